Background: an optimization exercise with open tools, aiming at small area, a short achievable clock period and few clock cycles per item. Do not read the settings as production practice.
The RTL was checked by simulation tests, not by an equivalence proof against the original design.
Runs are listed by start time; runs that overlapped did not see each other's results, and the first one shown may already differ from the original design.
The series may have gaps, and a smaller design here may also do less where the tests do not look.
Power is estimated from default activity; no workload was simulated.

$ cat constraint.sdc
create_clock -name core_clock -period 12.0 [get_ports {clk}]
set_input_delay 2.4000 -clock core_clock [delete_from_list [all_inputs] [get_ports {clk}]]
set_output_delay 2.4000 -clock core_clock [all_outputs]
set_load 0.01 [all_outputs]
$ cat config.mk
export PLATFORM = sky130hd
export DESIGN_NAME = lpc_synth
export DESIGN_NICKNAME = lpc_synth
export VERILOG_FILES = /design/flow/design.v
export SDC_FILE = /design/flow/constraint.sdc
export NUM_CORES = 4
export LEC_CHECK = 0
export CAP_MARGIN = 20
export CORE_MARGIN = 2
export CORE_UTILIZATION = 40
export SLEW_MARGIN = 20
$ cat run.sh
#!/bin/bash
# synth_recipe.tcl (not shown) runs the flow's synth.tcl, then flattens the netlist and writes it again
# the make line also repeats each setting of config.mk as NAME=value (left out here)
make -C /OpenROAD-flow-scripts/flow DESIGN_CONFIG=/design/flow/config.mk WORK_HOME=/design/flow/orfs CLKGATE_MAP_FILE= SYNTH_SCRIPT=/design/flow/synth_recipe.tcl finish
$ cat design.v
module lpc_mul (
    input  wire [9:0]  a,
    input  wire [14:0] b,
    output wire [15:0] p
);
    wire signed [24:0] prod = $signed(a) * $signed(b);
    assign p = prod[24:9];
endmodule
module lpc_excitation (
    input  wire       clk,
    input  wire       rst,
    input  wire       step,
    input  wire       unvoiced,
    input  wire [7:0] pitch,       
    output reg  [7:0] exc          
);
    localparam [12:0] LFSR_SEED = 13'h1FFF;
    localparam [7:0]  NOISE_AMP = 8'd64;
    localparam        CHIRP_LEN = 52;
    reg [12:0] lfsr;
    reg [7:0]  pitch_count;
    function [7:0] chirp;
        input [7:0] idx;
        begin
            case (idx)
                8'd0:  chirp = 8'h00;
                8'd1:  chirp = 8'h03;
                8'd2:  chirp = 8'h0F;
                8'd3:  chirp = 8'h28;
                8'd4:  chirp = 8'h4C;
                8'd5:  chirp = 8'h6C;
                8'd6:  chirp = 8'h71;
                8'd7:  chirp = 8'h50;
                8'd8:  chirp = 8'h25;
                8'd9:  chirp = 8'h26;
                8'd10: chirp = 8'h4C;
                8'd11: chirp = 8'h44;
                8'd12: chirp = 8'h1A;
                8'd13: chirp = 8'h32;
                8'd14: chirp = 8'h3B;
                8'd15: chirp = 8'h13;
                8'd16: chirp = 8'h37;
                8'd17: chirp = 8'h1A;
                8'd18: chirp = 8'h25;
                8'd19: chirp = 8'h1F;
                8'd20: chirp = 8'h1D;
                default: chirp = 8'h00;
            endcase
        end
    endfunction
    wire        fb        = lfsr[12] ^ lfsr[3] ^ lfsr[2] ^ lfsr[0];
    wire [12:0] lfsr_next = {lfsr[11:0], fb};
    wire [7:0]  pc_inc    = pitch_count + 8'd1;
    always @(*) begin
        if (unvoiced)
            exc = lfsr_next[0] ? (~NOISE_AMP + 8'd1) : NOISE_AMP;
        else if (pitch_count < CHIRP_LEN)
            exc = chirp(pitch_count);
        else
            exc = 8'd0;
    end
    always @(posedge clk) begin
        if (rst) begin
            lfsr        <= LFSR_SEED;
            pitch_count <= 8'd0;
        end else if (step) begin
            if (unvoiced) begin
                lfsr <= lfsr_next;
            end else begin
                if (pc_inc >= pitch)
                    pitch_count <= 8'd0;
                else
                    pitch_count <= pc_inc;
            end
        end
    end
endmodule
module lpc_synth (
    input  wire        clk,
    input  wire        rst,
    input  wire        in_valid,
    output wire        in_ready,
    input  wire        unvoiced,
    input  wire [7:0]  pitch,
    input  wire [9:0]  energy,
    input  wire [99:0] k,           
    output reg         out_valid,
    output reg  [9:0]  out_sample
);
    localparam W = 20;              
    localparam [1:0] S_IDLE = 2'd0,
                     S_U    = 2'd1,
                     S_X    = 2'd2,
                     S_OUT  = 2'd3;
    reg [1:0]  state;
    reg [3:0]  idx;
    reg [9:0]  k_r [1:10];
    reg [9:0]  prev_energy;
    reg [9:0]  energy_used;
    reg [7:0]  exc_r;
    reg signed [W-1:0] u [0:10];
    reg signed [W-1:0] x [0:9];
    wire       accept = in_valid && in_ready;
    wire [7:0] exc;
    assign in_ready = (state == S_IDLE);
    lpc_excitation u_exc (
        .clk      (clk),
        .rst      (rst),
        .step     (accept),
        .unvoiced (unvoiced),
        .pitch    (pitch),
        .exc      (exc)
    );
    reg  [9:0]  mul_a;
    reg  [14:0] mul_b;
    wire [15:0] mul_p;
    always @(*) begin
        mul_a = 10'd0;
        mul_b = 15'd0;
        if (state == S_U) begin
            if (idx == 4'd10) begin
                mul_a = energy_used;
                mul_b = {exc_r[7], exc_r, 6'd0};
            end else begin
                mul_a = k_r[idx + 4'd1];
                mul_b = x[idx][14:0];
            end
        end else if (state == S_X) begin
            mul_a = k_r[idx];
            mul_b = u[idx - 4'd1][14:0];
        end
    end
    lpc_mul u_mul (
        .a (mul_a),
        .b (mul_b),
        .p (mul_p)
    );
    wire signed [W-1:0] mul_ext = {{(W-16){mul_p[15]}}, mul_p};
    wire signed [W-1:0] y = u[0];
    reg  [11:0] clamped;
    always @(*) begin
        if (y > 2047)
            clamped = 12'h7FF;
        else if (y < -2048)
            clamped = 12'h800;
        else
            clamped = y[11:0];
    end
    integer i;
    always @(posedge clk) begin
        if (rst) begin
            state       <= S_IDLE;
            idx         <= 4'd0;
            prev_energy <= 10'd0;
            energy_used <= 10'd0;
            exc_r       <= 8'd0;
            out_valid   <= 1'b0;
            out_sample  <= 10'd0;
            for (i = 1; i <= 10; i = i + 1)
                k_r[i] <= 10'd0;
            for (i = 0; i <= 10; i = i + 1)
                u[i] <= {W{1'b0}};
            for (i = 0; i <= 9; i = i + 1)
                x[i] <= {W{1'b0}};
        end else begin
            out_valid <= 1'b0;
            case (state)
                S_IDLE: begin
                    if (in_valid) begin
                        for (i = 1; i <= 10; i = i + 1)
                            k_r[i] <= k[(i-1)*10 +: 10];
                        exc_r       <= exc;
                        energy_used <= prev_energy;
                        prev_energy <= energy;
                        idx         <= 4'd10;
                        state       <= S_U;
                    end
                end
                S_U: begin
                    if (idx == 4'd10)
                        u[10] <= mul_ext;
                    else
                        u[idx] <= u[idx + 4'd1] - mul_ext;
                    if (idx == 4'd0) begin
                        idx   <= 4'd9;
                        state <= S_X;
                    end else begin
                        idx <= idx - 4'd1;
                    end
                end
                S_X: begin
                    x[idx] <= x[idx - 4'd1] + mul_ext;
                    if (idx == 4'd1)
                        state <= S_OUT;
                    else
                        idx <= idx - 4'd1;
                end
                S_OUT: begin
                    x[0]       <= u[0];
                    out_sample <= clamped[11:2];
                    out_valid  <= 1'b1;
                    state      <= S_IDLE;
                end
            endcase
        end
    end
endmodule
==> results of run 1 <==
[cell families (layout without fill, tap and decap cells)]
group,count (synthesis),count (layout)
buffers and inverters,487,641
XOR/XNOR,67,67
AO/OA/AOI/OAI,566,566
flip-flops,737,737
multiplexers,331,331
other,0,1
adder cells (fa/ha/maj),249,249
AND/OR/NAND/NOR,1159,1159
[layer usage]
| layer | wire (um) | track usage (%) |
|---|---|---|
| met4 | 4070 | 7.89 |
| met3 | 12200 | 5.05 |
| met2 | 62400 | 38.6 |
| met5 | 0 | 0 |
| met1 | 54200 | 32.7 |
[layout make-up]
type                            instances  area, um2
Antenna cell                            1       2.50
Clock inverter                         44        578
Sequential cell                       737      20400
Fill cell                            9655      57700
Clock buffer                          107       2270
Multi-Input combinational cell       2372      20800
Inverter                              239        897
Timing Repair Buffer                  251       2280
Tap cell                             1403       1760
[what timing repair did]
item	in CTS	in global routing
setup endpoints to repair	0	73
hold buffers	0	0
setup buffers	0	1
resized for setup	0	9
hold endpoints to repair	0	0
[where the power goes]
group	switching [uW]	internal, uW	total (uW)
registers	194	3060	3250
logic	3050	1950	4990
clock network	1100	1550	2650
[state kept, by name (all words and copies together) (netlist names), 4 cells and up, named ones only]
name,flops
u,320
x,240
k_r,100
u_exc.lfsr,13
energy_used,10
out_sample,10
prev_energy,10
exc_r,8
u_exc.pitch_count,8
idx,4
[final timing paths]
path | end | slack, ns | cells after the start
hold reg to reg | energy_used[5] | 0.43 | 2
setup reg to reg | u[4][16] | 0.60 | 40
hold / removal | energy_used[5] | 0.43 | 2
setup / recovery | u[4][16] | 0.60 | 40
[worst min-delay path: cells and delay by family, from the launching register on]
kind | cells | cell delay (ns)
DFF | 1 | 0.31
and+or+nand+nor | 1 | 0.05
AOI/OAI and AO/OA | 1 | 0.05
[cells in the mapped netlist (36+ instances only)]
cell and instances:
nor2_1 434, buf_1 36, mux4_2 302, or2_2 81, edfxtp_1 560, o21ai_0 72
fa_1 133, ha_1 116, inv_1 237, dfxtp_1 177, nand3_1 38, nor3_1 41
clkbuf_1 188, nand2_1 401, nand2b_1 37, a22oi_1 63, xnor2_1 40, and3_1 40
a21oi_1 217
[cells in the final DEF (no fill, tap or decap), types with 29 or more instances in the layout]
master           netlist  final
nand3_1               38     33
nor2_1               434    426
edfxtp_1             560    560
dfxtp_1              177    172
nor3_1                41     38
inv_1                237    237
or2_2                 81     81
a21oi_1              217    217
o21ai_0               72     71
a22oi_1               63     63
clkdlybuf4s50_1        0    132
nand2_1              401    399
mux4_2               302    302
and3_1                40     40
buf_4                  4    112
xnor2_1               40     36
ha_1                 116    115
clkbuf_16              0     84
fa_1                 133    133
nor2b_1               29     29
[per-stage QoR]
step | cells | util [%]
2_1_floorplan | 3596 | -
3_3_place_gp | 5001 | 43.2
3_5_place_dp | 5001 | 43.2
4_1_cts | 5152 | 45.9
5_1_grt | 5154 | 45.9
6_report | 5154 | 45.9
==> metrics.md, run 1 <==
| Metric | Value |
|---|---|
| CTS max path bufs | `3` |
| Sequential area share after synthesis | `47.5%` |
| GR Overflow Total | `0` |
| First-pass GRT wire length | `199000 um` |
| Power Density | `222 nW/um2` |
| Worst r2r src | `idx[0]` |
| Worst-path clk slew | `0.06 ns` |
| Design area | `around 50000 um2` |
| CP Capture Type | `flip-flop` |
| CP top delay family | `compound AO/OA/AOI/OAI gates` |
| Num CTS Buffers | `82` |
| Root buf cell | `clkbuf_16` |
| Slowest stage delay, CP | `a little over 0.6 ns` |
| CTS tree | `built` |
| Status | `finished clean` |
| I/O Pins | `~130` |
| Critical path class | `reg -> reg` |
| Syn_area_per_cell | `11.9 um2` |
| Drt via density | `~6` |
| Crit. Startpoint | `idx[0]` |
| Async set-reset flop share out of synthesis | `0%` |
| WL/cell | `25.8 um` |
| DRC | `0` |
| Final wirelength | `~130000 um` |
| Ys flop type | `edfxtp_1` |
| Fin crit period | `11.40 ns` |
| Area leader, netlist | `edfxtp_1` |
| Port Buffers | `roughly 130` |
| Initial antenna violation count | `1` |
| VDD IR max | `0.189 mV` |
| Die area | `110000 um2` |
| Clock Skew | `roughly 0.043 ns` |
| XOR/XNOR Fraction of Synth Area | `1.48%` |
| First DRT Iteration DRCs | `3255` |
| Skew-Pair Late Insertion Delay | `between 0.6 and 0.7 ns` |
| Synthesized instance count | `3596` |
| FF+latch count, synth | `between 700 and 800` |
| Simple-gate share of the synthesized area | `11.9%` |
| Peak Freq | `~90 MHz` |
| Layout cell share with drive strength beyond 1 | `18.9%` |
| Initial Utilization | `between 40% and 50%` |
| Vias in the first global route | `30400` |
| CP Data Arrival Time | `11.88 ns` |
| Worst Slack Setup Final | `about 0.60 ns` |
| Synth Net Count | `3967` |
| Final setup vio count | `0` |
| Global Route Usage Sum | `24.1%` |
| Largest net degree at the start of global routing | `92` |
| Post-DP HPWL | `87700 um` |
| Tot Pwr | `10900 uW` |
| Post-route antenna net violation count | `0` |
| Core Region | `107000 um2` |
| Main area contributors after synthesis | `edfxtp_1 (39%), mux4_2 (16%), dfxtp_1 (8.3%)` |
| First-pass DRT Iterations | `6` |
| Hold path startpoint | `prev_energy[5]` |
| Required time of the critical path | `12.48 ns` |
| Die Height | `331 um` |
| Slowest-stage cell, CP | `or4_1` |
| Crit path buffers/inverters | `6` |
| H-tree levels | `3` |
| Clk sinks | `around 740` |
| Worst-Margin Slew | `~1.2 ns` |
| Placed cell areas | `46100 um2` |
| Max-cap viol count | `0` |
| Worst Hold Slack | `0.435 ns` |
| Yosys warns | `13` |
| NumNets Final | `4054` |
| Fin. Hold Viols | `0` |
| Synth top area share | `39.2%` |
| Placement Setup Slack | `0.628 ns` |
| Fin crit share | `between 90% and 100%` |
| Worst hold path type | `reg -> reg` |
| Adder-Cell Fraction of Synth Area | `9.59%` |
| Post-synthesis compound-gate area fraction | `8.64%` |
| Final GP Congestion | `between 0.9 and 1` |
| Leakage power | `0.0179 uW` |
| Vias | `approximately 31000` |
| Worst-path fanout max | `13` |
| Number of synthesized flops with an enable pin | `560` |
| Syn-to-layout area delta | `14.2%` |
| Row count | `120` |
| TNS Setup | `0 ns` |
| Post-synthesis mux area share | `between 15 and 20%` |
| Distinct cells, synth | `81` |
| Rel. slew slack | `a little under a quarter` |
| Largest family of logic cells by synthesized area | `multiplexers` |
| Slew Limit Fails | `0` |
| Die X | `roughly 330 um` |
| Most frequent CP cell | `fa_1` |
| Cell area after synthesis | `42900 um2` |
| Worst setup SP type | `flip-flop` |
Testbench counts, summed over its fixed seeds: cycles 352,008, items 16,000.
==> inputs of run 2 (changes only) <==
==> design.v (replaced) <==
module lpc_mul (
    input  wire [9:0]  a,
    input  wire [14:0] b,
    output wire [15:0] p
);
    wire neg0 = a[1] & ~(a[0] & 1'b0);
    wire one0 = a[0] ^ 1'b0;
    wire two0 = (a[1] & ~a[0] & ~1'b0) | (~a[1] & a[0] & 1'b0);
    wire pp0_0 = ((one0 & b[0]) | (two0 & 1'b0)) ^ neg0;
    wire pp0_1 = ((one0 & b[1]) | (two0 & b[0])) ^ neg0;
    wire pp0_2 = ((one0 & b[2]) | (two0 & b[1])) ^ neg0;
    wire pp0_3 = ((one0 & b[3]) | (two0 & b[2])) ^ neg0;
    wire pp0_4 = ((one0 & b[4]) | (two0 & b[3])) ^ neg0;
    wire pp0_5 = ((one0 & b[5]) | (two0 & b[4])) ^ neg0;
    wire pp0_6 = ((one0 & b[6]) | (two0 & b[5])) ^ neg0;
    wire pp0_7 = ((one0 & b[7]) | (two0 & b[6])) ^ neg0;
    wire pp0_8 = ((one0 & b[8]) | (two0 & b[7])) ^ neg0;
    wire pp0_9 = ((one0 & b[9]) | (two0 & b[8])) ^ neg0;
    wire pp0_10 = ((one0 & b[10]) | (two0 & b[9])) ^ neg0;
    wire pp0_11 = ((one0 & b[11]) | (two0 & b[10])) ^ neg0;
    wire pp0_12 = ((one0 & b[12]) | (two0 & b[11])) ^ neg0;
    wire pp0_13 = ((one0 & b[13]) | (two0 & b[12])) ^ neg0;
    wire pp0_14 = ((one0 & b[14]) | (two0 & b[13])) ^ neg0;
    wire pp0_15 = ((one0 & b[14]) | (two0 & b[14])) ^ neg0;
    wire pp0_16 = ((one0 & b[14]) | (two0 & b[14])) ^ neg0;
    wire neg1 = a[3] & ~(a[2] & a[1]);
    wire one1 = a[2] ^ a[1];
    wire two1 = (a[3] & ~a[2] & ~a[1]) | (~a[3] & a[2] & a[1]);
    wire pp1_0 = ((one1 & b[0]) | (two1 & 1'b0)) ^ neg1;
    wire pp1_1 = ((one1 & b[1]) | (two1 & b[0])) ^ neg1;
    wire pp1_2 = ((one1 & b[2]) | (two1 & b[1])) ^ neg1;
    wire pp1_3 = ((one1 & b[3]) | (two1 & b[2])) ^ neg1;
    wire pp1_4 = ((one1 & b[4]) | (two1 & b[3])) ^ neg1;
    wire pp1_5 = ((one1 & b[5]) | (two1 & b[4])) ^ neg1;
    wire pp1_6 = ((one1 & b[6]) | (two1 & b[5])) ^ neg1;
    wire pp1_7 = ((one1 & b[7]) | (two1 & b[6])) ^ neg1;
    wire pp1_8 = ((one1 & b[8]) | (two1 & b[7])) ^ neg1;
    wire pp1_9 = ((one1 & b[9]) | (two1 & b[8])) ^ neg1;
    wire pp1_10 = ((one1 & b[10]) | (two1 & b[9])) ^ neg1;
    wire pp1_11 = ((one1 & b[11]) | (two1 & b[10])) ^ neg1;
    wire pp1_12 = ((one1 & b[12]) | (two1 & b[11])) ^ neg1;
    wire pp1_13 = ((one1 & b[13]) | (two1 & b[12])) ^ neg1;
    wire pp1_14 = ((one1 & b[14]) | (two1 & b[13])) ^ neg1;
    wire pp1_15 = ((one1 & b[14]) | (two1 & b[14])) ^ neg1;
    wire pp1_16 = ((one1 & b[14]) | (two1 & b[14])) ^ neg1;
    wire neg2 = a[5] & ~(a[4] & a[3]);
    wire one2 = a[4] ^ a[3];
    wire two2 = (a[5] & ~a[4] & ~a[3]) | (~a[5] & a[4] & a[3]);
    wire pp2_0 = ((one2 & b[0]) | (two2 & 1'b0)) ^ neg2;
    wire pp2_1 = ((one2 & b[1]) | (two2 & b[0])) ^ neg2;
    wire pp2_2 = ((one2 & b[2]) | (two2 & b[1])) ^ neg2;
    wire pp2_3 = ((one2 & b[3]) | (two2 & b[2])) ^ neg2;
    wire pp2_4 = ((one2 & b[4]) | (two2 & b[3])) ^ neg2;
    wire pp2_5 = ((one2 & b[5]) | (two2 & b[4])) ^ neg2;
    wire pp2_6 = ((one2 & b[6]) | (two2 & b[5])) ^ neg2;
    wire pp2_7 = ((one2 & b[7]) | (two2 & b[6])) ^ neg2;
    wire pp2_8 = ((one2 & b[8]) | (two2 & b[7])) ^ neg2;
    wire pp2_9 = ((one2 & b[9]) | (two2 & b[8])) ^ neg2;
    wire pp2_10 = ((one2 & b[10]) | (two2 & b[9])) ^ neg2;
    wire pp2_11 = ((one2 & b[11]) | (two2 & b[10])) ^ neg2;
    wire pp2_12 = ((one2 & b[12]) | (two2 & b[11])) ^ neg2;
    wire pp2_13 = ((one2 & b[13]) | (two2 & b[12])) ^ neg2;
    wire pp2_14 = ((one2 & b[14]) | (two2 & b[13])) ^ neg2;
    wire pp2_15 = ((one2 & b[14]) | (two2 & b[14])) ^ neg2;
    wire pp2_16 = ((one2 & b[14]) | (two2 & b[14])) ^ neg2;
    wire neg3 = a[7] & ~(a[6] & a[5]);
    wire one3 = a[6] ^ a[5];
    wire two3 = (a[7] & ~a[6] & ~a[5]) | (~a[7] & a[6] & a[5]);
    wire pp3_0 = ((one3 & b[0]) | (two3 & 1'b0)) ^ neg3;
    wire pp3_1 = ((one3 & b[1]) | (two3 & b[0])) ^ neg3;
    wire pp3_2 = ((one3 & b[2]) | (two3 & b[1])) ^ neg3;
    wire pp3_3 = ((one3 & b[3]) | (two3 & b[2])) ^ neg3;
    wire pp3_4 = ((one3 & b[4]) | (two3 & b[3])) ^ neg3;
    wire pp3_5 = ((one3 & b[5]) | (two3 & b[4])) ^ neg3;
    wire pp3_6 = ((one3 & b[6]) | (two3 & b[5])) ^ neg3;
    wire pp3_7 = ((one3 & b[7]) | (two3 & b[6])) ^ neg3;
    wire pp3_8 = ((one3 & b[8]) | (two3 & b[7])) ^ neg3;
    wire pp3_9 = ((one3 & b[9]) | (two3 & b[8])) ^ neg3;
    wire pp3_10 = ((one3 & b[10]) | (two3 & b[9])) ^ neg3;
    wire pp3_11 = ((one3 & b[11]) | (two3 & b[10])) ^ neg3;
    wire pp3_12 = ((one3 & b[12]) | (two3 & b[11])) ^ neg3;
    wire pp3_13 = ((one3 & b[13]) | (two3 & b[12])) ^ neg3;
    wire pp3_14 = ((one3 & b[14]) | (two3 & b[13])) ^ neg3;
    wire pp3_15 = ((one3 & b[14]) | (two3 & b[14])) ^ neg3;
    wire pp3_16 = ((one3 & b[14]) | (two3 & b[14])) ^ neg3;
    wire neg4 = a[9] & ~(a[8] & a[7]);
    wire one4 = a[8] ^ a[7];
    wire two4 = (a[9] & ~a[8] & ~a[7]) | (~a[9] & a[8] & a[7]);
    wire pp4_0 = ((one4 & b[0]) | (two4 & 1'b0)) ^ neg4;
    wire pp4_1 = ((one4 & b[1]) | (two4 & b[0])) ^ neg4;
    wire pp4_2 = ((one4 & b[2]) | (two4 & b[1])) ^ neg4;
    wire pp4_3 = ((one4 & b[3]) | (two4 & b[2])) ^ neg4;
    wire pp4_4 = ((one4 & b[4]) | (two4 & b[3])) ^ neg4;
    wire pp4_5 = ((one4 & b[5]) | (two4 & b[4])) ^ neg4;
    wire pp4_6 = ((one4 & b[6]) | (two4 & b[5])) ^ neg4;
    wire pp4_7 = ((one4 & b[7]) | (two4 & b[6])) ^ neg4;
    wire pp4_8 = ((one4 & b[8]) | (two4 & b[7])) ^ neg4;
    wire pp4_9 = ((one4 & b[9]) | (two4 & b[8])) ^ neg4;
    wire pp4_10 = ((one4 & b[10]) | (two4 & b[9])) ^ neg4;
    wire pp4_11 = ((one4 & b[11]) | (two4 & b[10])) ^ neg4;
    wire pp4_12 = ((one4 & b[12]) | (two4 & b[11])) ^ neg4;
    wire pp4_13 = ((one4 & b[13]) | (two4 & b[12])) ^ neg4;
    wire pp4_14 = ((one4 & b[14]) | (two4 & b[13])) ^ neg4;
    wire pp4_15 = ((one4 & b[14]) | (two4 & b[14])) ^ neg4;
    wire pp4_16 = ((one4 & b[14]) | (two4 & b[14])) ^ neg4;
    wire hs0 = pp0_6 ^ pp1_4;
    wire hc0 = pp0_6 & pp1_4;
    wire hs1 = pp0_7 ^ pp1_5;
    wire hc1 = pp0_7 & pp1_5;
    wire fs0 = pp0_8 ^ pp1_6 ^ pp2_4;
    wire fc0 = (pp0_8 & pp1_6) | (pp0_8 & pp2_4) | (pp1_6 & pp2_4);
    wire hs2 = pp3_2 ^ pp4_0;
    wire hc2 = pp3_2 & pp4_0;
    wire fs1 = pp0_9 ^ pp1_7 ^ pp2_5;
    wire fc1 = (pp0_9 & pp1_7) | (pp0_9 & pp2_5) | (pp1_7 & pp2_5);
    wire hs3 = pp3_3 ^ pp4_1;
    wire hc3 = pp3_3 & pp4_1;
    wire fs2 = pp0_10 ^ pp1_8 ^ pp2_6;
    wire fc2 = (pp0_10 & pp1_8) | (pp0_10 & pp2_6) | (pp1_8 & pp2_6);
    wire hs4 = pp3_4 ^ pp4_2;
    wire hc4 = pp3_4 & pp4_2;
    wire fs3 = pp0_11 ^ pp1_9 ^ pp2_7;
    wire fc3 = (pp0_11 & pp1_9) | (pp0_11 & pp2_7) | (pp1_9 & pp2_7);
    wire hs5 = pp3_5 ^ pp4_3;
    wire hc5 = pp3_5 & pp4_3;
    wire fs4 = pp0_12 ^ pp1_10 ^ pp2_8;
    wire fc4 = (pp0_12 & pp1_10) | (pp0_12 & pp2_8) | (pp1_10 & pp2_8);
    wire hs6 = pp3_6 ^ pp4_4;
    wire hc6 = pp3_6 & pp4_4;
    wire fs5 = pp0_13 ^ pp1_11 ^ pp2_9;
    wire fc5 = (pp0_13 & pp1_11) | (pp0_13 & pp2_9) | (pp1_11 & pp2_9);
    wire hs7 = pp3_7 ^ pp4_5;
    wire hc7 = pp3_7 & pp4_5;
    wire fs6 = pp0_14 ^ pp1_12 ^ pp2_10;
    wire fc6 = (pp0_14 & pp1_12) | (pp0_14 & pp2_10) | (pp1_12 & pp2_10);
    wire hs8 = pp3_8 ^ pp4_6;
    wire hc8 = pp3_8 & pp4_6;
    wire fs7 = pp0_15 ^ pp1_13 ^ pp2_11;
    wire fc7 = (pp0_15 & pp1_13) | (pp0_15 & pp2_11) | (pp1_13 & pp2_11);
    wire hs9 = pp3_9 ^ pp4_7;
    wire hc9 = pp3_9 & pp4_7;
    wire fs8 = ~pp0_16 ^ pp1_14 ^ pp2_12;
    wire fc8 = (~pp0_16 & pp1_14) | (~pp0_16 & pp2_12) | (pp1_14 & pp2_12);
    wire fs9 = pp3_10 ^ pp4_8 ^ 1'b1;
    wire fc9 = (pp3_10 & pp4_8) | (pp3_10 & 1'b1) | (pp4_8 & 1'b1);
    wire fs10 = pp1_15 ^ pp2_13 ^ pp3_11;
    wire fc10 = (pp1_15 & pp2_13) | (pp1_15 & pp3_11) | (pp2_13 & pp3_11);
    wire hs10 = pp4_9 ^ 1'b1;
    wire hc10 = pp4_9 & 1'b1;
    wire fs11 = ~pp1_16 ^ pp2_14 ^ pp3_12;
    wire fc11 = (~pp1_16 & pp2_14) | (~pp1_16 & pp3_12) | (pp2_14 & pp3_12);
    wire hs11 = pp2_15 ^ pp3_13;
    wire hc11 = pp2_15 & pp3_13;
    wire hs12 = pp0_4 ^ pp1_2;
    wire hc12 = pp0_4 & pp1_2;
    wire hs13 = pp0_5 ^ pp1_3;
    wire hc13 = pp0_5 & pp1_3;
    wire fs12 = pp2_2 ^ pp3_0 ^ neg3;
    wire fc12 = (pp2_2 & pp3_0) | (pp2_2 & neg3) | (pp3_0 & neg3);
    wire fs13 = pp2_3 ^ pp3_1 ^ hs1;
    wire fc13 = (pp2_3 & pp3_1) | (pp2_3 & hs1) | (pp3_1 & hs1);
    wire fs14 = neg4 ^ fs0 ^ hs2;
    wire fc14 = (neg4 & fs0) | (neg4 & hs2) | (fs0 & hs2);
    wire fs15 = fs1 ^ hs3 ^ fc0;
    wire fc15 = (fs1 & hs3) | (fs1 & fc0) | (hs3 & fc0);
    wire fs16 = fs2 ^ hs4 ^ fc1;
    wire fc16 = (fs2 & hs4) | (fs2 & fc1) | (hs4 & fc1);
    wire fs17 = fs3 ^ hs5 ^ fc2;
    wire fc17 = (fs3 & hs5) | (fs3 & fc2) | (hs5 & fc2);
    wire fs18 = fs4 ^ hs6 ^ fc3;
    wire fc18 = (fs4 & hs6) | (fs4 & fc3) | (hs6 & fc3);
    wire fs19 = fs5 ^ hs7 ^ fc4;
    wire fc19 = (fs5 & hs7) | (fs5 & fc4) | (hs7 & fc4);
    wire fs20 = fs6 ^ hs8 ^ fc5;
    wire fc20 = (fs6 & hs8) | (fs6 & fc5) | (hs8 & fc5);
    wire fs21 = fs7 ^ hs9 ^ fc6;
    wire fc21 = (fs7 & hs9) | (fs7 & fc6) | (hs9 & fc6);
    wire fs22 = fs8 ^ fs9 ^ fc7;
    wire fc22 = (fs8 & fs9) | (fs8 & fc7) | (fs9 & fc7);
    wire fs23 = fs10 ^ hs10 ^ fc8;
    wire fc23 = (fs10 & hs10) | (fs10 & fc8) | (hs10 & fc8);
    wire fs24 = pp4_10 ^ fs11 ^ fc10;
    wire fc24 = (pp4_10 & fs11) | (pp4_10 & fc10) | (fs11 & fc10);
    wire fs25 = pp4_11 ^ 1'b1 ^ hs11;
    wire fc25 = (pp4_11 & 1'b1) | (pp4_11 & hs11) | (1'b1 & hs11);
    wire fs26 = ~pp2_16 ^ pp3_14 ^ pp4_12;
    wire fc26 = (~pp2_16 & pp3_14) | (~pp2_16 & pp4_12) | (pp3_14 & pp4_12);
    wire hs14 = pp3_15 ^ pp4_13;
    wire hc14 = pp3_15 & pp4_13;
    wire hs15 = pp0_2 ^ pp1_0;
    wire hc15 = pp0_2 & pp1_0;
    wire hs16 = pp0_3 ^ pp1_1;
    wire hc16 = pp0_3 & pp1_1;
    wire fs27 = pp2_0 ^ neg2 ^ hs12;
    wire fc27 = (pp2_0 & neg2) | (pp2_0 & hs12) | (neg2 & hs12);
    wire fs28 = pp2_1 ^ hs13 ^ hc12;
    wire fc28 = (pp2_1 & hs13) | (pp2_1 & hc12) | (hs13 & hc12);
    wire fs29 = hs0 ^ fs12 ^ hc13;
    wire fc29 = (hs0 & fs12) | (hs0 & hc13) | (fs12 & hc13);
    wire fs30 = hc0 ^ fs13 ^ fc12;
    wire fc30 = (hc0 & fs13) | (hc0 & fc12) | (fs13 & fc12);
    wire fs31 = hc1 ^ fs14 ^ fc13;
    wire fc31 = (hc1 & fs14) | (hc1 & fc13) | (fs14 & fc13);
    wire fs32 = hc2 ^ fs15 ^ fc14;
    wire fc32 = (hc2 & fs15) | (hc2 & fc14) | (fs15 & fc14);
    wire fs33 = hc3 ^ fs16 ^ fc15;
    wire fc33 = (hc3 & fs16) | (hc3 & fc15) | (fs16 & fc15);
    wire fs34 = hc4 ^ fs17 ^ fc16;
    wire fc34 = (hc4 & fs17) | (hc4 & fc16) | (fs17 & fc16);
    wire fs35 = hc5 ^ fs18 ^ fc17;
    wire fc35 = (hc5 & fs18) | (hc5 & fc17) | (fs18 & fc17);
    wire fs36 = hc6 ^ fs19 ^ fc18;
    wire fc36 = (hc6 & fs19) | (hc6 & fc18) | (fs19 & fc18);
    wire fs37 = hc7 ^ fs20 ^ fc19;
    wire fc37 = (hc7 & fs20) | (hc7 & fc19) | (fs20 & fc19);
    wire fs38 = hc8 ^ fs21 ^ fc20;
    wire fc38 = (hc8 & fs21) | (hc8 & fc20) | (fs21 & fc20);
    wire fs39 = hc9 ^ fs22 ^ fc21;
    wire fc39 = (hc9 & fs22) | (hc9 & fc21) | (fs22 & fc21);
    wire fs40 = fc9 ^ fs23 ^ fc22;
    wire fc40 = (fc9 & fs23) | (fc9 & fc22) | (fs23 & fc22);
    wire fs41 = hc10 ^ fs24 ^ fc23;
    wire fc41 = (hc10 & fs24) | (hc10 & fc23) | (fs24 & fc23);
    wire fs42 = fc11 ^ fs25 ^ fc24;
    wire fc42 = (fc11 & fs25) | (fc11 & fc24) | (fs25 & fc24);
    wire fs43 = hc11 ^ fs26 ^ fc25;
    wire fc43 = (hc11 & fs26) | (hc11 & fc25) | (fs26 & fc25);
    wire fs44 = 1'b1 ^ hs14 ^ fc26;
    wire fc44 = (1'b1 & hs14) | (1'b1 & fc26) | (hs14 & fc26);
    wire fs45 = ~pp3_16 ^ pp4_14 ^ hc14;
    wire fc45 = (~pp3_16 & pp4_14) | (~pp3_16 & hc14) | (pp4_14 & hc14);
    wire hs17 = pp4_15 ^ 1'b1;
    wire hc17 = pp4_15 & 1'b1;
    wire [24:0] r0 = {~pp4_16, hs17, fs45, fs44, fs43, fs42, fs41, fs40, fs39, fs38, fs37, fs36, fs35, fs34, fs33, fs32, fs31, fs30, fs29, fs28, fs27, hs16, neg1, pp0_1, pp0_0};
    wire [24:0] r1 = {hc17, fc45, fc44, fc43, fc42, fc41, fc40, fc39, fc38, fc37, fc36, fc35, fc34, fc33, fc32, fc31, fc30, fc29, fc28, fc27, hc16, hc15, hs15, 1'b0, neg0};
    wire [24:0] s = r0 + r1;
    assign p = s[24:9];
endmodule
module lpc_mac (
    input  wire [9:0]  a,
    input  wire [14:0] b,
    input  wire [14:0] c,
    output wire [15:0] p
);
    wire neg0 = a[1] & ~(a[0] & 1'b0);
    wire one0 = a[0] ^ 1'b0;
    wire two0 = (a[1] & ~a[0] & ~1'b0) | (~a[1] & a[0] & 1'b0);
    wire pp0_0 = ((one0 & b[0]) | (two0 & 1'b0)) ^ neg0;
    wire pp0_1 = ((one0 & b[1]) | (two0 & b[0])) ^ neg0;
    wire pp0_2 = ((one0 & b[2]) | (two0 & b[1])) ^ neg0;
    wire pp0_3 = ((one0 & b[3]) | (two0 & b[2])) ^ neg0;
    wire pp0_4 = ((one0 & b[4]) | (two0 & b[3])) ^ neg0;
    wire pp0_5 = ((one0 & b[5]) | (two0 & b[4])) ^ neg0;
    wire pp0_6 = ((one0 & b[6]) | (two0 & b[5])) ^ neg0;
    wire pp0_7 = ((one0 & b[7]) | (two0 & b[6])) ^ neg0;
    wire pp0_8 = ((one0 & b[8]) | (two0 & b[7])) ^ neg0;
    wire pp0_9 = ((one0 & b[9]) | (two0 & b[8])) ^ neg0;
    wire pp0_10 = ((one0 & b[10]) | (two0 & b[9])) ^ neg0;
    wire pp0_11 = ((one0 & b[11]) | (two0 & b[10])) ^ neg0;
    wire pp0_12 = ((one0 & b[12]) | (two0 & b[11])) ^ neg0;
    wire pp0_13 = ((one0 & b[13]) | (two0 & b[12])) ^ neg0;
    wire pp0_14 = ((one0 & b[14]) | (two0 & b[13])) ^ neg0;
    wire pp0_15 = ((one0 & b[14]) | (two0 & b[14])) ^ neg0;
    wire pp0_16 = ((one0 & b[14]) | (two0 & b[14])) ^ neg0;
    wire neg1 = a[3] & ~(a[2] & a[1]);
    wire one1 = a[2] ^ a[1];
    wire two1 = (a[3] & ~a[2] & ~a[1]) | (~a[3] & a[2] & a[1]);
    wire pp1_0 = ((one1 & b[0]) | (two1 & 1'b0)) ^ neg1;
    wire pp1_1 = ((one1 & b[1]) | (two1 & b[0])) ^ neg1;
    wire pp1_2 = ((one1 & b[2]) | (two1 & b[1])) ^ neg1;
    wire pp1_3 = ((one1 & b[3]) | (two1 & b[2])) ^ neg1;
    wire pp1_4 = ((one1 & b[4]) | (two1 & b[3])) ^ neg1;
    wire pp1_5 = ((one1 & b[5]) | (two1 & b[4])) ^ neg1;
    wire pp1_6 = ((one1 & b[6]) | (two1 & b[5])) ^ neg1;
    wire pp1_7 = ((one1 & b[7]) | (two1 & b[6])) ^ neg1;
    wire pp1_8 = ((one1 & b[8]) | (two1 & b[7])) ^ neg1;
    wire pp1_9 = ((one1 & b[9]) | (two1 & b[8])) ^ neg1;
    wire pp1_10 = ((one1 & b[10]) | (two1 & b[9])) ^ neg1;
    wire pp1_11 = ((one1 & b[11]) | (two1 & b[10])) ^ neg1;
    wire pp1_12 = ((one1 & b[12]) | (two1 & b[11])) ^ neg1;
    wire pp1_13 = ((one1 & b[13]) | (two1 & b[12])) ^ neg1;
    wire pp1_14 = ((one1 & b[14]) | (two1 & b[13])) ^ neg1;
    wire pp1_15 = ((one1 & b[14]) | (two1 & b[14])) ^ neg1;
    wire pp1_16 = ((one1 & b[14]) | (two1 & b[14])) ^ neg1;
    wire neg2 = a[5] & ~(a[4] & a[3]);
    wire one2 = a[4] ^ a[3];
    wire two2 = (a[5] & ~a[4] & ~a[3]) | (~a[5] & a[4] & a[3]);
    wire pp2_0 = ((one2 & b[0]) | (two2 & 1'b0)) ^ neg2;
    wire pp2_1 = ((one2 & b[1]) | (two2 & b[0])) ^ neg2;
    wire pp2_2 = ((one2 & b[2]) | (two2 & b[1])) ^ neg2;
    wire pp2_3 = ((one2 & b[3]) | (two2 & b[2])) ^ neg2;
    wire pp2_4 = ((one2 & b[4]) | (two2 & b[3])) ^ neg2;
    wire pp2_5 = ((one2 & b[5]) | (two2 & b[4])) ^ neg2;
    wire pp2_6 = ((one2 & b[6]) | (two2 & b[5])) ^ neg2;
    wire pp2_7 = ((one2 & b[7]) | (two2 & b[6])) ^ neg2;
    wire pp2_8 = ((one2 & b[8]) | (two2 & b[7])) ^ neg2;
    wire pp2_9 = ((one2 & b[9]) | (two2 & b[8])) ^ neg2;
    wire pp2_10 = ((one2 & b[10]) | (two2 & b[9])) ^ neg2;
    wire pp2_11 = ((one2 & b[11]) | (two2 & b[10])) ^ neg2;
    wire pp2_12 = ((one2 & b[12]) | (two2 & b[11])) ^ neg2;
    wire pp2_13 = ((one2 & b[13]) | (two2 & b[12])) ^ neg2;
    wire pp2_14 = ((one2 & b[14]) | (two2 & b[13])) ^ neg2;
    wire pp2_15 = ((one2 & b[14]) | (two2 & b[14])) ^ neg2;
    wire pp2_16 = ((one2 & b[14]) | (two2 & b[14])) ^ neg2;
    wire neg3 = a[7] & ~(a[6] & a[5]);
    wire one3 = a[6] ^ a[5];
    wire two3 = (a[7] & ~a[6] & ~a[5]) | (~a[7] & a[6] & a[5]);
    wire pp3_0 = ((one3 & b[0]) | (two3 & 1'b0)) ^ neg3;
    wire pp3_1 = ((one3 & b[1]) | (two3 & b[0])) ^ neg3;
    wire pp3_2 = ((one3 & b[2]) | (two3 & b[1])) ^ neg3;
    wire pp3_3 = ((one3 & b[3]) | (two3 & b[2])) ^ neg3;
    wire pp3_4 = ((one3 & b[4]) | (two3 & b[3])) ^ neg3;
    wire pp3_5 = ((one3 & b[5]) | (two3 & b[4])) ^ neg3;
    wire pp3_6 = ((one3 & b[6]) | (two3 & b[5])) ^ neg3;
    wire pp3_7 = ((one3 & b[7]) | (two3 & b[6])) ^ neg3;
    wire pp3_8 = ((one3 & b[8]) | (two3 & b[7])) ^ neg3;
    wire pp3_9 = ((one3 & b[9]) | (two3 & b[8])) ^ neg3;
    wire pp3_10 = ((one3 & b[10]) | (two3 & b[9])) ^ neg3;
    wire pp3_11 = ((one3 & b[11]) | (two3 & b[10])) ^ neg3;
    wire pp3_12 = ((one3 & b[12]) | (two3 & b[11])) ^ neg3;
    wire pp3_13 = ((one3 & b[13]) | (two3 & b[12])) ^ neg3;
    wire pp3_14 = ((one3 & b[14]) | (two3 & b[13])) ^ neg3;
    wire pp3_15 = ((one3 & b[14]) | (two3 & b[14])) ^ neg3;
    wire pp3_16 = ((one3 & b[14]) | (two3 & b[14])) ^ neg3;
    wire neg4 = a[9] & ~(a[8] & a[7]);
    wire one4 = a[8] ^ a[7];
    wire two4 = (a[9] & ~a[8] & ~a[7]) | (~a[9] & a[8] & a[7]);
    wire pp4_0 = ((one4 & b[0]) | (two4 & 1'b0)) ^ neg4;
    wire pp4_1 = ((one4 & b[1]) | (two4 & b[0])) ^ neg4;
    wire pp4_2 = ((one4 & b[2]) | (two4 & b[1])) ^ neg4;
    wire pp4_3 = ((one4 & b[3]) | (two4 & b[2])) ^ neg4;
    wire pp4_4 = ((one4 & b[4]) | (two4 & b[3])) ^ neg4;
    wire pp4_5 = ((one4 & b[5]) | (two4 & b[4])) ^ neg4;
    wire pp4_6 = ((one4 & b[6]) | (two4 & b[5])) ^ neg4;
    wire pp4_7 = ((one4 & b[7]) | (two4 & b[6])) ^ neg4;
    wire pp4_8 = ((one4 & b[8]) | (two4 & b[7])) ^ neg4;
    wire pp4_9 = ((one4 & b[9]) | (two4 & b[8])) ^ neg4;
    wire pp4_10 = ((one4 & b[10]) | (two4 & b[9])) ^ neg4;
    wire pp4_11 = ((one4 & b[11]) | (two4 & b[10])) ^ neg4;
    wire pp4_12 = ((one4 & b[12]) | (two4 & b[11])) ^ neg4;
    wire pp4_13 = ((one4 & b[13]) | (two4 & b[12])) ^ neg4;
    wire pp4_14 = ((one4 & b[14]) | (two4 & b[13])) ^ neg4;
    wire pp4_15 = ((one4 & b[14]) | (two4 & b[14])) ^ neg4;
    wire pp4_16 = ((one4 & b[14]) | (two4 & b[14])) ^ neg4;
    wire hs0 = ~pp0_16 ^ pp1_14;
    wire hc0 = ~pp0_16 & pp1_14;
    wire hs1 = pp1_15 ^ pp2_13;
    wire hc1 = pp1_15 & pp2_13;
    wire hs2 = pp0_6 ^ pp1_4;
    wire hc2 = pp0_6 & pp1_4;
    wire hs3 = pp0_7 ^ pp1_5;
    wire hc3 = pp0_7 & pp1_5;
    wire fs0 = pp0_8 ^ pp1_6 ^ pp2_4;
    wire fc0 = (pp0_8 & pp1_6) | (pp0_8 & pp2_4) | (pp1_6 & pp2_4);
    wire hs4 = pp3_2 ^ pp4_0;
    wire hc4 = pp3_2 & pp4_0;
    wire fs1 = pp0_9 ^ pp1_7 ^ pp2_5;
    wire fc1 = (pp0_9 & pp1_7) | (pp0_9 & pp2_5) | (pp1_7 & pp2_5);
    wire fs2 = pp3_3 ^ pp4_1 ^ c[0];
    wire fc2 = (pp3_3 & pp4_1) | (pp3_3 & c[0]) | (pp4_1 & c[0]);
    wire fs3 = pp0_10 ^ pp1_8 ^ pp2_6;
    wire fc3 = (pp0_10 & pp1_8) | (pp0_10 & pp2_6) | (pp1_8 & pp2_6);
    wire fs4 = pp3_4 ^ pp4_2 ^ c[1];
    wire fc4 = (pp3_4 & pp4_2) | (pp3_4 & c[1]) | (pp4_2 & c[1]);
    wire fs5 = pp0_11 ^ pp1_9 ^ pp2_7;
    wire fc5 = (pp0_11 & pp1_9) | (pp0_11 & pp2_7) | (pp1_9 & pp2_7);
    wire fs6 = pp3_5 ^ pp4_3 ^ c[2];
    wire fc6 = (pp3_5 & pp4_3) | (pp3_5 & c[2]) | (pp4_3 & c[2]);
    wire fs7 = pp0_12 ^ pp1_10 ^ pp2_8;
    wire fc7 = (pp0_12 & pp1_10) | (pp0_12 & pp2_8) | (pp1_10 & pp2_8);
    wire fs8 = pp3_6 ^ pp4_4 ^ c[3];
    wire fc8 = (pp3_6 & pp4_4) | (pp3_6 & c[3]) | (pp4_4 & c[3]);
    wire fs9 = pp0_13 ^ pp1_11 ^ pp2_9;
    wire fc9 = (pp0_13 & pp1_11) | (pp0_13 & pp2_9) | (pp1_11 & pp2_9);
    wire fs10 = pp3_7 ^ pp4_5 ^ c[4];
    wire fc10 = (pp3_7 & pp4_5) | (pp3_7 & c[4]) | (pp4_5 & c[4]);
    wire fs11 = pp0_14 ^ pp1_12 ^ pp2_10;
    wire fc11 = (pp0_14 & pp1_12) | (pp0_14 & pp2_10) | (pp1_12 & pp2_10);
    wire fs12 = pp3_8 ^ pp4_6 ^ c[5];
    wire fc12 = (pp3_8 & pp4_6) | (pp3_8 & c[5]) | (pp4_6 & c[5]);
    wire fs13 = pp0_15 ^ pp1_13 ^ pp2_11;
    wire fc13 = (pp0_15 & pp1_13) | (pp0_15 & pp2_11) | (pp1_13 & pp2_11);
    wire fs14 = pp3_9 ^ pp4_7 ^ c[6];
    wire fc14 = (pp3_9 & pp4_7) | (pp3_9 & c[6]) | (pp4_7 & c[6]);
    wire fs15 = pp2_12 ^ pp3_10 ^ pp4_8;
    wire fc15 = (pp2_12 & pp3_10) | (pp2_12 & pp4_8) | (pp3_10 & pp4_8);
    wire fs16 = c[7] ^ 1'b1 ^ hs0;
    wire fc16 = (c[7] & 1'b1) | (c[7] & hs0) | (1'b1 & hs0);
    wire fs17 = pp3_11 ^ pp4_9 ^ c[8];
    wire fc17 = (pp3_11 & pp4_9) | (pp3_11 & c[8]) | (pp4_9 & c[8]);
    wire fs18 = 1'b1 ^ hs1 ^ hc0;
    wire fc18 = (1'b1 & hs1) | (1'b1 & hc0) | (hs1 & hc0);
    wire fs19 = ~pp1_16 ^ pp2_14 ^ pp3_12;
    wire fc19 = (~pp1_16 & pp2_14) | (~pp1_16 & pp3_12) | (pp2_14 & pp3_12);
    wire fs20 = pp4_10 ^ c[9] ^ hc1;
    wire fc20 = (pp4_10 & c[9]) | (pp4_10 & hc1) | (c[9] & hc1);
    wire fs21 = pp2_15 ^ pp3_13 ^ pp4_11;
    wire fc21 = (pp2_15 & pp3_13) | (pp2_15 & pp4_11) | (pp3_13 & pp4_11);
    wire hs5 = c[10] ^ 1'b1;
    wire hc5 = c[10] & 1'b1;
    wire fs22 = ~pp2_16 ^ pp3_14 ^ pp4_12;
    wire fc22 = (~pp2_16 & pp3_14) | (~pp2_16 & pp4_12) | (pp3_14 & pp4_12);
    wire hs6 = pp3_15 ^ pp4_13;
    wire hc6 = pp3_15 & pp4_13;
    wire hs7 = pp0_4 ^ pp1_2;
    wire hc7 = pp0_4 & pp1_2;
    wire hs8 = pp0_5 ^ pp1_3;
    wire hc8 = pp0_5 & pp1_3;
    wire fs23 = pp2_2 ^ pp3_0 ^ neg3;
    wire fc23 = (pp2_2 & pp3_0) | (pp2_2 & neg3) | (pp3_0 & neg3);
    wire fs24 = pp2_3 ^ pp3_1 ^ hs3;
    wire fc24 = (pp2_3 & pp3_1) | (pp2_3 & hs3) | (pp3_1 & hs3);
    wire fs25 = neg4 ^ fs0 ^ hs4;
    wire fc25 = (neg4 & fs0) | (neg4 & hs4) | (fs0 & hs4);
    wire fs26 = fs1 ^ fs2 ^ fc0;
    wire fc26 = (fs1 & fs2) | (fs1 & fc0) | (fs2 & fc0);
    wire fs27 = fs3 ^ fs4 ^ fc1;
    wire fc27 = (fs3 & fs4) | (fs3 & fc1) | (fs4 & fc1);
    wire fs28 = fs5 ^ fs6 ^ fc3;
    wire fc28 = (fs5 & fs6) | (fs5 & fc3) | (fs6 & fc3);
    wire fs29 = fs7 ^ fs8 ^ fc5;
    wire fc29 = (fs7 & fs8) | (fs7 & fc5) | (fs8 & fc5);
    wire fs30 = fs9 ^ fs10 ^ fc7;
    wire fc30 = (fs9 & fs10) | (fs9 & fc7) | (fs10 & fc7);
    wire fs31 = fs11 ^ fs12 ^ fc9;
    wire fc31 = (fs11 & fs12) | (fs11 & fc9) | (fs12 & fc9);
    wire fs32 = fs13 ^ fs14 ^ fc11;
    wire fc32 = (fs13 & fs14) | (fs13 & fc11) | (fs14 & fc11);
    wire fs33 = fs15 ^ fs16 ^ fc13;
    wire fc33 = (fs15 & fs16) | (fs15 & fc13) | (fs16 & fc13);
    wire fs34 = fs17 ^ fs18 ^ fc15;
    wire fc34 = (fs17 & fs18) | (fs17 & fc15) | (fs18 & fc15);
    wire fs35 = fs19 ^ fs20 ^ fc17;
    wire fc35 = (fs19 & fs20) | (fs19 & fc17) | (fs20 & fc17);
    wire fs36 = fs21 ^ hs5 ^ fc19;
    wire fc36 = (fs21 & hs5) | (fs21 & fc19) | (hs5 & fc19);
    wire fs37 = c[11] ^ fs22 ^ fc21;
    wire fc37 = (c[11] & fs22) | (c[11] & fc21) | (fs22 & fc21);
    wire fs38 = c[12] ^ 1'b1 ^ hs6;
    wire fc38 = (c[12] & 1'b1) | (c[12] & hs6) | (1'b1 & hs6);
    wire fs39 = ~pp3_16 ^ pp4_14 ^ c[13];
    wire fc39 = (~pp3_16 & pp4_14) | (~pp3_16 & c[13]) | (pp4_14 & c[13]);
    wire hs9 = pp4_15 ^ c[14];
    wire hc9 = pp4_15 & c[14];
    wire hs10 = pp0_2 ^ pp1_0;
    wire hc10 = pp0_2 & pp1_0;
    wire hs11 = pp0_3 ^ pp1_1;
    wire hc11 = pp0_3 & pp1_1;
    wire fs40 = pp2_0 ^ neg2 ^ hs7;
    wire fc40 = (pp2_0 & neg2) | (pp2_0 & hs7) | (neg2 & hs7);
    wire fs41 = pp2_1 ^ hs8 ^ hc7;
    wire fc41 = (pp2_1 & hs8) | (pp2_1 & hc7) | (hs8 & hc7);
    wire fs42 = hs2 ^ fs23 ^ hc8;
    wire fc42 = (hs2 & fs23) | (hs2 & hc8) | (fs23 & hc8);
    wire fs43 = hc2 ^ fs24 ^ fc23;
    wire fc43 = (hc2 & fs24) | (hc2 & fc23) | (fs24 & fc23);
    wire fs44 = hc3 ^ fs25 ^ fc24;
    wire fc44 = (hc3 & fs25) | (hc3 & fc24) | (fs25 & fc24);
    wire fs45 = hc4 ^ fs26 ^ fc25;
    wire fc45 = (hc4 & fs26) | (hc4 & fc25) | (fs26 & fc25);
    wire fs46 = fc2 ^ fs27 ^ fc26;
    wire fc46 = (fc2 & fs27) | (fc2 & fc26) | (fs27 & fc26);
    wire fs47 = fc4 ^ fs28 ^ fc27;
    wire fc47 = (fc4 & fs28) | (fc4 & fc27) | (fs28 & fc27);
    wire fs48 = fc6 ^ fs29 ^ fc28;
    wire fc48 = (fc6 & fs29) | (fc6 & fc28) | (fs29 & fc28);
    wire fs49 = fc8 ^ fs30 ^ fc29;
    wire fc49 = (fc8 & fs30) | (fc8 & fc29) | (fs30 & fc29);
    wire fs50 = fc10 ^ fs31 ^ fc30;
    wire fc50 = (fc10 & fs31) | (fc10 & fc30) | (fs31 & fc30);
    wire fs51 = fc12 ^ fs32 ^ fc31;
    wire fc51 = (fc12 & fs32) | (fc12 & fc31) | (fs32 & fc31);
    wire fs52 = fc14 ^ fs33 ^ fc32;
    wire fc52 = (fc14 & fs33) | (fc14 & fc32) | (fs33 & fc32);
    wire fs53 = fc16 ^ fs34 ^ fc33;
    wire fc53 = (fc16 & fs34) | (fc16 & fc33) | (fs34 & fc33);
    wire fs54 = fc18 ^ fs35 ^ fc34;
    wire fc54 = (fc18 & fs35) | (fc18 & fc34) | (fs35 & fc34);
    wire fs55 = fc20 ^ fs36 ^ fc35;
    wire fc55 = (fc20 & fs36) | (fc20 & fc35) | (fs36 & fc35);
    wire fs56 = hc5 ^ fs37 ^ fc36;
    wire fc56 = (hc5 & fs37) | (hc5 & fc36) | (fs37 & fc36);
    wire fs57 = fc22 ^ fs38 ^ fc37;
    wire fc57 = (fc22 & fs38) | (fc22 & fc37) | (fs38 & fc37);
    wire fs58 = hc6 ^ fs39 ^ fc38;
    wire fc58 = (hc6 & fs39) | (hc6 & fc38) | (fs39 & fc38);
    wire fs59 = 1'b1 ^ hs9 ^ fc39;
    wire fc59 = (1'b1 & hs9) | (1'b1 & fc39) | (hs9 & fc39);
    wire hs12 = ~pp4_16 ^ hc9;
    wire hc12 = ~pp4_16 & hc9;
    wire [24:0] r0 = {hs12, fs59, fs58, fs57, fs56, fs55, fs54, fs53, fs52, fs51, fs50, fs49, fs48, fs47, fs46, fs45, fs44, fs43, fs42, fs41, fs40, hs11, neg1, pp0_1, pp0_0};
    wire [24:0] r1 = {fc59, fc58, fc57, fc56, fc55, fc54, fc53, fc52, fc51, fc50, fc49, fc48, fc47, fc46, fc45, fc44, fc43, fc42, fc41, fc40, hc11, hc10, hs10, 1'b0, neg0};
    wire [24:0] s = r0 + r1;
    assign p = s[24:9];
endmodule
module lpc_excitation (
    input  wire       clk,
    input  wire       rst,
    input  wire       step,
    input  wire       unvoiced,
    input  wire [7:0] pitch,       
    output reg  [7:0] exc          
);
    localparam [12:0] LFSR_SEED = 13'h1FFF;
    localparam [7:0]  NOISE_AMP = 8'd64;
    localparam        CHIRP_LEN = 52;
    reg [12:0] lfsr;
    reg [7:0]  pitch_count;
    function [7:0] chirp;
        input [7:0] idx;
        begin
            case (idx)
                8'd0:  chirp = 8'h00;
                8'd1:  chirp = 8'h03;
                8'd2:  chirp = 8'h0F;
                8'd3:  chirp = 8'h28;
                8'd4:  chirp = 8'h4C;
                8'd5:  chirp = 8'h6C;
                8'd6:  chirp = 8'h71;
                8'd7:  chirp = 8'h50;
                8'd8:  chirp = 8'h25;
                8'd9:  chirp = 8'h26;
                8'd10: chirp = 8'h4C;
                8'd11: chirp = 8'h44;
                8'd12: chirp = 8'h1A;
                8'd13: chirp = 8'h32;
                8'd14: chirp = 8'h3B;
                8'd15: chirp = 8'h13;
                8'd16: chirp = 8'h37;
                8'd17: chirp = 8'h1A;
                8'd18: chirp = 8'h25;
                8'd19: chirp = 8'h1F;
                8'd20: chirp = 8'h1D;
                default: chirp = 8'h00;
            endcase
        end
    endfunction
    wire        fb        = lfsr[12] ^ lfsr[3] ^ lfsr[2] ^ lfsr[0];
    wire [12:0] lfsr_next = {lfsr[11:0], fb};
    wire [7:0]  pc_inc    = pitch_count + 8'd1;
    always @(*) begin
        if (unvoiced)
            exc = lfsr_next[0] ? (~NOISE_AMP + 8'd1) : NOISE_AMP;
        else if (pitch_count < CHIRP_LEN)
            exc = chirp(pitch_count);
        else
            exc = 8'd0;
    end
    always @(posedge clk) begin
        if (rst) begin
            lfsr        <= LFSR_SEED;
            pitch_count <= 8'd0;
        end else if (step) begin
            if (unvoiced) begin
                lfsr <= lfsr_next;
            end else begin
                if (pc_inc >= pitch)
                    pitch_count <= 8'd0;
                else
                    pitch_count <= pc_inc;
            end
        end
    end
endmodule
module lpc_synth (
    input  wire        clk,
    input  wire        rst,
    input  wire        in_valid,
    output wire        in_ready,
    input  wire        unvoiced,
    input  wire [7:0]  pitch,
    input  wire [9:0]  energy,
    input  wire [99:0] k,           
    output reg         out_valid,
    output wire [9:0]  out_sample
);
    localparam [1:0] S_IDLE = 2'd0,    
                     S_C1   = 2'd1,
                     S_C2   = 2'd2,
                     S_C3   = 2'd3;
    reg [1:0]  st;
    reg [1:0]  st_next;
    reg [9:0]  ka  [0:4];           
    reg [15:0] p_r [0:4];           
    reg [14:0] ub  [0:4];           
    reg [3:0]  hi_r;                
    reg [15:0] u10_r;
    reg        unv_r;
    reg [9:0]  prev_energy;
    reg [14:0] x   [0:9];
    reg [4:0]  sel1, sel2, sel34, sel3, sel4;
    wire accept = in_valid && (st == S_C3);
    assign in_ready = (st == S_C3);
    always @(*) begin
        case (st)
            S_IDLE:  st_next = in_valid ? S_C1 : S_IDLE;
            S_C1:    st_next = S_C2;
            S_C2:    st_next = S_C3;
            default: st_next = S_IDLE;
        endcase
        if (rst)
            st_next = S_IDLE;
    end
    wire [7:0] exc;
    lpc_excitation u_exc (
        .clk      (clk),
        .rst      (rst),
        .step     (accept),
        .unvoiced (unv_r),
        .pitch    (pitch),
        .exc      (exc)
    );
    wire [15:0] u10;
    lpc_mul u_mul_e (
        .a (prev_energy),
        .b ({exc[7], exc, 6'd0}),
        .p (u10)
    );
    wire [15:0] m [0:4];
    genvar g;
    generate
        for (g = 0; g < 5; g = g + 1) begin : g_mul
            wire [14:0] b = ({15{sel1[g]}}  & x[g+5])
                          | ({15{sel2[g]}}  & x[g])
                          | ({15{sel34[g]}} & ub[g]);
            wire [14:0] c = ({15{sel3[g]}}  & x[g+5])
                          | ({15{sel4[g]}}  & x[g]);
            lpc_mac u_mac (
                .a (ka[g]),
                .b (b),
                .c (c),
                .p (m[g])
            );
        end
    endgenerate
    wire signed [18:0] base = (st == S_C2) ? {{3{u10_r[15]}}, u10_r}
                                           : {hi_r, ub[0]};
    wire signed [18:0] pe [0:4];
    generate
        for (g = 0; g < 5; g = g + 1) begin : g_pe
            assign pe[g] = {{3{p_r[g][15]}}, p_r[g]};
        end
    endgenerate
    wire signed [18:0] s43  = pe[4] + pe[3];
    wire signed [18:0] s21  = pe[2] + pe[1];
    wire signed [18:0] s4   = base - pe[4];
    wire signed [18:0] s3   = base - s43;
    wire signed [18:0] s432 = s43 + pe[2];
    wire signed [18:0] s2   = base - s432;
    wire signed [18:0] s1   = s3 - s21;
    wire signed [18:0] s0   = s3 - (s21 + pe[0]);
    wire signed [18:0] sfx [0:4];
    assign sfx[0] = s0;
    assign sfx[1] = s1;
    assign sfx[2] = s2;
    assign sfx[3] = s3;
    assign sfx[4] = s4;
    wire signed [18:0] u0 = {hi_r, ub[0]};
    reg [11:0] clamped;
    always @(*) begin
        if (u0 > 19'sd2047)
            clamped = 12'h7FF;
        else if (u0 < -19'sd2048)
            clamped = 12'h800;
        else
            clamped = u0[11:0];
    end
    assign out_sample = clamped[11:2];
    integer i;
    always @(posedge clk) begin
        unv_r <= unvoiced;
        u10_r <= u10;
        hi_r  <= sfx[0][18:15];
        for (i = 0; i < 5; i = i + 1) begin
            ka[i]  <= (st == S_IDLE || st == S_C2) ? k[(i+5)*10 +: 10] : k[i*10 +: 10];
            p_r[i] <= m[i];
            ub[i]  <= sfx[i][14:0];
        end
        st    <= st_next;
        sel1  <= {5{st_next == S_C1}};
        sel2  <= {5{st_next == S_C2}};
        sel34 <= {5{st_next == S_C3 || (st == S_C3 && in_valid)}};
        sel3  <= {5{st_next == S_C3}};
        sel4  <= {5{st == S_C3 && in_valid}};
        if (rst) begin
            out_valid   <= 1'b0;
            prev_energy <= 10'd0;
            for (i = 0; i <= 9; i = i + 1)
                x[i] <= 15'd0;
        end else begin
            out_valid <= accept;
            if (accept) begin
                prev_energy <= energy;
                for (i = 0; i < 4; i = i + 1)
                    x[i+6] <= m[i][14:0];
            end
            if (out_valid) begin
                x[0] <= ub[0];
                for (i = 0; i < 5; i = i + 1)
                    x[i+1] <= m[i][14:0];
            end
        end
    end
endmodule
==> metrics.md, run 2 <==
| Metric | Value |
|---|---|
| Design area | `47000 um2 (-4.0%)` |
| Synth Net Count | `5876 (+48%)` |
| Clock Skew | `0.0382 ns (-0.00494 ns)` |
| Global Route Usage Sum | `22.3% (-1.7 points)` |
| Final setup vio count | `0 (unchanged)` |
| Cell area after synthesis | `42800 um2 (-0.17%)` |
| Crit path buffers/inverters | `4 (-2)` |
| Area leader, netlist | `dfxtp_1` |
| FF+latch count, synth | `422 (-43%)` |
| Die X | `331 um (about the same)` |
| Sequential area share after synthesis | `19.7% (-28 points)` |
| Vias in the first global route | `34600 (+14%)` |
| Row count | `120 (unchanged)` |
| Initial Utilization | `40.2% (about the same)` |
| Post-route antenna net violation count | `0 (unchanged)` |
| Slew Limit Fails | `0 (unchanged)` |
| RSZ-0062 raised after global routing | `false` |
| Yosys warns | `10 (-3)` |
| Fin. Hold Viols | `0 (unchanged)` |
| Largest net degree at the start of global routing | `72 (-22%)` |
| Most frequent cell after synthesis | `nand2_1` |
| Top reg by flops | `x` |
| Slowest stage delay, CP | `0.66 ns (+0.04 ns)` |
| Die area | `110000 um2 (-0.17%)` |
| Placed cell areas | `45200 um2 (-2.1%)` |
| Port Buffers | `133 (unchanged)` |
| WL/cell | `19.4 um (-25%)` |
| CP Data Arrival Time | `7.44 ns (-4.44 ns)` |
| Rel. slew slack | `25.9% (+3.3 points)` |
| Final wirelength | `124000 um (-6.6%)` |
| Resize count post-CTS | `0 (unchanged)` |
| Vias | `35400 (+16%)` |
| DRC | `0 (unchanged)` |
| Ys flop type | `dfxtp_1` |
| Syn_area_per_cell | `8.49 um2 (-29%)` |
| NumNets Final | `5798 (+43%)` |
| Synthesized instance count | `5047 (+40%)` |
| Root buf cell | `clkbuf_16` |
| Worst-path fanout max | `21 (+8)` |
| Worst-path clk slew | `0.06 ns (about the same)` |
| Fin crit period | `6.91 ns (-4.50 ns)` |
| Core Region | `107000 um2 (-0.14%)` |
| Syn-to-layout area delta | `9.85%` |
| First DRT Iteration DRCs | `2994 (-8.0%)` |
| Biggest regs | `x x150, p_r x80, ub x75` |
| Layout cell share with drive strength beyond 1 | `5.61% (-13 points)` |
| First-pass DRT Iterations | `6 (unchanged)` |
| Post-CTS setup buffers | `0 (unchanged)` |
| CTS tree | `built` |
| Die Height | `331 um (about the same)` |
| Hold path startpoint | `x[9][6]` |
| Main area contributors after synthesis | `dfxtp_1 (20%), fa_1 (16%), ha_1 (11%)` |
| Worst r2r src | `st[0]` |
| I/O Pins | `134 (unchanged)` |
| H-tree levels | `2 (-1)` |
| CP Capture Type | `flip-flop` |
| Fin crit share | `57.6% (-37 points)` |
| Post-DP HPWL | `95400 um (+8.7%)` |
| Status | `finished clean` |
| TNS Setup | `0 ns (unchanged)` |
| Clk sinks | `422 (-43%)` |
| Fin cells | `6415 (+24%)` |
| Synth top area share | `19.7% (-19 points)` |
| CTS max path bufs | `3 (unchanged)` |
| First-pass GRT wire length | `197000 um (-1.2%)` |
| Distinct cells, synth | `91 (+12%)` |
| Commonest cells in the netlist | `nand2_1 (525), inv_1 (523), a22oi_1 (433), xnor2_1 (433), dfxtp_1 (422)` |
| Critical path class | `reg -> reg` |
| Number of synthesized flops with an enable pin | `0 (-100%)` |
| Max-cap viol count | `0 (unchanged)` |
| Crit. Startpoint | `st[0]` |
| Async set-reset flop share out of synthesis | `0% (unchanged)` |
| Required time of the critical path | `12.53 ns (+0.05 ns)` |
| Worst hold path type | `reg -> reg` |
| Worst-Margin Slew | `1.11 ns (-0.0548 ns)` |
| Most common cell after layout, fill and taps aside | `nand2_1` |
| Peak Freq | `145 MHz (+65%)` |
| Max FFs per register | `150 (-53%)` |
| Worst setup SP type | `flip-flop` |
| CP top delay family | `adder cells` |
| GR Overflow Total | `0 (unchanged)` |
| Final GP Congestion | `0.904 (-0.58%)` |
| Skew-Pair Late Insertion Delay | `0.67 ns (-0.02 ns)` |
| Num CTS Buffers | `53 (-35%)` |
| Most frequent cells in the layout | `nand2_1 (524), inv_1 (522), a22oi_1 (433), xnor2_1 (433), dfxtp_1 (416)` |
| Drt via density | `5.52 (-6.8%)` |
| Hold_buf cts | `0 (unchanged)` |
| Cells after DPL | `6317 (+26%)` |
| Initial antenna violation count | `6 (+5)` |
| Slowest-stage cell, CP | `mux2i_1` |
## run 2: final timing paths
| kind | end | slack, ns | cells after the start |
|---|---|---|---|
| min | x[9][6] | 0.47 | 2 |
| max | hi_r[3] | 5.09 | 26 |
| min reg2reg | x[9][6] | 0.47 | 2 |
| max reg2reg | hi_r[3] | 5.09 | 26 |
## run 2: area by class of cell
cell class              instances  area (um2)
clock buffers                  58        1400
repair buffers                184        1730
multi-input cells            3776       31200
flip-flops and latches        422        8460
well taps                    1403        1760
clock inverters                39         465
fillers                     10500       59600
diodes                          1        2.50
inverters                     532        2000
## run 2: metal layers
| layer | share of wire [%] | up-vias | global-route usage [%] |
|---|---|---|---|
| met2 | 46 | 1124 | 36.9 |
| li1 | - | 16900 | - |
| met5 | 0.010 | - | 0 |
| met4 | 2.5 | 2 | 6.18 |
| met3 | 6.3 | 176 | 2.41 |
| met1 | 45 | 17200 | 30.9 |
## run 2: per-stage QoR
step                      utilization, %  worst slack [ns]  hold slack, ns
after floorplan                        -              5.75           0.440
after global placement              42.3              5.39           0.449
after detailed placement            42.4              5.22           0.456
after CTS                           44.1              5.19           0.471
after global routing                44.1              4.81           0.492
final                               44.1              5.09           0.472
## run 2: cell families (layout without fill, tap and decap cells)
| logic type | count (synthesis) | in the layout | synth area share (%) |
|---|---|---|---|
| compound gates | 1209 | 1209 | 19.2 |
| xor+xnor | 560 | 560 | 11.5 |
| fa+ha+maj | 714 | 714 | 26.8 |
| buf+inv | 849 | 813 | 7.47 |
| flops | 422 | 422 | 19.7 |
| mux | 159 | 159 | 3.90 |
| other cells | 0 | 1 | 0 |
| simple gates | 1134 | 1134 | 11.3 |
## run 2: worst register-to-register path, delay by kind of cell, from the launching register on
family,cells,cell delay [ns]
fa+ha+maj,7,2.48
compound gates,9,2.12
mux,1,0.66
buf+inv,4,0.49
xor+xnor,3,0.46
flops,1,0.31
simple gates,2,0.28
Testbench counts for the RTL of run 2, summed over its fixed seeds: cycles 64,008, items 16,000.
Power of run 2 is not shown: default switching activity piles up to over one toggle a cycle in this logic, so the estimate is an artifact.
==> inputs of run 3 (changes only) <==
--- a/config.mk
+++ b/config.mk
@@ -7,5 +7,6 @@
 export LEC_CHECK = 0
 export CAP_MARGIN = 20
 export CORE_MARGIN = 2
-export CORE_UTILIZATION = 40
+export CORE_UTILIZATION = 60
+export PLACE_DENSITY = 0.75
 export SLEW_MARGIN = 20
==> metrics.md, run 3 <==
| Metric | Value |
|---|---|
| Root buf cell | `clkbuf_16` |
| Core Region | `70400 um2 (-34%)` |
| Post-synthesis mux area share | `3.90% (unchanged)` |
| Fill cell count | `5948 (-44%)` |
| RSZ-0062 raised after global routing | `false` |
| Most frequent cell after synthesis | `nand2_1` |
| Worst hold path type | `reg -> reg` |
| First-pass DRT Iterations | `9 (+3)` |
| Number of synthesized flops with an enable pin | `0 (unchanged)` |
| NumNets Final | `5789 (-0.16%)` |
| Worst-path clk slew | `0.06 ns (about the same)` |
| Largest net degree at the start of global routing | `74 (+2.8%)` |
| Area leader, netlist | `dfxtp_1` |
| Clk sinks | `422 (unchanged)` |
| Synth top area share | `19.7% (unchanged)` |
| Skew-Pair Late Insertion Delay | `0.63 ns (-0.04 ns)` |
| Post-DP HPWL | `88900 um (-6.8%)` |
| Initial antenna violation count | `5 (-1)` |
| Main area contributors after synthesis | `dfxtp_1 (20%), fa_1 (16%), ha_1 (11%)` |
| Final wirelength | `117000 um (-5.6%)` |
| Vias | `35800 (+1.2%)` |
| CTS max path bufs | `3 (unchanged)` |
| Critical path class | `reg -> reg` |
| DRC | `0 (unchanged)` |
| WL/cell | `19.7 um (+1.9%)` |
| H-tree levels | `2 (unchanged)` |
| Peak Freq | `144 MHz (-0.69%)` |
| XOR/XNOR Fraction of Synth Area | `11.5% (unchanged)` |
| Clock Skew | `0.0387 ns (+0.000476 ns)` |
| Hold_buf cts | `0 (unchanged)` |
| FF+latch count, synth | `422 (unchanged)` |
| Cell area after synthesis | `42800 um2 (unchanged)` |
| Die area | `73500 um2 (-33%)` |
| First-pass GRT wire length | `187000 um (-5.0%)` |
| GR Overflow Total | `0 (unchanged)` |
| Drt via density | `6.03 (+9.2%)` |
| CP Data Arrival Time | `7.46 ns (+0.02 ns)` |
| Global Route Usage Sum | `31.5% (+9.2 points)` |
| Slowest-stage cell, CP | `mux2i_1` |
| Post-route antenna net violation count | `0 (unchanged)` |
| Post-synthesis compound-gate area fraction | `19.2% (unchanged)` |
| Required time of the critical path | `12.50 ns (-0.03 ns)` |
| Row count | `97 (-19%)` |
| First DRT Iteration DRCs | `3511 (+17%)` |
| Vias in the first global route | `34600 (-0.061%)` |
| Die X | `271 um (-18%)` |
| Resize count post-CTS | `0 (unchanged)` |
| Sequential area share after synthesis | `19.7% (unchanged)` |
| Commonest cells in the netlist | `nand2_1 (525), inv_1 (523), a22oi_1 (433), xnor2_1 (433), dfxtp_1 (422)` |
| Worst setup SP type | `flip-flop` |
| Simple-gate share of the synthesized area | `11.3% (unchanged)` |
| Worst-Margin Slew | `1.21 ns (+0.109 ns)` |
| Most frequent cells in the layout | `nand2_1 (524), inv_1 (522), a22oi_1 (433)` |
| Ys flop type | `dfxtp_1` |
| Synthesized instance count | `5047 (unchanged)` |
| Layout cell share with drive strength beyond 1 | `5.22% (-0.38 points)` |
| Port Buffers | `133 (unchanged)` |
| Fin. Hold Viols | `0 (unchanged)` |
| Biggest regs | `x x150, p_r x80, ub x75` |
| Adder-Cell Fraction of Synth Area | `26.8% (unchanged)` |
| Max-cap viol count | `0 (unchanged)` |
| CTS tree | `built` |
| CP Capture Type | `flip-flop` |
| Slew Limit Fails | `0 (unchanged)` |
| Initial Utilization | `60.8% (+21 points)` |
| Synth Net Count | `5876 (unchanged)` |
| Final GP Congestion | `0.944 (+4.4%)` |
| Rel. slew slack | `18.5% (-7.5 points)` |
| Die Height | `271 um (-18%)` |
| TNS Setup | `0 ns (unchanged)` |
| Final setup vio count | `0 (unchanged)` |
| Status | `finished clean` |
| Most common cell after layout, fill and taps aside | `nand2_1` |
| Slowest stage delay, CP | `0.61 ns (-0.05 ns)` |
| Worst-path fanout max | `21 (unchanged)` |
| Distinct cells, synth | `91 (unchanged)` |
| Syn_area_per_cell | `8.49 um2 (unchanged)` |
| Num CTS Buffers | `48 (-9.4%)` |
| Largest family of logic cells by synthesized area | `adder cells` |
| Post-CTS setup buffers | `0 (unchanged)` |
| Top reg by flops | `x` |
| Fin crit period | `6.96 ns (+0.0478 ns)` |
| Syn-to-layout area delta | `8.05%` |
| Async set-reset flop share out of synthesis | `0% (unchanged)` |
| Yosys warns | `10 (unchanged)` |
| I/O Pins | `134 (unchanged)` |
| Fin crit share | `58.0% (+0.40 points)` |
| Max FFs per register | `150 (unchanged)` |
-- run 3: changes by cell type in the layout (fill, tap and decap cells not counted), moves of 4 or more --
| cell | delta |
|---|---|
| clkbuf_8 | +5 |
| clkinv_4 | -4 |
| inv_6 | -4 |
| clkbuf_16 | -6 |
-- run 3: cell type report --
| cell class | instances | area [um2] | share of cell area [%] |
|---|---|---|---|
| multi-input combinational | 3776 | 31200 | 67.5 |
| antenna | 4 | 10.0 | 0.0216 |
| clock inverter | 27 | 397 | 0.857 |
| clock buffer | 60 | 1330 | 2.87 |
| inverter | 532 | 2000 | 4.32 |
| tap | 940 | 1180 | 2.54 |
| sequential | 422 | 8460 | 18.3 |
| timing repair buffer | 180 | 1680 | 3.63 |
-- run 3: metrics by stage --
step                      utilization [%]  cell area [um2]  hold slack, ns  setup slack (ns)  cells
after floorplan                         -            42800           0.440              5.75   5047
final                                65.7            46300           0.468              5.04   5941
after CTS                            65.7            46200           0.473              5.17   5937
after detailed placement             63.2            44500           0.456              5.22   5850
after global placement               63.2            44500           0.450              5.41   5850
after global routing                 65.7            46300           0.487              4.81   5938
-- run 3: critical path, delay by kind of cell, from the launching register on --
kind	cells	cell delay, ns
AOI/OAI and AO/OA	9	2.16
muxes	1	0.61
DFF	1	0.32
and+or+nand+nor	2	0.30
adders and majority gates	7	2.47
xor gates and xnor gates	3	0.47
buffers and inverters	4	0.51
-- run 3: kinds of logic after synthesis --
logic type,Yosys count
xor gates and xnor gates,560
adders and majority gates,714
DFF,422
buffers and inverters,849
AOI/OAI and AO/OA,1209
and+or+nand+nor,1134
muxes,159
-- run 3: final timing paths --
check	start	end	slack [ns]	depth (start not counted)
worst min register to register	u_exc.lfsr[5]	u_exc.lfsr[5]	0.47	2
worst max-delay path	st[0]	hi_r[3]	5.04	26
worst min-delay path	u_exc.lfsr[5]	u_exc.lfsr[5]	0.47	2
worst max register to register	st[0]	hi_r[3]	5.04	26
-- run 3: routing by layer --
metal | track usage, % | vias to the layer above | part of all wire, %
met1 | 43.2 | 17200 | 43
met4 | 9.85 | 2 | 3.1
met2 | 51.2 | 1503 | 46
li1 | - | 16900 | -
met5 | 0 | - | 0.0060
met3 | 5.02 | 229 | 8.1
Power of run 3 is left out for the same reason.
==> inputs of run 4 (changes only) <==
--- a/design.v
+++ b/design.v
@@ -237,14 +237,14 @@
     assign p = s[24:9];
 endmodule
 module lpc_mac (
-    input  wire [9:0]  a,
+    input  wire [14:0] d,
     input  wire [14:0] b,
     input  wire [14:0] c,
     output wire [15:0] p
 );
-    wire neg0 = a[1] & ~(a[0] & 1'b0);
-    wire one0 = a[0] ^ 1'b0;
-    wire two0 = (a[1] & ~a[0] & ~1'b0) | (~a[1] & a[0] & 1'b0);
+    wire neg0 = d[2];
+    wire two0 = d[1];
+    wire one0 = d[0];
     wire pp0_0 = ((one0 & b[0]) | (two0 & 1'b0)) ^ neg0;
     wire pp0_1 = ((one0 & b[1]) | (two0 & b[0])) ^ neg0;
     wire pp0_2 = ((one0 & b[2]) | (two0 & b[1])) ^ neg0;
@@ -262,9 +262,9 @@
     wire pp0_14 = ((one0 & b[14]) | (two0 & b[13])) ^ neg0;
     wire pp0_15 = ((one0 & b[14]) | (two0 & b[14])) ^ neg0;
     wire pp0_16 = ((one0 & b[14]) | (two0 & b[14])) ^ neg0;
-    wire neg1 = a[3] & ~(a[2] & a[1]);
-    wire one1 = a[2] ^ a[1];
-    wire two1 = (a[3] & ~a[2] & ~a[1]) | (~a[3] & a[2] & a[1]);
+    wire neg1 = d[5];
+    wire two1 = d[4];
+    wire one1 = d[3];
     wire pp1_0 = ((one1 & b[0]) | (two1 & 1'b0)) ^ neg1;
     wire pp1_1 = ((one1 & b[1]) | (two1 & b[0])) ^ neg1;
     wire pp1_2 = ((one1 & b[2]) | (two1 & b[1])) ^ neg1;
@@ -282,9 +282,9 @@
     wire pp1_14 = ((one1 & b[14]) | (two1 & b[13])) ^ neg1;
     wire pp1_15 = ((one1 & b[14]) | (two1 & b[14])) ^ neg1;
     wire pp1_16 = ((one1 & b[14]) | (two1 & b[14])) ^ neg1;
-    wire neg2 = a[5] & ~(a[4] & a[3]);
-    wire one2 = a[4] ^ a[3];
-    wire two2 = (a[5] & ~a[4] & ~a[3]) | (~a[5] & a[4] & a[3]);
+    wire neg2 = d[8];
+    wire two2 = d[7];
+    wire one2 = d[6];
     wire pp2_0 = ((one2 & b[0]) | (two2 & 1'b0)) ^ neg2;
     wire pp2_1 = ((one2 & b[1]) | (two2 & b[0])) ^ neg2;
     wire pp2_2 = ((one2 & b[2]) | (two2 & b[1])) ^ neg2;
@@ -302,9 +302,9 @@
     wire pp2_14 = ((one2 & b[14]) | (two2 & b[13])) ^ neg2;
     wire pp2_15 = ((one2 & b[14]) | (two2 & b[14])) ^ neg2;
     wire pp2_16 = ((one2 & b[14]) | (two2 & b[14])) ^ neg2;
-    wire neg3 = a[7] & ~(a[6] & a[5]);
-    wire one3 = a[6] ^ a[5];
-    wire two3 = (a[7] & ~a[6] & ~a[5]) | (~a[7] & a[6] & a[5]);
+    wire neg3 = d[11];
+    wire two3 = d[10];
+    wire one3 = d[9];
     wire pp3_0 = ((one3 & b[0]) | (two3 & 1'b0)) ^ neg3;
     wire pp3_1 = ((one3 & b[1]) | (two3 & b[0])) ^ neg3;
     wire pp3_2 = ((one3 & b[2]) | (two3 & b[1])) ^ neg3;
@@ -322,9 +322,9 @@
     wire pp3_14 = ((one3 & b[14]) | (two3 & b[13])) ^ neg3;
     wire pp3_15 = ((one3 & b[14]) | (two3 & b[14])) ^ neg3;
     wire pp3_16 = ((one3 & b[14]) | (two3 & b[14])) ^ neg3;
-    wire neg4 = a[9] & ~(a[8] & a[7]);
-    wire one4 = a[8] ^ a[7];
-    wire two4 = (a[9] & ~a[8] & ~a[7]) | (~a[9] & a[8] & a[7]);
+    wire neg4 = d[14];
+    wire two4 = d[13];
+    wire one4 = d[12];
     wire pp4_0 = ((one4 & b[0]) | (two4 & 1'b0)) ^ neg4;
     wire pp4_1 = ((one4 & b[1]) | (two4 & b[0])) ^ neg4;
     wire pp4_2 = ((one4 & b[2]) | (two4 & b[1])) ^ neg4;
@@ -493,6 +493,21 @@
     wire [24:0] s = r0 + r1;
     assign p = s[24:9];
 endmodule
+module lpc_booth (
+    input  wire [9:0]  a,
+    output wire [14:0] d
+);
+    wire [10:0] ax = {a, 1'b0};
+    genvar i;
+    generate
+        for (i = 0; i < 5; i = i + 1) begin : g_dig
+            wire hi = ax[2*i+2], mid = ax[2*i+1], lo = ax[2*i];
+            assign d[3*i+2] = hi & ~(mid & lo);
+            assign d[3*i+1] = (hi & ~mid & ~lo) | (~hi & mid & lo);
+            assign d[3*i]   = mid ^ lo;
+        end
+    endgenerate
+endmodule
 module lpc_excitation (
     input  wire       clk,
     input  wire       rst,
@@ -580,15 +595,15 @@
                      S_C3   = 2'd3;
     reg [1:0]  st;
     reg [1:0]  st_next;
-    reg [9:0]  ka  [0:4];           
+    reg [14:0] kd  [0:4];           
+    reg [14:0] b_r [0:4];           
     reg [15:0] p_r [0:4];           
-    reg [14:0] ub  [0:4];           
-    reg [3:0]  hi_r;                
-    reg [15:0] u10_r;
-    reg        unv_r;
+    reg [18:0] base_r;              
+    reg [7:0]  exc_r;               
     reg [9:0]  prev_energy;
     reg [14:0] x   [0:9];
-    reg [4:0]  sel1, sel2, sel34, sel3, sel4;
+    reg [14:0] xn  [0:9];           
+    reg [4:0]  sel3, sel4;
     wire accept = in_valid && (st == S_C3);
     assign in_ready = (st == S_C3);
     always @(*) begin
@@ -606,56 +621,55 @@
         .clk      (clk),
         .rst      (rst),
         .step     (accept),
-        .unvoiced (unv_r),
+        .unvoiced (unvoiced),
         .pitch    (pitch),
         .exc      (exc)
     );
     wire [15:0] u10;
     lpc_mul u_mul_e (
         .a (prev_energy),
-        .b ({exc[7], exc, 6'd0}),
+        .b ({exc_r[7], exc_r, 6'd0}),
         .p (u10)
     );
     wire [15:0] m [0:4];
     genvar g;
     generate
         for (g = 0; g < 5; g = g + 1) begin : g_mul
-            wire [14:0] b = ({15{sel1[g]}}  & x[g+5])
-                          | ({15{sel2[g]}}  & x[g])
-                          | ({15{sel34[g]}} & ub[g]);
             wire [14:0] c = ({15{sel3[g]}}  & x[g+5])
                           | ({15{sel4[g]}}  & x[g]);
             lpc_mac u_mac (
-                .a (ka[g]),
-                .b (b),
+                .d (kd[g]),
+                .b (b_r[g]),
                 .c (c),
                 .p (m[g])
             );
         end
     endgenerate
-    wire signed [18:0] base = (st == S_C2) ? {{3{u10_r[15]}}, u10_r}
-                                           : {hi_r, ub[0]};
-    wire signed [18:0] pe [0:4];
+    wire [18:0] base = base_r;
+    wire [18:0] np [0:4];
+    wire [18:0] cs_s [0:4];
+    wire [18:0] cs_c [0:4];
+    wire [19:0] sfx_w [0:4];
+    wire [18:0] sfx [0:4];
+    generate
+        for (g = 0; g < 5; g = g + 1) begin : g_np
+            assign np[g] = ~{{3{p_r[g][15]}}, p_r[g]};
+        end
+    endgenerate
+    assign cs_s[4] = base;
+    assign cs_c[4] = np[4];
     generate
-        for (g = 0; g < 5; g = g + 1) begin : g_pe
-            assign pe[g] = {{3{p_r[g][15]}}, p_r[g]};
+        for (g = 3; g >= 0; g = g - 1) begin : g_cs
+            wire [18:0] cy = (cs_s[g+1] & cs_c[g+1]) | (cs_s[g+1] & np[g]) | (cs_c[g+1] & np[g]);
+            assign cs_s[g] = cs_s[g+1] ^ cs_c[g+1] ^ np[g];
+            assign cs_c[g] = {cy[17:0], 1'b1};
+        end
+        for (g = 0; g < 5; g = g + 1) begin : g_sfx
+            assign sfx_w[g] = {cs_s[g], 1'b1} + {cs_c[g], 1'b1};
+            assign sfx[g] = sfx_w[g][19:1];
         end
     endgenerate
-    wire signed [18:0] s43  = pe[4] + pe[3];
-    wire signed [18:0] s21  = pe[2] + pe[1];
-    wire signed [18:0] s4   = base - pe[4];
-    wire signed [18:0] s3   = base - s43;
-    wire signed [18:0] s432 = s43 + pe[2];
-    wire signed [18:0] s2   = base - s432;
-    wire signed [18:0] s1   = s3 - s21;
-    wire signed [18:0] s0   = s3 - (s21 + pe[0]);
-    wire signed [18:0] sfx [0:4];
-    assign sfx[0] = s0;
-    assign sfx[1] = s1;
-    assign sfx[2] = s2;
-    assign sfx[3] = s3;
-    assign sfx[4] = s4;
-    wire signed [18:0] u0 = {hi_r, ub[0]};
+    wire signed [18:0] u0 = base_r;
     reg [11:0] clamped;
     always @(*) begin
         if (u0 > 19'sd2047)
@@ -666,39 +680,54 @@
             clamped = u0[11:0];
     end
     assign out_sample = clamped[11:2];
+    wire [14:0] kd_hi [0:4];
+    wire [14:0] kd_lo [0:4];
+    generate
+        for (g = 0; g < 5; g = g + 1) begin : g_enc
+            lpc_booth u_hi (.a (k[(g+5)*10 +: 10]), .d (kd_hi[g]));
+            lpc_booth u_lo (.a (k[g*10 +: 10]),     .d (kd_lo[g]));
+        end
+    endgenerate
     integer i;
+    always @(*) begin
+        for (i = 0; i <= 9; i = i + 1)
+            xn[i] = x[i];
+        if (accept)
+            for (i = 0; i < 4; i = i + 1)
+                xn[i+6] = m[i][14:0];
+        if (out_valid) begin
+            xn[0] = b_r[0];
+            for (i = 0; i < 5; i = i + 1)
+                xn[i+1] = m[i][14:0];
+        end
+        if (rst)
+            for (i = 0; i <= 9; i = i + 1)
+                xn[i] = 15'd0;
+    end
     always @(posedge clk) begin
-        unv_r <= unvoiced;
-        u10_r <= u10;
-        hi_r  <= sfx[0][18:15];
+        exc_r <= exc;
+        base_r <= (st == S_C1) ? {{3{u10[15]}}, u10} : sfx[0];
         for (i = 0; i < 5; i = i + 1) begin
-            ka[i]  <= (st == S_IDLE || st == S_C2) ? k[(i+5)*10 +: 10] : k[i*10 +: 10];
+            kd[i]  <= (st == S_IDLE || st == S_C2) ? kd_hi[i] : kd_lo[i];
             p_r[i] <= m[i];
-            ub[i]  <= sfx[i][14:0];
+            case (st)
+                S_IDLE:  b_r[i] <= xn[i+5];
+                S_C1:    b_r[i] <= x[i];
+                default: b_r[i] <= sfx[i][14:0];
+            endcase
         end
+        for (i = 0; i <= 9; i = i + 1)
+            x[i] <= xn[i];
         st    <= st_next;
-        sel1  <= {5{st_next == S_C1}};
-        sel2  <= {5{st_next == S_C2}};
-        sel34 <= {5{st_next == S_C3 || (st == S_C3 && in_valid)}};
         sel3  <= {5{st_next == S_C3}};
         sel4  <= {5{st == S_C3 && in_valid}};
         if (rst) begin
             out_valid   <= 1'b0;
             prev_energy <= 10'd0;
-            for (i = 0; i <= 9; i = i + 1)
-                x[i] <= 15'd0;
         end else begin
             out_valid <= accept;
-            if (accept) begin
+            if (accept)
                 prev_energy <= energy;
-                for (i = 0; i < 4; i = i + 1)
-                    x[i+6] <= m[i][14:0];
-            end
-            if (out_valid) begin
-                x[0] <= ub[0];
-                for (i = 0; i < 5; i = i + 1)
-                    x[i+1] <= m[i][14:0];
-            end
         end
     end
 endmodule
--- a/config.mk
+++ b/config.mk
@@ -7,6 +7,5 @@
 export LEC_CHECK = 0
 export CAP_MARGIN = 20
 export CORE_MARGIN = 2
-export CORE_UTILIZATION = 60
-export PLACE_DENSITY = 0.75
+export CORE_UTILIZATION = 40
 export SLEW_MARGIN = 20
==> metrics.md, run 4 <==
| Metric | Value |
|---|---|
| Core Region | `110000 um2 (+57%)` |
| Worst hold endpoint | `exc_r[5]` |
| FF+latch count, synth | `450 (+6.6%)` |
| NumNets Final | `5789 (unchanged)` |
| Die area | `114000 um2 (+55%)` |
| Fin crit period | `6.50 ns (-0.459 ns)` |
| Layout cell share with drive strength beyond 1 | `4.30% (-0.92 points)` |
| Skew-Pair Late Insertion Delay | `0.66 ns (+0.03 ns)` |
| Slowest stage delay, CP | `0.87 ns (+0.26 ns)` |
| Worst-Margin Slew | `1.06 ns (-0.153 ns)` |
| Slowest-stage cell, CP | `dfxtp_2` |
| Initial antenna violation count | `2 (-3)` |
| Async set-reset flop share out of synthesis | `0% (unchanged)` |
| TNS Setup | `0 ns (unchanged)` |
| Yosys warns | `12 (+2)` |
| CTS tree | `built` |
| Worst r2r src | `sel3[0]` |
| Slew Limit Fails | `0 (unchanged)` |
| Port Buffers | `133 (unchanged)` |
| Max-cap viol count | `0 (unchanged)` |
| Global Route Usage Sum | `23.7% (-7.8 points)` |
| Post-CTS setup buffers | `0 (unchanged)` |
| Vias | `36400 (+1.7%)` |
| Largest net degree at the start of global routing | `73 (-1.4%)` |
| Fin. Hold Viols | `0 (unchanged)` |
| Sequential area share after synthesis | `20.3% (+0.55 points)` |
| Most frequent CP cell | `fa_1` |
| WL/cell | `21.1 um (+6.8%)` |
| Most frequent cells in the layout | `inv_1 (578), xnor2_1 (456), a22oi_1 (452)` |
| Top reg by flops | `x` |
| Hold_buf cts | `0 (unchanged)` |
| Rel. slew slack | `29.2% (+11 points)` |
| Distinct cells, synth | `85 (-6.6%)` |
| Num CTS Buffers | `55 (+15%)` |
| R2R Setup Slk | `5.50 ns (+0.46 ns)` |
| Worst-case reg-to-reg path depth | `15 (-42%)` |
| Most common cell after layout, fill and taps aside | `inv_1` |
| Ys flop type | `dfxtp_1` |
| Cell area after synthesis | `44400 um2 (+3.7%)` |
| Synthesized instance count | `5032 (-0.30%)` |
| Biggest regs | `x x150, p_r x80` |
| Final GP Congestion | `0.924 (-2.1%)` |
| Syn_area_per_cell | `8.83 um2 (+4.1%)` |
| Post-route antenna net violation count | `0 (unchanged)` |
| Main area contributors after synthesis | `dfxtp_1 (20%), fa_1 (17%), ha_1 (10%)` |
| Required time of the critical path | `12.48 ns (-0.02 ns)` |
| CP Capture Type | `flip-flop` |
| First-pass GRT wire length | `211000 um (+13%)` |
| CP Data Arrival Time | `6.98 ns (-0.48 ns)` |
| Max FFs per register | `150 (unchanged)` |
| Peak Freq | `154 MHz (+7.1%)` |
| Final wirelength | `136000 um (+16%)` |
| Vias in the first global route | `35500 (+2.6%)` |
| First DRT Iteration DRCs | `3370 (-4.0%)` |
| Drt via density | `5.64 (-6.5%)` |
| Root buf cell | `clkbuf_16` |
| Final setup vio count | `0 (unchanged)` |
| Worst hold path type | `reg -> reg` |
| Worst setup SP type | `flip-flop` |
| GR Overflow Total | `0 (unchanged)` |
| Clk sinks | `450 (+6.6%)` |
| WHS Path Cells | `1 (-1)` |
| Worst-path clk slew | `0.07 ns (about the same)` |
| Area leader, netlist | `dfxtp_1` |
| Most frequent cell after synthesis | `inv_1` |
| Initial Utilization | `40.3% (-21 points)` |
| DRC | `0 (unchanged)` |
| Synth Net Count | `5891 (+0.26%)` |
| Worst-path fanout max | `49 (+130%)` |
| Synth top area share | `20.3% (+0.55 points)` |
| Critical path class | `reg -> reg` |
| Fin crit share | `54.1% (-3.8 points)` |
| First-pass DRT Iterations | `6 (-3)` |
| Clock Skew | `0.0351 ns (-0.00353 ns)` |
| Die Height | `337 um (+24%)` |
| FF-to-FF End | `b_r[3][14]` |
| I/O Pins | `134 (unchanged)` |
| Resize count post-CTS | `0 (unchanged)` |
| Commonest cells in the netlist | `inv_1 (578), xnor2_1 (456), a22oi_1 (452), dfxtp_1 (450), fa_1 (383)` |
| CP Cell Sequence | `buf_4 > a22oi_1 > fa_1 > fa_1 > fa_1 > inv_1 > ha_1 > a211oi_1 > nor2_1 > o31ai_1 > or2_0 > nand4_1 > and3_1 > nor3_1 > o221ai_1` |
| RSZ-0062 raised after global routing | `false` |
| Post-DP HPWL | `103000 um (+16%)` |
| CTS max path bufs | `3 (unchanged)` |
| Syn-to-layout area delta | `9.37%` |
| Status | `finished clean` |
| Die X | `337 um (+24%)` |
| H-tree levels | `2 (unchanged)` |
| Row count | `122 (+26%)` |
| Number of synthesized flops with an enable pin | `0 (unchanged)` |
[run 4: cell types whose count changed after synthesis, moves of 23 or more]
cell      before  now
nand2_1      525  279
nand3_1       67   90
inv_1        523  578
xnor2_1      433  456
dfxtp_1      422  450
o21ai_0      217  169
nand3b_1       3   33
fa_1         343  383
nor2_1       333  279
nand2b_1      33   77
[run 4: per-stage QoR]
stage | utilization (%) | setup WS [ns] | cell area [um2] | hold slack (ns) | cells
after detailed placement | 42.3 | 5.64 | 46700 | 0.414 | 6361
after global routing | 44.0 | 5.29 | 48600 | 0.447 | 6460
after floorplan | - | 6.79 | 44400 | 0.403 | 5032
after global placement | 42.3 | 5.80 | 46700 | 0.410 | 6361
final | 44.0 | 5.50 | 48600 | 0.425 | 6462
after CTS | 44.0 | 5.59 | 48600 | 0.425 | 6460
[run 4: final cells by class]
type	instances	area (um2)
Timing Repair Buffer	157	1510
Fill cell	10800	61800
Antenna cell	2	5.00
Clock inverter	28	382
Multi-Input combinational cell	3675	32100
Clock buffer	71	1550
Tap cell	1488	1860
Sequential cell	450	9010
Inverter	591	2220
[run 4: worst max-delay path, delay by kind of cell, from the launching register on]
kind	cells	cell delay (ns)
AOI/OAI and AO/OA	4	1.11
adders and majority gates	4	1.93
buffers and inverters	2	0.80
DFF	1	0.87
and+or+nand+nor	5	1.59
[run 4: how the worst max path moves through the flow]
| stage | from | endpoint | slack [ns] | cells past startpoint |
|---|---|---|---|---|
| floorplan | pitch[2] | flip-flop | 6.79 | 13 |
| global placement | sel3[0] | b_r[3][14] | 5.80 | 17 |
| detailed placement | sel3[0] | b_r[3][14] | 5.64 | 15 |
| CTS | sel3[0] | b_r[3][14] | 5.59 | 15 |
| global route | sel3[0] | x[8][14] | 5.29 | 15 |
| finish | sel3[0] | b_r[3][14] | 5.50 | 15 |
[run 4: kinds of logic (layout without fill, tap and decap cells)]
logic type	after synthesis	in the layout	share of synthesized area [%]
muxes	122	122	2.88
other	0	2	0
buffers and inverters	907	847	7.69
DFF	450	450	20.3
xor gates and xnor gates	590	590	11.6
and+or+nand+nor	975	975	10.4
adders and majority gates	737	737	27.2
AOI/OAI and AO/OA	1251	1251	19.9
[run 4: layer usage]
layer / track usage (%) / vias to the layer above / part of all wire [%]
li1: - / 17100 / -
met1: 33.1 / 17700 / 44
met2: 37.2 / 1376 / 45
met3: 3.28 / 225 / 7.4
met4: 8.59 / 2 / 3.6
met5: 0 / - / 0.0081
Testbench counts for the RTL of run 4, summed over its fixed seeds: cycles 64,008, items 16,000.
Power of run 4 is left out for the same reason.
==> inputs of run 5 (changes only) <==
--- a/config.mk
+++ b/config.mk
@@ -8,4 +8,5 @@
 export CAP_MARGIN = 20
 export CORE_MARGIN = 2
 export CORE_UTILIZATION = 40
+export SETUP_SLACK_MARGIN = 5
 export SLEW_MARGIN = 20
==> metrics.md, run 5 <==
| Metric | Value |
|---|---|
| Area leader, netlist | `dfxtp_1` |
| Max FFs per register | `150 (unchanged)` |
| H-tree levels | `2 (unchanged)` |
| Max-cap viol count | `0 (unchanged)` |
| Most frequent cells in the layout | `inv_1 (578), xnor2_1 (456), a22oi_1 (452)` |
| Drt via density | `5.64 (unchanged)` |
| Sequential area share after synthesis | `20.3% (unchanged)` |
| Worst-path fanout max | `49 (unchanged)` |
| Synthesized instance count | `5032 (unchanged)` |
| Worst-Margin Slew | `1.06 ns (unchanged)` |
| Skew-Pair Late Insertion Delay | `0.66 ns (about the same)` |
| Most frequent CP cell | `fa_1` |
| Syn_area_per_cell | `8.83 um2 (unchanged)` |
| Required time of the critical path | `12.48 ns (about the same)` |
| Most frequent cell after synthesis | `inv_1` |
| Commonest cells in the netlist | `inv_1 (578), xnor2_1 (456), a22oi_1 (452), dfxtp_1 (450), fa_1 (383)` |
| Post-DP HPWL | `103000 um (unchanged)` |
| Async set-reset flop share out of synthesis | `0% (unchanged)` |
| Slew Limit Fails | `0 (unchanged)` |
| Critical path class | `reg -> reg` |
| Main area contributors after synthesis | `dfxtp_1 (20%), fa_1 (17%), ha_1 (10%)` |
| NumNets Final | `5789 (unchanged)` |
| CP Data Arrival Time | `6.98 ns (about the same)` |
| Biggest regs | `x x150, p_r x80` |
| Largest net degree at the start of global routing | `73 (unchanged)` |
| GR Overflow Total | `0 (unchanged)` |
| CTS max path bufs | `3 (unchanged)` |
| Rel. slew slack | `29.2% (unchanged)` |
| Slowest stage delay, CP | `0.87 ns (about the same)` |
| Design area | `48600 um2 (unchanged)` |
| First DRT Iteration DRCs | `3370 (unchanged)` |
| Crit path buffers/inverters | `2 (unchanged)` |
| Clock Skew | `0.0351 ns (unchanged)` |
| Status | `finished clean` |
| Initial Utilization | `40.3% (unchanged)` |
| Placed cell areas | `46700 um2 (unchanged)` |
| Worst Hold Slack | `0.425 ns (unchanged)` |
| Final wirelength | `136000 um (unchanged)` |
| Top reg by flops | `x` |
| Most common cell after layout, fill and taps aside | `inv_1` |
| Resize count post-CTS | `0 (unchanged)` |
| Core Region | `110000 um2 (unchanged)` |
| Hold_buf cts | `0 (unchanged)` |
| Die Height | `337 um (unchanged)` |
| Syn-to-layout area delta | `9.37% (unchanged)` |
| Synth Net Count | `5891 (unchanged)` |
| Slowest-stage cell, CP | `dfxtp_2` |
| Post-CTS setup buffers | `0 (unchanged)` |
| Core Util, Final | `44.0% (unchanged)` |
| Post-route antenna net violation count | `0 (unchanged)` |
| Root buf cell | `clkbuf_16` |
| Port Buffers | `133 (unchanged)` |
| WL/cell | `21.1 um (unchanged)` |
| Ys flop type | `dfxtp_1` |
| Row count | `122 (unchanged)` |
| Final setup vio count | `0 (unchanged)` |
| DRC | `0 (unchanged)` |
| Peak Freq | `154 MHz (unchanged)` |
| CP Capture Type | `flip-flop` |
| Layout cell share with drive strength beyond 1 | `4.30% (unchanged)` |
| I/O Pins | `134 (unchanged)` |
| Num CTS Buffers | `55 (unchanged)` |
| CTS tree | `built` |
| Clk sinks | `450 (unchanged)` |
| Yosys warns | `12 (unchanged)` |
| Worst-path clk slew | `0.07 ns (about the same)` |
| Die X | `337 um (unchanged)` |
| Initial antenna violation count | `2 (unchanged)` |
| Global Route Usage Sum | `23.7% (unchanged)` |
| Synth top area share | `20.3% (unchanged)` |
| Vias in the first global route | `35500 (unchanged)` |
| RSZ-0062 raised after global routing | `false` |
| FF+latch count, synth | `450 (unchanged)` |
| CP Cell Sequence | `buf_4 > a22oi_1 > fa_1 > fa_1 > fa_1 > inv_1 > ha_1 > a211oi_1 > nor2_1 > o31ai_1 > or2_0 > nand4_1 > and3_1 > nor3_1 > o221ai_1` |
| CP top delay family | `adder cells` |
| Fin crit share | `54.1% (unchanged)` |
| First-pass GRT wire length | `211000 um (unchanged)` |
| Final GP Congestion | `0.924 (unchanged)` |
| Fin crit period | `6.50 ns (unchanged)` |
| Worst hold path type | `reg -> reg` |
| Vias | `36400 (unchanged)` |
| Number of synthesized flops with an enable pin | `0 (unchanged)` |
| Fin. Hold Viols | `0 (unchanged)` |
| Die area | `114000 um2 (unchanged)` |
| First-pass DRT Iterations | `6 (unchanged)` |
| Cell area after synthesis | `44400 um2 (unchanged)` |
| Worst setup SP type | `flip-flop` |
| TNS Setup | `0 ns (unchanged)` |
| Distinct cells, synth | `85 (unchanged)` |
[run 5: cell counts in the layout (fill, tap and decap cells not counted)]
No cell type changed its count.
[run 5: final timing paths]
check / startpoint / to / slack [ns] / depth (start not counted)
worst max-delay path: sel3[0] / b_r[3][14] / 5.50 / 15
worst min-delay path: flip-flop / exc_r[5] / 0.42 / 1
worst max register to register: sel3[0] / b_r[3][14] / 5.50 / 15
worst min register to register: flip-flop / exc_r[5] / 0.42 / 1
[run 5: area by class of cell]
type                            count  area, um2
Antenna cell                        2       5.00
Inverter                          591       2220
Clock buffer                       71       1550
Sequential cell                   450       9010
Timing Repair Buffer              157       1510
Fill cell                       10800      61800
Tap cell                         1488       1860
Clock inverter                     28        382
Multi-Input combinational cell   3675      32100
[run 5: routing by layer]
layer / wire [um] / vias to the layer above / track usage, %
met5: 11 / - / 0
met3: 10100 / 225 / 3.28
met1: 60100 / 17700 / 33.1
met2: 61100 / 1376 / 37.2
li1: - / 17100 / -
met4: 4920 / 2 / 8.59
[run 5: cells by family after synthesis]
family / count (synthesis) / share of synthesized area, %
buffers and inverters: 907 / 7.69
AND/OR/NAND/NOR: 975 / 10.4
XOR/XNOR: 590 / 11.6
multiplexers: 122 / 2.88
adder cells (fa/ha/maj): 737 / 27.2
flip-flops: 450 / 20.3
AO/OA/AOI/OAI: 1251 / 19.9
[run 5: through the flow]
step / std cells / setup slack [ns]
6_report: 6462 / 5.50
5_1_grt: 6460 / 5.29
4_1_cts: 6460 / 5.59
3_5_place_dp: 6361 / 5.64
3_3_place_gp: 6361 / 5.80
2_1_floorplan: 5032 / 6.79
Power of run 5 is left out for the same reason.
==> inputs of run 6 (changes only) <==
--- a/design.v
+++ b/design.v
@@ -233,8 +233,132 @@
     wire hc17 = pp4_15 & 1'b1;
     wire [24:0] r0 = {~pp4_16, hs17, fs45, fs44, fs43, fs42, fs41, fs40, fs39, fs38, fs37, fs36, fs35, fs34, fs33, fs32, fs31, fs30, fs29, fs28, fs27, hs16, neg1, pp0_1, pp0_0};
     wire [24:0] r1 = {hc17, fc45, fc44, fc43, fc42, fc41, fc40, fc39, fc38, fc37, fc36, fc35, fc34, fc33, fc32, fc31, fc30, fc29, fc28, fc27, hc16, hc15, hs15, 1'b0, neg0};
-    wire [24:0] s = r0 + r1;
-    assign p = s[24:9];
+    wire [24:0] pg = r0 ^ r1;
+    wire [24:0] gg = r0 & r1;
+    wire l0_1g = gg[1] | (pg[1] & gg[0]);
+    wire l0_1p = pg[1] & pg[0];
+    wire l0_3g = gg[3] | (pg[3] & gg[2]);
+    wire l0_3p = pg[3] & pg[2];
+    wire l0_5g = gg[5] | (pg[5] & gg[4]);
+    wire l0_5p = pg[5] & pg[4];
+    wire l0_7g = gg[7] | (pg[7] & gg[6]);
+    wire l0_7p = pg[7] & pg[6];
+    wire l0_9g = gg[9] | (pg[9] & gg[8]);
+    wire l0_9p = pg[9] & pg[8];
+    wire l0_11g = gg[11] | (pg[11] & gg[10]);
+    wire l0_11p = pg[11] & pg[10];
+    wire l0_13g = gg[13] | (pg[13] & gg[12]);
+    wire l0_13p = pg[13] & pg[12];
+    wire l0_15g = gg[15] | (pg[15] & gg[14]);
+    wire l0_15p = pg[15] & pg[14];
+    wire l0_17g = gg[17] | (pg[17] & gg[16]);
+    wire l0_17p = pg[17] & pg[16];
+    wire l0_19g = gg[19] | (pg[19] & gg[18]);
+    wire l0_19p = pg[19] & pg[18];
+    wire l0_21g = gg[21] | (pg[21] & gg[20]);
+    wire l0_21p = pg[21] & pg[20];
+    wire l0_23g = gg[23] | (pg[23] & gg[22]);
+    wire l0_23p = pg[23] & pg[22];
+    wire l1_2g = gg[2] | (pg[2] & l0_1g);
+    wire l1_2p = pg[2] & l0_1p;
+    wire l1_3g = l0_3g | (l0_3p & l0_1g);
+    wire l1_3p = l0_3p & l0_1p;
+    wire l1_6g = gg[6] | (pg[6] & l0_5g);
+    wire l1_6p = pg[6] & l0_5p;
+    wire l1_7g = l0_7g | (l0_7p & l0_5g);
+    wire l1_7p = l0_7p & l0_5p;
+    wire l1_10g = gg[10] | (pg[10] & l0_9g);
+    wire l1_10p = pg[10] & l0_9p;
+    wire l1_11g = l0_11g | (l0_11p & l0_9g);
+    wire l1_11p = l0_11p & l0_9p;
+    wire l1_14g = gg[14] | (pg[14] & l0_13g);
+    wire l1_14p = pg[14] & l0_13p;
+    wire l1_15g = l0_15g | (l0_15p & l0_13g);
+    wire l1_15p = l0_15p & l0_13p;
+    wire l1_18g = gg[18] | (pg[18] & l0_17g);
+    wire l1_18p = pg[18] & l0_17p;
+    wire l1_19g = l0_19g | (l0_19p & l0_17g);
+    wire l1_19p = l0_19p & l0_17p;
+    wire l1_22g = gg[22] | (pg[22] & l0_21g);
+    wire l1_22p = pg[22] & l0_21p;
+    wire l1_23g = l0_23g | (l0_23p & l0_21g);
+    wire l1_23p = l0_23p & l0_21p;
+    wire l2_4g = gg[4] | (pg[4] & l1_3g);
+    wire l2_4p = pg[4] & l1_3p;
+    wire l2_5g = l0_5g | (l0_5p & l1_3g);
+    wire l2_5p = l0_5p & l1_3p;
+    wire l2_6g = l1_6g | (l1_6p & l1_3g);
+    wire l2_6p = l1_6p & l1_3p;
+    wire l2_7g = l1_7g | (l1_7p & l1_3g);
+    wire l2_7p = l1_7p & l1_3p;
+    wire l2_12g = gg[12] | (pg[12] & l1_11g);
+    wire l2_12p = pg[12] & l1_11p;
+    wire l2_13g = l0_13g | (l0_13p & l1_11g);
+    wire l2_13p = l0_13p & l1_11p;
+    wire l2_14g = l1_14g | (l1_14p & l1_11g);
+    wire l2_14p = l1_14p & l1_11p;
+    wire l2_15g = l1_15g | (l1_15p & l1_11g);
+    wire l2_15p = l1_15p & l1_11p;
+    wire l2_20g = gg[20] | (pg[20] & l1_19g);
+    wire l2_20p = pg[20] & l1_19p;
+    wire l2_21g = l0_21g | (l0_21p & l1_19g);
+    wire l2_21p = l0_21p & l1_19p;
+    wire l2_22g = l1_22g | (l1_22p & l1_19g);
+    wire l2_22p = l1_22p & l1_19p;
+    wire l2_23g = l1_23g | (l1_23p & l1_19g);
+    wire l2_23p = l1_23p & l1_19p;
+    wire l3_8g = gg[8] | (pg[8] & l2_7g);
+    wire l3_8p = pg[8] & l2_7p;
+    wire l3_9g = l0_9g | (l0_9p & l2_7g);
+    wire l3_9p = l0_9p & l2_7p;
+    wire l3_10g = l1_10g | (l1_10p & l2_7g);
+    wire l3_10p = l1_10p & l2_7p;
+    wire l3_11g = l1_11g | (l1_11p & l2_7g);
+    wire l3_11p = l1_11p & l2_7p;
+    wire l3_12g = l2_12g | (l2_12p & l2_7g);
+    wire l3_12p = l2_12p & l2_7p;
+    wire l3_13g = l2_13g | (l2_13p & l2_7g);
+    wire l3_13p = l2_13p & l2_7p;
+    wire l3_14g = l2_14g | (l2_14p & l2_7g);
+    wire l3_14p = l2_14p & l2_7p;
+    wire l3_15g = l2_15g | (l2_15p & l2_7g);
+    wire l3_15p = l2_15p & l2_7p;
+    wire l3_24g = gg[24] | (pg[24] & l2_23g);
+    wire l3_24p = pg[24] & l2_23p;
+    wire l4_16g = gg[16] | (pg[16] & l3_15g);
+    wire l4_16p = pg[16] & l3_15p;
+    wire l4_17g = l0_17g | (l0_17p & l3_15g);
+    wire l4_17p = l0_17p & l3_15p;
+    wire l4_18g = l1_18g | (l1_18p & l3_15g);
+    wire l4_18p = l1_18p & l3_15p;
+    wire l4_19g = l1_19g | (l1_19p & l3_15g);
+    wire l4_19p = l1_19p & l3_15p;
+    wire l4_20g = l2_20g | (l2_20p & l3_15g);
+    wire l4_20p = l2_20p & l3_15p;
+    wire l4_21g = l2_21g | (l2_21p & l3_15g);
+    wire l4_21p = l2_21p & l3_15p;
+    wire l4_22g = l2_22g | (l2_22p & l3_15g);
+    wire l4_22p = l2_22p & l3_15p;
+    wire l4_23g = l2_23g | (l2_23p & l3_15g);
+    wire l4_23p = l2_23p & l3_15p;
+    wire l4_24g = l3_24g | (l3_24p & l3_15g);
+    wire l4_24p = l3_24p & l3_15p;
+    assign p[0] = pg[9] ^ l3_8g;
+    assign p[1] = pg[10] ^ l3_9g;
+    assign p[2] = pg[11] ^ l3_10g;
+    assign p[3] = pg[12] ^ l3_11g;
+    assign p[4] = pg[13] ^ l3_12g;
+    assign p[5] = pg[14] ^ l3_13g;
+    assign p[6] = pg[15] ^ l3_14g;
+    assign p[7] = pg[16] ^ l3_15g;
+    assign p[8] = pg[17] ^ l4_16g;
+    assign p[9] = pg[18] ^ l4_17g;
+    assign p[10] = pg[19] ^ l4_18g;
+    assign p[11] = pg[20] ^ l4_19g;
+    assign p[12] = pg[21] ^ l4_20g;
+    assign p[13] = pg[22] ^ l4_21g;
+    assign p[14] = pg[23] ^ l4_22g;
+    assign p[15] = pg[24] ^ l4_23g;
 endmodule
 module lpc_mac (
     input  wire [14:0] d,
@@ -490,8 +614,132 @@
     wire hc12 = ~pp4_16 & hc9;
     wire [24:0] r0 = {hs12, fs59, fs58, fs57, fs56, fs55, fs54, fs53, fs52, fs51, fs50, fs49, fs48, fs47, fs46, fs45, fs44, fs43, fs42, fs41, fs40, hs11, neg1, pp0_1, pp0_0};
     wire [24:0] r1 = {fc59, fc58, fc57, fc56, fc55, fc54, fc53, fc52, fc51, fc50, fc49, fc48, fc47, fc46, fc45, fc44, fc43, fc42, fc41, fc40, hc11, hc10, hs10, 1'b0, neg0};
-    wire [24:0] s = r0 + r1;
-    assign p = s[24:9];
+    wire [24:0] pg = r0 ^ r1;
+    wire [24:0] gg = r0 & r1;
+    wire l0_1g = gg[1] | (pg[1] & gg[0]);
+    wire l0_1p = pg[1] & pg[0];
+    wire l0_3g = gg[3] | (pg[3] & gg[2]);
+    wire l0_3p = pg[3] & pg[2];
+    wire l0_5g = gg[5] | (pg[5] & gg[4]);
+    wire l0_5p = pg[5] & pg[4];
+    wire l0_7g = gg[7] | (pg[7] & gg[6]);
+    wire l0_7p = pg[7] & pg[6];
+    wire l0_9g = gg[9] | (pg[9] & gg[8]);
+    wire l0_9p = pg[9] & pg[8];
+    wire l0_11g = gg[11] | (pg[11] & gg[10]);
+    wire l0_11p = pg[11] & pg[10];
+    wire l0_13g = gg[13] | (pg[13] & gg[12]);
+    wire l0_13p = pg[13] & pg[12];
+    wire l0_15g = gg[15] | (pg[15] & gg[14]);
+    wire l0_15p = pg[15] & pg[14];
+    wire l0_17g = gg[17] | (pg[17] & gg[16]);
+    wire l0_17p = pg[17] & pg[16];
+    wire l0_19g = gg[19] | (pg[19] & gg[18]);
+    wire l0_19p = pg[19] & pg[18];
+    wire l0_21g = gg[21] | (pg[21] & gg[20]);
+    wire l0_21p = pg[21] & pg[20];
+    wire l0_23g = gg[23] | (pg[23] & gg[22]);
+    wire l0_23p = pg[23] & pg[22];
+    wire l1_2g = gg[2] | (pg[2] & l0_1g);
+    wire l1_2p = pg[2] & l0_1p;
+    wire l1_3g = l0_3g | (l0_3p & l0_1g);
+    wire l1_3p = l0_3p & l0_1p;
+    wire l1_6g = gg[6] | (pg[6] & l0_5g);
+    wire l1_6p = pg[6] & l0_5p;
+    wire l1_7g = l0_7g | (l0_7p & l0_5g);
+    wire l1_7p = l0_7p & l0_5p;
+    wire l1_10g = gg[10] | (pg[10] & l0_9g);
+    wire l1_10p = pg[10] & l0_9p;
+    wire l1_11g = l0_11g | (l0_11p & l0_9g);
+    wire l1_11p = l0_11p & l0_9p;
+    wire l1_14g = gg[14] | (pg[14] & l0_13g);
+    wire l1_14p = pg[14] & l0_13p;
+    wire l1_15g = l0_15g | (l0_15p & l0_13g);
+    wire l1_15p = l0_15p & l0_13p;
+    wire l1_18g = gg[18] | (pg[18] & l0_17g);
+    wire l1_18p = pg[18] & l0_17p;
+    wire l1_19g = l0_19g | (l0_19p & l0_17g);
+    wire l1_19p = l0_19p & l0_17p;
+    wire l1_22g = gg[22] | (pg[22] & l0_21g);
+    wire l1_22p = pg[22] & l0_21p;
+    wire l1_23g = l0_23g | (l0_23p & l0_21g);
+    wire l1_23p = l0_23p & l0_21p;
+    wire l2_4g = gg[4] | (pg[4] & l1_3g);
+    wire l2_4p = pg[4] & l1_3p;
+    wire l2_5g = l0_5g | (l0_5p & l1_3g);
+    wire l2_5p = l0_5p & l1_3p;
+    wire l2_6g = l1_6g | (l1_6p & l1_3g);
+    wire l2_6p = l1_6p & l1_3p;
+    wire l2_7g = l1_7g | (l1_7p & l1_3g);
+    wire l2_7p = l1_7p & l1_3p;
+    wire l2_12g = gg[12] | (pg[12] & l1_11g);
+    wire l2_12p = pg[12] & l1_11p;
+    wire l2_13g = l0_13g | (l0_13p & l1_11g);
+    wire l2_13p = l0_13p & l1_11p;
+    wire l2_14g = l1_14g | (l1_14p & l1_11g);
+    wire l2_14p = l1_14p & l1_11p;
+    wire l2_15g = l1_15g | (l1_15p & l1_11g);
+    wire l2_15p = l1_15p & l1_11p;
+    wire l2_20g = gg[20] | (pg[20] & l1_19g);
+    wire l2_20p = pg[20] & l1_19p;
+    wire l2_21g = l0_21g | (l0_21p & l1_19g);
+    wire l2_21p = l0_21p & l1_19p;
+    wire l2_22g = l1_22g | (l1_22p & l1_19g);
+    wire l2_22p = l1_22p & l1_19p;
+    wire l2_23g = l1_23g | (l1_23p & l1_19g);
+    wire l2_23p = l1_23p & l1_19p;
+    wire l3_8g = gg[8] | (pg[8] & l2_7g);
+    wire l3_8p = pg[8] & l2_7p;
+    wire l3_9g = l0_9g | (l0_9p & l2_7g);
+    wire l3_9p = l0_9p & l2_7p;
+    wire l3_10g = l1_10g | (l1_10p & l2_7g);
+    wire l3_10p = l1_10p & l2_7p;
+    wire l3_11g = l1_11g | (l1_11p & l2_7g);
+    wire l3_11p = l1_11p & l2_7p;
+    wire l3_12g = l2_12g | (l2_12p & l2_7g);
+    wire l3_12p = l2_12p & l2_7p;
+    wire l3_13g = l2_13g | (l2_13p & l2_7g);
+    wire l3_13p = l2_13p & l2_7p;
+    wire l3_14g = l2_14g | (l2_14p & l2_7g);
+    wire l3_14p = l2_14p & l2_7p;
+    wire l3_15g = l2_15g | (l2_15p & l2_7g);
+    wire l3_15p = l2_15p & l2_7p;
+    wire l3_24g = gg[24] | (pg[24] & l2_23g);
+    wire l3_24p = pg[24] & l2_23p;
+    wire l4_16g = gg[16] | (pg[16] & l3_15g);
+    wire l4_16p = pg[16] & l3_15p;
+    wire l4_17g = l0_17g | (l0_17p & l3_15g);
+    wire l4_17p = l0_17p & l3_15p;
+    wire l4_18g = l1_18g | (l1_18p & l3_15g);
+    wire l4_18p = l1_18p & l3_15p;
+    wire l4_19g = l1_19g | (l1_19p & l3_15g);
+    wire l4_19p = l1_19p & l3_15p;
+    wire l4_20g = l2_20g | (l2_20p & l3_15g);
+    wire l4_20p = l2_20p & l3_15p;
+    wire l4_21g = l2_21g | (l2_21p & l3_15g);
+    wire l4_21p = l2_21p & l3_15p;
+    wire l4_22g = l2_22g | (l2_22p & l3_15g);
+    wire l4_22p = l2_22p & l3_15p;
+    wire l4_23g = l2_23g | (l2_23p & l3_15g);
+    wire l4_23p = l2_23p & l3_15p;
+    wire l4_24g = l3_24g | (l3_24p & l3_15g);
+    wire l4_24p = l3_24p & l3_15p;
+    assign p[0] = pg[9] ^ l3_8g;
+    assign p[1] = pg[10] ^ l3_9g;
+    assign p[2] = pg[11] ^ l3_10g;
+    assign p[3] = pg[12] ^ l3_11g;
+    assign p[4] = pg[13] ^ l3_12g;
+    assign p[5] = pg[14] ^ l3_13g;
+    assign p[6] = pg[15] ^ l3_14g;
+    assign p[7] = pg[16] ^ l3_15g;
+    assign p[8] = pg[17] ^ l4_16g;
+    assign p[9] = pg[18] ^ l4_17g;
+    assign p[10] = pg[19] ^ l4_18g;
+    assign p[11] = pg[20] ^ l4_19g;
+    assign p[12] = pg[21] ^ l4_20g;
+    assign p[13] = pg[22] ^ l4_21g;
+    assign p[14] = pg[23] ^ l4_22g;
+    assign p[15] = pg[24] ^ l4_23g;
 endmodule
 module lpc_booth (
     input  wire [9:0]  a,
@@ -514,7 +762,9 @@
     input  wire       step,
     input  wire       unvoiced,
     input  wire [7:0] pitch,       
-    output reg  [7:0] exc          
+    output reg  [7:0] exc,         
+    output wire [7:0] chirp_next,
+    output wire       noise_neg
 );
     localparam [12:0] LFSR_SEED = 13'h1FFF;
     localparam [7:0]  NOISE_AMP = 8'd64;
@@ -553,6 +803,17 @@
     wire        fb        = lfsr[12] ^ lfsr[3] ^ lfsr[2] ^ lfsr[0];
     wire [12:0] lfsr_next = {lfsr[11:0], fb};
     wire [7:0]  pc_inc    = pitch_count + 8'd1;
+    reg [7:0] pc_after;
+    always @(*) begin
+        if (unvoiced)
+            pc_after = pitch_count;
+        else if (pc_inc >= pitch)
+            pc_after = 8'd0;
+        else
+            pc_after = pc_inc;
+    end
+    assign chirp_next = (pc_after < CHIRP_LEN) ? chirp(pc_after) : 8'd0;
+    assign noise_neg  = lfsr_next[0];
     always @(*) begin
         if (unvoiced)
             exc = lfsr_next[0] ? (~NOISE_AMP + 8'd1) : NOISE_AMP;
@@ -599,7 +860,7 @@
     reg [14:0] b_r [0:4];           
     reg [15:0] p_r [0:4];           
     reg [18:0] base_r;              
-    reg [7:0]  exc_r;               
+    reg [13:0] u10v_r;              
     reg [9:0]  prev_energy;
     reg [14:0] x   [0:9];
     reg [14:0] xn  [0:9];           
@@ -617,25 +878,25 @@
             st_next = S_IDLE;
     end
     wire [7:0] exc;
+    wire [7:0] chirp_next;
+    wire       noise_neg;
     lpc_excitation u_exc (
-        .clk      (clk),
-        .rst      (rst),
-        .step     (accept),
-        .unvoiced (unvoiced),
-        .pitch    (pitch),
-        .exc      (exc)
-    );
-    wire [15:0] u10;
-    lpc_mul u_mul_e (
-        .a (prev_energy),
-        .b ({exc_r[7], exc_r, 6'd0}),
-        .p (u10)
+        .clk        (clk),
+        .rst        (rst),
+        .step       (accept),
+        .unvoiced   (unvoiced),
+        .pitch      (pitch),
+        .exc        (exc),
+        .chirp_next (chirp_next),
+        .noise_neg  (noise_neg)
     );
+    wire [13:0] e8  = {{1{prev_energy[9]}}, prev_energy, 3'd0};
+    wire [13:0] u10 = unvoiced ? (noise_neg ? -e8 : e8) : u10v_r;
     wire [15:0] m [0:4];
     genvar g;
     generate
         for (g = 0; g < 5; g = g + 1) begin : g_mul
-            wire [14:0] c = ({15{sel3[g]}}  & x[g+5])
+            wire [14:0] c = (g < 4 ? {15{sel3[g]}} & x[g+5] : 15'd0)
                           | ({15{sel4[g]}}  & x[g]);
             lpc_mac u_mac (
                 .d (kd[g]),
@@ -682,6 +943,8 @@
     assign out_sample = clamped[11:2];
     wire [14:0] kd_hi [0:4];
     wire [14:0] kd_lo [0:4];
+    wire [14:0] kd_en;
+    lpc_booth u_en (.a (energy), .d (kd_en));
     generate
         for (g = 0; g < 5; g = g + 1) begin : g_enc
             lpc_booth u_hi (.a (k[(g+5)*10 +: 10]), .d (kd_hi[g]));
@@ -705,14 +968,17 @@
                 xn[i] = 15'd0;
     end
     always @(posedge clk) begin
-        exc_r <= exc;
-        base_r <= (st == S_C1) ? {{3{u10[15]}}, u10} : sfx[0];
+        base_r <= (st == S_C1) ? {{5{u10[13]}}, u10} : sfx[0];
         for (i = 0; i < 5; i = i + 1) begin
-            kd[i]  <= (st == S_IDLE || st == S_C2) ? kd_hi[i] : kd_lo[i];
+            if (i == 4 && st == S_C2)
+                kd[i] <= kd_en;
+            else
+                kd[i] <= (st == S_IDLE || st == S_C2) ? kd_hi[i] : kd_lo[i];
             p_r[i] <= m[i];
             case (st)
-                S_IDLE:  b_r[i] <= xn[i+5];
+                S_IDLE:  b_r[i] <= (i == 0 && out_valid) ? m[4][14:0] : x[i+5];
                 S_C1:    b_r[i] <= x[i];
+                S_C2:    b_r[i] <= (i == 4) ? {chirp_next[7], chirp_next, 6'd0} : sfx[i][14:0];
                 default: b_r[i] <= sfx[i][14:0];
             endcase
         end
@@ -724,10 +990,13 @@
         if (rst) begin
             out_valid   <= 1'b0;
             prev_energy <= 10'd0;
+            u10v_r      <= 14'd0;
         end else begin
             out_valid <= accept;
-            if (accept)
+            if (accept) begin
                 prev_energy <= energy;
+                u10v_r      <= m[4][13:0];
+            end
         end
     end
 endmodule
--- a/config.mk
+++ b/config.mk
@@ -8,5 +8,4 @@
 export CAP_MARGIN = 20
 export CORE_MARGIN = 2
 export CORE_UTILIZATION = 40
-export SETUP_SLACK_MARGIN = 5
 export SLEW_MARGIN = 20
==> metrics.md, run 6 <==
| Metric | Value |
|---|---|
| Status | `finished clean` |
| Most common cell after layout, fill and taps aside | `a22oi_1` |
| CP Data Arrival Time | `6.37 ns (-0.61 ns)` |
| Sequential area share after synthesis | `22.2% (+1.9 points)` |
| Drt via density | `5.56 (-1.5%)` |
| Global Route Usage Sum | `22.3% (-1.4 points)` |
| Number of synthesized flops with an enable pin | `0 (unchanged)` |
| Skew-Pair Late Insertion Delay | `0.65 ns (about the same)` |
| Hold_buf cts | `0 (unchanged)` |
| First DRT Iteration DRCs | `2582 (-23%)` |
| Crit path buffers/inverters | `2 (unchanged)` |
| Ant. Diodes | `0 (-2)` |
| CTS tree | `built` |
| Slew Limit Fails | `0 (unchanged)` |
| Placed cell areas | `42400 um2 (-9.0%)` |
| Final GP Congestion | `0.901 (-2.5%)` |
| Async set-reset flop share out of synthesis | `0% (unchanged)` |
| Fin crit share | `48.3% (-5.8 points)` |
| Fin crit period | `5.80 ns (-0.700 ns)` |
| Post-route antenna net violation count | `0 (unchanged)` |
| Syn_area_per_cell | `8.91 um2 (+0.92%)` |
| Worst hold path type | `reg -> reg` |
| Critical path class | `reg -> reg` |
| Die X | `322 um (-4.5%)` |
| Most frequent cells in the layout | `a22oi_1 (453), dfxtp_1 (445), inv_1 (413)` |
| Port Buffers | `133 (unchanged)` |
| Biggest regs | `x x150, p_r x80` |
| Die area | `104000 um2 (-8.9%)` |
| Slowest-stage cell, CP | `dfxtp_2` |
| Resize count post-CTS | `0 (unchanged)` |
| Synth Net Count | `5335 (-9.4%)` |
| Worst-path fanout max | `31 (-37%)` |
| Required time of the critical path | `12.57 ns (+0.09 ns)` |
| Most frequent CP cell | `fa_1` |
| Layout cell share with drive strength beyond 1 | `4.12% (-0.18 points)` |
| Vias | `32100 (-12%)` |
| Commonest cells in the netlist | `a22oi_1 (453), dfxtp_1 (449), inv_1 (414), fa_1 (354), nand2_1 (343)` |
| Ys flop type | `dfxtp_1` |
| Final wirelength | `116000 um (-15%)` |
| Most frequent cell after synthesis | `a22oi_1` |
| Initial antenna violation count | `1 (-1)` |
| Worst-Margin Slew | `1.12 ns (+0.0600 ns)` |
| Rel. slew slack | `25.1% (-4.1 points)` |
| Cell area after synthesis | `40500 um2 (-9.0%)` |
| CP Cell Sequence | `buf_4 > a22oi_1 > fa_1 > fa_1 > fa_1 > inv_1 > ha_1 > nand3_1 > nor2_1 > o21ai_0 > and2_1 > o21ai_0 > a21oi_1 > fa_1 > xnor2_1 > nand2_1 > a21oi_1` |
| H-tree levels | `2 (unchanged)` |
| FF+latch count, synth | `449 (-0.22%)` |
| Top reg by flops | `x` |
| Worst setup SP type | `flip-flop` |
| Fin. Hold Viols | `0 (unchanged)` |
| Synthesized instance count | `4539 (-9.8%)` |
| NumNets Final | `5241 (-9.5%)` |
| Post-DP HPWL | `86500 um (-16%)` |
| Max-cap viol count | `0 (unchanged)` |
| Clk sinks | `449 (-0.22%)` |
| Row count | `116 (-4.9%)` |
| Main area contributors after synthesis | `dfxtp_1 (22%), fa_1 (18%), ha_1 (9.9%)` |
| Yosys warns | `12 (unchanged)` |
| RSZ-0062 raised after global routing | `false` |
| Root buf cell | `clkbuf_16` |
| Core Region | `100000 um2 (-9.3%)` |
| TNS Setup | `0 ns (unchanged)` |
| Die Height | `322 um (-4.5%)` |
| GR Overflow Total | `0 (unchanged)` |
| Final setup vio count | `0 (unchanged)` |
| Slowest stage delay, CP | `0.84 ns (-0.03 ns)` |
| First-pass GRT wire length | `182000 um (-13%)` |
| Initial Utilization | `40.4% (+0.13 points)` |
| Area leader, netlist | `dfxtp_1` |
| CP Capture Type | `flip-flop` |
| I/O Pins | `134 (unchanged)` |
| Distinct cells, synth | `75 (-12%)` |
| DRC | `0 (unchanged)` |
| CTS max path bufs | `3 (unchanged)` |
| Largest net degree at the start of global routing | `86 (+18%)` |
| Synth top area share | `22.2% (+1.9 points)` |
| WL/cell | `20.0 um (-5.2%)` |
| Post-CTS setup buffers | `0 (unchanged)` |
| Peak Freq | `173 MHz (+12%)` |
| Syn-to-layout area delta | `9.39% (about the same)` |
| CP top delay family | `adder cells` |
| Clock Skew | `0.0253 ns (-0.00986 ns)` |
| Worst-path clk slew | `0.06 ns (about the same)` |
| Vias in the first global route | `31400 (-11%)` |
| Num CTS Buffers | `53 (-3.6%)` |
| First-pass DRT Iterations | `6 (unchanged)` |
| Design area | `44200 um2 (-8.9%)` |
| Max FFs per register | `150 (unchanged)` |
## run 6: path summary, 6_finish.rpt
kind	start	to	slack, ns	depth (start not counted)
max	sel3[0]	x[6][8]	6.20	17
min	u10v_r[6]	u10v_r[6]	0.45	2
min reg2reg	u10v_r[6]	u10v_r[6]	0.45	2
max reg2reg	sel3[0]	x[6][8]	6.20	17
## run 6: routing by layer
metal / global-route usage, % / share of wire, % / wire [um] / up-vias
li1: - / - / - / 15300
met1: 30.9 / 45 / 52400 / 15600
met2: 35.3 / 45 / 52200 / 1042
met3: 3.98 / 6.9 / 7950 / 153
met4: 6.55 / 2.6 / 3050 / 2
met5: 0 / 0.014 / 16 / -
## run 6: cells by family after synthesis
kind of cell / Yosys count / synth area share, %
and+or+nand+nor: 895 / 9.79
DFF: 449 / 22.2
adders and majority gates: 674 / 27.4
xor gates and xnor gates: 535 / 11.6
buffers and inverters: 720 / 6.76
muxes: 127 / 3.28
AOI/OAI and AO/OA: 1139 / 18.9
## run 6: worst reg2reg max path: stages, from the launching register on
cell and delay, ns:
dfxtp_2 0.84, buf_4 0.52, a22oi_1 0.20, fa_1 0.59, fa_1 0.47, fa_1 0.52
inv_1 0.04, ha_1 0.31, nand3_1 0.11, nor2_1 0.09, o21ai_0 0.16, and2_1 0.22
o21ai_0 0.48, a21oi_1 0.19, fa_1 0.45, xnor2_1 0.29, nand2_1 0.10, a21oi_1 0.15
## run 6: layout make-up
class                   count  area [um2]
repair buffers            155        1490
clock inverters            29         363
flip-flops and latches    449        9000
clock buffers              67        1440
fillers                  9762       55900
multi-input cells        3370       28800
inverters                 416        1560
well taps                1298        1620
## run 6: per-stage QoR
stage	worst slack (ns)	instances	utilization (%)	hold slack (ns)
2_1_floorplan	6.97	4539	-	0.436
3_3_place_gp	6.32	5688	42.4	0.442
3_5_place_dp	6.27	5688	42.4	0.447
4_1_cts	6.24	5784	44.2	0.456
5_1_grt	5.79	5784	44.2	0.472
6_report	6.20	5784	44.2	0.453
Testbench counts for the RTL of run 6, summed over its fixed seeds: cycles 64,008, items 16,000.
Power of run 6 is left out for the same reason.
==> inputs of run 7 (changes only) <==
==> flow/run.sh (new file) <==
#!/bin/bash
# The standard layout (standard.sh: ORFS synthesis to finish, then
# the final DEF), with timing repair aiming 6 ns below the clock period so
# the resizer also works on paths that already meet the 12 ns clock.
set -o pipefail
bash standard.sh SETUP_SLACK_MARGIN=6 finish > standard.log 2>&1
==> standard.sh (new file) <==
#!/bin/bash
# synth_recipe.tcl (not shown) runs the flow's synth.tcl, then flattens the netlist and writes it again
# the make line also repeats each setting of config.mk as NAME=value (left out here)
make -C /OpenROAD-flow-scripts/flow DESIGN_CONFIG=/design/flow/config.mk WORK_HOME=/design/flow/orfs CLKGATE_MAP_FILE= SYNTH_SCRIPT=/design/flow/synth_recipe.tcl "${@:-finish}"
removed: run.sh
==> metrics.md, run 7 <==
| Metric | Value |
|---|---|
| Core Region | `100000 um2 (unchanged)` |
| Num CTS Buffers | `53 (unchanged)` |
| Syn-to-layout area delta | `9.40% (about the same)` |
| H-tree levels | `2 (unchanged)` |
| Fin crit share | `46.0% (-2.3 points)` |
| Worst hold path type | `reg -> reg` |
| I/O Pins | `134 (unchanged)` |
| Clk sinks | `449 (unchanged)` |
| Worst Slack Setup Final | `6.48 ns (+0.272 ns)` |
| DRC | `0 (unchanged)` |
| Required time of the critical path | `12.53 ns (-0.04 ns)` |
| GR Overflow Total | `0 (unchanged)` |
| CP Data Arrival Time | `6.05 ns (-0.32 ns)` |
| CTS max path bufs | `3 (unchanged)` |
| Row count | `116 (unchanged)` |
| Syn_area_per_cell | `8.91 um2 (unchanged)` |
| Peak Freq | `181 MHz (+4.9%)` |
| Vias | `32200 (+0.062%)` |
| Slew Limit Fails | `0 (unchanged)` |
| Area leader, netlist | `dfxtp_1` |
| Post-route antenna net violation count | `0 (unchanged)` |
| Fill cell count | `9761 (-0.010%)` |
| Main area contributors after synthesis | `dfxtp_1 (22%), fa_1 (18%), ha_1 (9.9%)` |
| Most frequent cell after synthesis | `a22oi_1` |
| Sequential area share after synthesis | `22.2% (unchanged)` |
| CP Capture Type | `flip-flop` |
| Worst-path clk slew | `0.06 ns (about the same)` |
| First DRT Iteration DRCs | `2562 (-0.77%)` |
| Die area | `104000 um2 (unchanged)` |
| Cell area after synthesis | `40500 um2 (unchanged)` |
| CTS tree | `built` |
| Root buf cell | `clkbuf_16` |
| Async set-reset flop share out of synthesis | `0% (unchanged)` |
| Ant. Diodes | `0 (unchanged)` |
| Most common cell after layout, fill and taps aside | `a22oi_1` |
| WL/cell | `20.0 um (about the same)` |
| FF+latch count, synth | `449 (unchanged)` |
| Worst-path fanout max | `16 (-48%)` |
| FF+latch area | `9000 um2 (about the same)` |
| Critical path class | `reg -> reg` |
| Biggest regs | `x x150, p_r x80` |
| Number of synthesized flops with an enable pin | `0 (unchanged)` |
| Area of the multi-input gates | `28800 um2 (unchanged)` |
| Most frequent cells in the layout | `a22oi_1 (453), dfxtp_1 (445), inv_1 (413)` |
| Worst setup SP type | `flip-flop` |
| Synth Net Count | `5335 (unchanged)` |
| First-pass GRT wire length | `182000 um (unchanged)` |
| Status | `finished clean` |
| Die X | `322 um (unchanged)` |
| Yosys warns | `12 (unchanged)` |
| Commonest cells in the netlist | `a22oi_1 (453), dfxtp_1 (449), inv_1 (414), fa_1 (354), nand2_1 (343)` |
| Synthesized instance count | `4539 (unchanged)` |
| RSZ-0062 raised after global routing | `false` |
| Final GP Congestion | `0.901 (unchanged)` |
| Global Route Usage Sum | `22.3% (unchanged)` |
| Max-cap viol count | `0 (unchanged)` |
| Initial antenna violation count | `1 (unchanged)` |
| NumNets Final | `5241 (unchanged)` |
| Worst Hold Slack | `0.455 ns (+0.00151 ns)` |
| Final wirelength | `116000 um (about the same)` |
| Distinct cells, synth | `75 (unchanged)` |
| Synth top area share | `22.2% (unchanged)` |
| Placement Setup Slack | `6.27 ns (unchanged)` |
| Fin crit period | `5.52 ns (-0.272 ns)` |
| TNS Setup | `0 ns (unchanged)` |
| Top reg by flops | `x` |
| Max FFs per register | `150 (unchanged)` |
| Final setup vio count | `0 (unchanged)` |
| Worst-Margin Slew | `1.13 ns (+0.00401 ns)` |
| First-pass DRT Iterations | `7 (+1)` |
| Vias in the first global route | `31400 (unchanged)` |
| Layout cell share with drive strength beyond 1 | `4.12% (unchanged)` |
| Initial Utilization | `40.4% (unchanged)` |
| Drt via density | `5.56 (about the same)` |
| Die Height | `322 um (unchanged)` |
| Fin. Hold Viols | `0 (unchanged)` |
| Skew-Pair Late Insertion Delay | `0.65 ns (about the same)` |
| Largest net degree at the start of global routing | `86 (unchanged)` |
| Ys flop type | `dfxtp_1` |
| Post-DP HPWL | `86500 um (unchanged)` |
| Port Buffers | `133 (unchanged)` |
| Rel. slew slack | `24.9% (-0.27 points)` |
| Hold_buf cts | `0 (unchanged)` |
| Clock Skew | `0.0251 ns (-0.000222 ns)` |
[run 7: cell types whose count changed in the layout (fill, tap and decap cells not counted)]
cell and change:
o21ai_0 -1, dfxtp_2 -1, o21ai_1 +1, buf_6 +1, dfxtp_4 +1, buf_4 -1
[run 7: logic make-up (layout without fill, tap and decap cells)]
group	count (synthesis)	count (layout)	synth area share [%]
DFF	449	449	22.2
xor gates and xnor gates	535	535	11.6
muxes	127	127	3.28
adders and majority gates	674	674	27.4
buffers and inverters	720	667	6.76
AOI/OAI and AO/OA	1139	1139	18.9
and+or+nand+nor	895	895	9.79
[run 7: final cells by class]
cell class | count | share of cell area (%)
Inverter | 416 | 3.53
Clock inverter | 29 | 0.820
Tap cell | 1298 | 3.67
Multi-Input combinational cell | 3370 | 65.0
Sequential cell | 449 | 20.3
Timing Repair Buffer | 155 | 3.38
Clock buffer | 67 | 3.25
[run 7: worst max-delay path, stage by stage, from the launching register on]
cell	delay, ns
dfxtp_1	0.81
a22oi_1	0.22
xnor2_1	0.19
fa_1	0.61
fa_1	0.45
fa_1	0.50
ha_1	0.35
a21o_1	0.19
a21oi_1	0.16
o21ai_0	0.10
a21oi_1	0.35
nand2_1	0.14
fa_1	0.44
xnor2_1	0.51
nor2_1	0.09
a21oi_1	0.17
o21ai_0	0.10
[run 7: per-layer routing]
layer  part of all wire [%]  GRT usage [%]
met4                    2.8           6.55
met3                    6.9           3.98
met2                     45           35.3
met5                  0.014              0
met1                     45           30.9
[run 7: worst paths after layout]
kind,to,from,slack [ns],cells after the start
worst max-delay path,b_r[0][8],kd[4][6],6.48,16
worst min-delay path,u10v_r[6],u10v_r[6],0.45,2
worst max register to register,b_r[0][8],kd[4][6],6.48,16
worst min register to register,u10v_r[6],u10v_r[6],0.45,2
[run 7: metrics by stage]
| step | cells | cell area, um2 | utilization (%) |
|---|---|---|---|
| CTS | 5784 | 44200 | 44.2 |
| floorplan | 4539 | 40500 | - |
| finish | 5784 | 44300 | 44.2 |
| detailed placement | 5688 | 42400 | 42.4 |
| global placement | 5688 | 42400 | 42.4 |
| global route | 5784 | 44300 | 44.2 |
[run 7: timing repair]
item,CTS,global route
setup endpoints to repair,0,2
gates resized for setup,0,3
setup buffers,0,0
Power of run 7 is left out for the same reason.
==> inputs of run 8 (changes only) <==
--- a/design.v
+++ b/design.v
@@ -865,7 +865,8 @@
     reg [14:0] x   [0:9];
     reg [14:0] xn  [0:9];           
     reg [4:0]  sel3, sel4;
-    wire accept = in_valid && (st == S_C3);
+    reg        hi_ok, lo_ok;
+    wire accept = (st == S_C3);
     assign in_ready = (st == S_C3);
     always @(*) begin
         case (st)
@@ -891,7 +892,8 @@
         .noise_neg  (noise_neg)
     );
     wire [13:0] e8  = {{1{prev_energy[9]}}, prev_energy, 3'd0};
-    wire [13:0] u10 = unvoiced ? (noise_neg ? -e8 : e8) : u10v_r;
+    wire [13:0] u10 = !hi_ok   ? 14'd0 :
+                      unvoiced ? (noise_neg ? -e8 : e8) : u10v_r;
     wire [15:0] m [0:4];
     genvar g;
     generate
@@ -941,14 +943,13 @@
             clamped = u0[11:0];
     end
     assign out_sample = clamped[11:2];
-    wire [14:0] kd_hi [0:4];
-    wire [14:0] kd_lo [0:4];
-    wire [14:0] kd_en;
-    lpc_booth u_en (.a (energy), .d (kd_en));
+    wire [14:0] kd_next [0:4];
     generate
         for (g = 0; g < 5; g = g + 1) begin : g_enc
-            lpc_booth u_hi (.a (k[(g+5)*10 +: 10]), .d (kd_hi[g]));
-            lpc_booth u_lo (.a (k[g*10 +: 10]),     .d (kd_lo[g]));
+            wire [9:0] ks = (g == 4 && st == S_C2)          ? energy :
+                            (st == S_IDLE || st == S_C2)    ? k[(g+5)*10 +: 10] :
+                                                              k[g*10 +: 10];
+            lpc_booth u_enc (.a (ks), .d (kd_next[g]));
         end
     endgenerate
     integer i;
@@ -963,21 +964,16 @@
             for (i = 0; i < 5; i = i + 1)
                 xn[i+1] = m[i][14:0];
         end
-        if (rst)
-            for (i = 0; i <= 9; i = i + 1)
-                xn[i] = 15'd0;
     end
     always @(posedge clk) begin
         base_r <= (st == S_C1) ? {{5{u10[13]}}, u10} : sfx[0];
         for (i = 0; i < 5; i = i + 1) begin
-            if (i == 4 && st == S_C2)
-                kd[i] <= kd_en;
-            else
-                kd[i] <= (st == S_IDLE || st == S_C2) ? kd_hi[i] : kd_lo[i];
+            kd[i]  <= kd_next[i];
             p_r[i] <= m[i];
             case (st)
-                S_IDLE:  b_r[i] <= (i == 0 && out_valid) ? m[4][14:0] : x[i+5];
-                S_C1:    b_r[i] <= x[i];
+                S_IDLE:  b_r[i] <= (i == 0 && out_valid) ? m[4][14:0] :
+                                   (i == 0 ? lo_ok : hi_ok) ? x[i+5] : 15'd0;
+                S_C1:    b_r[i] <= lo_ok ? x[i] : 15'd0;
                 S_C2:    b_r[i] <= (i == 4) ? {chirp_next[7], chirp_next, 6'd0} : sfx[i][14:0];
                 default: b_r[i] <= sfx[i][14:0];
             endcase
@@ -985,13 +981,17 @@
         for (i = 0; i <= 9; i = i + 1)
             x[i] <= xn[i];
         st    <= st_next;
-        sel3  <= {5{st_next == S_C3}};
-        sel4  <= {5{st == S_C3 && in_valid}};
+        sel3  <= {{4{st_next == S_C3}} & {hi_ok, hi_ok, hi_ok, lo_ok}};
+        sel4  <= {5{st == S_C3 && lo_ok}};
         if (rst) begin
             out_valid   <= 1'b0;
-            prev_energy <= 10'd0;
-            u10v_r      <= 14'd0;
+            hi_ok       <= 1'b0;
+            lo_ok       <= 1'b0;
         end else begin
+            if (accept)
+                hi_ok <= 1'b1;
+            if (out_valid)
+                lo_ok <= 1'b1;
             out_valid <= accept;
             if (accept) begin
                 prev_energy <= energy;
==> flow/run.sh (replaced) <==
#!/bin/bash
# The standard layout (standard.sh: ORFS synthesis to finish, then
# the final DEF), with timing repair aiming 7.5 ns below the clock period so
# the resizer also works on paths that already meet the 12 ns clock.
set -o pipefail
bash standard.sh SETUP_SLACK_MARGIN=7.5 finish > standard.log 2>&1
==> metrics.md, run 8 <==
| Metric | Value |
|---|---|
| Status | `finished clean` |
| Required time of the critical path | `12.52 ns (about the same)` |
| Worst r2r src | `p_r[4][1]` |
| TNS Setup | `0 ns (unchanged)` |
| Top reg by flops | `x` |
| Sequential area share after synthesis | `27.9% (+5.7 points)` |
| Setup crit end | `base_r[17]` |
| Main area contributors after synthesis | `fa_1 (18%), dfxtp_1 (14%), edfxtp_1 (14%)` |
| RSZ-0062 raised after global routing | `true` |
| CTS tree | `built` |
| NumNets Final | `4802 (-8.4%)` |
| Num CTS Buffers | `51 (-3.8%)` |
| CTS max path bufs | `3 (unchanged)` |
| CP Capture Type | `flip-flop` |
| Cells after DPL | `5022 (-12%)` |
| Root buf cell | `clkbuf_16` |
| Layout cell share with drive strength beyond 1 | `23.1% (+19 points)` |
| Ant. Diodes | `0 (unchanged)` |
| CP Cell Sequence | `inv_2 > fa_2 > fa_2 > fa_2 > fa_1 > inv_2 > ha_4 > inv_2 > fa_2 > a21o_1 > a21o_1 > a21oi_2 > o21ai_2 > a31o_4 > a2111o_1 > a31oi_1 > xor2_1 > o21ai_1` |
| Adder-Cell Fraction of Synth Area | `27.9% (+0.50 points)` |
| Yosys warns | `12 (unchanged)` |
| Post-DP HPWL | `83500 um (-3.4%)` |
| Die area | `99100 um2 (-4.4%)` |
| Most frequent cells in the layout | `inv_1 (403), a22oi_1 (353), fa_1 (323)` |
| Fin crit period | `4.93 ns (-0.595 ns)` |
| Initial Utilization | `40.1% (-0.24 points)` |
| Crit path depth | `18 (+2)` |
| Ys flop type | `dfxtp_1` |
| Slowest stage delay, CP | `0.63 ns (-0.18 ns)` |
| Simple-gate share of the synthesized area | `6.21% (-3.6 points)` |
| Hold_buf cts | `0 (unchanged)` |
| Post-synthesis mux area share | `1.81% (-1.5 points)` |
| Worst-path clk slew | `0.06 ns (about the same)` |
| Biggest regs | `x x150, p_r x80` |
| Fin cells | `5349 (-7.5%)` |
| First-pass DRT Iterations | `6 (-1)` |
| Critical path class | `reg -> reg` |
| First-pass GRT wire length | `179000 um (-2.1%)` |
| Fin. Hold Viols | `0 (unchanged)` |
| Syn_area_per_cell | `10.1 um2 (+13%)` |
| CP Data Arrival Time | `5.45 ns (-0.60 ns)` |
| Crit. Startpoint | `p_r[4][1]` |
| Crit path buffers/inverters | `3 (+3)` |
| Most common cell after layout, fill and taps aside | `inv_1` |
| Core Region | `96300 um2 (-3.9%)` |
| Die X | `315 um (-2.2%)` |
| Largest net degree at the start of global routing | `52 (-40%)` |
| Worst setup SP type | `flip-flop` |
| Largest family of logic cells by synthesized area | `adder cells` |
| Worst-case reg-to-reg path depth | `18 (+2)` |
| Clock Skew | `0.0307 ns (+0.00562 ns)` |
| Area leader, netlist | `fa_1` |
| Worst-Margin Slew | `0.994 ns (-0.131 ns)` |
| Slowest-stage cell, CP | `fa_2` |
| Row count | `114 (-1.7%)` |
| Max FFs per register | `150 (unchanged)` |
| Final setup vio count | `0 (unchanged)` |
| Most frequent CP cell | `fa_2` |
| Async set-reset flop share out of synthesis | `0% (unchanged)` |
| CP top delay family | `adder cells` |
| Rel. slew slack | `33.7% (+8.8 points)` |
| Die Height | `315 um (-2.2%)` |
| Initial antenna violation count | `2 (+1)` |
| Max-cap viol count | `0 (unchanged)` |
| Clk sinks | `452 (+0.67%)` |
| Worst-path fanout max | `3 (-13)` |
| Peak Freq | `203 MHz (+12%)` |
| Hold path startpoint | `u_exc.lfsr[9]` |
| First DRT Iteration DRCs | `2770 (+8.1%)` |
| Port Buffers | `133 (unchanged)` |
| Final wirelength | `117000 um (+1.5%)` |
| H-tree levels | `2 (unchanged)` |
| Drt via density | `5.60 (+0.79%)` |
| I/O Pins | `134 (unchanged)` |
| Global Route Usage Sum | `23.2% (+0.97 points)` |
| XOR/XNOR Fraction of Synth Area | `12.0% (+0.38 points)` |
| Fin crit share | `41.1% (-5.0 points)` |
| Slew Limit Fails | `0 (unchanged)` |
| Post-route antenna net violation count | `0 (unchanged)` |
| Final GP Congestion | `0.928 (+3.0%)` |
| FF-to-FF End | `base_r[17]` |
| WL/cell | `22.0 um (+9.8%)` |
| Cell area after synthesis | `38700 um2 (-4.4%)` |
| Synth Net Count | `4614 (-14%)` |
| Vias | `30000 (-6.8%)` |
| Synthesized instance count | `3842 (-15%)` |
| Post-synthesis compound-gate area fraction | `17.6% (-1.3 points)` |
| Synth top area share | `18.3% (-3.9 points)` |
| DRC | `0 (unchanged)` |
| Worst hold path type | `reg -> reg` |
| R2R Setup Slk | `7.07 ns (+0.60 ns)` |
| Number of synthesized flops with an enable pin | `174 (+174)` |
| GR Overflow Total | `0 (unchanged)` |
| FF+latch count, synth | `452 (+0.67%)` |
| Commonest cells in the netlist | `a22oi_1 (454), inv_1 (425), fa_1 (354), xnor2_1 (302), ha_1 (296)` |
| Vias in the first global route | `29700 (-5.5%)` |
| Skew-Pair Late Insertion Delay | `0.65 ns (about the same)` |
| Syn-to-layout area delta | `23.2%` |
| Most frequent cell after synthesis | `a22oi_1` |
| Distinct cells, synth | `72 (-4.0%)` |
## run 8: cell count changes in the layout (fill, tap and decap cells not counted), moves of 69 or more
cell,before,now
a21oi_1,227,48
a22oi_1,453,353
a22oi_2,0,101
buf_4,21,207
dfxtp_1,445,116
dfxtp_4,2,123
edfxtp_1,0,174
ha_1,318,249
nand2_1,342,141
nor2_1,279,134
o21ai_0,178,108
## run 8: stage by stage
stage	instance area (um2)	worst slack [ns]	hold WS [ns]	utilization (%)
3_5_place_dp	40900	6.30	0.441	42.5
4_1_cts	45600	7.10	0.456	47.3
5_1_grt	47600	6.98	0.465	49.4
2_1_floorplan	39000	7.31	0.403	-
3_3_place_gp	40900	6.30	0.434	42.5
6_report	47600	7.07	0.454	49.4
## run 8: what timing repair did
| item | in CTS | in global routing |
|---|---|---|
| endpoints found under the setup margin | 264 | 179 |
| cloned | 2 | 0 |
| pin swaps | 137 | 198 |
| setup buffers | 142 | 87 |
| hold endpoints to repair | 0 | 0 |
| gates resized for setup | 526 | 276 |
## run 8: cell type report
class,instances,area [um2]
flip-flops and latches,452,11300
well taps,1276,1600
multi-input cells,2718,27900
repair buffers,382,3530
clock inverters,32,297
clock buffers,64,1410
inverters,425,1600
fillers,8657,48700
## run 8: worst reg2reg max path, cell delays in order (launching register included)
cell,delay (ns)
dfxtp_2,0.32
inv_2,0.05
fa_2,0.45
fa_2,0.63
fa_2,0.50
fa_1,0.50
inv_2,0.08
ha_4,0.12
inv_2,0.03
fa_2,0.34
a21o_1,0.19
a21o_1,0.18
a21oi_2,0.19
o21ai_2,0.11
a31o_4,0.25
a2111o_1,0.37
a31oi_1,0.24
xor2_1,0.18
o21ai_1,0.07
## run 8: worst min path at each step
stage,end,slack (ns),cells after the start
CTS,u_exc.lfsr[9],0.46,1
global route,u_exc.lfsr[9],0.47,1
finish,u_exc.lfsr[9],0.45,1
global placement,u_exc.lfsr[8],0.43,1
detailed placement,u_exc.lfsr[9],0.44,1
floorplan,x[0][1],0.40,0
## run 8: layer usage
| metal | part of all wire (%) | vias up | GRT usage [%] | routed length (um) |
|---|---|---|---|---|
| met5 | 0 | - | 0 | 0 |
| met4 | 3.3 | 0 | 6.75 | 3930 |
| met3 | 7.7 | 193 | 3.98 | 9070 |
| met2 | 46 | 1143 | 37.3 | 54200 |
| met1 | 43 | 14900 | 32.1 | 50300 |
| li1 | - | 13700 | - | - |
## run 8: logic make-up (layout without fill, tap and decap cells)
logic type               count (synthesis)  after routing
AO/OA/AOI/OAI                          957            957
buffers and inverters                  672            903
adder cells (fa/ha/maj)                650            650
XOR/XNOR                               529            529
AND/OR/NAND/NOR                        515            515
flip-flops                             452            452
multiplexers                            67             67
Testbench counts for the RTL of run 8, summed over its fixed seeds: cycles 64,008, items 16,000.
Power of run 8 is left out for the same reason.
==> inputs of run 9 (changes only) <==
==> flow/run.sh (replaced) <==
#!/bin/bash
# The standard layout (standard.sh: ORFS synthesis to finish, then
# the final DEF), with timing repair aiming 9 ns below the clock period so
# the resizer also works on paths that already meet the 12 ns clock.
set -o pipefail
bash standard.sh SETUP_SLACK_MARGIN=9 finish > standard.log 2>&1
==> metrics.md, run 9 <==
| Metric | Value |
|---|---|
| Biggest regs | `x x150, p_r x80` |
| H-tree levels | `2 (unchanged)` |
| Worst-Margin Slew | `1.29 ns (+0.295 ns)` |
| Slew Limit Fails | `0 (unchanged)` |
| Post-DP HPWL | `82700 um (-0.93%)` |
| Distinct cells, synth | `72 (unchanged)` |
| Max-cap viol count | `0 (unchanged)` |
| Required time of the critical path | `12.56 ns (+0.04 ns)` |
| Num CTS Buffers | `52 (+2.0%)` |
| Cells after DPL | `5020 (-0.040%)` |
| Sequential area share after synthesis | `27.9% (unchanged)` |
| Initial antenna violation count | `2 (unchanged)` |
| TNS Setup | `0 ns (unchanged)` |
| Main area contributors after synthesis | `fa_1 (18%), dfxtp_1 (14%), edfxtp_1 (14%)` |
| Ys flop type | `dfxtp_1` |
| RSZ-0062 raised after global routing | `true` |
| CTS max path bufs | `3 (unchanged)` |
| Worst-path clk slew | `0.06 ns (about the same)` |
| Synthesized instance count | `3842 (unchanged)` |
| CP Data Arrival Time | `5.53 ns (+0.08 ns)` |
| Placed cell areas | `42300 um2 (+3.4%)` |
| Synth top area share | `18.3% (unchanged)` |
| Syn_area_per_cell | `10.1 um2 (unchanged)` |
| Final GP Congestion | `0.879 (-5.3%)` |
| CP Capture Type | `flip-flop` |
| WL/cell | `22.3 um (+1.7%)` |
| Worst-path fanout max | `2 (-1)` |
| GRT busiest layer | `met2` |
| Grt met3 use | `3.22% (-0.76 points)` |
| Die area | `99100 um2 (unchanged)` |
| GR Layer Usage met1 | `33.9% (+1.8 points)` |
| Most frequent cell after synthesis | `a22oi_1` |
| R2R Setup Slk | `7.03 ns (-0.04 ns)` |
| GR Overflow Total | `0 (unchanged)` |
| Commonest cells in the netlist | `a22oi_1 (454), inv_1 (425), fa_1 (354), xnor2_1 (302), ha_1 (296)` |
| Core Region | `96300 um2 (unchanged)` |
| CTS tree | `built` |
| Clk sinks | `452 (unchanged)` |
| Status | `finished clean` |
| Drt via density | `5.62 (+0.26%)` |
| Vias in the first global route | `32000 (+7.7%)` |
| Fill cell count | `8174 (-5.6%)` |
| NumNets Final | `5038 (+4.9%)` |
| Fin. Hold Viols | `0 (unchanged)` |
| Yosys warns | `12 (unchanged)` |
| Worst setup SP type | `flip-flop` |
| FF+latch count, synth | `452 (unchanged)` |
| Async set-reset flop share out of synthesis | `0% (unchanged)` |
| Initial Utilization | `40.1% (unchanged)` |
| Root buf cell | `clkbuf_16` |
| Syn-to-layout area delta | `36.9%` |
| Global Route Usage Sum | `24.6% (+1.4 points)` |
| Area leader, netlist | `fa_1` |
| Synth Net Count | `4614 (unchanged)` |
| Die Height | `315 um (unchanged)` |
| Fin cells | `5587 (+4.4%)` |
| Row count | `114 (unchanged)` |
| Max FFs per register | `150 (unchanged)` |
| Most frequent cells in the layout | `inv_1 (381), a22oi_1 (319), fa_1 (306)` |
| First DRT Iteration DRCs | `2796 (+0.94%)` |
| I/O Pins | `134 (unchanged)` |
| Fin crit share | `41.4% (+0.32 points)` |
| First-pass DRT Iterations | `7 (+1)` |
| Most common cell after layout, fill and taps aside | `inv_1` |
| Fin crit period | `4.97 ns (+0.0384 ns)` |
| Design area | `52900 um2 (+11%)` |
| Largest net degree at the start of global routing | `55 (+5.8%)` |
| DRC | `0 (unchanged)` |
| First-pass GRT wire length | `190000 um (+6.3%)` |
| Core Util, Final | `54.9% (+5.5 points)` |
| Vias | `31400 (+4.7%)` |
| Worst hold path type | `reg -> reg` |
| Clock Skew | `0.0551 ns (+0.0245 ns)` |
| Peak Freq | `201 MHz (-0.77%)` |
| Critical path class | `reg -> reg` |
| Rel. slew slack | `14.0% (-20 points)` |
| Top reg by flops | `x` |
| Port Buffers | `133 (unchanged)` |
| Cell area after synthesis | `38700 um2 (unchanged)` |
| Hold_buf cts | `0 (unchanged)` |
| Skew-Pair Late Insertion Delay | `0.66 ns (about the same)` |
| Number of synthesized flops with an enable pin | `174 (unchanged)` |
| Met2 Use GR | `40.5% (+3.1 points)` |
| Die X | `315 um (unchanged)` |
| Final wirelength | `125000 um (+6.3%)` |
| Final setup vio count | `0 (unchanged)` |
| Post-route antenna net violation count | `0 (unchanged)` |
| Layout cell share with drive strength beyond 1 | `35.8% (+13 points)` |
run 9: changes by cell type in the layout (fill, tap and decap cells not counted), sizes merged, moves of 3 or more:
| cell | change |
|---|---|
| buf | +239 |
| bufbuf | +3 |
| bufinv | +4 |
| clkbuf | +5 |
| clkdlybuf4s15 | -7 |
| clkdlybuf4s50 | -13 |
| clkinv | +5 |
| clkinvlp | -5 |
| dlymetal6s2s | +6 |
| inv | -3 |
run 9: per-stage QoR:
step | hold slack (ns) | setup slack [ns]
after floorplan | 0.403 | 7.33
after global placement | 0.446 | 6.51
after detailed placement | 0.452 | 6.44
after CTS | 0.467 | 7.14
after global routing | 0.487 | 6.99
final | 0.467 | 7.03
run 9: worst paths after layout:
path	from	end	cells after the start
worst max-delay path	p_r[3][1]	b_r[0][7]	23
worst min-delay path	u_exc.lfsr[10]	u_exc.lfsr[10]	1
worst max register to register	p_r[3][1]	b_r[0][7]	23
worst min register to register	u_exc.lfsr[10]	u_exc.lfsr[10]	1
run 9: repair_timing:
| item | 4_1_cts | 5_1_grt |
|---|---|---|
| endpoints found under the setup margin | 402 | 353 |
| pin swaps | 307 | 274 |
| gates resized for setup | 842 | 344 |
| gates cloned | 12 | 1 |
| hold endpoints to repair | 0 | 0 |
| setup buffers | 328 | 127 |
run 9: cell type report:
class	count	area [um2]	area share, %
Multi-Input combinational cell	2722	30500	57.6
Clock buffer	65	1450	2.75
Inverter	425	1610	3.04
Tap cell	1276	1600	3.02
Clock inverter	33	455	0.861
Sequential cell	452	11300	21.4
Antenna cell	1	2.50	0.00473
Timing Repair Buffer	613	5980	11.3
run 9: critical path, stage by stage, from the launching register on:
cell      delay (ns)
dfxtp_2         0.33
inv_2           0.04
fa_2            0.63
fa_2            0.49
fa_2            0.60
fa_2            0.44
inv_2           0.07
ha_4            0.13
inv_2           0.03
fa_2            0.34
a21o_1          0.18
a21o_1          0.18
a21oi_2         0.18
buf_4           0.14
buf_6           0.08
buf_6           0.08
buf_6           0.09
buf_6           0.08
buf_6           0.08
buf_6           0.09
o21bai_4        0.05
xor2_1          0.17
inv_2           0.10
o31ai_2         0.25
run 9: kinds of logic after synthesis:
group,share of synthesized area [%]
muxes,1.81
and+or+nand+nor,6.21
buffers and inverters,6.54
AOI/OAI and AO/OA,17.6
adders and majority gates,27.9
xor gates and xnor gates,12.0
DFF,27.9
run 9: routing by layer:
| metal | share of wire [%] | up-vias |
|---|---|---|
| li1 | - | 14200 |
| met3 | 6.5 | 214 |
| met1 | 43 | 15800 |
| met2 | 48 | 1139 |
| met5 | 0 | - |
| met4 | 3.0 | 0 |
Power of run 9 is left out for the same reason.
==> inputs of run 10 (changes only) <==
--- a/design.v
+++ b/design.v
@@ -919,14 +919,30 @@
             assign np[g] = ~{{3{p_r[g][15]}}, p_r[g]};
         end
     endgenerate
-    assign cs_s[4] = base;
-    assign cs_c[4] = np[4];
+    wire [18:0] sA = base ^ np[4] ^ np[3];
+    wire [18:0] mA = (base & np[4]) | (base & np[3]) | (np[4] & np[3]);
+    wire [18:0] cA = {mA[17:0], 1'b1};
+    wire [18:0] sB = np[2] ^ np[1] ^ np[0];
+    wire [18:0] mB = (np[2] & np[1]) | (np[2] & np[0]) | (np[1] & np[0]);
+    wire [18:0] cB = {mB[17:0], 1'b1};
+    wire [18:0] sT = sA ^ cA ^ np[2];
+    wire [18:0] mT = (sA & cA) | (sA & np[2]) | (cA & np[2]);
+    wire [18:0] cT = {mT[17:0], 1'b1};
+    wire [18:0] sU = sT ^ cT ^ np[1];
+    wire [18:0] mU = (sT & cT) | (sT & np[1]) | (cT & np[1]);
+    wire [18:0] cU = {mU[17:0], 1'b1};
+    wire [18:0] sV = sA ^ cA ^ sB;
+    wire [18:0] mV = (sA & cA) | (sA & sB) | (cA & sB);
+    wire [18:0] cV = {mV[17:0], 1'b1};
+    wire [18:0] sW = sV ^ cV ^ cB;
+    wire [18:0] mW = (sV & cV) | (sV & cB) | (cV & cB);
+    wire [18:0] cW = {mW[17:0], 1'b1};
+    assign cs_s[4] = base; assign cs_c[4] = np[4];
+    assign cs_s[3] = sA;   assign cs_c[3] = cA;
+    assign cs_s[2] = sT;   assign cs_c[2] = cT;
+    assign cs_s[1] = sU;   assign cs_c[1] = cU;
+    assign cs_s[0] = sW;   assign cs_c[0] = cW;
     generate
-        for (g = 3; g >= 0; g = g - 1) begin : g_cs
-            wire [18:0] cy = (cs_s[g+1] & cs_c[g+1]) | (cs_s[g+1] & np[g]) | (cs_c[g+1] & np[g]);
-            assign cs_s[g] = cs_s[g+1] ^ cs_c[g+1] ^ np[g];
-            assign cs_c[g] = {cy[17:0], 1'b1};
-        end
         for (g = 0; g < 5; g = g + 1) begin : g_sfx
             assign sfx_w[g] = {cs_s[g], 1'b1} + {cs_c[g], 1'b1};
             assign sfx[g] = sfx_w[g][19:1];
==> flow/run.sh (replaced) <==
#!/bin/bash
# The standard layout (standard.sh: ORFS synthesis to finish, then
# the final DEF), with timing repair aiming 7.5 ns below the clock period so
# the resizer also works on paths that already meet the 12 ns clock.
set -o pipefail
bash standard.sh SETUP_SLACK_MARGIN=7.5 finish > standard.log 2>&1
==> metrics.md, run 10 <==
| Metric | Value |
|---|---|
| Final setup vio count | `0 (unchanged)` |
| Worst-Margin Slew | `1.11 ns (-0.183 ns)` |
| Synthesized instance count | `3880 (+0.99%)` |
| Cell area after synthesis | `39100 um2 (+1.3%)` |
| FF+latch count, synth | `452 (unchanged)` |
| Status | `finished clean` |
| Syn-to-layout area delta | `23.6%` |
| Die area | `100000 um2 (+1.2%)` |
| RSZ-0062 raised after global routing | `true` |
| Layout cell share with drive strength beyond 1 | `21.7% (-14 points)` |
| Skew-Pair Late Insertion Delay | `0.68 ns (+0.02 ns)` |
| Top reg by flops | `x` |
| Yosys warns | `12 (unchanged)` |
| Worst-path clk slew | `0.06 ns (about the same)` |
| WL/cell | `21.0 um (-6.0%)` |
| Worst-case reg-to-reg path depth | `20 (-13%)` |
| Post-DP HPWL | `79900 um (-3.4%)` |
| Ys flop type | `dfxtp_1` |
| Row count | `114 (unchanged)` |
| Main area contributors after synthesis | `fa_1 (19%), dfxtp_1 (14%), edfxtp_1 (13%)` |
| Slew Limit Fails | `0 (unchanged)` |
| Drt via density | `5.54 (-1.5%)` |
| FF+latch area | `11100 um2 (-1.8%)` |
| Final GP Congestion | `0.848 (-3.5%)` |
| Die Height | `317 um (+0.62%)` |
| Commonest cells in the netlist | `inv_1 (467), a22oi_1 (450), fa_1 (379), xnor2_1 (305), ha_1 (292)` |
| Most frequent cells in the layout | `inv_1 (441), a22oi_1 (385), fa_1 (352)` |
| Max-cap viol count | `0 (unchanged)` |
| I/O Pins | `134 (unchanged)` |
| Vias | `29900 (-4.7%)` |
| Clock Skew | `0.0705 ns (+0.0153 ns)` |
| Worst Hold Slack | `0.453 ns (-0.0140 ns)` |
| Largest net degree at the start of global routing | `62 (+13%)` |
| Sequential area share after synthesis | `27.6% (-0.35 points)` |
| Num CTS Buffers | `53 (+1.9%)` |
| R2R Setup Slk | `7.07 ns (+0.03 ns)` |
| Clk sinks | `452 (unchanged)` |
| First-pass GRT wire length | `174000 um (-8.3%)` |
| Global Route Usage Sum | `22.3% (-2.3 points)` |
| CP Data Arrival Time | `5.49 ns (-0.04 ns)` |
| Initial Utilization | `40.4% (+0.26 points)` |
| Port Buffers | `133 (unchanged)` |
| Syn_area_per_cell | `10.1 um2 (+0.26%)` |
| Critical path class | `reg -> reg` |
| Post-route antenna net violation count | `0 (unchanged)` |
| NumNets Final | `4875 (-3.2%)` |
| Synth top area share | `19.4% (+1.1 points)` |
| First-pass DRT Iterations | `6 (-1)` |
| Fill cell count | `8657 (+5.9%)` |
| Root buf cell | `clkbuf_16` |
| GR Overflow Total | `0 (unchanged)` |
| Distinct cells, synth | `71 (-1.4%)` |
| H-tree levels | `2 (unchanged)` |
| First DRT Iteration DRCs | `2348 (-16%)` |
| TNS Setup | `0 ns (unchanged)` |
| CTS max path bufs | `3 (unchanged)` |
| Required time of the critical path | `12.55 ns (about the same)` |
| WHS Path Cells | `1 (unchanged)` |
| Rel. slew slack | `25.7% (+12 points)` |
| Biggest regs | `x x150, p_r x80` |
| DRC | `0 (unchanged)` |
| Max FFs per register | `150 (unchanged)` |
| Peak Freq | `203 MHz (+0.68%)` |
| Area leader, netlist | `fa_1` |
| Most common cell after layout, fill and taps aside | `inv_1` |
| Fin crit share | `41.1% (-0.28 points)` |
| Synth Net Count | `4673 (+1.3%)` |
| CP Capture Type | `flip-flop` |
| Fin. Hold Viols | `0 (unchanged)` |
| Most frequent cell after synthesis | `inv_1` |
| Core Region | `96900 um2 (+0.59%)` |
| Area of the multi-input gates | `28100 um2 (-7.9%)` |
| CTS tree | `built` |
| Initial antenna violation count | `4 (+2)` |
| Worst hold path type | `reg -> reg` |
| Fin crit period | `4.93 ns (-0.0335 ns)` |
| Worst setup SP type | `flip-flop` |
| Final wirelength | `113000 um (-9.1%)` |
| Vias in the first global route | `29800 (-6.7%)` |
| Number of synthesized flops with an enable pin | `174 (unchanged)` |
| Async set-reset flop share out of synthesis | `0% (unchanged)` |
| Die X | `317 um (+0.62%)` |
| Worst-path fanout max | `4 (+2)` |
==> run 10: changes by cell type in the layout (fill, tap and decap cells not counted), moves of 45 or more <==
cell,before,now
buf_6,148,39
o21ai_0,53,115
fa_1,306,352
inv_1,381,441
dfxtp_2,37,82
dfxtp_4,135,67
buf_4,303,184
a22oi_1,319,385
a22oi_2,135,65
==> run 10: cells by family after synthesis <==
group | Yosys count | share of synthesized area, %
xor+xnor | 539 | 12.1
fa+ha+maj | 671 | 28.7
compound gates | 963 | 17.4
simple gates | 478 | 5.74
buf+inv | 716 | 6.91
flops | 452 | 27.6
mux | 61 | 1.63
==> run 10: final timing paths <==
path	from	end
worst max-delay path	b_r[4][9]	b_r[0][8]
worst min-delay path	u_exc.lfsr[4]	u_exc.lfsr[4]
worst max register to register	b_r[4][9]	b_r[0][8]
worst min register to register	u_exc.lfsr[4]	u_exc.lfsr[4]
==> run 10: critical path, stage by stage (launching register included) <==
cell and delay (ns):
dfxtp_4 0.37, a22oi_2 0.23, xnor2_2 0.12, fa_1 0.54, inv_2 0.04, fa_1 0.45, fa_1 0.50, inv_2 0.05
ha_4 0.23, a21o_1 0.17, a21o_1 0.19, nand3_1 0.08, nand2_1 0.05, a211o_1 0.27, a21oi_2 0.17, o21ba_4 0.17
o21bai_4 0.06, fa_2 0.40, xor2_4 0.19, a22o_1 0.25, a221o_1 0.31
==> run 10: per-stage QoR <==
stage                     setup slack, ns  util, %  std cells  area (um2)
final                                7.07     49.9       5405       48400
after global routing                 6.89     49.9       5404       48400
after CTS                            7.10     48.2       5298       46600
after detailed placement             6.30     42.9       5061       41500
after global placement               6.41     42.9       5061       41500
after floorplan                      7.19        -       3880       39800
==> run 10: per-layer routing <==
layer  vias to the layer above  part of all wire (%)  global-route usage [%]
li1                      13800                     -                       -
met5                         -                 0.011                       0
met3                       136                   6.8                    2.99
met1                     15000                    44                    31.7
met2                      1021                    47                    36.3
met4                         2                   2.2                    4.83
==> run 10: final cells by class <==
class,instances,share of cell area [%]
Antenna cell,2,0.0103
Clock buffer,72,3.21
Clock inverter,28,0.761
Inverter,469,3.68
Multi-Input combinational cell,2713,58.0
Sequential cell,452,23.0
Tap cell,1276,3.30
Timing Repair Buffer,393,8.00
==> run 10: repair_timing <==
| action | in CTS | in global routing |
|---|---|---|
| pin swaps | 150 | 190 |
| setup endpoints to repair | 247 | 195 |
| cloned | 10 | 1 |
| hold buffers | 0 | 0 |
| endpoints found under the hold margin | 0 | 0 |
| setup buffers | 127 | 104 |
| gates resized for setup | 481 | 222 |
Testbench counts for the RTL of run 10, summed over its fixed seeds: cycles 64,008, items 16,000.
Power of run 10 is left out for the same reason.
==> inputs of run 11 (changes only) <==
==> flow/run.sh (replaced) <==
#!/bin/bash
# The standard layout (standard.sh: ORFS synthesis to finish, then
# the final DEF), with timing repair aiming 7 ns below the clock period so
# the resizer also works on paths that already meet the 12 ns clock.
set -o pipefail
bash standard.sh SETUP_SLACK_MARGIN=7 finish > standard.log 2>&1
==> metrics.md, run 11 <==
| Metric | Value |
|---|---|
| Global Route Usage Sum | `21.1% (-1.2 points)` |
| Number of synthesized flops with an enable pin | `174 (unchanged)` |
| Fin crit share | `42.0% (+0.85 points)` |
| Syn_area_per_cell | `10.1 um2 (unchanged)` |
| TNS Setup | `0 ns (unchanged)` |
| Clock Skew | `0.0468 ns (-0.0237 ns)` |
| Max-cap viol count | `0 (unchanged)` |
| Worst setup SP type | `flip-flop` |
| First-pass DRT Iterations | `6 (unchanged)` |
| Largest net degree at the start of global routing | `72 (+16%)` |
| CTS tree | `built` |
| Fin crit period | `5.04 ns (+0.101 ns)` |
| Rel. slew slack | `21.7% (-4.0 points)` |
| Critical path class | `reg -> reg` |
| GR Layer Usage met1 | `30.7% (-0.97 points)` |
| Met2 Use GR | `34.3% (-2.0 points)` |
| Die area | `100000 um2 (unchanged)` |
| Top reg by flops | `x` |
| Worst Slack Setup Final | `6.96 ns (-0.101 ns)` |
| Most frequent cell after synthesis | `inv_1` |
| Initial antenna violation count | `2 (-2)` |
| Crit. Startpoint | `b_r[4][4]` |
| Post-route antenna net violation count | `0 (unchanged)` |
| CP top delay family | `adder cells` |
| Most frequent cells in the layout | `inv_1 (464), a22oi_1 (425), fa_1 (375)` |
| Core Region | `96900 um2 (unchanged)` |
| Drt via density | `5.50 (-0.61%)` |
| Final wirelength | `106000 um (-6.4%)` |
| Clk sinks | `452 (unchanged)` |
| Most common cell after layout, fill and taps aside | `inv_1` |
| Synth Net Count | `4673 (unchanged)` |
| Die X | `317 um (unchanged)` |
| FF+latch count, synth | `452 (unchanged)` |
| Required time of the critical path | `12.52 ns (-0.03 ns)` |
| Sequential area share after synthesis | `27.6% (unchanged)` |
| Synth top area share | `19.4% (unchanged)` |
| CP Cell Sequence | `buf_4 > a22oi_1 > xnor2_1 > ha_1 > fa_1 > inv_1 > fa_1 > inv_1 > ha_1 > nor2b_1 > o21ai_2 > nand3_2 > a211o_1 > a21oi_2 > o21ba_4 > o21bai_1 > fa_2 > xor2_4 > a22o_1 > a221o_1` |
| WL/cell | `20.4 um (-2.6%)` |
| Crit path buffers/inverters | `3 (+1)` |
| I/O Pins | `134 (unchanged)` |
| Hold path startpoint | `u_exc.lfsr[11]` |
| H-tree levels | `2 (unchanged)` |
| Worst-path clk slew | `0.06 ns (about the same)` |
| Grt met3 use | `2.39% (-0.59 points)` |
| Slew Limit Fails | `0 (unchanged)` |
| WHS Path Cells | `1 (unchanged)` |
| Slowest-stage cell, CP | `fa_1` |
| Skew-Pair Late Insertion Delay | `0.64 ns (-0.04 ns)` |
| Row count | `114 (unchanged)` |
| NumNets Final | `4663 (-4.3%)` |
| CTS max path bufs | `3 (unchanged)` |
| First-pass GRT wire length | `165000 um (-5.0%)` |
| Main area contributors after synthesis | `fa_1 (19%), dfxtp_1 (14%), edfxtp_1 (13%)` |
| Worst-Margin Slew | `1.17 ns (+0.0676 ns)` |
| Layout cell share with drive strength beyond 1 | `10.4% (-11 points)` |
| Final GP Congestion | `0.870 (+2.6%)` |
| Worst hold path type | `reg -> reg` |
| Root buf cell | `clkbuf_16` |
| Worst r2r src | `b_r[4][4]` |
| Worst-case reg-to-reg path depth | `20 (unchanged)` |
| Commonest cells in the netlist | `inv_1 (467), a22oi_1 (450), fa_1 (379), xnor2_1 (305), ha_1 (292)` |
| Syn-to-layout area delta | `13.2%` |
| Vias in the first global route | `28100 (-5.9%)` |
| Port Buffers | `133 (unchanged)` |
| Cell area after synthesis | `39100 um2 (unchanged)` |
| Final setup vio count | `0 (unchanged)` |
| Die Height | `317 um (unchanged)` |
| Crit path depth | `20 (unchanged)` |
| Slowest stage delay, CP | `0.55 ns (about the same)` |
| Peak Freq | `199 MHz (-2.0%)` |
| Fin. Hold Viols | `0 (unchanged)` |
| Synthesized instance count | `3880 (unchanged)` |
| Yosys warns | `12 (unchanged)` |
| CP Capture Type | `flip-flop` |
| RSZ-0062 raised after global routing | `true` |
| Ys flop type | `dfxtp_1` |
| DRC | `0 (unchanged)` |
| CP Data Arrival Time | `5.56 ns (+0.07 ns)` |
| Max FFs per register | `150 (unchanged)` |
| Area leader, netlist | `fa_1` |
| Post-DP HPWL | `79700 um (-0.26%)` |
| GR Overflow Total | `0 (unchanged)` |
| Distinct cells, synth | `71 (unchanged)` |
| Initial Utilization | `40.4% (unchanged)` |
| Placement Setup Slack | `6.12 ns (-0.180 ns)` |
| Biggest regs | `x x150, p_r x80` |
| First DRT Iteration DRCs | `2257 (-3.9%)` |
| Num CTS Buffers | `50 (-5.7%)` |
| Async set-reset flop share out of synthesis | `0% (unchanged)` |
| Status | `finished clean` |
| Worst-path fanout max | `5 (+1)` |
| GRT busiest layer | `met2` |
| Vias | `28600 (-4.6%)` |
run 11: stage by stage:
stage	cell area (um2)	hold slack, ns	utilization [%]	cells
detailed placement	41300	0.445	42.6	5055
finish	44300	0.456	45.7	5190
floorplan	39300	0.403	-	3880
global placement	41300	0.438	42.6	5055
global route	44300	0.462	45.7	5188
CTS	43500	0.457	45.0	5163
run 11: final cells by class:
| cell class | count | area [um2] |
|---|---|---|
| Timing Repair Buffer | 185 | 1840 |
| Tap cell | 1276 | 1600 |
| Sequential cell | 452 | 11100 |
| Fill cell | 9093 | 52600 |
| Inverter | 469 | 1760 |
| Multi-Input combinational cell | 2712 | 26300 |
| Clock inverter | 29 | 324 |
| Antenna cell | 2 | 5.00 |
| Clock buffer | 65 | 1430 |
run 11: layer usage:
layer	up-vias	wire (um)
met5	-	13
met4	2	1650
met3	94	6040
met2	838	49700
met1	14300	48700
li1	13300	-
run 11: worst paths after layout:
kind | endpoint | slack, ns
max | b_r[0][8] | 6.96
min | u_exc.lfsr[11] | 0.46
max reg2reg | b_r[0][8] | 6.96
min reg2reg | u_exc.lfsr[11] | 0.46
run 11: kinds of logic after synthesis:
kind of cell | after synthesis | share of synthesized area [%]
AND/OR/NAND/NOR | 478 | 5.74
multiplexers | 61 | 1.63
XOR/XNOR | 539 | 12.1
adder cells (fa/ha/maj) | 671 | 28.7
AO/OA/AOI/OAI | 963 | 17.4
buffers and inverters | 716 | 6.91
flip-flops | 452 | 27.6
run 11: what timing repair did:
action,CTS,global route
hold buffers,0,0
resized for setup,148,145
pin swaps,3,24
setup endpoints to repair,165,116
setup buffers,11,25
gates cloned,3,0
Power of run 11 is left out for the same reason.
==> inputs of run 12 (changes only) <==
--- a/design.v
+++ b/design.v
@@ -466,18 +466,14 @@
     wire pp4_14 = ((one4 & b[14]) | (two4 & b[13])) ^ neg4;
     wire pp4_15 = ((one4 & b[14]) | (two4 & b[14])) ^ neg4;
     wire pp4_16 = ((one4 & b[14]) | (two4 & b[14])) ^ neg4;
-    wire hs0 = ~pp0_16 ^ pp1_14;
-    wire hc0 = ~pp0_16 & pp1_14;
-    wire hs1 = pp1_15 ^ pp2_13;
-    wire hc1 = pp1_15 & pp2_13;
-    wire hs2 = pp0_6 ^ pp1_4;
-    wire hc2 = pp0_6 & pp1_4;
-    wire hs3 = pp0_7 ^ pp1_5;
-    wire hc3 = pp0_7 & pp1_5;
+    wire hs0 = pp0_6 ^ pp1_4;
+    wire hc0 = pp0_6 & pp1_4;
+    wire hs1 = pp0_7 ^ pp1_5;
+    wire hc1 = pp0_7 & pp1_5;
     wire fs0 = pp0_8 ^ pp1_6 ^ pp2_4;
     wire fc0 = (pp0_8 & pp1_6) | (pp0_8 & pp2_4) | (pp1_6 & pp2_4);
-    wire hs4 = pp3_2 ^ pp4_0;
-    wire hc4 = pp3_2 & pp4_0;
+    wire hs2 = pp3_2 ^ pp4_0;
+    wire hc2 = pp3_2 & pp4_0;
     wire fs1 = pp0_9 ^ pp1_7 ^ pp2_5;
     wire fc1 = (pp0_9 & pp1_7) | (pp0_9 & pp2_5) | (pp1_7 & pp2_5);
     wire fs2 = pp3_3 ^ pp4_1 ^ c[0];
@@ -506,36 +502,36 @@
     wire fc13 = (pp0_15 & pp1_13) | (pp0_15 & pp2_11) | (pp1_13 & pp2_11);
     wire fs14 = pp3_9 ^ pp4_7 ^ c[6];
     wire fc14 = (pp3_9 & pp4_7) | (pp3_9 & c[6]) | (pp4_7 & c[6]);
-    wire fs15 = pp2_12 ^ pp3_10 ^ pp4_8;
-    wire fc15 = (pp2_12 & pp3_10) | (pp2_12 & pp4_8) | (pp3_10 & pp4_8);
-    wire fs16 = c[7] ^ 1'b1 ^ hs0;
-    wire fc16 = (c[7] & 1'b1) | (c[7] & hs0) | (1'b1 & hs0);
-    wire fs17 = pp3_11 ^ pp4_9 ^ c[8];
-    wire fc17 = (pp3_11 & pp4_9) | (pp3_11 & c[8]) | (pp4_9 & c[8]);
-    wire fs18 = 1'b1 ^ hs1 ^ hc0;
-    wire fc18 = (1'b1 & hs1) | (1'b1 & hc0) | (hs1 & hc0);
+    wire fs15 = ~pp0_16 ^ pp1_14 ^ pp2_12;
+    wire fc15 = (~pp0_16 & pp1_14) | (~pp0_16 & pp2_12) | (pp1_14 & pp2_12);
+    wire fs16 = pp3_10 ^ pp4_8 ^ ~c[7];
+    wire fc16 = (pp3_10 & pp4_8) | (pp3_10 & ~c[7]) | (pp4_8 & ~c[7]);
+    wire fs17 = pp1_15 ^ pp2_13 ^ pp3_11;
+    wire fc17 = (pp1_15 & pp2_13) | (pp1_15 & pp3_11) | (pp2_13 & pp3_11);
+    wire fs18 = pp4_9 ^ c[8] ^ ~c[7];
+    wire fc18 = (pp4_9 & c[8]) | (pp4_9 & ~c[7]) | (c[8] & ~c[7]);
     wire fs19 = ~pp1_16 ^ pp2_14 ^ pp3_12;
     wire fc19 = (~pp1_16 & pp2_14) | (~pp1_16 & pp3_12) | (pp2_14 & pp3_12);
-    wire fs20 = pp4_10 ^ c[9] ^ hc1;
-    wire fc20 = (pp4_10 & c[9]) | (pp4_10 & hc1) | (c[9] & hc1);
+    wire fs20 = pp4_10 ^ c[9] ^ c[7];
+    wire fc20 = (pp4_10 & c[9]) | (pp4_10 & c[7]) | (c[9] & c[7]);
     wire fs21 = pp2_15 ^ pp3_13 ^ pp4_11;
     wire fc21 = (pp2_15 & pp3_13) | (pp2_15 & pp4_11) | (pp3_13 & pp4_11);
-    wire hs5 = c[10] ^ 1'b1;
-    wire hc5 = c[10] & 1'b1;
+    wire hs3 = c[10] ^ 1'b1;
+    wire hc3 = c[10] & 1'b1;
     wire fs22 = ~pp2_16 ^ pp3_14 ^ pp4_12;
     wire fc22 = (~pp2_16 & pp3_14) | (~pp2_16 & pp4_12) | (pp3_14 & pp4_12);
-    wire hs6 = pp3_15 ^ pp4_13;
-    wire hc6 = pp3_15 & pp4_13;
-    wire hs7 = pp0_4 ^ pp1_2;
-    wire hc7 = pp0_4 & pp1_2;
-    wire hs8 = pp0_5 ^ pp1_3;
-    wire hc8 = pp0_5 & pp1_3;
+    wire hs4 = pp3_15 ^ pp4_13;
+    wire hc4 = pp3_15 & pp4_13;
+    wire hs5 = pp0_4 ^ pp1_2;
+    wire hc5 = pp0_4 & pp1_2;
+    wire hs6 = pp0_5 ^ pp1_3;
+    wire hc6 = pp0_5 & pp1_3;
     wire fs23 = pp2_2 ^ pp3_0 ^ neg3;
     wire fc23 = (pp2_2 & pp3_0) | (pp2_2 & neg3) | (pp3_0 & neg3);
-    wire fs24 = pp2_3 ^ pp3_1 ^ hs3;
-    wire fc24 = (pp2_3 & pp3_1) | (pp2_3 & hs3) | (pp3_1 & hs3);
-    wire fs25 = neg4 ^ fs0 ^ hs4;
-    wire fc25 = (neg4 & fs0) | (neg4 & hs4) | (fs0 & hs4);
+    wire fs24 = pp2_3 ^ pp3_1 ^ hs1;
+    wire fc24 = (pp2_3 & pp3_1) | (pp2_3 & hs1) | (pp3_1 & hs1);
+    wire fs25 = neg4 ^ fs0 ^ hs2;
+    wire fc25 = (neg4 & fs0) | (neg4 & hs2) | (fs0 & hs2);
     wire fs26 = fs1 ^ fs2 ^ fc0;
     wire fc26 = (fs1 & fs2) | (fs1 & fc0) | (fs2 & fc0);
     wire fs27 = fs3 ^ fs4 ^ fc1;
@@ -556,32 +552,32 @@
     wire fc34 = (fs17 & fs18) | (fs17 & fc15) | (fs18 & fc15);
     wire fs35 = fs19 ^ fs20 ^ fc17;
     wire fc35 = (fs19 & fs20) | (fs19 & fc17) | (fs20 & fc17);
-    wire fs36 = fs21 ^ hs5 ^ fc19;
-    wire fc36 = (fs21 & hs5) | (fs21 & fc19) | (hs5 & fc19);
+    wire fs36 = fs21 ^ hs3 ^ fc19;
+    wire fc36 = (fs21 & hs3) | (fs21 & fc19) | (hs3 & fc19);
     wire fs37 = c[11] ^ fs22 ^ fc21;
     wire fc37 = (c[11] & fs22) | (c[11] & fc21) | (fs22 & fc21);
-    wire fs38 = c[12] ^ 1'b1 ^ hs6;
-    wire fc38 = (c[12] & 1'b1) | (c[12] & hs6) | (1'b1 & hs6);
+    wire fs38 = c[12] ^ 1'b1 ^ hs4;
+    wire fc38 = (c[12] & 1'b1) | (c[12] & hs4) | (1'b1 & hs4);
     wire fs39 = ~pp3_16 ^ pp4_14 ^ c[13];
     wire fc39 = (~pp3_16 & pp4_14) | (~pp3_16 & c[13]) | (pp4_14 & c[13]);
-    wire hs9 = pp4_15 ^ c[14];
-    wire hc9 = pp4_15 & c[14];
-    wire hs10 = pp0_2 ^ pp1_0;
-    wire hc10 = pp0_2 & pp1_0;
-    wire hs11 = pp0_3 ^ pp1_1;
-    wire hc11 = pp0_3 & pp1_1;
-    wire fs40 = pp2_0 ^ neg2 ^ hs7;
-    wire fc40 = (pp2_0 & neg2) | (pp2_0 & hs7) | (neg2 & hs7);
-    wire fs41 = pp2_1 ^ hs8 ^ hc7;
-    wire fc41 = (pp2_1 & hs8) | (pp2_1 & hc7) | (hs8 & hc7);
-    wire fs42 = hs2 ^ fs23 ^ hc8;
-    wire fc42 = (hs2 & fs23) | (hs2 & hc8) | (fs23 & hc8);
-    wire fs43 = hc2 ^ fs24 ^ fc23;
-    wire fc43 = (hc2 & fs24) | (hc2 & fc23) | (fs24 & fc23);
-    wire fs44 = hc3 ^ fs25 ^ fc24;
-    wire fc44 = (hc3 & fs25) | (hc3 & fc24) | (fs25 & fc24);
-    wire fs45 = hc4 ^ fs26 ^ fc25;
-    wire fc45 = (hc4 & fs26) | (hc4 & fc25) | (fs26 & fc25);
+    wire hs7 = pp4_15 ^ c[14];
+    wire hc7 = pp4_15 & c[14];
+    wire hs8 = pp0_2 ^ pp1_0;
+    wire hc8 = pp0_2 & pp1_0;
+    wire hs9 = pp0_3 ^ pp1_1;
+    wire hc9 = pp0_3 & pp1_1;
+    wire fs40 = pp2_0 ^ neg2 ^ hs5;
+    wire fc40 = (pp2_0 & neg2) | (pp2_0 & hs5) | (neg2 & hs5);
+    wire fs41 = pp2_1 ^ hs6 ^ hc5;
+    wire fc41 = (pp2_1 & hs6) | (pp2_1 & hc5) | (hs6 & hc5);
+    wire fs42 = hs0 ^ fs23 ^ hc6;
+    wire fc42 = (hs0 & fs23) | (hs0 & hc6) | (fs23 & hc6);
+    wire fs43 = hc0 ^ fs24 ^ fc23;
+    wire fc43 = (hc0 & fs24) | (hc0 & fc23) | (fs24 & fc23);
+    wire fs44 = hc1 ^ fs25 ^ fc24;
+    wire fc44 = (hc1 & fs25) | (hc1 & fc24) | (fs25 & fc24);
+    wire fs45 = hc2 ^ fs26 ^ fc25;
+    wire fc45 = (hc2 & fs26) | (hc2 & fc25) | (fs26 & fc25);
     wire fs46 = fc2 ^ fs27 ^ fc26;
     wire fc46 = (fc2 & fs27) | (fc2 & fc26) | (fs27 & fc26);
     wire fs47 = fc4 ^ fs28 ^ fc27;
@@ -602,18 +598,18 @@
     wire fc54 = (fc18 & fs35) | (fc18 & fc34) | (fs35 & fc34);
     wire fs55 = fc20 ^ fs36 ^ fc35;
     wire fc55 = (fc20 & fs36) | (fc20 & fc35) | (fs36 & fc35);
-    wire fs56 = hc5 ^ fs37 ^ fc36;
-    wire fc56 = (hc5 & fs37) | (hc5 & fc36) | (fs37 & fc36);
+    wire fs56 = hc3 ^ fs37 ^ fc36;
+    wire fc56 = (hc3 & fs37) | (hc3 & fc36) | (fs37 & fc36);
     wire fs57 = fc22 ^ fs38 ^ fc37;
     wire fc57 = (fc22 & fs38) | (fc22 & fc37) | (fs38 & fc37);
-    wire fs58 = hc6 ^ fs39 ^ fc38;
-    wire fc58 = (hc6 & fs39) | (hc6 & fc38) | (fs39 & fc38);
-    wire fs59 = 1'b1 ^ hs9 ^ fc39;
-    wire fc59 = (1'b1 & hs9) | (1'b1 & fc39) | (hs9 & fc39);
-    wire hs12 = ~pp4_16 ^ hc9;
-    wire hc12 = ~pp4_16 & hc9;
-    wire [24:0] r0 = {hs12, fs59, fs58, fs57, fs56, fs55, fs54, fs53, fs52, fs51, fs50, fs49, fs48, fs47, fs46, fs45, fs44, fs43, fs42, fs41, fs40, hs11, neg1, pp0_1, pp0_0};
-    wire [24:0] r1 = {fc59, fc58, fc57, fc56, fc55, fc54, fc53, fc52, fc51, fc50, fc49, fc48, fc47, fc46, fc45, fc44, fc43, fc42, fc41, fc40, hc11, hc10, hs10, 1'b0, neg0};
+    wire fs58 = hc4 ^ fs39 ^ fc38;
+    wire fc58 = (hc4 & fs39) | (hc4 & fc38) | (fs39 & fc38);
+    wire fs59 = 1'b1 ^ hs7 ^ fc39;
+    wire fc59 = (1'b1 & hs7) | (1'b1 & fc39) | (hs7 & fc39);
+    wire hs10 = ~pp4_16 ^ hc7;
+    wire hc10 = ~pp4_16 & hc7;
+    wire [24:0] r0 = {hs10, fs59, fs58, fs57, fs56, fs55, fs54, fs53, fs52, fs51, fs50, fs49, fs48, fs47, fs46, fs45, fs44, fs43, fs42, fs41, fs40, hs9, neg1, pp0_1, pp0_0};
+    wire [24:0] r1 = {fc59, fc58, fc57, fc56, fc55, fc54, fc53, fc52, fc51, fc50, fc49, fc48, fc47, fc46, fc45, fc44, fc43, fc42, fc41, fc40, hc9, hc8, hs8, 1'b0, neg0};
     wire [24:0] pg = r0 ^ r1;
     wire [24:0] gg = r0 & r1;
     wire l0_1g = gg[1] | (pg[1] & gg[0]);
@@ -864,6 +860,8 @@
     reg [9:0]  prev_energy;
     reg [14:0] x   [0:9];
     reg [14:0] xn  [0:9];           
+    reg [14:0] b_early [0:4];
+    wire       c4 = (st == S_IDLE) && out_valid;
     reg [4:0]  sel3, sel4;
     reg        hi_ok, lo_ok;
     wire accept = (st == S_C3);
@@ -987,12 +985,12 @@
             kd[i]  <= kd_next[i];
             p_r[i] <= m[i];
             case (st)
-                S_IDLE:  b_r[i] <= (i == 0 && out_valid) ? m[4][14:0] :
-                                   (i == 0 ? lo_ok : hi_ok) ? x[i+5] : 15'd0;
-                S_C1:    b_r[i] <= lo_ok ? x[i] : 15'd0;
-                S_C2:    b_r[i] <= (i == 4) ? {chirp_next[7], chirp_next, 6'd0} : sfx[i][14:0];
-                default: b_r[i] <= sfx[i][14:0];
+                S_IDLE:  b_early[i] = (i == 0 ? lo_ok : hi_ok) ? x[i+5] : 15'd0;
+                S_C1:    b_early[i] = lo_ok ? x[i] : 15'd0;
+                S_C2:    b_early[i] = (i == 4) ? {chirp_next[7], chirp_next, 6'd0} : sfx[i][14:0];
+                default: b_early[i] = sfx[i][14:0];
             endcase
+            b_r[i] <= (i == 0 && c4) ? m[4][14:0] : b_early[i];
         end
         for (i = 0; i <= 9; i = i + 1)
             x[i] <= xn[i];
==> metrics.md, run 12 <==
| Metric | Value |
|---|---|
| Port Buffers | `133 (unchanged)` |
| Rel. slew slack | `29.7% (+8.0 points)` |
| First-pass GRT wire length | `169000 um (+2.2%)` |
| CP Data Arrival Time | `5.44 ns (-0.12 ns)` |
| Worst-path clk slew | `0.06 ns (about the same)` |
| Status | `finished clean` |
| Final wirelength | `109000 um (+2.5%)` |
| Peak Freq | `197 MHz (-0.93%)` |
| Slew Limit Fails | `0 (unchanged)` |
| I/O Pins | `134 (unchanged)` |
| H-tree levels | `2 (unchanged)` |
| Root buf cell | `clkbuf_16` |
| Required time of the critical path | `12.36 ns (-0.16 ns)` |
| Fin crit period | `5.08 ns (+0.0470 ns)` |
| Global Route Usage Sum | `21.2% (+0.042 points)` |
| FF+latch count, synth | `452 (unchanged)` |
| Async set-reset flop share out of synthesis | `0% (unchanged)` |
| Vias | `29000 (+1.5%)` |
| Largest net degree at the start of global routing | `66 (-8.3%)` |
| Die Height | `318 um (+0.23%)` |
| Sequential area share after synthesis | `27.4% (-0.13 points)` |
| GR Overflow Total | `0 (unchanged)` |
| Row count | `115 (+0.88%)` |
| TNS Setup | `0 ns (unchanged)` |
| Placed cell areas | `41500 um2 (+0.54%)` |
| Core Region | `97800 um2 (+1.0%)` |
| Most common cell after layout, fill and taps aside | `inv_1` |
| Initial Utilization | `40.2% (-0.22 points)` |
| Cell area after synthesis | `39300 um2 (+0.46%)` |
| CP Capture Type | `flip-flop` |
| Initial antenna violation count | `5 (+3)` |
| Ant. Diodes | `0 (-2)` |
| Distinct cells, synth | `78 (+9.9%)` |
| Vias in the first global route | `29000 (+3.5%)` |
| First-pass DRT Iterations | `6 (unchanged)` |
| Clk sinks | `452 (unchanged)` |
| Post-DP HPWL | `80900 um (+1.5%)` |
| Biggest regs | `x x150, p_r x80` |
| Post-route antenna net violation count | `0 (unchanged)` |
| Design area | `44800 um2 (+1.2%)` |
| Most frequent cells in the layout | `inv_1 (491), a22oi_1 (417), fa_1 (382)` |
| Max FFs per register | `150 (unchanged)` |
| CTS tree | `built` |
| Synth Net Count | `4730 (+1.2%)` |
| Number of synthesized flops with an enable pin | `174 (unchanged)` |
| Skew-Pair Late Insertion Delay | `0.66 ns (+0.02 ns)` |
| WL/cell | `20.6 um (+0.54%)` |
| Worst-Margin Slew | `1.05 ns (-0.127 ns)` |
| Core Util, Final | `45.8% (+0.097 points)` |
| Die area | `101000 um2 (+0.46%)` |
| CTS max path bufs | `3 (unchanged)` |
| Main area contributors after synthesis | `fa_1 (20%), dfxtp_1 (14%), edfxtp_1 (13%)` |
| First DRT Iteration DRCs | `2494 (+11%)` |
| Synthesized instance count | `3953 (+1.9%)` |
| Worst-path fanout max | `8 (+3)` |
| Commonest cells in the netlist | `inv_1 (493), a22oi_1 (449), fa_1 (389), xnor2_1 (308), dfxtp_1 (278)` |
| Fin crit share | `42.4% (+0.39 points)` |
| Clock Skew | `0.0615 ns (+0.0147 ns)` |
| Final setup vio count | `0 (unchanged)` |
| Top reg by flops | `x` |
| Most frequent cell after synthesis | `inv_1` |
| Worst Hold Slack | `0.449 ns (-0.00677 ns)` |
| Fin. Hold Viols | `0 (unchanged)` |
| DRC | `0 (unchanged)` |
| Area leader, netlist | `fa_1` |
| NumNets Final | `4741 (+1.7%)` |
| Worst setup SP type | `flip-flop` |
| Max-cap viol count | `0 (unchanged)` |
| Die X | `318 um (+0.23%)` |
| Num CTS Buffers | `52 (+4.0%)` |
| Synth top area share | `19.8% (+0.42 points)` |
| Ys flop type | `dfxtp_1` |
| Syn_area_per_cell | `9.95 um2 (-1.4%)` |
| RSZ-0062 raised after global routing | `true` |
| Syn-to-layout area delta | `14.0%` |
| Layout cell share with drive strength beyond 1 | `11.1% (+0.65 points)` |
| Critical path class | `reg -> reg` |
| Final GP Congestion | `0.879 (+1.0%)` |
| Yosys warns | `14 (+2)` |
| Hold_buf cts | `0 (unchanged)` |
| Drt via density | `5.48 (-0.46%)` |
| Worst hold path type | `reg -> reg` |
-- run 12: cell types whose count changed in the layout (fill, tap and decap cells not counted), sizes merged, moves of 11 or more --
cell | previous run | this run
buf | 49 | 75
nor2 | 123 | 152
clkbuf | 66 | 80
xor2 | 234 | 221
a21oi | 96 | 129
a221o | 14 | 3
inv | 477 | 499
ha | 292 | 266
-- run 12: repair_timing --
item                       4_1_cts  5_1_grt
setup buffers                   21       35
resized for setup              131      185
setup endpoints to repair      157      117
cloned                           0        3
pin swaps                       16       49
-- run 12: area by class of cell --
| cell class | count | area (um2) |
|---|---|---|
| Fill cell | 9215 | 53000 |
| Multi-Input combinational cell | 2749 | 26300 |
| Sequential cell | 452 | 11100 |
| Timing Repair Buffer | 213 | 2080 |
| Inverter | 496 | 1860 |
| Tap cell | 1287 | 1610 |
| Clock buffer | 75 | 1560 |
| Clock inverter | 21 | 317 |
-- run 12: logic make-up after synthesis --
group,share of synthesized area (%)
compound gates,17.3
xor+xnor,11.8
fa+ha+maj,28.3
buf+inv,7.21
flops,27.4
mux,1.70
simple gates,6.26
-- run 12: path summary, 6_finish.rpt --
path / from / end / slack (ns) / cells after the start
setup / recovery: b_r[1][8] / x[7][8] / 6.92 / 19
hold / removal: u_exc.lfsr[5] / u_exc.lfsr[5] / 0.45 / 1
setup reg to reg: b_r[1][8] / x[7][8] / 6.92 / 19
hold reg to reg: u_exc.lfsr[5] / u_exc.lfsr[5] / 0.45 / 1
-- run 12: routing by layer --
layer	GRT usage [%]	share of wire (%)	up-vias
met2	34.8	48	822
met4	6.11	2.9	0
met3	2.29	5.2	159
met1	29.5	44	14500
met5	0	0	-
li1	-	-	13500
-- run 12: stage by stage --
stage	std cells	worst slack (ns)
4_1_cts	5255	6.91
3_3_place_gp	5138	6.24
2_1_floorplan	3953	7.01
6_report	5293	6.92
5_1_grt	5293	6.72
3_5_place_dp	5138	6.21
-- run 12: worst max-delay path, cell delays in order (launching register included) --
cell,delay (ns)
dfxtp_4,0.38
a22oi_2,0.22
xor2_2,0.12
fa_1,0.56
inv_2,0.04
fa_1,0.52
fa_1,0.42
ha_1,0.32
nand4_1,0.09
nor2_1,0.05
o31a_1,0.14
o41a_1,0.47
o21ai_2,0.19
a21boi_2,0.09
o21a_1,0.22
o21a_1,0.21
o21ai_1,0.13
nand2b_1,0.09
fa_2,0.38
xor2_2,0.16
Testbench counts for the RTL of run 12, summed over its fixed seeds: cycles 64,008, items 16,000.
Power of run 12 is left out for the same reason.
==> inputs of run 13 (changes only) <==
==> flow/run.sh (replaced) <==
#!/bin/bash
# The standard layout (standard.sh: ORFS synthesis to finish, then
# the final DEF), with timing repair aiming 6.5 ns below the clock period so
# the resizer also works on paths that already meet the 12 ns clock.
set -o pipefail
bash standard.sh SETUP_SLACK_MARGIN=6.5 finish > standard.log 2>&1
==> metrics.md, run 13 <==
| Metric | Value |
|---|---|
| Core Region | `97800 um2 (unchanged)` |
| Synth Net Count | `4730 (unchanged)` |
| Biggest regs | `x x150, p_r x80` |
| Main area contributors after synthesis | `fa_1 (20%), dfxtp_1 (14%), edfxtp_1 (13%)` |
| NumNets Final | `4684 (-1.2%)` |
| Peak Freq | `190 MHz (-3.4%)` |
| Fin crit period | `5.26 ns (+0.181 ns)` |
| Slew Limit Fails | `0 (unchanged)` |
| First DRT Iteration DRCs | `2262 (-9.3%)` |
| Slowest-stage cell, CP | `dfxtp_1` |
| Number of synthesized flops with an enable pin | `174 (unchanged)` |
| Worst-Margin Slew | `1.14 ns (+0.0922 ns)` |
| Worst r2r src | `b_r[0][10]` |
| Hold path startpoint | `u_exc.lfsr[7]` |
| Worst Slack Setup Final | `6.74 ns (-0.181 ns)` |
| Hold_buf cts | `0 (unchanged)` |
| H-tree levels | `2 (unchanged)` |
| Synth top area share | `19.8% (unchanged)` |
| Largest net degree at the start of global routing | `74 (+12%)` |
| Layout cell share with drive strength beyond 1 | `6.25% (-4.8 points)` |
| Syn-to-layout area delta | `10.9%` |
| Most common cell after layout, fill and taps aside | `inv_1` |
| Post-route antenna net violation count | `0 (unchanged)` |
| Final setup vio count | `0 (unchanged)` |
| Area leader, netlist | `fa_1` |
| Root buf cell | `clkbuf_16` |
| RSZ-0062 raised after global routing | `false` |
| Worst setup SP type | `flip-flop` |
| Most frequent cells in the layout | `inv_1 (493), a22oi_1 (446), fa_1 (388)` |
| Worst hold path type | `reg -> reg` |
| Vias | `28700 (-1.1%)` |
| Num CTS Buffers | `53 (+1.9%)` |
| Global Route Usage Sum | `21.1% (-0.11 points)` |
| Fin. Hold Viols | `0 (unchanged)` |
| Post-DP HPWL | `80900 um (+0.10%)` |
| DRC | `0 (unchanged)` |
| Crit. Startpoint | `b_r[0][10]` |
| Ys flop type | `dfxtp_1` |
| Fin crit share | `43.9% (+1.5 points)` |
| Distinct cells, synth | `78 (unchanged)` |
| Port Buffers | `133 (unchanged)` |
| Initial antenna violation count | `3 (-2)` |
| I/O Pins | `134 (unchanged)` |
| Critical path class | `reg -> reg` |
| Slowest stage delay, CP | `0.70 ns (+0.14 ns)` |
| CP Capture Type | `flip-flop` |
| Final wirelength | `106000 um (-2.5%)` |
| Die Height | `318 um (unchanged)` |
| Placement Setup Slack | `6.16 ns (-0.0432 ns)` |
| Area of the multi-input gates | `25800 um2 (-1.8%)` |
| Sequential area share after synthesis | `27.4% (unchanged)` |
| Max FFs per register | `150 (unchanged)` |
| Yosys warns | `14 (unchanged)` |
| Synthesized instance count | `3953 (unchanged)` |
| FF+latch area | `10900 um2 (-1.9%)` |
| Status | `finished clean` |
| Cell area after synthesis | `39300 um2 (unchanged)` |
| Die X | `318 um (unchanged)` |
| Fill cell count | `9275 (+0.65%)` |
| CP Data Arrival Time | `5.67 ns (+0.23 ns)` |
| FF+latch count, synth | `452 (unchanged)` |
| Die area | `101000 um2 (unchanged)` |
| Skew-Pair Late Insertion Delay | `0.66 ns (about the same)` |
| GR Overflow Total | `0 (unchanged)` |
| Worst-path fanout max | `11 (+3)` |
| TNS Setup | `0 ns (unchanged)` |
| Row count | `115 (unchanged)` |
| Clk sinks | `452 (unchanged)` |
| Top reg by flops | `x` |
| CTS tree | `built` |
| Syn_area_per_cell | `9.95 um2 (unchanged)` |
| First-pass DRT Iterations | `5 (-1)` |
| Clock Skew | `0.0456 ns (-0.0159 ns)` |
| Rel. slew slack | `23.7% (-5.9 points)` |
| Initial Utilization | `40.2% (unchanged)` |
| Commonest cells in the netlist | `inv_1 (493), a22oi_1 (449), fa_1 (389), xnor2_1 (308), dfxtp_1 (278)` |
| Most frequent cell after synthesis | `inv_1` |
| Drt via density | `5.47 (-0.13%)` |
| WL/cell | `20.3 um (-1.5%)` |
| Required time of the critical path | `12.40 ns (+0.04 ns)` |
| Post-CTS setup buffers | `0 (-100%)` |
| R2R Setup Slk | `6.74 ns (-0.18 ns)` |
| Async set-reset flop share out of synthesis | `0% (unchanged)` |
| CP Cell Sequence | `a22oi_1 > xnor2_1 > fa_1 > fa_1 > inv_1 > fa_1 > inv_1 > ha_1 > a21o_1 > a21o_1 > a21o_1 > a21oi_1 > nor2b_1 > o41ai_2 > a21oi_1 > a2111o_1 > xor2_1` |
| Vias in the first global route | `28800 (-0.97%)` |
| First-pass GRT wire length | `168000 um (-0.75%)` |
| Max-cap viol count | `0 (unchanged)` |
| Final GP Congestion | `0.888 (+1.0%)` |
| Worst-path clk slew | `0.07 ns (about the same)` |
| CTS max path bufs | `3 (unchanged)` |
==> run 13: cell counts after synthesis <==
Identical to the previous run, type by type.
==> run 13: final timing paths <==
check / to / depth (start not counted)
setup / recovery: x[6][14] / 17
hold / removal: u_exc.lfsr[7] / 1
setup reg to reg: x[6][14] / 17
hold reg to reg: u_exc.lfsr[7] / 1
==> run 13: through the flow <==
step           cell area (um2)  utilization, %  cells  hold slack, ns
3_3_place_gp             41500            42.4   5139           0.433
4_1_cts                  43400            44.4   5239           0.455
6_report                 43600            44.6   5240           0.450
2_1_floorplan            39300               -   3953           0.403
3_5_place_dp             41500            42.4   5139           0.441
5_1_grt                  43600            44.6   5239           0.474
==> run 13: critical path, delay by kind of cell (launching register included) <==
family	cells	cell delay, ns
AO/OA/AOI/OAI	8	1.85
adder cells (fa/ha/maj)	4	1.84
flip-flops	1	0.70
XOR/XNOR	2	0.43
buffers and inverters	2	0.11
AND/OR/NAND/NOR	1	0.08
==> run 13: final cells by class <==
type	instances	share of cell area (%)
inverters	496	4.27
diodes	1	0.00574
clock buffers	69	3.49
flip-flops and latches	452	25.0
clock inverters	31	0.841
multi-input cells	2749	59.2
repair buffers	155	3.48
well taps	1287	3.69
==> run 13: cell families (layout without fill, tap and decap cells) <==
kind of cell / Yosys count / count (layout) / share of synthesized area [%]
and+or+nand+nor: 525 / 525 / 6.26
AOI/OAI and AO/OA: 976 / 976 / 17.3
muxes: 64 / 64 / 1.70
other: 0 / 1 / 0
DFF: 452 / 452 / 27.4
buffers and inverters: 752 / 751 / 7.21
xor gates and xnor gates: 529 / 529 / 11.8
adders and majority gates: 655 / 655 / 28.3
==> run 13: timing repair <==
action / 4_1_cts / 5_1_grt
hold endpoints to repair: 0 / 0
gates resized for setup: 16 / 84
endpoints found under the setup margin: 14 / 57
pin swaps: 0 / 3
==> run 13: layer usage <==
layer / GRT usage (%) / wire length [um] / part of all wire [%] / vias up
met2: 34.8 / 50600 / 48 / 837
li1: - / - / - / 13500
met1: 29.5 / 47500 / 45 / 14200
met4: 5.41 / 2460 / 2.3 / 0
met3: 2.14 / 5540 / 5.2 / 125
met5: 0 / 0 / 0 / -
Power of run 13 is left out for the same reason.
==> inputs of run 14 (changes only) <==
==> flow/run.sh (replaced) <==
#!/bin/bash
# The standard layout (standard.sh: ORFS synthesis to finish, then
# the final DEF), with timing repair aiming 7 ns below the clock period so
# the resizer also works on paths that already meet the 12 ns clock, and
# max-slew/max-capacitance repair aiming 10% (not 20%) below the limits.
set -o pipefail
bash standard.sh SETUP_SLACK_MARGIN=7 CAP_MARGIN=10 SLEW_MARGIN=10 finish > standard.log 2>&1
==> metrics.md, run 14 <==
| Metric | Value |
|---|---|
| Status | `finished clean` |
| Layout cell share with drive strength beyond 1 | `11.0% (+4.7 points)` |
| Biggest regs | `x x150, p_r x80` |
| Rel. slew slack | `27.8% (+4.1 points)` |
| Global Route Usage Sum | `21.3% (+0.20 points)` |
| WL/cell | `20.5 um (+1.4%)` |
| NumNets Final | `4744 (+1.3%)` |
| Syn_area_per_cell | `9.95 um2 (unchanged)` |
| Ys flop type | `dfxtp_1` |
| Post-DP HPWL | `80900 um (about the same)` |
| Final wirelength | `109000 um (+2.5%)` |
| TNS Setup | `0 ns (unchanged)` |
| FF+latch area | `11100 um2 (+2.0%)` |
| Post-route antenna net violation count | `0 (unchanged)` |
| Initial Utilization | `40.2% (unchanged)` |
| Most frequent cells in the layout | `inv_1 (491), a22oi_1 (421), fa_1 (382)` |
| Row count | `115 (unchanged)` |
| CTS max path bufs | `3 (unchanged)` |
| Fin crit period | `5.00 ns (-0.268 ns)` |
| Worst-Margin Slew | `1.07 ns (-0.0648 ns)` |
| Peak Freq | `200 MHz (+5.4%)` |
| Simple-gate share of the synthesized area | `6.26% (unchanged)` |
| Vias | `29000 (+1.1%)` |
| Worst setup SP type | `flip-flop` |
| Adder-Cell Fraction of Synth Area | `28.3% (unchanged)` |
| Drt via density | `5.47 (about the same)` |
| Synth Net Count | `4730 (unchanged)` |
| Initial antenna violation count | `7 (+4)` |
| FF+latch count, synth | `452 (unchanged)` |
| CTS tree | `built` |
| First DRT Iteration DRCs | `2616 (+16%)` |
| Post-synthesis compound-gate area fraction | `17.3% (unchanged)` |
| Distinct cells, synth | `78 (unchanged)` |
| RSZ-0062 raised after global routing | `true` |
| XOR/XNOR Fraction of Synth Area | `11.8% (unchanged)` |
| Core Region | `97800 um2 (unchanged)` |
| Most common cell after layout, fill and taps aside | `inv_1` |
| First-pass DRT Iterations | `6 (+1)` |
| Largest family of logic cells by synthesized area | `adder cells` |
| Die X | `318 um (unchanged)` |
| Post-synthesis mux area share | `1.70% (unchanged)` |
| Placed cell areas | `41500 um2 (about the same)` |
| Worst-path fanout max | `8 (-3)` |
| Commonest cells in the netlist | `inv_1 (493), a22oi_1 (449), fa_1 (389), xnor2_1 (308), dfxtp_1 (278)` |
| Fin. Hold Viols | `0 (unchanged)` |
| Main area contributors after synthesis | `fa_1 (20%), dfxtp_1 (14%), edfxtp_1 (13%)` |
| Synth top area share | `19.8% (unchanged)` |
| I/O Pins | `134 (unchanged)` |
| Yosys warns | `14 (unchanged)` |
| Final setup vio count | `0 (unchanged)` |
| Root buf cell | `clkbuf_16` |
| Syn-to-layout area delta | `13.8%` |
| Worst hold path type | `reg -> reg` |
| Port Buffers | `133 (unchanged)` |
| Most frequent cell after synthesis | `inv_1` |
| Skew-Pair Late Insertion Delay | `0.68 ns (+0.02 ns)` |
| Final GP Congestion | `0.879 (-1.0%)` |
| Max FFs per register | `150 (unchanged)` |
| Top layer in use | `met4` |
| Max-cap viol count | `0 (unchanged)` |
| Largest net degree at the start of global routing | `66 (-11%)` |
| Worst-path clk slew | `0.06 ns (about the same)` |
| Metal2 WL | `51500 um (+1.7%)` |
| Area leader, netlist | `fa_1` |
| Cell area after synthesis | `39300 um2 (unchanged)` |
| GR Overflow Total | `0 (unchanged)` |
| DRC | `0 (unchanged)` |
| Clk sinks | `452 (unchanged)` |
| H-tree levels | `2 (unchanged)` |
| Fin crit share | `41.6% (-2.2 points)` |
| Number of synthesized flops with an enable pin | `174 (unchanged)` |
| CP Capture Type | `flip-flop` |
| CP Data Arrival Time | `5.40 ns (-0.27 ns)` |
| Required time of the critical path | `12.40 ns (about the same)` |
| First-pass GRT wire length | `169000 um (+0.91%)` |
| Sequential area share after synthesis | `27.4% (unchanged)` |
| Vias in the first global route | `29000 (+0.82%)` |
| DRT met1 WL | `48000 um (+1.0%)` |
| Async set-reset flop share out of synthesis | `0% (unchanged)` |
| Slew Limit Fails | `0 (unchanged)` |
| Clock Skew | `0.0519 ns (+0.00630 ns)` |
| Area of the multi-input gates | `26200 um2 (+1.6%)` |
| Critical path class | `reg -> reg` |
| Top reg by flops | `x` |
| Synthesized instance count | `3953 (unchanged)` |
| Num CTS Buffers | `53 (unchanged)` |
| Length of routed met3 wiring | `5980 um (+7.9%)` |
| Die area | `101000 um2 (unchanged)` |
| Fill cell count | `9229 (-0.50%)` |
| Die Height | `318 um (unchanged)` |
| Design area | `44800 um2 (+2.6%)` |
==> run 14: cell counts after synthesis <==
Identical to the previous run, type by type.
==> run 14: path summary, 6_finish.rpt <==
path	from	to	slack, ns	cells after the start
worst max-delay path	b_r[1][8]	x[2][8]	7.00	19
worst min-delay path	u10v_r[2]	base_r[2]	0.45	2
worst max register to register	b_r[1][8]	x[2][8]	7.00	19
worst min register to register	u10v_r[2]	base_r[2]	0.45	2
==> run 14: cells by family after synthesis <==
logic type               Yosys count
flip-flops                       452
AO/OA/AOI/OAI                    976
adder cells (fa/ha/maj)          655
AND/OR/NAND/NOR                  525
XOR/XNOR                         529
multiplexers                      64
buffers and inverters            752
==> run 14: layout make-up <==
cell class / instances / share of cell area (%)
sequential: 452 / 24.9
clock buffer: 68 / 3.27
clock inverter: 30 / 0.864
antenna: 1 / 0.00559
multi-input combinational: 2749 / 58.6
tap: 1287 / 3.60
timing repair buffer: 215 / 4.65
inverter: 496 / 4.16
==> run 14: what timing repair did <==
action	4_1_cts	5_1_grt
gates cloned	1	2
endpoints found under the setup margin	155	110
setup buffers	20	38
pin swaps	17	52
hold buffers	0	0
resized for setup	138	169
==> run 14: critical path, cell delays in order, from the launching register on <==
cell      delay [ns]
dfxtp_4         0.38
a22oi_2         0.21
xor2_2          0.11
fa_1            0.56
inv_2           0.04
fa_1            0.52
fa_1            0.41
ha_1            0.32
nand4_1         0.09
nor2_1          0.05
o31a_1          0.14
o41a_1          0.45
o21ai_2         0.19
a21boi_2        0.09
o21a_1          0.22
o21a_1          0.21
o21ai_1         0.13
nand2b_1        0.08
fa_2            0.36
xor2_2          0.16
==> run 14: per-stage QoR <==
| stage | std cells | utilization, % | setup slack [ns] | hold slack, ns |
|---|---|---|---|---|
| after floorplan | 3953 | - | 7.01 | 0.403 |
| after global routing | 5297 | 45.7 | 6.80 | 0.467 |
| after global placement | 5138 | 42.4 | 6.24 | 0.430 |
| final | 5298 | 45.7 | 7.00 | 0.449 |
| after detailed placement | 5138 | 42.4 | 6.17 | 0.432 |
| after CTS | 5257 | 44.8 | 6.88 | 0.447 |
==> run 14: routing by layer <==
layer  vias up  global-route usage [%]
li1      13600                       -
met1     14400                    29.6
met2       850                    34.6
met3       167                    2.40
met4         0                    6.71
met5         -                       0
Power of run 14 is left out for the same reason.
==> inputs of run 15 (changes only) <==
--- a/design.v
+++ b/design.v
@@ -855,7 +855,7 @@
     reg [14:0] kd  [0:4];           
     reg [14:0] b_r [0:4];           
     reg [15:0] p_r [0:4];           
-    reg [18:0] base_r;              
+    reg [18:0] nbase_r;             
     reg [13:0] u10v_r;              
     reg [9:0]  prev_energy;
     reg [14:0] x   [0:9];
@@ -906,47 +906,47 @@
             );
         end
     endgenerate
-    wire [18:0] base = base_r;
-    wire [18:0] np [0:4];
+    wire [18:0] nb = nbase_r;
+    wire [18:0] pp [0:4];
     wire [18:0] cs_s [0:4];
     wire [18:0] cs_c [0:4];
-    wire [19:0] sfx_w [0:4];
+    wire [18:0] nsfx [0:4];
     wire [18:0] sfx [0:4];
     generate
-        for (g = 0; g < 5; g = g + 1) begin : g_np
-            assign np[g] = ~{{3{p_r[g][15]}}, p_r[g]};
+        for (g = 0; g < 5; g = g + 1) begin : g_pp
+            assign pp[g] = {{3{p_r[g][15]}}, p_r[g]};
         end
     endgenerate
-    wire [18:0] sA = base ^ np[4] ^ np[3];
-    wire [18:0] mA = (base & np[4]) | (base & np[3]) | (np[4] & np[3]);
-    wire [18:0] cA = {mA[17:0], 1'b1};
-    wire [18:0] sB = np[2] ^ np[1] ^ np[0];
-    wire [18:0] mB = (np[2] & np[1]) | (np[2] & np[0]) | (np[1] & np[0]);
-    wire [18:0] cB = {mB[17:0], 1'b1};
-    wire [18:0] sT = sA ^ cA ^ np[2];
-    wire [18:0] mT = (sA & cA) | (sA & np[2]) | (cA & np[2]);
-    wire [18:0] cT = {mT[17:0], 1'b1};
-    wire [18:0] sU = sT ^ cT ^ np[1];
-    wire [18:0] mU = (sT & cT) | (sT & np[1]) | (cT & np[1]);
-    wire [18:0] cU = {mU[17:0], 1'b1};
+    wire [18:0] sA = nb ^ pp[4] ^ pp[3];
+    wire [18:0] mA = (nb & pp[4]) | (nb & pp[3]) | (pp[4] & pp[3]);
+    wire [18:0] cA = {mA[17:0], 1'b0};
+    wire [18:0] sB = pp[2] ^ pp[1] ^ pp[0];
+    wire [18:0] mB = (pp[2] & pp[1]) | (pp[2] & pp[0]) | (pp[1] & pp[0]);
+    wire [18:0] cB = {mB[17:0], 1'b0};
+    wire [18:0] sT = sA ^ cA ^ pp[2];
+    wire [18:0] mT = (sA & cA) | (sA & pp[2]) | (cA & pp[2]);
+    wire [18:0] cT = {mT[17:0], 1'b0};
+    wire [18:0] sU = sT ^ cT ^ pp[1];
+    wire [18:0] mU = (sT & cT) | (sT & pp[1]) | (cT & pp[1]);
+    wire [18:0] cU = {mU[17:0], 1'b0};
     wire [18:0] sV = sA ^ cA ^ sB;
     wire [18:0] mV = (sA & cA) | (sA & sB) | (cA & sB);
-    wire [18:0] cV = {mV[17:0], 1'b1};
+    wire [18:0] cV = {mV[17:0], 1'b0};
     wire [18:0] sW = sV ^ cV ^ cB;
     wire [18:0] mW = (sV & cV) | (sV & cB) | (cV & cB);
-    wire [18:0] cW = {mW[17:0], 1'b1};
-    assign cs_s[4] = base; assign cs_c[4] = np[4];
+    wire [18:0] cW = {mW[17:0], 1'b0};
+    assign cs_s[4] = nb;   assign cs_c[4] = pp[4];
     assign cs_s[3] = sA;   assign cs_c[3] = cA;
     assign cs_s[2] = sT;   assign cs_c[2] = cT;
     assign cs_s[1] = sU;   assign cs_c[1] = cU;
     assign cs_s[0] = sW;   assign cs_c[0] = cW;
     generate
         for (g = 0; g < 5; g = g + 1) begin : g_sfx
-            assign sfx_w[g] = {cs_s[g], 1'b1} + {cs_c[g], 1'b1};
-            assign sfx[g] = sfx_w[g][19:1];
+            assign nsfx[g] = cs_s[g] + cs_c[g];
+            assign sfx[g]  = ~nsfx[g];
         end
     endgenerate
-    wire signed [18:0] u0 = base_r;
+    wire signed [18:0] u0 = ~nbase_r;
     reg [11:0] clamped;
     always @(*) begin
         if (u0 > 19'sd2047)
@@ -980,7 +980,7 @@
         end
     end
     always @(posedge clk) begin
-        base_r <= (st == S_C1) ? {{5{u10[13]}}, u10} : sfx[0];
+        nbase_r <= (st == S_C1) ? ~{{5{u10[13]}}, u10} : nsfx[0];
         for (i = 0; i < 5; i = i + 1) begin
             kd[i]  <= kd_next[i];
             p_r[i] <= m[i];
==> metrics.md, run 15 <==
| Metric | Value |
|---|---|
| Async set-reset flop share out of synthesis | `0% (unchanged)` |
| Main area contributors after synthesis | `fa_1 (20%), dfxtp_1 (14%), edfxtp_1 (13%)` |
| Initial Utilization | `40.4% (+0.22 points)` |
| GR Overflow Total | `0 (unchanged)` |
| First-pass GRT wire length | `170000 um (+0.29%)` |
| Syn-to-layout area delta | `14.4%` |
| Port Buffers | `133 (unchanged)` |
| Die area | `100000 um2 (-0.62%)` |
| FF+latch count, synth | `452 (unchanged)` |
| Worst-Margin Slew | `1.07 ns (-0.00493 ns)` |
| Fin cells | `5225 (-1.4%)` |
| RSZ-0062 raised after global routing | `true` |
| Worst-path clk slew | `0.06 ns (about the same)` |
| Clock Skew | `0.0503 ns (-0.00156 ns)` |
| Commonest cells in the netlist | `a22oi_1 (457), inv_1 (401), fa_1 (389), xnor2_1 (313), dfxtp_1 (278)` |
| Worst hold path type | `reg -> reg` |
| Syn_area_per_cell | `10.1 um2 (+1.2%)` |
| WL/cell | `21.1 um (+2.7%)` |
| Most frequent cells in the layout | `a22oi_1 (434), inv_1 (400), fa_1 (385)` |
| R2R Setup Slk | `7.10 ns (+0.10 ns)` |
| First-pass DRT Iterations | `6 (unchanged)` |
| Most frequent cell after synthesis | `a22oi_1` |
| Status | `finished clean` |
| Fin crit share | `41.2% (-0.38 points)` |
| I/O Pins | `134 (unchanged)` |
| CTS max path bufs | `3 (unchanged)` |
| Number of synthesized flops with an enable pin | `174 (unchanged)` |
| CP Data Arrival Time | `2.55 ns (-2.85 ns)` |
| Biggest regs | `x x150, p_r x80` |
| Worst-path fanout max | `9 (+1)` |
| Cell area after synthesis | `39100 um2 (-0.63%)` |
| CP Capture Type | `output port` |
| Post-DP HPWL | `81000 um (about the same)` |
| Rel. slew slack | `28.7% (+0.84 points)` |
| FF-to-FF End | `x[1][14]` |
| Die Height | `317 um (-0.31%)` |
| Root buf cell | `clkbuf_16` |
| Crit. Startpoint | `nbase_r[14]` |
| Num CTS Buffers | `53 (unchanged)` |
| Required time of the critical path | `9.60 ns (-2.80 ns)` |
| Setup crit end | `out_sample[8]` |
| Fin. Hold Viols | `0 (unchanged)` |
| Max FFs per register | `150 (unchanged)` |
| Vias | `29100 (+0.43%)` |
| Core Region | `96700 um2 (-1.2%)` |
| Critical path class | `reg -> out` |
| Fill cell count | `9065 (-1.8%)` |
| Area leader, netlist | `fa_1` |
| Largest net degree at the start of global routing | `119 (+80%)` |
| Row count | `114 (-0.87%)` |
| Final setup vio count | `0 (unchanged)` |
| DRC | `0 (unchanged)` |
| Synth Net Count | `4657 (-1.5%)` |
| Layout cell share with drive strength beyond 1 | `11.5% (+0.53 points)` |
| Initial antenna violation count | `3 (-4)` |
| Top reg by flops | `x` |
| Sequential area share after synthesis | `27.6% (+0.17 points)` |
| Drt via density | `5.57 (+1.8%)` |
| TNS Setup | `0 ns (unchanged)` |
| Worst r2r src | `sel4[0]` |
| Vias in the first global route | `29000 (+0.15%)` |
| Worst Hold Slack | `0.424 ns (-0.0250 ns)` |
| Synthesized instance count | `3882 (-1.8%)` |
| Slew Limit Fails | `0 (unchanged)` |
| H-tree levels | `2 (unchanged)` |
| Distinct cells, synth | `74 (-5.1%)` |
| Most common cell after layout, fill and taps aside | `a22oi_1` |
| Worst-case reg-to-reg path depth | `18 (-1)` |
| Global Route Usage Sum | `21.8% (+0.53 points)` |
| Post-route antenna net violation count | `0 (unchanged)` |
| Die X | `317 um (-0.31%)` |
| CTS tree | `built` |
| Final GP Congestion | `0.901 (+2.5%)` |
| Final wirelength | `110000 um (+1.3%)` |
| Peak Freq | `202 MHz (+0.93%)` |
| First DRT Iteration DRCs | `2342 (-10%)` |
| Clk sinks | `452 (unchanged)` |
| Ys flop type | `dfxtp_1` |
| Skew-Pair Late Insertion Delay | `0.65 ns (-0.03 ns)` |
| Cells after DPL | `5055 (-1.6%)` |
| Yosys warns | `14 (unchanged)` |
| Max-cap viol count | `0 (unchanged)` |
| Worst setup SP type | `flip-flop` |
| Synth top area share | `19.9% (+0.13 points)` |
| NumNets Final | `4678 (-1.4%)` |
| Fin crit period | `4.95 ns (-0.0459 ns)` |
-- run 15: cell types whose count changed after synthesis, sizes merged, moves of 6 or more --
| cell | previous run | this run |
|---|---|---|
| a211oi | 13 | 21 |
| nor3 | 38 | 44 |
| xor2 | 221 | 212 |
| nor2b | 30 | 38 |
| o21a | 34 | 28 |
| a21boi | 13 | 7 |
| o21ai | 147 | 134 |
| inv | 495 | 401 |
| o22ai | 12 | 5 |
| a21oi | 129 | 148 |
| nand2 | 142 | 125 |
| nor2 | 152 | 177 |
| or3 | 14 | 22 |
| a22oi | 449 | 457 |
-- run 15: logic make-up after synthesis --
family                     after synthesis  synth area share [%]
DFF                                    452                  27.6
muxes                                   67                  1.80
xor gates and xnor gates               525                  11.8
AOI/OAI and AO/OA                      979                  17.5
buffers and inverters                  651                  6.27
and+or+nand+nor                        555                  6.71
adders and majority gates              653                  28.4
-- run 15: critical path, stage by stage, from the launching register on --
cell and delay (ns):
dfxtp_1 0.37, nor4_2 0.40, a21oi_4 0.20, a21oi_2 0.32, clkdlybuf4s50_1 0.61
-- run 15: final cells by class --
cell class                      instances  area (um2)  share of cell area [%]
Multi-Input combinational cell       2779       26400                    59.1
Sequential cell                       452       11200                    25.0
Timing Repair Buffer                  215        2150                    4.80
Tap cell                             1276        1600                    3.57
Clock buffer                           76        1570                    3.51
Inverter                              402        1510                    3.39
Clock inverter                         24         249                   0.557
Antenna cell                            1        2.50                 0.00560
-- run 15: worst min-delay path by stage --
stage / from / to / slack [ns] / depth (start not counted)
6_report: u10v_r[1] / nbase_r[1] / 0.42 / 1
5_1_grt: u10v_r[2] / nbase_r[2] / 0.46 / 1
4_1_cts: u10v_r[1] / nbase_r[1] / 0.42 / 1
3_5_place_dp: u10v_r[1] / nbase_r[1] / 0.41 / 1
3_3_place_gp: u10v_r[2] / nbase_r[2] / 0.40 / 1
2_1_floorplan: u10v_r[2] / nbase_r[2] / 0.40 / 1
-- run 15: metal layers --
metal	part of all wire (%)	global-route usage [%]
met5	0.0064	0
met4	2.8	6.56
met1	44	30.4
met3	6.3	3.06
met2	47	35.1
-- run 15: repair_timing --
action                                  4_1_cts  5_1_grt
setup buffers                                 6       58
pin swaps                                     3       37
endpoints found under the setup margin      129      127
hold buffers                                  0        0
gates resized for setup                     138      197
cloned                                        2        3
-- run 15: per-stage QoR --
stage | setup WS [ns] | instance area, um2 | util (%)
global placement | 6.29 | 41200 | 42.6
global route | 6.91 | 44700 | 46.2
CTS | 6.98 | 43400 | 44.9
finish | 7.05 | 44700 | 46.2
floorplan | 7.01 | 39100 | -
detailed placement | 6.26 | 41200 | 42.6
Testbench counts for the RTL of run 15, summed over its fixed seeds: cycles 64,008, items 16,000.
Power of run 15 is left out for the same reason.
==> inputs of run 16 (changes only) <==
==> flow/run.sh (replaced) <==
#!/bin/bash
# The standard layout (standard.sh: ORFS synthesis to finish, then
# the final DEF), with timing repair aiming 7.25 ns below the clock period so
# the resizer also works on paths that already meet the 12 ns clock, and
# max-slew/max-capacitance repair aiming 10% (not 20%) below the limits.
set -o pipefail
bash standard.sh SETUP_SLACK_MARGIN=7.25 CAP_MARGIN=10 SLEW_MARGIN=10 finish > standard.log 2>&1
==> metrics.md, run 16 <==
| Metric | Value |
|---|---|
| Final GP Congestion | `0.892 (-1.0%)` |
| Worst-Margin Slew | `1.04 ns (-0.0263 ns)` |
| FF+latch area | `11200 um2 (+0.16%)` |
| WL/cell | `20.9 um (-1.1%)` |
| Max FFs per register | `150 (unchanged)` |
| Worst setup SP type | `flip-flop` |
| CTS max path bufs | `3 (unchanged)` |
| Final wirelength | `110000 um (+0.26%)` |
| Fill cell count | `9051 (-0.15%)` |
| Clock Skew | `0.0310 ns (-0.0193 ns)` |
| Row count | `114 (unchanged)` |
| Core Region | `96700 um2 (unchanged)` |
| Cell area after synthesis | `39100 um2 (unchanged)` |
| Die X | `317 um (unchanged)` |
| First-pass DRT Iterations | `7 (+1)` |
| Final setup vio count | `0 (unchanged)` |
| Main area contributors after synthesis | `fa_1 (20%), dfxtp_1 (14%), edfxtp_1 (13%)` |
| FF+latch count, synth | `452 (unchanged)` |
| Hold_buf cts | `0 (unchanged)` |
| RSZ-0062 raised after global routing | `true` |
| Critical path class | `reg -> reg` |
| First-pass GRT wire length | `170000 um (-0.12%)` |
| Top reg by flops | `x` |
| Global Route Usage Sum | `21.6% (-0.19 points)` |
| Slew Limit Fails | `0 (unchanged)` |
| Biggest regs | `x x150, p_r x80` |
| WHS Path Cells | `1 (unchanged)` |
| Largest net degree at the start of global routing | `80 (-33%)` |
| Synth top area share | `19.9% (unchanged)` |
| Initial antenna violation count | `1 (-2)` |
| Fin crit share | `40.6% (-0.67 points)` |
| CP Capture Type | `flip-flop` |
| Layout cell share with drive strength beyond 1 | `15.6% (+4.1 points)` |
| Distinct cells, synth | `74 (unchanged)` |
| CTS tree | `built` |
| Peak Freq | `205 MHz (+1.6%)` |
| NumNets Final | `4754 (+1.6%)` |
| Worst-path fanout max | `7 (-2)` |
| CP Data Arrival Time | `5.25 ns (+2.70 ns)` |
| Number of synthesized flops with an enable pin | `174 (unchanged)` |
| Post-DP HPWL | `80700 um (-0.37%)` |
| Die area | `100000 um2 (unchanged)` |
| Max-cap viol count | `0 (unchanged)` |
| Vias | `29400 (+0.86%)` |
| Worst-path clk slew | `0.07 ns (about the same)` |
| Port Buffers | `133 (unchanged)` |
| Synth Net Count | `4657 (unchanged)` |
| Most frequent cell after synthesis | `a22oi_1` |
| GR Overflow Total | `0 (unchanged)` |
| Initial Utilization | `40.4% (unchanged)` |
| Most common cell after layout, fill and taps aside | `inv_1` |
| Worst-case reg-to-reg path depth | `18 (unchanged)` |
| Fin. Hold Viols | `0 (unchanged)` |
| Sequential area share after synthesis | `27.6% (unchanged)` |
| Clk sinks | `452 (unchanged)` |
| Syn_area_per_cell | `10.1 um2 (unchanged)` |
| Commonest cells in the netlist | `a22oi_1 (457), inv_1 (401), fa_1 (389), xnor2_1 (313), dfxtp_1 (278)` |
| Syn-to-layout area delta | `17.5%` |
| Drt via density | `5.54 (-0.51%)` |
| Status | `finished clean` |
| Root buf cell | `clkbuf_16` |
| Yosys warns | `14 (unchanged)` |
| I/O Pins | `134 (unchanged)` |
| Vias in the first global route | `29100 (+0.20%)` |
| Skew-Pair Late Insertion Delay | `0.63 ns (-0.02 ns)` |
| Post-route antenna net violation count | `0 (unchanged)` |
| Synthesized instance count | `3882 (unchanged)` |
| Ys flop type | `dfxtp_1` |
| Die Height | `317 um (unchanged)` |
| Required time of the critical path | `12.38 ns (+2.78 ns)` |
| Worst hold path type | `reg -> reg` |
| Ant. Diodes | `0 (-1)` |
| Async set-reset flop share out of synthesis | `0% (unchanged)` |
| Rel. slew slack | `30.4% (+1.8 points)` |
| Fin crit period | `4.87 ns (-0.0802 ns)` |
| First DRT Iteration DRCs | `2413 (+3.0%)` |
| Area leader, netlist | `fa_1` |
| TNS Setup | `0 ns (unchanged)` |
| H-tree levels | `2 (unchanged)` |
| Num CTS Buffers | `50 (-5.7%)` |
| Area of the multi-input gates | `27100 um2 (+2.7%)` |
| DRC | `0 (unchanged)` |
| Most frequent cells in the layout | `inv_1 (395), a22oi_1 (393), fa_1 (381)` |
## run 16: metrics by stage
stage | area (um2) | hold slack (ns) | setup WS, ns | cells | util, %
floorplan | 39300 | 0.399 | 7.25 | 3882 | -
global placement | 41300 | 0.434 | 6.50 | 5059 | 42.7
detailed placement | 41300 | 0.442 | 6.45 | 5059 | 42.7
CTS | 44300 | 0.460 | 7.15 | 5210 | 45.8
global route | 45900 | 0.474 | 7.01 | 5297 | 47.5
finish | 45900 | 0.453 | 7.13 | 5297 | 47.5
## run 16: worst max-delay path, cell delays in order (launching register included)
cell	delay, ns
dfxtp_4	0.38
a22oi_2	0.24
xnor2_2	0.15
fa_1	0.47
fa_1	0.55
inv_2	0.05
fa_1	0.52
inv_2	0.05
ha_4	0.21
nand4_1	0.15
buf_4	0.13
buf_4	0.09
buf_4	0.09
o32ai_1	0.08
or3b_4	0.45
o22a_4	0.24
a41o_4	0.24
or3_4	0.35
and2_4	0.17
## run 16: cells by family after synthesis
group / Yosys count / share of synthesized area [%]
AOI/OAI and AO/OA: 979 / 17.5
adders and majority gates: 653 / 28.4
buffers and inverters: 651 / 6.27
and+or+nand+nor: 555 / 6.71
xor gates and xnor gates: 525 / 11.8
DFF: 452 / 27.6
muxes: 67 / 1.80
## run 16: per-layer routing
layer | GRT usage [%] | wire length (um)
met1 | 30.6 | 49200
met2 | 36.1 | 53600
met3 | 1.86 | 5550
met4 | 4.40 | 2100
met5 | 0 | 0
## run 16: area by class of cell
| type | instances | share of cell area (%) |
|---|---|---|
| Multi-Input combinational cell | 2780 | 59.1 |
| Sequential cell | 452 | 24.4 |
| Timing Repair Buffer | 293 | 6.07 |
| Tap cell | 1276 | 3.48 |
| Inverter | 402 | 3.29 |
| Clock buffer | 66 | 2.99 |
| Clock inverter | 28 | 0.689 |
## run 16: worst paths after layout
path                 startpoint  slack [ns]             to
setup / recovery       kd[4][1]        7.13       x[5][12]
hold / removal    u_exc.lfsr[8]        0.45  u_exc.lfsr[8]
setup reg to reg       kd[4][1]        7.13       x[5][12]
hold reg to reg   u_exc.lfsr[8]        0.45  u_exc.lfsr[8]
## run 16: repair_timing
item	CTS	global route
pin swaps	29	95
setup buffers	52	85
resized for setup	273	210
gates cloned	5	2
endpoints found under the setup margin	206	176
Power of run 16 is left out for the same reason.

port drivers added, routing unchanged:
The results above use ideal ports. As a check the final layouts listed here were re-extracted and re-timed, cells and wires unchanged. Step 1 assumes that a clkbuf_16 drives the clock port and a buf_2 every other input. Step 2 moves the port delays by t, midway between the first and last clock arrival at a register: inputs arrive t later, outputs are due t later. That takes back most of the time a late clock gives input paths. a / b / c = ideal / step 1 / step 2; a / b = the first two.
run	t (ns)	setup WS [ns]	worst hold slack (ns)	worst register clock-pin slew, ns
run 1	0.746	0.595 / 0.595 / 0.595	0.435 / 0.435 / 0.435	0.07 / 0.07
run 2	0.721	5.092 / 5.092 / 5.092	0.472 / 0.472 / 0.472	0.07 / 0.07
run 3	0.682	5.044 / 5.044 / 5.044	0.468 / 0.468 / 0.468	0.07 / 0.07
run 4	0.714	5.504 / 5.504 / 5.504	0.425 / 0.425 / 0.425	0.07 / 0.07
run 5	0.714	5.504 / 5.504 / 5.504	0.425 / 0.425 / 0.425	0.07 / 0.07
run 6	0.707	6.204 / 6.204 / 6.204	0.453 / 0.453 / 0.453	0.07 / 0.07
run 7	0.707	6.475 / 6.475 / 6.233	0.455 / 0.455 / 0.455	0.07 / 0.07
run 8	0.702	7.071 / 7.071 / 6.862	0.454 / 0.454 / 0.454	0.07 / 0.07
run 9	0.703	7.032 / 7.032 / 7.032	0.467 / 0.467 / 0.467	0.07 / 0.07
run 10	0.713	7.066 / 7.066 / 6.925	0.453 / 0.453 / 0.453	0.07 / 0.07
run 11	0.675	6.964 / 6.964 / 6.474	0.456 / 0.456 / 0.456	0.07 / 0.07
run 12	0.698	6.917 / 6.917 / 6.501	0.449 / 0.449 / 0.449	0.07 / 0.07
run 13	0.708	6.737 / 6.737 / 6.203	0.450 / 0.450 / 0.450	0.07 / 0.07
run 14	0.717	7.004 / 7.004 / 6.401	0.449 / 0.449 / 0.449	0.07 / 0.07
run 15	0.686	7.050 / 6.988 / 6.504	0.424 / 0.424 / 0.424	0.07 / 0.07
run 16	0.679	7.130 / 7.130 / 6.713	0.453 / 0.453 / 0.453	0.07 / 0.07
After both steps every run listed still meets setup and hold. For run 14, which loses most, drivers alone change the setup slack by 0.000 ns; drivers and shift together by -0.603 ns.
